This design comes from an exercise in tuning for a short achievable clock period and few clock cycles on the open sky130 flow, not from production work. The RTL was checked by simulation tests, not by an equivalence proof against the original design. Runs are listed by start time; runs that overlapped did not see each other's results, and the first one shown may already differ from the original design. The series may have gaps, and a smaller design here may also do less where the tests do not look.

$ cat flow/constraint.sdc
create_clock -name core_clock -period 13.0 [get_ports {clk}]
set_input_delay 2.6000 -clock core_clock [delete_from_list [all_inputs] [get_ports {clk}]]
set_output_delay 2.6000 -clock core_clock [all_outputs]
set_load 0.01 [all_outputs]
$ cat flow/config.mk
export PLATFORM = sky130hd
export DESIGN_NAME = scs_core
export DESIGN_NICKNAME = scs_core
export VERILOG_FILES = /design/flow/design.v
export SDC_FILE = /design/flow/constraint.sdc
export NUM_CORES = 4
export LEC_CHECK = 0
export CAP_MARGIN = 20
export CORE_MARGIN = 2
export CORE_UTILIZATION = 40
export SLEW_MARGIN = 20
$ cat flow/design.v
module scs_core (
    input  wire        clk,
    input  wire        rst,           
    output wire [15:0] imem_addr,
    input  wire [31:0] imem_rdata,
    input  wire        plen_we,       
    input  wire [15:0] plen_wdata,
    input  wire        start,         
    input  wire        exec_valid,    
    input  wire [31:0] exec_word,
    output wire [1:0]  state,
    output wire [3:0]  cause,
    output wire        busy,
    input  wire [4:0]  dbg_sel,
    output reg  [31:0] dbg_data
);
    localparam [1:0] ST_IDLE    = 2'd0;
    localparam [1:0] ST_RUNNING = 2'd1;
    localparam [1:0] ST_HALTED  = 2'd2;
    localparam [1:0] ST_FAULTED = 2'd3;
    localparam [3:0] F_NONE       = 4'd0;
    localparam [3:0] F_ILLEGAL    = 4'd1;
    localparam [3:0] F_INVALID    = 4'd2;
    localparam [3:0] F_INCOMPLETE = 4'd3;
    localparam [3:0] F_ARITY      = 4'd4;
    localparam [3:0] F_UNDERFLOW  = 4'd5;
    localparam [3:0] F_OVERFLOW   = 4'd6;
    localparam [3:0] F_DIVZERO    = 4'd7;
    localparam [3:0] F_JUMPOOB    = 4'd8;
    localparam [3:0] F_NEGSHIFT   = 4'd9;
    localparam [4:0] OP_PUSH = 5'd1,  OP_POP  = 5'd2,  OP_ADD  = 5'd3,  OP_SUB  = 5'd4;
    localparam [4:0] OP_INC  = 5'd5,  OP_DEC  = 5'd6,  OP_IMUL = 5'd7,  OP_IDIV = 5'd8;
    localparam [4:0] OP_AND  = 5'd9,  OP_OR   = 5'd10, OP_XOR  = 5'd11, OP_SHL  = 5'd12;
    localparam [4:0] OP_SHR  = 5'd13, OP_CMP  = 5'd14, OP_JE   = 5'd15, OP_JMA  = 5'd16;
    localparam [4:0] OP_JNE  = 5'd17, OP_SKIP = 5'd18;
    localparam [1:0] PH_FETCH = 2'd0;
    localparam [1:0] PH_EXEC  = 2'd1;
    reg [31:0] x   [0:7];
    reg [31:0] stk [0:15];
    reg [4:0]  depth;         
    reg        z, p;
    reg [15:0] pc;
    reg [15:0] plen;
    reg [1:0]  st;
    reg [3:0]  cs;
    reg [1:0]  phase;
    reg        exec_mode;     
    reg [31:0] ir;
    assign imem_addr = pc;
    assign state     = st;
    assign cause     = cs;
    assign busy      = (st == ST_RUNNING) | exec_mode;
    wire [4:0]  op    = ir[4:0];
    wire [2:0]  fm    = ir[7:5];
    wire [2:0]  rs1   = ir[10:8];
    wire [2:0]  rs2   = ir[13:11];
    wire [2:0]  rd    = ir[16:14];
    wire [15:0] imm16 = ir[31:16];
    wire is_binop = (op == OP_ADD) || (op == OP_SUB) || (op == OP_IMUL) || (op == OP_IDIV) ||
                    (op == OP_AND) || (op == OP_OR)  || (op == OP_XOR)  || (op == OP_SHL)  ||
                    (op == OP_SHR);
    wire is_unop  = (op == OP_INC) || (op == OP_DEC);
    wire is_jump  = (op == OP_JE)  || (op == OP_JMA) || (op == OP_JNE);
    localparam [2:0] C_EXEC = 3'd0, C_INCOMPLETE = 3'd1, C_ARITY = 3'd2, C_BADLIT = 3'd3, C_ILLEGAL = 3'd4;
    localparam [2:0] FMT_N = 3'd0, FMT_R1 = 3'd1, FMT_R2 = 3'd2, FMT_R3 = 3'd3, FMT_I = 3'd4;
    reg [2:0] cls_t;
    reg [2:0] fmt;
    always @(*) begin
        cls_t = C_ILLEGAL;
        fmt   = FMT_N;
        if (fm == 3'd6 || fm == 3'd7) begin
            cls_t = C_ILLEGAL;
        end else if (op == OP_PUSH || is_jump) begin
            case (fm)
                3'd0: cls_t = C_EXEC;
                3'd1: begin cls_t = C_EXEC; fmt = FMT_I; end
                3'd5: cls_t = C_BADLIT;
                default: cls_t = C_ARITY;
            endcase
        end else if (op == OP_POP || op == OP_SKIP) begin
            case (fm)
                3'd0: cls_t = C_EXEC;
                3'd5: cls_t = C_ILLEGAL;
                default: cls_t = C_ARITY;
            endcase
        end else if (is_binop) begin
            case (fm)
                3'd0: cls_t = C_EXEC;
                3'd1, 3'd2: cls_t = C_INCOMPLETE;
                3'd3: begin cls_t = C_EXEC; fmt = FMT_R3; end
                3'd4: cls_t = C_ARITY;
                default: cls_t = C_ILLEGAL;
            endcase
        end else if (is_unop) begin
            case (fm)
                3'd0: cls_t = C_EXEC;
                3'd1: begin cls_t = C_EXEC; fmt = FMT_R1; end
                3'd5: cls_t = C_ILLEGAL;
                default: cls_t = C_ARITY;
            endcase
        end else if (op == OP_CMP) begin
            case (fm)
                3'd0: cls_t = C_EXEC;
                3'd1: cls_t = C_INCOMPLETE;
                3'd2: begin cls_t = C_EXEC; fmt = FMT_R2; end
                3'd5: cls_t = C_ILLEGAL;
                default: cls_t = C_ARITY;
            endcase
        end
    end
    reg [31:0] mbz;
    always @(*) begin
        case (fmt)
            FMT_R1:  mbz = 32'hFFFFF800;
            FMT_R2:  mbz = 32'hFFFFC000;
            FMT_R3:  mbz = 32'hFFFE0000;
            FMT_I:   mbz = 32'h0000FF00;
            default: mbz = 32'hFFFFFF00;
        endcase
    end
    wire [2:0] cls = (cls_t == C_ILLEGAL)                        ? C_ILLEGAL :
                     ((ir & mbz) != 32'd0)                       ? C_ILLEGAL :
                     (fmt == FMT_I && is_jump && imm16 == 16'd0) ? C_ILLEGAL :
                     cls_t;
    wire [31:0] top = stk[depth - 5'd1];
    wire [31:0] nos = stk[depth - 5'd2];
    wire [31:0] xr1 = x[rs1];
    wire [31:0] xr2 = x[rs2];
    wire stack_form = (fm == 3'd0);
    wire [31:0] a_bin = stack_form ? nos : xr1;
    wire [31:0] b_bin = stack_form ? top : xr2;
    wire [31:0] a_un  = stack_form ? top : xr1;
    wire [31:0] mul_res = a_bin * b_bin;
    wire        b_big   = (b_bin[31:5] != 27'd0);    
    wire [31:0] shl_res = b_big ? 32'd0 : (a_bin << b_bin[4:0]);
    wire [31:0] shr_ar  = $signed(a_bin) >>> b_bin[4:0];
    wire [31:0] shr_res = b_big ? {32{a_bin[31]}} : shr_ar;
    reg         div_run;
    reg         div_done;
    reg  [5:0]  div_cnt;
    reg  [31:0] div_q;
    reg  [32:0] div_r;
    reg  [31:0] div_d;
    reg         div_neg;
    wire [31:0] a_mag = a_bin[31] ? (32'd0 - a_bin) : a_bin;
    wire [31:0] b_mag = b_bin[31] ? (32'd0 - b_bin) : b_bin;
    wire [32:0] div_rs    = {div_r[31:0], div_q[31]};
    wire [32:0] div_trial = div_rs - {1'b0, div_d};
    wire [31:0] div_res = div_neg ? ((32'd0 - div_q) - {31'd0, (div_r[31:0] != 32'd0)}) : div_q;
    reg [31:0] alu_res;
    always @(*) begin
        case (op)
            OP_ADD:  alu_res = a_bin + b_bin;
            OP_SUB:  alu_res = a_bin - b_bin;
            OP_IMUL: alu_res = mul_res;
            OP_IDIV: alu_res = div_res;
            OP_AND:  alu_res = a_bin & b_bin;
            OP_OR:   alu_res = a_bin | b_bin;
            OP_XOR:  alu_res = a_bin ^ b_bin;
            OP_SHL:  alu_res = shl_res;
            OP_SHR:  alu_res = shr_res;
            OP_INC:  alu_res = a_un + 32'd1;
            OP_DEC:  alu_res = a_un - 32'd1;
            default: alu_res = 32'd0;
        endcase
    end
    wire        jcond  = (op == OP_JE) ? z : ~z;
    wire [33:0] jt     = {18'd0, pc} + {{2{top[31]}}, top};
    wire        j_oob  = jt[33] || (jt >= {18'd0, plen});
    wire [15:0] jlit_pc = imm16 - 16'd2;
    reg [3:0] fault;
    always @(*) begin
        fault = F_NONE;
        case (cls)
            C_ILLEGAL:    fault = F_ILLEGAL;
            C_INCOMPLETE: fault = F_INCOMPLETE;
            C_ARITY:      fault = F_ARITY;
            C_BADLIT:     fault = F_INVALID;
            default: begin
                if (op == OP_PUSH) begin
                    if (depth == 5'd16) fault = F_OVERFLOW;
                end else if (op == OP_POP) begin
                    if (depth == 5'd0) fault = F_UNDERFLOW;
                end else if (is_binop) begin
                    if (stack_form && depth < 5'd2)          fault = F_UNDERFLOW;
                    else if (op == OP_IDIV && b_bin == 32'd0) fault = F_DIVZERO;
                    else if ((op == OP_SHL || op == OP_SHR) && b_bin[31]) fault = F_NEGSHIFT;
                end else if (is_unop) begin
                    if (stack_form && depth == 5'd0) fault = F_UNDERFLOW;
                end else if (op == OP_CMP) begin
                    if (stack_form && depth < 5'd2) fault = F_UNDERFLOW;
                end else if (is_jump) begin
                    if (stack_form) begin
                        if (depth == 5'd0) fault = F_UNDERFLOW;
                        else if (j_oob)    fault = F_JUMPOOB;
                    end
                end
            end
        endcase
    end
    wire need_div = (op == OP_IDIV) && (fault == F_NONE) && !div_done;
    reg [15:0] pc_h;
    always @(*) begin
        pc_h = pc;
        if (is_jump && jcond) begin
            if (stack_form) pc_h = jt[15:0];
            else            pc_h = jlit_pc;
        end
    end
    always @(*) begin
        if (dbg_sel[4]) begin
            dbg_data = stk[dbg_sel[3:0]];
        end else begin
            case (dbg_sel[3:0])
                4'd0, 4'd1, 4'd2, 4'd3, 4'd4, 4'd5, 4'd6, 4'd7: dbg_data = x[dbg_sel[2:0]];
                4'd8:    dbg_data = {{27{1'b0}}, depth} - 32'd1;
                4'd9:    dbg_data = {30'd0, p, z};
                4'd10:   dbg_data = {16'd0, pc};
                4'd11:   dbg_data = {16'd0, plen};
                4'd12:   dbg_data = {16'd0, 10'd0, cs, st};
                default: dbg_data = 32'd0;
            endcase
        end
    end
    integer i;
    always @(posedge clk) begin
        if (rst) begin
            for (i = 0; i < 8; i = i + 1) x[i] <= 32'd0;
            depth     <= 5'd0;
            z         <= 1'b0;
            p         <= 1'b0;
            pc        <= 16'd0;
            plen      <= 16'd0;
            st        <= ST_IDLE;
            cs        <= F_NONE;
            phase     <= PH_FETCH;
            exec_mode <= 1'b0;
            ir        <= 32'd0;
            div_run   <= 1'b0;
            div_done  <= 1'b0;
            div_cnt   <= 6'd0;
        end else begin
            if (st == ST_IDLE && !exec_mode) begin
                if (plen_we) begin
                    plen <= plen_wdata;
                end else if (start) begin
                    st    <= ST_RUNNING;
                    phase <= PH_FETCH;
                end else if (exec_valid) begin
                    ir        <= exec_word;
                    exec_mode <= 1'b1;
                    phase     <= PH_EXEC;
                end
            end else if (st == ST_RUNNING && phase == PH_FETCH) begin
                if (pc >= plen) begin
                    st <= ST_HALTED;
                end else begin
                    ir    <= imem_rdata;
                    phase <= PH_EXEC;
                end
            end else if ((st == ST_RUNNING || exec_mode) && phase == PH_EXEC) begin
                if (fault != F_NONE) begin
                    st        <= ST_FAULTED;
                    cs        <= fault;
                    exec_mode <= 1'b0;
                    phase     <= PH_FETCH;
                end else if (need_div) begin
                    if (!div_run) begin
                        div_run <= 1'b1;
                        div_cnt <= 6'd0;
                        div_q   <= a_mag;
                        div_r   <= 33'd0;
                        div_d   <= b_mag;
                        div_neg <= a_bin[31] ^ b_bin[31];
                    end else begin
                        if (div_trial[32]) begin
                            div_r <= div_rs;
                            div_q <= {div_q[30:0], 1'b0};
                        end else begin
                            div_r <= div_trial;
                            div_q <= {div_q[30:0], 1'b1};
                        end
                        div_cnt <= div_cnt + 6'd1;
                        if (div_cnt == 6'd31) begin
                            div_run  <= 1'b0;
                            div_done <= 1'b1;
                        end
                    end
                end else begin
                    div_done <= 1'b0;
                    case (op)
                        OP_PUSH: begin
                            if (fm == 3'd0) begin
                                stk[depth[3:0]] <= x[0];
                                for (i = 0; i < 7; i = i + 1) x[i] <= x[i+1];
                                x[7] <= 32'd0;
                            end else begin
                                stk[depth[3:0]] <= {{16{imm16[15]}}, imm16};
                            end
                            depth <= depth + 5'd1;
                        end
                        OP_POP: begin
                            for (i = 1; i < 8; i = i + 1) x[i] <= x[i-1];
                            x[0]  <= top;
                            depth <= depth - 5'd1;
                        end
                        OP_INC, OP_DEC: begin
                            if (stack_form) stk[depth - 5'd1] <= alu_res;
                            else            x[rs1] <= alu_res;
                        end
                        OP_CMP: begin
                            z <= (a_bin == b_bin);
                            p <= ($signed(a_bin) > $signed(b_bin));
                        end
                        OP_JE, OP_JMA, OP_JNE: begin
                            if (stack_form) depth <= depth - 5'd1;
                        end
                        OP_SKIP: ;
                        default: begin  
                            if (stack_form) begin
                                stk[depth - 5'd2] <= alu_res;
                                depth <= depth - 5'd1;
                            end else begin
                                x[rd] <= alu_res;
                            end
                        end
                    endcase
                    if (exec_mode) begin
                        pc        <= pc_h;
                        exec_mode <= 1'b0;
                    end else begin
                        pc <= pc_h + 16'd1;
                    end
                    phase <= PH_FETCH;
                end
            end
        end
    end
endmodule
$ cat flow/run.sh
#!/bin/bash
# synth_recipe.tcl (not shown) runs the flow's synth.tcl, then flattens the netlist and writes it again
# the make line also repeats each setting of config.mk as NAME=value (left out here)
make -C /OpenROAD-flow-scripts/flow DESIGN_CONFIG=/design/flow/config.mk WORK_HOME=/design/flow/orfs CLKGATE_MAP_FILE= SYNTH_SCRIPT=/design/flow/synth_recipe.tcl finish
==> results by group, run 1 <==
Run status
  – Outcome: timing/DRC/antenna clean

Synth
  – Most common library cells after synthesis: 1010 x nand2_1, 865 x edfxtp_1, 747 x inv_1
  – Ys flop type: edfxtp_1
  – Yosys reg bits: 958
  – Simple-gate share of the synthesized area: 10.5%
  – Multiplexer share of the synthesized area: 21.2%
  – Post-synth top area share: 29.1%
  – Ranking of synthesized cells by area: edfxtp_1 29%, mux4_2 14%, fa_1 9.3%
  – Synth Area per Inst: 10.6 um^2
  – Synth async-reset ratio: 0%
  – Mapped Area: 89400 um^2
  – Largest family of logic cells by synthesized area: multiplexers
  – Register area share after synthesis: 31.1%
  – Xor/xnor share of the synthesized area: 2.76%
  – Leading area contributor after synthesis: edfxtp_1
  – Top-count cell post-synth: nand2_1
  – Number of synthesized flops with an enable pin: 865
  – Syn_nets: 9345
  – Netlist cell types: 125
  – Adder-Cell Fraction of Synth Area: 14.5%
  – Synth Instances: 8467
  – Compound-cell area share of the yosys netlist: 13.4%
  – Yosys warning total: 1

Layout
  – Final Net Count: 9325
  – Share of cells above drive strength 1: 15.6%
  – Final instance area: 98600 um^2
  – Area delta synth->final: 10.4%

Die
  – Die ar.: 227000 um^2
  – Initial core utilization: 40.2%
  – Die W: 477 um
  – Die Ht: 477 um
  – # IOs: 145
  – Core Rows: 173
  – Core area: 222000 um^2

Global route
  – Largest net degree at the start of global routing: 148
  – Initial antenna violation count: 22
  – Total Routing Usage GR: 33.6%
  – First-pass GRT wire length: 553 mm
  – Grt ovf: 0
  – Vias in the first global route: 74000

Placed design
  – GP Congestion: 1.04
  – I/O Buffers: 144
  – Post-DP Area: 94900 um^2
  – Final HPWL DP: 287 mm

Critical path
  – Worst setup path endpoint: stk[7][31]
  – Crit path launch type: flip-flop
  – R2R Setup Slk: 0.24 ns
  – CP required: 13.52 ns
  – Buf/Inv on CP: 8
  – Reg-to-reg critical path endpoint: stk[7][31]
  – Most used cell, CP: xnor2_1
  – Arr. time, crit path: 13.28 ns
  – Reg2reg start: depth[1]
  – R2R depth: 35
  – Crit path launch: depth[1]
  – Slowest cell on the critical path: o21ai_0
  – Kind of critical path: reg2reg
  – Crit-path max FO: 19
  – CP peak stage delay: 0.81 ns
  – CP Capture Type: flip-flop
  – Crit path max-delay family: adder cells
  – Worst path depth: 35

Timing
  – Final setup violating endpoints: 0
  – Setup TNS: 0 ns
  – FMAX: 78.4 MHz
  – Final Hold Viols: 0
  – Hold Slack: 0.475 ns
  – Tightest Pin Transition: 1.28 ns
  – Crit share post-route: 98.1%
  – Slew HR: 14.8%
  – Fin. max-slew vios: 0
  – RSZ-0062 raised after global routing: no
  – Setup Skew: 0.101 ns
  – Post-layout min period: 12.76 ns

Job
  – Maxcap violations: 0

Clock tree
  – Sink Count: 958
  – Clk slew on worst S/H paths: 0.06 ns
  – CTS max path bufs: 3
  – Num CTS Buffers: 110
  – CTS root buf: clkbuf_16
  – Worst skew pair latency: 0.83 ns
  – Hold_buf cts: 0
  – H-tree levels: 3
  – Clock tree from TritonCTS: built

Route
  – DRT Wirelength: 393 mm
  – DRT Pass-1 Iters: 8
  – Ratio of routed vias to standard cells: 6.63
  – DRT antenna net count: 0
  – Iter 0 DRT Violations: 12400
  – Routed via count: 76400
  – DRC errors left: 0
  – Average wire per cell in the routed design: 34.1 um

Worst hold path
  – Hold Crit Start: div_done
  – Type of the most critical hold path: reg2reg
[worst register-to-register path, delay by kind of cell, from the launching register on]
| family | cells | cell delay (ns) |
|---|---|---|
| and+or+nand+nor | 1 | 0.32 |
| xor gates and xnor gates | 12 | 3.05 |
| DFF | 1 | 0.34 |
| muxes | 2 | 0.69 |
| adders and majority gates | 9 | 4.13 |
| AOI/OAI and AO/OA | 3 | 1.68 |
| buffers and inverters | 8 | 2.25 |
[logic make-up after synthesis]
family,Yosys count
XOR/XNOR,274
AND/OR/NAND/NOR,2134
AO/OA/AOI/OAI,1780
multiplexers,1161
buffers and inverters,1372
adder cells (fa/ha/maj),788
flip-flops,958
[per-layer routing]
metal  part of all wire (%)  global-route usage (%)  vias up
li1                       -                       -    31100
met1                     37                    43.2    38300
met2                     43                    50.1     5725
met3                     13                    9.69     1237
met4                    7.4                    20.5       24
met5                  0.038                       0        -
[final cells by class]
cell class | instances | area, um^2
Antenna cell | 13 | 32.5
Clock buffer | 141 | 2920
Clock inverter | 57 | 717
Fill cell | 20900 | 123000
Inverter | 768 | 2890
Multi-Input combinational cell | 6137 | 56300
Sequential cell | 958 | 27900
Tap cell | 2975 | 3720
Timing Repair Buffer | 472 | 4150
[worst min path at each step]
stage / endpoint / slack, ns / cells past startpoint
final: div_done / 0.47 / 2
after global routing: plen[13] / 0.50 / 2
after CTS: div_done / 0.47 / 2
after detailed placement: div_done / 0.47 / 2
after global placement: div_done / 0.45 / 2
after floorplan: div_done / 0.44 / 2
[timing repair]
action | in CTS | in global routing
resized for setup | 0 | 0
setup buffers | 0 | 1
setup endpoints to repair | 0 | 84
[per-stage QoR]
| step | util (%) | setup WS [ns] | instances |
|---|---|---|---|
| after detailed placement | 42.7 | 0.305 | 11300 |
| after CTS | 44.4 | 0.234 | 11500 |
| after global routing | 44.4 | 0.0820 | 11500 |
| after floorplan | - | 0.862 | 8467 |
| final | 44.4 | 0.244 | 11500 |
| after global placement | 42.7 | 0.433 | 11300 |
[sequential cells by signal, indices dropped and copies added, names as in the netlist, 2 cells and up, named ones only]
name     cells
st           2
div_r       32
ir          32
cs           4
pc          16
div_q       32
depth        5
div_cnt      6
x          256
div_d       32
plen        16
stk        512
[cell usage in the layout, fill, tap and decap left out, types with 51 or more instances in the layout]
master / instances
a211oi_1: 100
nor3_1: 87
o21ai_0: 362
nand2_1: 1003
edfxtp_1: 865
a21o_1: 88
ha_1: 373
buf_4: 310
a21oi_1: 373
o211ai_1: 107
nand3_1: 99
a22oi_1: 139
dfxtp_1: 84
fa_1: 413
inv_1: 747
o22ai_1: 54
mux4_2: 571
xnor2_1: 204
mux2i_1: 479
mux2_2: 76
a221oi_1: 61
clkdlybuf4s50_1: 138
xor2_1: 61
o21a_1: 51
nor2_1: 558
clkbuf_16: 111
Testbench counts, summed over its fixed seeds: cycles 218,067.
Power of run 1 is left out: the tool's default activity adds up to more than one toggle a clock period on the data nets, which glitch-free logic cannot reach.
==> run 2, diff against run 1 <==
==> flow/design.v (replaced) <==
module scs_core (
    input  wire        clk,
    input  wire        rst,           
    output wire [15:0] imem_addr,
    input  wire [31:0] imem_rdata,
    input  wire        plen_we,       
    input  wire [15:0] plen_wdata,
    input  wire        start,         
    input  wire        exec_valid,    
    input  wire [31:0] exec_word,
    output wire [1:0]  state,
    output wire [3:0]  cause,
    output wire        busy,
    input  wire [4:0]  dbg_sel,
    output reg  [31:0] dbg_data
);
    localparam [1:0] ST_IDLE    = 2'd0;
    localparam [1:0] ST_RUNNING = 2'd1;
    localparam [1:0] ST_HALTED  = 2'd2;
    localparam [1:0] ST_FAULTED = 2'd3;
    localparam [3:0] F_NONE       = 4'd0;
    localparam [3:0] F_ILLEGAL    = 4'd1;
    localparam [3:0] F_INVALID    = 4'd2;
    localparam [3:0] F_INCOMPLETE = 4'd3;
    localparam [3:0] F_ARITY      = 4'd4;
    localparam [3:0] F_UNDERFLOW  = 4'd5;
    localparam [3:0] F_OVERFLOW   = 4'd6;
    localparam [3:0] F_DIVZERO    = 4'd7;
    localparam [3:0] F_JUMPOOB    = 4'd8;
    localparam [3:0] F_NEGSHIFT   = 4'd9;
    localparam [4:0] OP_PUSH = 5'd1,  OP_POP  = 5'd2,  OP_ADD  = 5'd3,  OP_SUB  = 5'd4;
    localparam [4:0] OP_INC  = 5'd5,  OP_DEC  = 5'd6,  OP_IMUL = 5'd7,  OP_IDIV = 5'd8;
    localparam [4:0] OP_AND  = 5'd9,  OP_OR   = 5'd10, OP_XOR  = 5'd11, OP_SHL  = 5'd12;
    localparam [4:0] OP_SHR  = 5'd13, OP_CMP  = 5'd14, OP_JE   = 5'd15, OP_JMA  = 5'd16;
    localparam [4:0] OP_JNE  = 5'd17, OP_SKIP = 5'd18;
    localparam integer DIV_K = 4;     
    reg [31:0] x   [0:7];
    reg [31:0] stk [0:15];
    reg [4:0]  depth;         
    reg        z, p;
    reg [15:0] pc;            
    reg [15:0] plen;
    reg [1:0]  st;
    reg [3:0]  cs;
    reg        exec_mode;     
    reg        ir_halt;       
    reg        d_push, d_pop, d_add, d_sub, d_inc, d_dec, d_mul, d_div;
    reg        d_and, d_or, d_xor, d_shl, d_shr, d_cmp, d_jmp, d_je;
    reg        d_sf;          
    reg [2:0]  d_rs1, d_rs2, d_rd;
    reg [15:0] d_imm;
    reg [15:0] d_jlnpc;       
    reg [3:0]  d_dfault;      
    wire        take_start = (st == ST_IDLE) && !exec_mode && !plen_we && start;
    wire        take_exec  = (st == ST_IDLE) && !exec_mode && !plen_we && !start && exec_valid;
    wire [31:0] fw    = take_exec ? exec_word : imem_rdata;
    wire [4:0]  f_op  = fw[4:0];
    wire [2:0]  f_fm  = fw[7:5];
    wire f_binop = (f_op == OP_ADD) || (f_op == OP_SUB) || (f_op == OP_IMUL) || (f_op == OP_IDIV) ||
                   (f_op == OP_AND) || (f_op == OP_OR)  || (f_op == OP_XOR)  || (f_op == OP_SHL)  ||
                   (f_op == OP_SHR);
    wire f_unop  = (f_op == OP_INC) || (f_op == OP_DEC);
    wire f_jump  = (f_op == OP_JE)  || (f_op == OP_JMA) || (f_op == OP_JNE);
    localparam [2:0] C_EXEC = 3'd0, C_INCOMPLETE = 3'd1, C_ARITY = 3'd2, C_BADLIT = 3'd3, C_ILLEGAL = 3'd4;
    localparam [2:0] FMT_N = 3'd0, FMT_R1 = 3'd1, FMT_R2 = 3'd2, FMT_R3 = 3'd3, FMT_I = 3'd4;
    reg [2:0] f_cls_t;
    reg [2:0] f_fmt;
    always @(*) begin
        f_cls_t = C_ILLEGAL;
        f_fmt   = FMT_N;
        if (f_fm == 3'd6 || f_fm == 3'd7) begin
            f_cls_t = C_ILLEGAL;
        end else if (f_op == OP_PUSH || f_jump) begin
            case (f_fm)
                3'd0: f_cls_t = C_EXEC;
                3'd1: begin f_cls_t = C_EXEC; f_fmt = FMT_I; end
                3'd5: f_cls_t = C_BADLIT;
                default: f_cls_t = C_ARITY;
            endcase
        end else if (f_op == OP_POP || f_op == OP_SKIP) begin
            case (f_fm)
                3'd0: f_cls_t = C_EXEC;
                3'd5: f_cls_t = C_ILLEGAL;
                default: f_cls_t = C_ARITY;
            endcase
        end else if (f_binop) begin
            case (f_fm)
                3'd0: f_cls_t = C_EXEC;
                3'd1, 3'd2: f_cls_t = C_INCOMPLETE;
                3'd3: begin f_cls_t = C_EXEC; f_fmt = FMT_R3; end
                3'd4: f_cls_t = C_ARITY;
                default: f_cls_t = C_ILLEGAL;
            endcase
        end else if (f_unop) begin
            case (f_fm)
                3'd0: f_cls_t = C_EXEC;
                3'd1: begin f_cls_t = C_EXEC; f_fmt = FMT_R1; end
                3'd5: f_cls_t = C_ILLEGAL;
                default: f_cls_t = C_ARITY;
            endcase
        end else if (f_op == OP_CMP) begin
            case (f_fm)
                3'd0: f_cls_t = C_EXEC;
                3'd1: f_cls_t = C_INCOMPLETE;
                3'd2: begin f_cls_t = C_EXEC; f_fmt = FMT_R2; end
                3'd5: f_cls_t = C_ILLEGAL;
                default: f_cls_t = C_ARITY;
            endcase
        end
    end
    reg [31:0] f_mbz;
    always @(*) begin
        case (f_fmt)
            FMT_R1:  f_mbz = 32'hFFFFF800;
            FMT_R2:  f_mbz = 32'hFFFFC000;
            FMT_R3:  f_mbz = 32'hFFFE0000;
            FMT_I:   f_mbz = 32'h0000FF00;
            default: f_mbz = 32'hFFFFFF00;
        endcase
    end
    wire [2:0] f_cls = (f_cls_t == C_ILLEGAL)                                 ? C_ILLEGAL :
                       ((fw & f_mbz) != 32'd0)                                ? C_ILLEGAL :
                       (f_fmt == FMT_I && f_jump && fw[31:16] == 16'd0)       ? C_ILLEGAL :
                       f_cls_t;
    reg [3:0] f_dfault;
    always @(*) begin
        case (f_cls)
            C_ILLEGAL:    f_dfault = F_ILLEGAL;
            C_INCOMPLETE: f_dfault = F_INCOMPLETE;
            C_ARITY:      f_dfault = F_ARITY;
            C_BADLIT:     f_dfault = F_INVALID;
            default:      f_dfault = F_NONE;
        endcase
    end
    wire [3:0]  sp   = depth[3:0] - 4'd1;
    wire [3:0]  sp1  = depth[3:0] - 4'd2;
    wire [31:0] top  = stk[sp];
    wire [31:0] nos  = stk[sp1];
    wire [31:0] xr1  = x[d_rs1];
    wire [31:0] xr2  = x[d_rs2];
    wire        d_unop = d_inc | d_dec;
    wire        d_binop = d_add | d_sub | d_mul | d_div | d_and | d_or | d_xor | d_shl | d_shr;
    wire [31:0] opa  = d_sf ? (d_unop ? top : nos) : xr1;
    wire [31:0] opb  = d_sf ? top : xr2;
    wire [31:0] add_res = opa + opb;
    wire [31:0] sub_res = opa - opb;
    wire [31:0] inc_res = opa + 32'd1;
    wire [31:0] dec_res = opa - 32'd1;
    wire [31:0] mul_res = opa * opb;
    wire        b_big   = (opb[31:5] != 27'd0);
    wire [31:0] shl_res = b_big ? 32'd0 : (opa << opb[4:0]);
    wire [31:0] shr_ar  = $signed(opa) >>> opb[4:0];
    wire [31:0] shr_res = b_big ? {32{opa[31]}} : shr_ar;
    wire        cmp_eq  = (opa == opb);
    wire        cmp_gt  = ($signed(opa) > $signed(opb));
    wire        a_neg   = opa[31];
    wire        b_neg   = opb[31];
    wire [31:0] a_mag   = a_neg ? (32'd0 - opa) : opa;
    wire [31:0] b_mag   = b_neg ? (32'd0 - opb) : opb;
    wire        q_zero  = (a_mag < b_mag);                        
    wire [31:0] quick_q = ((a_neg ^ b_neg) && (opa != 32'd0)) ? 32'hFFFFFFFF : 32'd0;
    localparam [1:0] DV_IDLE = 2'd0, DV_SETUP = 2'd1, DV_ITER = 2'd2, DV_DONE = 2'd3;
    reg [1:0]          dv_st;
    reg [31:0]         dv_a;         
    reg [31:0]         dv_b;         
    reg [31+DIV_K:0]   dv_d;         
    reg [31:0]         dv_q;
    reg [4:0]          dv_cnt;       
    reg                dv_neg;
    function [4:0] clz32;
        input [31:0] v;
        integer k;
        begin
            clz32 = 5'd31;
            for (k = 0; k < 32; k = k + 1)
                if (v[k]) clz32 = 5'd31 - k[4:0];
        end
    endfunction
    wire [4:0]  dv_n   = clz32(dv_b) - clz32(dv_a);       
    wire [4:0]  dv_sh  = dv_n | (DIV_K - 1);
    reg [31:0]       it_r;
    reg [31+DIV_K:0] it_d;
    reg [31:0]       it_q;
    reg [32+DIV_K:0] it_diff;
    integer j;
    always @(*) begin
        it_r = dv_a;
        it_d = dv_d;
        it_q = dv_q;
        for (j = 0; j < DIV_K; j = j + 1) begin
            it_diff = {{(DIV_K+1){1'b0}}, it_r} - {1'b0, it_d};
            if (!it_diff[32+DIV_K]) begin
                it_r = it_diff[31:0];
                it_q = {it_q[30:0], 1'b1};
            end else begin
                it_q = {it_q[30:0], 1'b0};
            end
            it_d = it_d >> 1;
        end
    end
    wire [31:0] dv_res = dv_neg ? ((~dv_q) + {31'd0, (dv_a == 32'd0)}) : dv_q;
    wire        dv_fin = (dv_st == DV_DONE);
    wire [31:0] div_res = dv_fin ? dv_res : quick_q;
    wire        jcond   = d_je ? z : ~z;
    wire [33:0] jt      = {18'd0, pc} + {{2{top[31]}}, top};
    wire        j_oob   = jt[33] || (jt >= {18'd0, plen});
    wire        jtaken  = d_jmp && jcond;
    wire [15:0] pc_inc  = pc + 16'd1;
    wire [15:0] jst_npc = pc + top[15:0] + 16'd1;
    wire [15:0] npc     = !jtaken ? pc_inc : (d_sf ? jst_npc : d_jlnpc);
    wire [15:0] pc_h    = !jtaken ? pc : (d_sf ? jt[15:0] : d_jlnpc - 16'd1);
    wire need2 = d_sf & (d_binop | d_cmp);
    wire need1 = d_sf & (d_unop | d_jmp) | d_pop;
    reg [3:0] fault;
    always @(*) begin
        if (d_dfault != F_NONE)                           fault = d_dfault;
        else if (d_push && depth[4])                      fault = F_OVERFLOW;
        else if (need2 && depth[4:1] == 4'd0)             fault = F_UNDERFLOW;
        else if (need1 && depth == 5'd0)                  fault = F_UNDERFLOW;
        else if (d_div && opb == 32'd0)                   fault = F_DIVZERO;
        else if ((d_shl | d_shr) && opb[31])              fault = F_NEGSHIFT;
        else if (d_jmp && d_sf && j_oob)                  fault = F_JUMPOOB;
        else                                              fault = F_NONE;
    end
    wire e_act  = ((st == ST_RUNNING) && !ir_halt) || exec_mode;
    wire e_flt  = e_act && (fault != F_NONE);
    wire stall  = d_div && !dv_fin && !q_zero;
    wire commit = e_act && (fault == F_NONE) && !stall;
    reg [31:0] res;
    always @(*) begin
        res = 32'd0;
        if (d_add) res = add_res;
        if (d_sub) res = sub_res;
        if (d_inc) res = inc_res;
        if (d_dec) res = dec_res;
        if (d_mul) res = mul_res;
        if (d_div) res = div_res;
        if (d_and) res = opa & opb;
        if (d_or)  res = opa | opb;
        if (d_xor) res = opa ^ opb;
        if (d_shl) res = shl_res;
        if (d_shr) res = shr_res;
    end
    wire running = (st == ST_RUNNING);
    assign imem_addr = running ? npc : pc;
    assign state     = (running && ir_halt) ? ST_HALTED : st;
    assign cause     = cs;
    assign busy      = (running && !ir_halt) || exec_mode;
    always @(*) begin
        if (dbg_sel[4]) begin
            dbg_data = stk[dbg_sel[3:0]];
        end else begin
            case (dbg_sel[3:0])
                4'd0, 4'd1, 4'd2, 4'd3, 4'd4, 4'd5, 4'd6, 4'd7: dbg_data = x[dbg_sel[2:0]];
                4'd8:    dbg_data = {{27{1'b0}}, depth} - 32'd1;
                4'd9:    dbg_data = {30'd0, p, z};
                4'd10:   dbg_data = {16'd0, pc};
                4'd11:   dbg_data = {16'd0, plen};
                4'd12:   dbg_data = {16'd0, 10'd0, cs, st};
                default: dbg_data = 32'd0;
            endcase
        end
    end
    wire load_ir = take_start || take_exec || (running && commit);
    integer i;
    always @(posedge clk) begin
        if (load_ir) begin
            d_push  <= (f_op == OP_PUSH);
            d_pop   <= (f_op == OP_POP);
            d_add   <= (f_op == OP_ADD);
            d_sub   <= (f_op == OP_SUB);
            d_inc   <= (f_op == OP_INC);
            d_dec   <= (f_op == OP_DEC);
            d_mul   <= (f_op == OP_IMUL);
            d_div   <= (f_op == OP_IDIV);
            d_and   <= (f_op == OP_AND);
            d_or    <= (f_op == OP_OR);
            d_xor   <= (f_op == OP_XOR);
            d_shl   <= (f_op == OP_SHL);
            d_shr   <= (f_op == OP_SHR);
            d_cmp   <= (f_op == OP_CMP);
            d_jmp   <= f_jump;
            d_je    <= (f_op == OP_JE);
            d_sf    <= (f_fm == 3'd0);
            d_rs1   <= fw[10:8];
            d_rs2   <= fw[13:11];
            d_rd    <= fw[16:14];
            d_imm   <= fw[31:16];
            d_jlnpc <= fw[31:16] - 16'd1;
            d_dfault <= f_dfault;
        end
    end
    always @(posedge clk) begin
        if (rst) begin
            for (i = 0; i < 8; i = i + 1) x[i] <= 32'd0;
            depth     <= 5'd0;
            z         <= 1'b0;
            p         <= 1'b0;
            pc        <= 16'd0;
            plen      <= 16'd0;
            st        <= ST_IDLE;
            cs        <= F_NONE;
            exec_mode <= 1'b0;
            ir_halt   <= 1'b0;
            dv_st     <= DV_IDLE;
        end else begin
            if (st == ST_IDLE && !exec_mode) begin
                if (plen_we) begin
                    plen <= plen_wdata;
                end else if (start) begin
                    st      <= ST_RUNNING;
                    ir_halt <= (pc >= plen);
                end else if (exec_valid) begin
                    exec_mode <= 1'b1;
                    ir_halt   <= 1'b0;
                end
            end
            if (running && ir_halt) begin
                st <= ST_HALTED;
            end
            if (e_flt) begin
                st        <= ST_FAULTED;
                cs        <= fault;
                exec_mode <= 1'b0;
            end
            case (dv_st)
                DV_IDLE: if (e_act && !e_flt && stall) begin
                    dv_st  <= DV_SETUP;
                    dv_a   <= a_mag;
                    dv_b   <= b_mag;
                    dv_neg <= a_neg ^ b_neg;
                end
                DV_SETUP: begin
                    dv_st  <= DV_ITER;
                    dv_d   <= {{DIV_K{1'b0}}, dv_b} << dv_sh;
                    dv_q   <= 32'd0;
                    dv_cnt <= dv_sh >> 2;
                end
                DV_ITER: begin
                    dv_a   <= it_r;
                    dv_d   <= it_d;
                    dv_q   <= it_q;
                    dv_cnt <= dv_cnt - 5'd1;
                    if (dv_cnt == 5'd0) dv_st <= DV_DONE;
                end
                default: dv_st <= DV_IDLE;     
            endcase
            if (commit) begin
                if (d_push) begin
                    stk[depth[3:0]] <= d_sf ? x[0] : {{16{d_imm[15]}}, d_imm};
                    if (d_sf) begin
                        for (i = 0; i < 7; i = i + 1) x[i] <= x[i+1];
                        x[7] <= 32'd0;
                    end
                    depth <= depth + 5'd1;
                end
                if (d_pop) begin
                    for (i = 1; i < 8; i = i + 1) x[i] <= x[i-1];
                    x[0]  <= top;
                    depth <= depth - 5'd1;
                end
                if (d_unop) begin
                    if (d_sf) stk[sp] <= res;
                    else      x[d_rs1] <= res;
                end
                if (d_binop) begin
                    if (d_sf) begin
                        stk[sp1] <= res;
                        depth    <= depth - 5'd1;
                    end else begin
                        x[d_rd] <= res;
                    end
                end
                if (d_cmp) begin
                    z <= cmp_eq;
                    p <= cmp_gt;
                end
                if (d_jmp && d_sf) depth <= depth - 5'd1;
                if (exec_mode) begin
                    pc        <= pc_h;
                    exec_mode <= 1'b0;
                end else begin
                    pc      <= npc;
                    ir_halt <= (npc >= plen);
                end
            end
        end
    end
endmodule
==> run 2 against run 1 <==
  * Still clean on timing, DRC and antenna
  * Routed wire length rose by 26%
  * Hold slack better by 0.011 ns
  * Sequential cell count increased by 63
  * Synthesized area up 19%
  * Sequential share of layout area fell by 3.5 points
  * Register-to-register slack gained 0.03 ns
  * Global-route usage up 2.0 points
  * Maximum frequency rose by 0.27%
  * Via count rose by 25%
  * Clock skew down 0.014 ns
  * Clock-buffer cell count grew 1
  * Largest cell class unchanged
==> results by group, run 2 <==
Run status
  – Outcome: timing/DRC/antenna clean

Layout
  – Area delta synth->final: 14.6%
  – Largest register FFs: 512 (unchanged)
  – Largest regs: stk: 512 flops, x: 256 flops, dv_d: 36 flops
  – Final Net Count: 11700 (+26%)
  – Share of cells above drive strength 1: 19.6% (+4.0 points)
  – Final instance area: 122000 um^2 (+23%)
  – Fin cells: 14400 (+25%)
  – Most frequent cells in the layout: 966 x edfxtp_1, 899 x nand2_1, 875 x mux2i_1
  – Most common cell after layout, fill and taps aside: edfxtp_1
  – Most flops, register: stk

Synth
  – Mapped Area: 106000 um^2 (+19%)
  – Most common library cells after synthesis: 966 x edfxtp_1, 901 x nand2_1, 880 x mux2i_1
  – Number of synthesized flops with an enable pin: 966 (+12%)
  – Yosys warning total: 1 (unchanged)
  – Syn_nets: 11300 (+21%)
  – Register area share after synthesis: 28.4% (-2.8 points)
  – Top-count cell post-synth: edfxtp_1
  – Yosys reg bits: 1021 (+6.6%)
  – Leading area contributor after synthesis: edfxtp_1
  – Synth Area per Inst: 10.3 um^2 (-2.6%)
  – Post-synth top area share: 27.3% (-1.7 points)
  – Synth Instances: 10300 (+22%)
  – Ys flop type: edfxtp_1
  – Netlist cell types: 121 (-3.2%)
  – Synth async-reset ratio: 0% (unchanged)
  – Ranking of synthesized cells by area: edfxtp_1 27%, mux4_2 14%, mux2i_1 8.3%

Route
  – Routed via count: 95200 (+25%)
  – Ratio of routed vias to standard cells: 6.61 (-0.32%)
  – Iter 0 DRT Violations: 13000 (+4.7%)
  – Top Metal Used: met5
  – Routed length on met3: 62.9 mm (+25%)
  – Met2 WL: 214 mm (+26%)
  – DRT Wirelength: 493 mm (+26%)
  – Met1 Wirelength: 182 mm (+27%)
  – Average wire per cell in the routed design: 34.3 um (+0.45%)
  – DRT antenna net count: 0 (unchanged)
  – DRT Pass-1 Iters: 9 (+1)
  – DRC errors left: 0 (unchanged)

Global route
  – Vias in the first global route: 92600 (+25%)
  – First-pass GRT wire length: 693 mm (+25%)
  – Initial antenna violation count: 27 (+23%)
  – Largest net degree at the start of global routing: 135 (-8.8%)
  – Total Routing Usage GR: 35.6% (+2.0 points)
  – Grt ovf: 0 (unchanged)

Timing
  – Post-layout min period: 12.72 ns (-0.0345 ns)
  – Final setup violating endpoints: 0 (unchanged)
  – Setup Skew: 0.0862 ns (-0.0144 ns)
  – Crit share post-route: 97.9% (-0.27 points)
  – FMAX: 78.6 MHz (+0.27%)
  – Final Hold Viols: 0 (unchanged)
  – Setup TNS: 0 ns (unchanged)
  – PnR worst setup slack: 0.278 ns (+0.0345 ns)
  – Slew HR: 12.2% (-2.6 points)
  – Fin. max-slew vios: 0 (unchanged)
  – Tightest Pin Transition: 1.31 ns (+0.0384 ns)

Clock tree
  – H-tree levels: 3 (unchanged)
  – Clk slew on worst S/H paths: 0.06 ns (about the same)
  – Worst skew pair latency: 0.84 ns (about the same)
  – Num CTS Buffers: 119 (+8.2%)
  – CTS root buf: clkbuf_16
  – Sink Count: 1021 (+6.6%)
  – Clock tree from TritonCTS: built
  – Hold_buf cts: 0 (unchanged)
  – CTS max path bufs: 3 (unchanged)

Critical path
  – Buf/Inv on CP: 12 (+4)
  – Crit-path max FO: 36 (+17)
  – CP Capture Type: flip-flop
  – Slowest cell on the critical path: o21a_1
  – Crit path max-delay family: adder cells
  – Crit path launch type: flip-flop
  – CP required: 13.53 ns (about the same)
  – Arr. time, crit path: 13.25 ns (-0.03 ns)
  – Kind of critical path: reg2reg
  – CP peak stage delay: 0.85 ns (+0.04 ns)

Placed design
  – I/O Buffers: 144 (unchanged)
  – GP Congestion: 1.08 (+3.7%)
  – Final HPWL DP: 369 mm (+29%)
  – Post-DP Area: 117000 um^2 (+24%)
  – Placed Cells: 14200 (+25%)
  – Setup WS pre-CTS: -0.938 ns (-1.24 ns)

Die
  – Core area: 265000 um^2 (+19%)
  – # IOs: 145 (unchanged)
  – Die ar.: 269000 um^2 (+19%)
  – Die Ht: 519 um (+8.9%)
  – Core Rows: 189 (+9.2%)
  – Initial core utilization: 40.1% (-0.14 points)
  – Die W: 519 um (+8.9%)

Worst hold path
  – Type of the most critical hold path: reg2reg

Job
  – Maxcap violations: 0 (unchanged)
## run 2: final cells by class
type	instances	area (um^2)
Tap cell	3533	4420
Clock buffer	142	3060
Sequential cell	1021	30100
Clock inverter	83	978
Antenna cell	18	45.0
Timing Repair Buffer	1124	10200
Multi-Input combinational cell	7648	69600
Inverter	832	3130
Fill cell	24600	143000
## run 2: stage by stage
step                      utilization, %  hold WS (ns)
after floorplan                        -         0.434
after global placement              44.3         0.465
after detailed placement            44.3         0.472
after CTS                           45.9         0.490
after global routing                45.9         0.501
final                               46.0         0.486
## run 2: what timing repair did
action | 4_1_cts | 5_1_grt
pin swaps | 2 | 13
gates cloned | 0 | 1
gates resized for setup | 20 | 30
setup endpoints to repair | 33 | 55
setup buffers | 1 | 1
## run 2: worst paths after layout
| kind | endpoint | from | slack [ns] | cells after the start |
|---|---|---|---|---|
| max | stk[1][30] | depth[2] | 0.28 | 39 |
| min | flip-flop | d_rs2[1] | 0.49 | 1 |
| max reg2reg | stk[1][30] | depth[2] | 0.28 | 39 |
| min reg2reg | flip-flop | d_rs2[1] | 0.49 | 1 |
## run 2: worst register-to-register path: cells and delay by family, from the launching register on
kind / cells / cell delay, ns
AOI/OAI and AO/OA: 11 / 3.59
xor gates and xnor gates: 2 / 0.79
adders and majority gates: 10 / 4.73
buffers and inverters: 12 / 1.88
DFF: 1 / 0.66
muxes: 2 / 0.34
and+or+nand+nor: 2 / 0.47
## run 2: logic make-up (layout without fill, tap and decap cells)
family                   after synthesis  in the layout  synth area share, %
buffers and inverters               1656           2181                 6.76
multiplexers                        1609           1609                 22.9
adder cells (fa/ha/maj)              889            889                 13.4
AND/OR/NAND/NOR                     2445           2445                 10.4
other                                  0             18                    0
AO/OA/AOI/OAI                       2263           2263                 14.3
XOR/XNOR                             442            442                 3.74
flip-flops                          1021           1021                 28.4
## run 2: layer usage
layer / track usage (%) / vias to the layer above
met4: 20.5 / 16
met1: 45.2 / 47500
li1: - / 39200
met3: 10.8 / 1571
met2: 53.7 / 6911
met5: 0 / -
Testbench counts for the RTL of run 2, summed over its fixed seeds: cycles 60,650.
Power of run 2 is left out for the same reason.
==> run 3, diff against run 2 <==
--- a/flow/design.v
+++ b/flow/design.v
@@ -34,5 +34,5 @@
     localparam [4:0] OP_SHR  = 5'd13, OP_CMP  = 5'd14, OP_JE   = 5'd15, OP_JMA  = 5'd16;
     localparam [4:0] OP_JNE  = 5'd17, OP_SKIP = 5'd18;
-    localparam integer DIV_K = 4;     
+    integer i;
     reg [31:0] x   [0:7];
     reg [31:0] stk [0:15];
@@ -133,19 +133,30 @@
         endcase
     end
+    reg  [31:0] t_r, n_r;
+    reg  [7:0]  d_rs1h, d_rs2h;   
     wire [3:0]  sp   = depth[3:0] - 4'd1;
     wire [3:0]  sp1  = depth[3:0] - 4'd2;
-    wire [31:0] top  = stk[sp];
-    wire [31:0] nos  = stk[sp1];
-    wire [31:0] xr1  = x[d_rs1];
-    wire [31:0] xr2  = x[d_rs2];
+    wire [3:0]  sp2  = depth[3:0] - 4'd3;
+    wire [31:0] third = stk[sp2];
+    reg  [31:0] xr1, xr2;
+    always @(*) begin
+        xr1 = 32'd0;
+        xr2 = 32'd0;
+        for (i = 0; i < 8; i = i + 1) begin
+            xr1 = xr1 | (x[i] & {32{d_rs1h[i]}});
+            xr2 = xr2 | (x[i] & {32{d_rs2h[i]}});
+        end
+    end
     wire        d_unop = d_inc | d_dec;
     wire        d_binop = d_add | d_sub | d_mul | d_div | d_and | d_or | d_xor | d_shl | d_shr;
-    wire [31:0] opa  = d_sf ? (d_unop ? top : nos) : xr1;
-    wire [31:0] opb  = d_sf ? top : xr2;
+    wire [31:0] opa  = d_sf ? (d_unop ? t_r : n_r) : xr1;
+    wire [31:0] opb  = d_sf ? t_r : xr2;
+    wire [31:0] top  = t_r;
     wire [31:0] add_res = opa + opb;
     wire [31:0] sub_res = opa - opb;
     wire [31:0] inc_res = opa + 32'd1;
     wire [31:0] dec_res = opa - 32'd1;
-    wire [31:0] mul_res = opa * opb;
+    wire [31:0] mul_res;
+    scs_mul u_mul (.a(opa), .b(opb), .p(mul_res));
     wire        b_big   = (opb[31:5] != 27'd0);
     wire [31:0] shl_res = b_big ? 32'd0 : (opa << opb[4:0]);
@@ -161,11 +172,13 @@
     wire [31:0] quick_q = ((a_neg ^ b_neg) && (opa != 32'd0)) ? 32'hFFFFFFFF : 32'd0;
     localparam [1:0] DV_IDLE = 2'd0, DV_SETUP = 2'd1, DV_ITER = 2'd2, DV_DONE = 2'd3;
-    reg [1:0]          dv_st;
-    reg [31:0]         dv_a;         
-    reg [31:0]         dv_b;         
-    reg [31+DIV_K:0]   dv_d;         
-    reg [31:0]         dv_q;
-    reg [4:0]          dv_cnt;       
-    reg                dv_neg;
+    reg [1:0]  dv_st;
+    reg [31:0] dv_r;         
+    reg [31:0] dv_b;         
+    reg [33:0] dv_b3;        
+    reg [35:0] dv_d;         
+    reg [35:0] dv_d3;        
+    reg [31:0] dv_q;
+    reg [2:0]  dv_cnt;       
+    reg        dv_neg;
     function [4:0] clz32;
         input [31:0] v;
@@ -177,27 +190,25 @@
         end
     endfunction
-    wire [4:0]  dv_n   = clz32(dv_b) - clz32(dv_a);       
-    wire [4:0]  dv_sh  = dv_n | (DIV_K - 1);
-    reg [31:0]       it_r;
-    reg [31+DIV_K:0] it_d;
-    reg [31:0]       it_q;
-    reg [32+DIV_K:0] it_diff;
-    integer j;
-    always @(*) begin
-        it_r = dv_a;
-        it_d = dv_d;
-        it_q = dv_q;
-        for (j = 0; j < DIV_K; j = j + 1) begin
-            it_diff = {{(DIV_K+1){1'b0}}, it_r} - {1'b0, it_d};
-            if (!it_diff[32+DIV_K]) begin
-                it_r = it_diff[31:0];
-                it_q = {it_q[30:0], 1'b1};
-            end else begin
-                it_q = {it_q[30:0], 1'b0};
-            end
-            it_d = it_d >> 1;
+    wire [4:0]  dv_n  = clz32(dv_b) - clz32(dv_r);       
+    wire [4:0]  dv_s  = {dv_n[4:2], 2'b10};              
+    function [33:0] r4step;            
+        input [31:0] r;
+        input [35:0] d;
+        input [35:0] d3;
+        reg   [36:0] e1, e2, e3;
+        begin
+            e1 = {5'd0, r} - {1'b0, d};
+            e2 = {5'd0, r} - {d, 1'b0};
+            e3 = {5'd0, r} - {1'b0, d3};
+            if (!e3[36])      r4step = {2'd3, e3[31:0]};
+            else if (!e2[36]) r4step = {2'd2, e2[31:0]};
+            else if (!e1[36]) r4step = {2'd1, e1[31:0]};
+            else              r4step = {2'd0, r};
         end
-    end
-    wire [31:0] dv_res = dv_neg ? ((~dv_q) + {31'd0, (dv_a == 32'd0)}) : dv_q;
+    endfunction
+    wire [33:0] st1 = r4step(dv_r, dv_d, dv_d3);
+    wire [33:0] st2 = r4step(st1[31:0], dv_d >> 2, dv_d3 >> 2);
+    wire [31:0] it_q = {dv_q[27:0], st1[33:32], st2[33:32]};
+    wire [31:0] dv_res = dv_neg ? ((~dv_q) + {31'd0, (dv_r == 32'd0)}) : dv_q;
     wire        dv_fin = (dv_st == DV_DONE);
     wire [31:0] div_res = dv_fin ? dv_res : quick_q;
@@ -263,5 +274,4 @@
     end
     wire load_ir = take_start || take_exec || (running && commit);
-    integer i;
     always @(posedge clk) begin
         if (load_ir) begin
@@ -284,4 +294,6 @@
             d_sf    <= (f_fm == 3'd0);
             d_rs1   <= fw[10:8];
+            d_rs1h  <= 8'd1 << fw[10:8];
+            d_rs2h  <= 8'd1 << fw[13:11];
             d_rs2   <= fw[13:11];
             d_rd    <= fw[16:14];
@@ -327,20 +339,23 @@
                 DV_IDLE: if (e_act && !e_flt && stall) begin
                     dv_st  <= DV_SETUP;
-                    dv_a   <= a_mag;
+                    dv_r   <= a_mag;
                     dv_b   <= b_mag;
+                    dv_b3  <= {2'b00, b_mag} + {1'b0, b_mag, 1'b0};
                     dv_neg <= a_neg ^ b_neg;
                 end
                 DV_SETUP: begin
                     dv_st  <= DV_ITER;
-                    dv_d   <= {{DIV_K{1'b0}}, dv_b} << dv_sh;
+                    dv_d   <= {4'd0, dv_b} << dv_s;
+                    dv_d3  <= {2'd0, dv_b3} << dv_s;
                     dv_q   <= 32'd0;
-                    dv_cnt <= dv_sh >> 2;
+                    dv_cnt <= dv_n[4:2];
                 end
                 DV_ITER: begin
-                    dv_a   <= it_r;
-                    dv_d   <= it_d;
+                    dv_r   <= st2[31:0];
+                    dv_d   <= dv_d >> 4;
+                    dv_d3  <= dv_d3 >> 4;
                     dv_q   <= it_q;
-                    dv_cnt <= dv_cnt - 5'd1;
-                    if (dv_cnt == 5'd0) dv_st <= DV_DONE;
+                    dv_cnt <= dv_cnt - 3'd1;
+                    if (dv_cnt == 3'd0) dv_st <= DV_DONE;
                 end
                 default: dv_st <= DV_IDLE;     
@@ -348,4 +363,13 @@
             if (commit) begin
                 if (d_push) begin
+                    t_r <= d_sf ? x[0] : {{16{d_imm[15]}}, d_imm};
+                    n_r <= t_r;
+                end
+                if (d_pop || (d_jmp && d_sf) || (d_binop && d_sf)) begin
+                    t_r <= (d_binop && d_sf) ? res : n_r;
+                    n_r <= third;
+                end
+                if (d_unop && d_sf) t_r <= res;
+                if (d_push) begin
                     stk[depth[3:0]] <= d_sf ? x[0] : {{16{d_imm[15]}}, d_imm};
                     if (d_sf) begin
@@ -388,2 +412,814 @@
     end
 endmodule
+module scs_mul (
+    input  wire [31:0] a,
+    input  wire [31:0] b,
+    output wire [31:0] p
+);
+    wire [32:0] bx = {b, 1'b0};
+    wire [32:0] ax = {a, 1'b0};
+    wire one0 = bx[1] ^ bx[0];
+    wire two0 = (bx[2] & ~bx[1] & ~bx[0]) | (~bx[2] & bx[1] & bx[0]);
+    wire neg0 = bx[2];
+    wire [31:0] pp0;
+    assign pp0[0] = neg0 ^ ((one0 & ax[1]) | (two0 & ax[0]));
+    assign pp0[1] = neg0 ^ ((one0 & ax[2]) | (two0 & ax[1]));
+    assign pp0[2] = neg0 ^ ((one0 & ax[3]) | (two0 & ax[2]));
+    assign pp0[3] = neg0 ^ ((one0 & ax[4]) | (two0 & ax[3]));
+    assign pp0[4] = neg0 ^ ((one0 & ax[5]) | (two0 & ax[4]));
+    assign pp0[5] = neg0 ^ ((one0 & ax[6]) | (two0 & ax[5]));
+    assign pp0[6] = neg0 ^ ((one0 & ax[7]) | (two0 & ax[6]));
+    assign pp0[7] = neg0 ^ ((one0 & ax[8]) | (two0 & ax[7]));
+    assign pp0[8] = neg0 ^ ((one0 & ax[9]) | (two0 & ax[8]));
+    assign pp0[9] = neg0 ^ ((one0 & ax[10]) | (two0 & ax[9]));
+    assign pp0[10] = neg0 ^ ((one0 & ax[11]) | (two0 & ax[10]));
+    assign pp0[11] = neg0 ^ ((one0 & ax[12]) | (two0 & ax[11]));
+    assign pp0[12] = neg0 ^ ((one0 & ax[13]) | (two0 & ax[12]));
+    assign pp0[13] = neg0 ^ ((one0 & ax[14]) | (two0 & ax[13]));
+    assign pp0[14] = neg0 ^ ((one0 & ax[15]) | (two0 & ax[14]));
+    assign pp0[15] = neg0 ^ ((one0 & ax[16]) | (two0 & ax[15]));
+    assign pp0[16] = neg0 ^ ((one0 & ax[17]) | (two0 & ax[16]));
+    assign pp0[17] = neg0 ^ ((one0 & ax[18]) | (two0 & ax[17]));
+    assign pp0[18] = neg0 ^ ((one0 & ax[19]) | (two0 & ax[18]));
+    assign pp0[19] = neg0 ^ ((one0 & ax[20]) | (two0 & ax[19]));
+    assign pp0[20] = neg0 ^ ((one0 & ax[21]) | (two0 & ax[20]));
+    assign pp0[21] = neg0 ^ ((one0 & ax[22]) | (two0 & ax[21]));
+    assign pp0[22] = neg0 ^ ((one0 & ax[23]) | (two0 & ax[22]));
+    assign pp0[23] = neg0 ^ ((one0 & ax[24]) | (two0 & ax[23]));
+    assign pp0[24] = neg0 ^ ((one0 & ax[25]) | (two0 & ax[24]));
+    assign pp0[25] = neg0 ^ ((one0 & ax[26]) | (two0 & ax[25]));
+    assign pp0[26] = neg0 ^ ((one0 & ax[27]) | (two0 & ax[26]));
+    assign pp0[27] = neg0 ^ ((one0 & ax[28]) | (two0 & ax[27]));
+    assign pp0[28] = neg0 ^ ((one0 & ax[29]) | (two0 & ax[28]));
+    assign pp0[29] = neg0 ^ ((one0 & ax[30]) | (two0 & ax[29]));
+    assign pp0[30] = neg0 ^ ((one0 & ax[31]) | (two0 & ax[30]));
+    assign pp0[31] = neg0 ^ ((one0 & ax[32]) | (two0 & ax[31]));
+    wire one1 = bx[3] ^ bx[2];
+    wire two1 = (bx[4] & ~bx[3] & ~bx[2]) | (~bx[4] & bx[3] & bx[2]);
+    wire neg1 = bx[4];
+    wire [29:0] pp1;
+    assign pp1[0] = neg1 ^ ((one1 & ax[1]) | (two1 & ax[0]));
+    assign pp1[1] = neg1 ^ ((one1 & ax[2]) | (two1 & ax[1]));
+    assign pp1[2] = neg1 ^ ((one1 & ax[3]) | (two1 & ax[2]));
+    assign pp1[3] = neg1 ^ ((one1 & ax[4]) | (two1 & ax[3]));
+    assign pp1[4] = neg1 ^ ((one1 & ax[5]) | (two1 & ax[4]));
+    assign pp1[5] = neg1 ^ ((one1 & ax[6]) | (two1 & ax[5]));
+    assign pp1[6] = neg1 ^ ((one1 & ax[7]) | (two1 & ax[6]));
+    assign pp1[7] = neg1 ^ ((one1 & ax[8]) | (two1 & ax[7]));
+    assign pp1[8] = neg1 ^ ((one1 & ax[9]) | (two1 & ax[8]));
+    assign pp1[9] = neg1 ^ ((one1 & ax[10]) | (two1 & ax[9]));
+    assign pp1[10] = neg1 ^ ((one1 & ax[11]) | (two1 & ax[10]));
+    assign pp1[11] = neg1 ^ ((one1 & ax[12]) | (two1 & ax[11]));
+    assign pp1[12] = neg1 ^ ((one1 & ax[13]) | (two1 & ax[12]));
+    assign pp1[13] = neg1 ^ ((one1 & ax[14]) | (two1 & ax[13]));
+    assign pp1[14] = neg1 ^ ((one1 & ax[15]) | (two1 & ax[14]));
+    assign pp1[15] = neg1 ^ ((one1 & ax[16]) | (two1 & ax[15]));
+    assign pp1[16] = neg1 ^ ((one1 & ax[17]) | (two1 & ax[16]));
+    assign pp1[17] = neg1 ^ ((one1 & ax[18]) | (two1 & ax[17]));
+    assign pp1[18] = neg1 ^ ((one1 & ax[19]) | (two1 & ax[18]));
+    assign pp1[19] = neg1 ^ ((one1 & ax[20]) | (two1 & ax[19]));
+    assign pp1[20] = neg1 ^ ((one1 & ax[21]) | (two1 & ax[20]));
+    assign pp1[21] = neg1 ^ ((one1 & ax[22]) | (two1 & ax[21]));
+    assign pp1[22] = neg1 ^ ((one1 & ax[23]) | (two1 & ax[22]));
+    assign pp1[23] = neg1 ^ ((one1 & ax[24]) | (two1 & ax[23]));
+    assign pp1[24] = neg1 ^ ((one1 & ax[25]) | (two1 & ax[24]));
+    assign pp1[25] = neg1 ^ ((one1 & ax[26]) | (two1 & ax[25]));
+    assign pp1[26] = neg1 ^ ((one1 & ax[27]) | (two1 & ax[26]));
+    assign pp1[27] = neg1 ^ ((one1 & ax[28]) | (two1 & ax[27]));
+    assign pp1[28] = neg1 ^ ((one1 & ax[29]) | (two1 & ax[28]));
+    assign pp1[29] = neg1 ^ ((one1 & ax[30]) | (two1 & ax[29]));
+    wire one2 = bx[5] ^ bx[4];
+    wire two2 = (bx[6] & ~bx[5] & ~bx[4]) | (~bx[6] & bx[5] & bx[4]);
+    wire neg2 = bx[6];
+    wire [27:0] pp2;
+    assign pp2[0] = neg2 ^ ((one2 & ax[1]) | (two2 & ax[0]));
+    assign pp2[1] = neg2 ^ ((one2 & ax[2]) | (two2 & ax[1]));
+    assign pp2[2] = neg2 ^ ((one2 & ax[3]) | (two2 & ax[2]));
+    assign pp2[3] = neg2 ^ ((one2 & ax[4]) | (two2 & ax[3]));
+    assign pp2[4] = neg2 ^ ((one2 & ax[5]) | (two2 & ax[4]));
+    assign pp2[5] = neg2 ^ ((one2 & ax[6]) | (two2 & ax[5]));
+    assign pp2[6] = neg2 ^ ((one2 & ax[7]) | (two2 & ax[6]));
+    assign pp2[7] = neg2 ^ ((one2 & ax[8]) | (two2 & ax[7]));
+    assign pp2[8] = neg2 ^ ((one2 & ax[9]) | (two2 & ax[8]));
+    assign pp2[9] = neg2 ^ ((one2 & ax[10]) | (two2 & ax[9]));
+    assign pp2[10] = neg2 ^ ((one2 & ax[11]) | (two2 & ax[10]));
+    assign pp2[11] = neg2 ^ ((one2 & ax[12]) | (two2 & ax[11]));
+    assign pp2[12] = neg2 ^ ((one2 & ax[13]) | (two2 & ax[12]));
+    assign pp2[13] = neg2 ^ ((one2 & ax[14]) | (two2 & ax[13]));
+    assign pp2[14] = neg2 ^ ((one2 & ax[15]) | (two2 & ax[14]));
+    assign pp2[15] = neg2 ^ ((one2 & ax[16]) | (two2 & ax[15]));
+    assign pp2[16] = neg2 ^ ((one2 & ax[17]) | (two2 & ax[16]));
+    assign pp2[17] = neg2 ^ ((one2 & ax[18]) | (two2 & ax[17]));
+    assign pp2[18] = neg2 ^ ((one2 & ax[19]) | (two2 & ax[18]));
+    assign pp2[19] = neg2 ^ ((one2 & ax[20]) | (two2 & ax[19]));
+    assign pp2[20] = neg2 ^ ((one2 & ax[21]) | (two2 & ax[20]));
+    assign pp2[21] = neg2 ^ ((one2 & ax[22]) | (two2 & ax[21]));
+    assign pp2[22] = neg2 ^ ((one2 & ax[23]) | (two2 & ax[22]));
+    assign pp2[23] = neg2 ^ ((one2 & ax[24]) | (two2 & ax[23]));
+    assign pp2[24] = neg2 ^ ((one2 & ax[25]) | (two2 & ax[24]));
+    assign pp2[25] = neg2 ^ ((one2 & ax[26]) | (two2 & ax[25]));
+    assign pp2[26] = neg2 ^ ((one2 & ax[27]) | (two2 & ax[26]));
+    assign pp2[27] = neg2 ^ ((one2 & ax[28]) | (two2 & ax[27]));
+    wire one3 = bx[7] ^ bx[6];
+    wire two3 = (bx[8] & ~bx[7] & ~bx[6]) | (~bx[8] & bx[7] & bx[6]);
+    wire neg3 = bx[8];
+    wire [25:0] pp3;
+    assign pp3[0] = neg3 ^ ((one3 & ax[1]) | (two3 & ax[0]));
+    assign pp3[1] = neg3 ^ ((one3 & ax[2]) | (two3 & ax[1]));
+    assign pp3[2] = neg3 ^ ((one3 & ax[3]) | (two3 & ax[2]));
+    assign pp3[3] = neg3 ^ ((one3 & ax[4]) | (two3 & ax[3]));
+    assign pp3[4] = neg3 ^ ((one3 & ax[5]) | (two3 & ax[4]));
+    assign pp3[5] = neg3 ^ ((one3 & ax[6]) | (two3 & ax[5]));
+    assign pp3[6] = neg3 ^ ((one3 & ax[7]) | (two3 & ax[6]));
+    assign pp3[7] = neg3 ^ ((one3 & ax[8]) | (two3 & ax[7]));
+    assign pp3[8] = neg3 ^ ((one3 & ax[9]) | (two3 & ax[8]));
+    assign pp3[9] = neg3 ^ ((one3 & ax[10]) | (two3 & ax[9]));
+    assign pp3[10] = neg3 ^ ((one3 & ax[11]) | (two3 & ax[10]));
+    assign pp3[11] = neg3 ^ ((one3 & ax[12]) | (two3 & ax[11]));
+    assign pp3[12] = neg3 ^ ((one3 & ax[13]) | (two3 & ax[12]));
+    assign pp3[13] = neg3 ^ ((one3 & ax[14]) | (two3 & ax[13]));
+    assign pp3[14] = neg3 ^ ((one3 & ax[15]) | (two3 & ax[14]));
+    assign pp3[15] = neg3 ^ ((one3 & ax[16]) | (two3 & ax[15]));
+    assign pp3[16] = neg3 ^ ((one3 & ax[17]) | (two3 & ax[16]));
+    assign pp3[17] = neg3 ^ ((one3 & ax[18]) | (two3 & ax[17]));
+    assign pp3[18] = neg3 ^ ((one3 & ax[19]) | (two3 & ax[18]));
+    assign pp3[19] = neg3 ^ ((one3 & ax[20]) | (two3 & ax[19]));
+    assign pp3[20] = neg3 ^ ((one3 & ax[21]) | (two3 & ax[20]));
+    assign pp3[21] = neg3 ^ ((one3 & ax[22]) | (two3 & ax[21]));
+    assign pp3[22] = neg3 ^ ((one3 & ax[23]) | (two3 & ax[22]));
+    assign pp3[23] = neg3 ^ ((one3 & ax[24]) | (two3 & ax[23]));
+    assign pp3[24] = neg3 ^ ((one3 & ax[25]) | (two3 & ax[24]));
+    assign pp3[25] = neg3 ^ ((one3 & ax[26]) | (two3 & ax[25]));
+    wire one4 = bx[9] ^ bx[8];
+    wire two4 = (bx[10] & ~bx[9] & ~bx[8]) | (~bx[10] & bx[9] & bx[8]);
+    wire neg4 = bx[10];
+    wire [23:0] pp4;
+    assign pp4[0] = neg4 ^ ((one4 & ax[1]) | (two4 & ax[0]));
+    assign pp4[1] = neg4 ^ ((one4 & ax[2]) | (two4 & ax[1]));
+    assign pp4[2] = neg4 ^ ((one4 & ax[3]) | (two4 & ax[2]));
+    assign pp4[3] = neg4 ^ ((one4 & ax[4]) | (two4 & ax[3]));
+    assign pp4[4] = neg4 ^ ((one4 & ax[5]) | (two4 & ax[4]));
+    assign pp4[5] = neg4 ^ ((one4 & ax[6]) | (two4 & ax[5]));
+    assign pp4[6] = neg4 ^ ((one4 & ax[7]) | (two4 & ax[6]));
+    assign pp4[7] = neg4 ^ ((one4 & ax[8]) | (two4 & ax[7]));
+    assign pp4[8] = neg4 ^ ((one4 & ax[9]) | (two4 & ax[8]));
+    assign pp4[9] = neg4 ^ ((one4 & ax[10]) | (two4 & ax[9]));
+    assign pp4[10] = neg4 ^ ((one4 & ax[11]) | (two4 & ax[10]));
+    assign pp4[11] = neg4 ^ ((one4 & ax[12]) | (two4 & ax[11]));
+    assign pp4[12] = neg4 ^ ((one4 & ax[13]) | (two4 & ax[12]));
+    assign pp4[13] = neg4 ^ ((one4 & ax[14]) | (two4 & ax[13]));
+    assign pp4[14] = neg4 ^ ((one4 & ax[15]) | (two4 & ax[14]));
+    assign pp4[15] = neg4 ^ ((one4 & ax[16]) | (two4 & ax[15]));
+    assign pp4[16] = neg4 ^ ((one4 & ax[17]) | (two4 & ax[16]));
+    assign pp4[17] = neg4 ^ ((one4 & ax[18]) | (two4 & ax[17]));
+    assign pp4[18] = neg4 ^ ((one4 & ax[19]) | (two4 & ax[18]));
+    assign pp4[19] = neg4 ^ ((one4 & ax[20]) | (two4 & ax[19]));
+    assign pp4[20] = neg4 ^ ((one4 & ax[21]) | (two4 & ax[20]));
+    assign pp4[21] = neg4 ^ ((one4 & ax[22]) | (two4 & ax[21]));
+    assign pp4[22] = neg4 ^ ((one4 & ax[23]) | (two4 & ax[22]));
+    assign pp4[23] = neg4 ^ ((one4 & ax[24]) | (two4 & ax[23]));
+    wire one5 = bx[11] ^ bx[10];
+    wire two5 = (bx[12] & ~bx[11] & ~bx[10]) | (~bx[12] & bx[11] & bx[10]);
+    wire neg5 = bx[12];
+    wire [21:0] pp5;
+    assign pp5[0] = neg5 ^ ((one5 & ax[1]) | (two5 & ax[0]));
+    assign pp5[1] = neg5 ^ ((one5 & ax[2]) | (two5 & ax[1]));
+    assign pp5[2] = neg5 ^ ((one5 & ax[3]) | (two5 & ax[2]));
+    assign pp5[3] = neg5 ^ ((one5 & ax[4]) | (two5 & ax[3]));
+    assign pp5[4] = neg5 ^ ((one5 & ax[5]) | (two5 & ax[4]));
+    assign pp5[5] = neg5 ^ ((one5 & ax[6]) | (two5 & ax[5]));
+    assign pp5[6] = neg5 ^ ((one5 & ax[7]) | (two5 & ax[6]));
+    assign pp5[7] = neg5 ^ ((one5 & ax[8]) | (two5 & ax[7]));
+    assign pp5[8] = neg5 ^ ((one5 & ax[9]) | (two5 & ax[8]));
+    assign pp5[9] = neg5 ^ ((one5 & ax[10]) | (two5 & ax[9]));
+    assign pp5[10] = neg5 ^ ((one5 & ax[11]) | (two5 & ax[10]));
+    assign pp5[11] = neg5 ^ ((one5 & ax[12]) | (two5 & ax[11]));
+    assign pp5[12] = neg5 ^ ((one5 & ax[13]) | (two5 & ax[12]));
+    assign pp5[13] = neg5 ^ ((one5 & ax[14]) | (two5 & ax[13]));
+    assign pp5[14] = neg5 ^ ((one5 & ax[15]) | (two5 & ax[14]));
+    assign pp5[15] = neg5 ^ ((one5 & ax[16]) | (two5 & ax[15]));
+    assign pp5[16] = neg5 ^ ((one5 & ax[17]) | (two5 & ax[16]));
+    assign pp5[17] = neg5 ^ ((one5 & ax[18]) | (two5 & ax[17]));
+    assign pp5[18] = neg5 ^ ((one5 & ax[19]) | (two5 & ax[18]));
+    assign pp5[19] = neg5 ^ ((one5 & ax[20]) | (two5 & ax[19]));
+    assign pp5[20] = neg5 ^ ((one5 & ax[21]) | (two5 & ax[20]));
+    assign pp5[21] = neg5 ^ ((one5 & ax[22]) | (two5 & ax[21]));
+    wire one6 = bx[13] ^ bx[12];
+    wire two6 = (bx[14] & ~bx[13] & ~bx[12]) | (~bx[14] & bx[13] & bx[12]);
+    wire neg6 = bx[14];
+    wire [19:0] pp6;
+    assign pp6[0] = neg6 ^ ((one6 & ax[1]) | (two6 & ax[0]));
+    assign pp6[1] = neg6 ^ ((one6 & ax[2]) | (two6 & ax[1]));
+    assign pp6[2] = neg6 ^ ((one6 & ax[3]) | (two6 & ax[2]));
+    assign pp6[3] = neg6 ^ ((one6 & ax[4]) | (two6 & ax[3]));
+    assign pp6[4] = neg6 ^ ((one6 & ax[5]) | (two6 & ax[4]));
+    assign pp6[5] = neg6 ^ ((one6 & ax[6]) | (two6 & ax[5]));
+    assign pp6[6] = neg6 ^ ((one6 & ax[7]) | (two6 & ax[6]));
+    assign pp6[7] = neg6 ^ ((one6 & ax[8]) | (two6 & ax[7]));
+    assign pp6[8] = neg6 ^ ((one6 & ax[9]) | (two6 & ax[8]));
+    assign pp6[9] = neg6 ^ ((one6 & ax[10]) | (two6 & ax[9]));
+    assign pp6[10] = neg6 ^ ((one6 & ax[11]) | (two6 & ax[10]));
+    assign pp6[11] = neg6 ^ ((one6 & ax[12]) | (two6 & ax[11]));
+    assign pp6[12] = neg6 ^ ((one6 & ax[13]) | (two6 & ax[12]));
+    assign pp6[13] = neg6 ^ ((one6 & ax[14]) | (two6 & ax[13]));
+    assign pp6[14] = neg6 ^ ((one6 & ax[15]) | (two6 & ax[14]));
+    assign pp6[15] = neg6 ^ ((one6 & ax[16]) | (two6 & ax[15]));
+    assign pp6[16] = neg6 ^ ((one6 & ax[17]) | (two6 & ax[16]));
+    assign pp6[17] = neg6 ^ ((one6 & ax[18]) | (two6 & ax[17]));
+    assign pp6[18] = neg6 ^ ((one6 & ax[19]) | (two6 & ax[18]));
+    assign pp6[19] = neg6 ^ ((one6 & ax[20]) | (two6 & ax[19]));
+    wire one7 = bx[15] ^ bx[14];
+    wire two7 = (bx[16] & ~bx[15] & ~bx[14]) | (~bx[16] & bx[15] & bx[14]);
+    wire neg7 = bx[16];
+    wire [17:0] pp7;
+    assign pp7[0] = neg7 ^ ((one7 & ax[1]) | (two7 & ax[0]));
+    assign pp7[1] = neg7 ^ ((one7 & ax[2]) | (two7 & ax[1]));
+    assign pp7[2] = neg7 ^ ((one7 & ax[3]) | (two7 & ax[2]));
+    assign pp7[3] = neg7 ^ ((one7 & ax[4]) | (two7 & ax[3]));
+    assign pp7[4] = neg7 ^ ((one7 & ax[5]) | (two7 & ax[4]));
+    assign pp7[5] = neg7 ^ ((one7 & ax[6]) | (two7 & ax[5]));
+    assign pp7[6] = neg7 ^ ((one7 & ax[7]) | (two7 & ax[6]));
+    assign pp7[7] = neg7 ^ ((one7 & ax[8]) | (two7 & ax[7]));
+    assign pp7[8] = neg7 ^ ((one7 & ax[9]) | (two7 & ax[8]));
+    assign pp7[9] = neg7 ^ ((one7 & ax[10]) | (two7 & ax[9]));
+    assign pp7[10] = neg7 ^ ((one7 & ax[11]) | (two7 & ax[10]));
+    assign pp7[11] = neg7 ^ ((one7 & ax[12]) | (two7 & ax[11]));
+    assign pp7[12] = neg7 ^ ((one7 & ax[13]) | (two7 & ax[12]));
+    assign pp7[13] = neg7 ^ ((one7 & ax[14]) | (two7 & ax[13]));
+    assign pp7[14] = neg7 ^ ((one7 & ax[15]) | (two7 & ax[14]));
+    assign pp7[15] = neg7 ^ ((one7 & ax[16]) | (two7 & ax[15]));
+    assign pp7[16] = neg7 ^ ((one7 & ax[17]) | (two7 & ax[16]));
+    assign pp7[17] = neg7 ^ ((one7 & ax[18]) | (two7 & ax[17]));
+    wire one8 = bx[17] ^ bx[16];
+    wire two8 = (bx[18] & ~bx[17] & ~bx[16]) | (~bx[18] & bx[17] & bx[16]);
+    wire neg8 = bx[18];
+    wire [15:0] pp8;
+    assign pp8[0] = neg8 ^ ((one8 & ax[1]) | (two8 & ax[0]));
+    assign pp8[1] = neg8 ^ ((one8 & ax[2]) | (two8 & ax[1]));
+    assign pp8[2] = neg8 ^ ((one8 & ax[3]) | (two8 & ax[2]));
+    assign pp8[3] = neg8 ^ ((one8 & ax[4]) | (two8 & ax[3]));
+    assign pp8[4] = neg8 ^ ((one8 & ax[5]) | (two8 & ax[4]));
+    assign pp8[5] = neg8 ^ ((one8 & ax[6]) | (two8 & ax[5]));
+    assign pp8[6] = neg8 ^ ((one8 & ax[7]) | (two8 & ax[6]));
+    assign pp8[7] = neg8 ^ ((one8 & ax[8]) | (two8 & ax[7]));
+    assign pp8[8] = neg8 ^ ((one8 & ax[9]) | (two8 & ax[8]));
+    assign pp8[9] = neg8 ^ ((one8 & ax[10]) | (two8 & ax[9]));
+    assign pp8[10] = neg8 ^ ((one8 & ax[11]) | (two8 & ax[10]));
+    assign pp8[11] = neg8 ^ ((one8 & ax[12]) | (two8 & ax[11]));
+    assign pp8[12] = neg8 ^ ((one8 & ax[13]) | (two8 & ax[12]));
+    assign pp8[13] = neg8 ^ ((one8 & ax[14]) | (two8 & ax[13]));
+    assign pp8[14] = neg8 ^ ((one8 & ax[15]) | (two8 & ax[14]));
+    assign pp8[15] = neg8 ^ ((one8 & ax[16]) | (two8 & ax[15]));
+    wire one9 = bx[19] ^ bx[18];
+    wire two9 = (bx[20] & ~bx[19] & ~bx[18]) | (~bx[20] & bx[19] & bx[18]);
+    wire neg9 = bx[20];
+    wire [13:0] pp9;
+    assign pp9[0] = neg9 ^ ((one9 & ax[1]) | (two9 & ax[0]));
+    assign pp9[1] = neg9 ^ ((one9 & ax[2]) | (two9 & ax[1]));
+    assign pp9[2] = neg9 ^ ((one9 & ax[3]) | (two9 & ax[2]));
+    assign pp9[3] = neg9 ^ ((one9 & ax[4]) | (two9 & ax[3]));
+    assign pp9[4] = neg9 ^ ((one9 & ax[5]) | (two9 & ax[4]));
+    assign pp9[5] = neg9 ^ ((one9 & ax[6]) | (two9 & ax[5]));
+    assign pp9[6] = neg9 ^ ((one9 & ax[7]) | (two9 & ax[6]));
+    assign pp9[7] = neg9 ^ ((one9 & ax[8]) | (two9 & ax[7]));
+    assign pp9[8] = neg9 ^ ((one9 & ax[9]) | (two9 & ax[8]));
+    assign pp9[9] = neg9 ^ ((one9 & ax[10]) | (two9 & ax[9]));
+    assign pp9[10] = neg9 ^ ((one9 & ax[11]) | (two9 & ax[10]));
+    assign pp9[11] = neg9 ^ ((one9 & ax[12]) | (two9 & ax[11]));
+    assign pp9[12] = neg9 ^ ((one9 & ax[13]) | (two9 & ax[12]));
+    assign pp9[13] = neg9 ^ ((one9 & ax[14]) | (two9 & ax[13]));
+    wire one10 = bx[21] ^ bx[20];
+    wire two10 = (bx[22] & ~bx[21] & ~bx[20]) | (~bx[22] & bx[21] & bx[20]);
+    wire neg10 = bx[22];
+    wire [11:0] pp10;
+    assign pp10[0] = neg10 ^ ((one10 & ax[1]) | (two10 & ax[0]));
+    assign pp10[1] = neg10 ^ ((one10 & ax[2]) | (two10 & ax[1]));
+    assign pp10[2] = neg10 ^ ((one10 & ax[3]) | (two10 & ax[2]));
+    assign pp10[3] = neg10 ^ ((one10 & ax[4]) | (two10 & ax[3]));
+    assign pp10[4] = neg10 ^ ((one10 & ax[5]) | (two10 & ax[4]));
+    assign pp10[5] = neg10 ^ ((one10 & ax[6]) | (two10 & ax[5]));
+    assign pp10[6] = neg10 ^ ((one10 & ax[7]) | (two10 & ax[6]));
+    assign pp10[7] = neg10 ^ ((one10 & ax[8]) | (two10 & ax[7]));
+    assign pp10[8] = neg10 ^ ((one10 & ax[9]) | (two10 & ax[8]));
+    assign pp10[9] = neg10 ^ ((one10 & ax[10]) | (two10 & ax[9]));
+    assign pp10[10] = neg10 ^ ((one10 & ax[11]) | (two10 & ax[10]));
+    assign pp10[11] = neg10 ^ ((one10 & ax[12]) | (two10 & ax[11]));
+    wire one11 = bx[23] ^ bx[22];
+    wire two11 = (bx[24] & ~bx[23] & ~bx[22]) | (~bx[24] & bx[23] & bx[22]);
+    wire neg11 = bx[24];
+    wire [9:0] pp11;
+    assign pp11[0] = neg11 ^ ((one11 & ax[1]) | (two11 & ax[0]));
+    assign pp11[1] = neg11 ^ ((one11 & ax[2]) | (two11 & ax[1]));
+    assign pp11[2] = neg11 ^ ((one11 & ax[3]) | (two11 & ax[2]));
+    assign pp11[3] = neg11 ^ ((one11 & ax[4]) | (two11 & ax[3]));
+    assign pp11[4] = neg11 ^ ((one11 & ax[5]) | (two11 & ax[4]));
+    assign pp11[5] = neg11 ^ ((one11 & ax[6]) | (two11 & ax[5]));
+    assign pp11[6] = neg11 ^ ((one11 & ax[7]) | (two11 & ax[6]));
+    assign pp11[7] = neg11 ^ ((one11 & ax[8]) | (two11 & ax[7]));
+    assign pp11[8] = neg11 ^ ((one11 & ax[9]) | (two11 & ax[8]));
+    assign pp11[9] = neg11 ^ ((one11 & ax[10]) | (two11 & ax[9]));
+    wire one12 = bx[25] ^ bx[24];
+    wire two12 = (bx[26] & ~bx[25] & ~bx[24]) | (~bx[26] & bx[25] & bx[24]);
+    wire neg12 = bx[26];
+    wire [7:0] pp12;
+    assign pp12[0] = neg12 ^ ((one12 & ax[1]) | (two12 & ax[0]));
+    assign pp12[1] = neg12 ^ ((one12 & ax[2]) | (two12 & ax[1]));
+    assign pp12[2] = neg12 ^ ((one12 & ax[3]) | (two12 & ax[2]));
+    assign pp12[3] = neg12 ^ ((one12 & ax[4]) | (two12 & ax[3]));
+    assign pp12[4] = neg12 ^ ((one12 & ax[5]) | (two12 & ax[4]));
+    assign pp12[5] = neg12 ^ ((one12 & ax[6]) | (two12 & ax[5]));
+    assign pp12[6] = neg12 ^ ((one12 & ax[7]) | (two12 & ax[6]));
+    assign pp12[7] = neg12 ^ ((one12 & ax[8]) | (two12 & ax[7]));
+    wire one13 = bx[27] ^ bx[26];
+    wire two13 = (bx[28] & ~bx[27] & ~bx[26]) | (~bx[28] & bx[27] & bx[26]);
+    wire neg13 = bx[28];
+    wire [5:0] pp13;
+    assign pp13[0] = neg13 ^ ((one13 & ax[1]) | (two13 & ax[0]));
+    assign pp13[1] = neg13 ^ ((one13 & ax[2]) | (two13 & ax[1]));
+    assign pp13[2] = neg13 ^ ((one13 & ax[3]) | (two13 & ax[2]));
+    assign pp13[3] = neg13 ^ ((one13 & ax[4]) | (two13 & ax[3]));
+    assign pp13[4] = neg13 ^ ((one13 & ax[5]) | (two13 & ax[4]));
+    assign pp13[5] = neg13 ^ ((one13 & ax[6]) | (two13 & ax[5]));
+    wire one14 = bx[29] ^ bx[28];
+    wire two14 = (bx[30] & ~bx[29] & ~bx[28]) | (~bx[30] & bx[29] & bx[28]);
+    wire neg14 = bx[30];
+    wire [3:0] pp14;
+    assign pp14[0] = neg14 ^ ((one14 & ax[1]) | (two14 & ax[0]));
+    assign pp14[1] = neg14 ^ ((one14 & ax[2]) | (two14 & ax[1]));
+    assign pp14[2] = neg14 ^ ((one14 & ax[3]) | (two14 & ax[2]));
+    assign pp14[3] = neg14 ^ ((one14 & ax[4]) | (two14 & ax[3]));
+    wire one15 = bx[31] ^ bx[30];
+    wire two15 = (bx[32] & ~bx[31] & ~bx[30]) | (~bx[32] & bx[31] & bx[30]);
+    wire neg15 = bx[32];
+    wire [1:0] pp15;
+    assign pp15[0] = neg15 ^ ((one15 & ax[1]) | (two15 & ax[0]));
+    assign pp15[1] = neg15 ^ ((one15 & ax[2]) | (two15 & ax[1]));
+    wire hs0 = neg12 ^ pp0[24];
+    wire hc0 = neg12 & pp0[24];
+    wire hs1 = pp0[25] ^ pp10[5];
+    wire hc1 = pp0[25] & pp10[5];
+    wire fs0 = neg13 ^ pp0[26] ^ pp10[6];
+    wire fc0 = (neg13 & pp0[26]) | (neg13 & pp10[6]) | (pp0[26] & pp10[6]);
+    wire hs2 = pp11[4] ^ pp12[2];
+    wire hc2 = pp11[4] & pp12[2];
+    wire fs1 = pp0[27] ^ pp10[7] ^ pp11[5];
+    wire fc1 = (pp0[27] & pp10[7]) | (pp0[27] & pp11[5]) | (pp10[7] & pp11[5]);
+    wire hs3 = pp12[3] ^ pp13[1];
+    wire hc3 = pp12[3] & pp13[1];
+    wire fs2 = neg14 ^ pp0[28] ^ pp10[8];
+    wire fc2 = (neg14 & pp0[28]) | (neg14 & pp10[8]) | (pp0[28] & pp10[8]);
+    wire fs3 = pp11[6] ^ pp12[4] ^ pp13[2];
+    wire fc3 = (pp11[6] & pp12[4]) | (pp11[6] & pp13[2]) | (pp12[4] & pp13[2]);
+    wire hs4 = pp14[0] ^ pp1[26];
+    wire hc4 = pp14[0] & pp1[26];
+    wire fs4 = pp0[29] ^ pp10[9] ^ pp11[7];
+    wire fc4 = (pp0[29] & pp10[9]) | (pp0[29] & pp11[7]) | (pp10[9] & pp11[7]);
+    wire fs5 = pp12[5] ^ pp13[3] ^ pp14[1];
+    wire fc5 = (pp12[5] & pp13[3]) | (pp12[5] & pp14[1]) | (pp13[3] & pp14[1]);
+    wire hs5 = pp1[27] ^ pp2[25];
+    wire hc5 = pp1[27] & pp2[25];
+    wire fs6 = neg15 ^ pp0[30] ^ pp10[10];
+    wire fc6 = (neg15 & pp0[30]) | (neg15 & pp10[10]) | (pp0[30] & pp10[10]);
+    wire fs7 = pp11[8] ^ pp12[6] ^ pp13[4];
+    wire fc7 = (pp11[8] & pp12[6]) | (pp11[8] & pp13[4]) | (pp12[6] & pp13[4]);
+    wire fs8 = pp14[2] ^ pp15[0] ^ pp1[28];
+    wire fc8 = (pp14[2] & pp15[0]) | (pp14[2] & pp1[28]) | (pp15[0] & pp1[28]);
+    wire hs6 = pp2[26] ^ pp3[24];
+    wire hc6 = pp2[26] & pp3[24];
+    wire fs9 = pp0[31] ^ pp10[11] ^ pp11[9];
+    wire fs10 = pp12[7] ^ pp13[5] ^ pp14[3];
+    wire fs11 = pp15[1] ^ pp1[29] ^ pp2[27];
+    wire hs7 = pp3[25] ^ pp4[23];
+    wire hs8 = neg8 ^ pp0[16];
+    wire hc8 = neg8 & pp0[16];
+    wire hs9 = pp0[17] ^ pp1[15];
+    wire hc9 = pp0[17] & pp1[15];
+    wire fs12 = neg9 ^ pp0[18] ^ pp1[16];
+    wire fc12 = (neg9 & pp0[18]) | (neg9 & pp1[16]) | (pp0[18] & pp1[16]);
+    wire hs10 = pp2[14] ^ pp3[12];
+    wire hc10 = pp2[14] & pp3[12];
+    wire fs13 = pp0[19] ^ pp1[17] ^ pp2[15];
+    wire fc13 = (pp0[19] & pp1[17]) | (pp0[19] & pp2[15]) | (pp1[17] & pp2[15]);
+    wire hs11 = pp3[13] ^ pp4[11];
+    wire hc11 = pp3[13] & pp4[11];
+    wire fs14 = neg10 ^ pp0[20] ^ pp10[0];
+    wire fc14 = (neg10 & pp0[20]) | (neg10 & pp10[0]) | (pp0[20] & pp10[0]);
+    wire fs15 = pp1[18] ^ pp2[16] ^ pp3[14];
+    wire fc15 = (pp1[18] & pp2[16]) | (pp1[18] & pp3[14]) | (pp2[16] & pp3[14]);
+    wire hs12 = pp4[12] ^ pp5[10];
+    wire hc12 = pp4[12] & pp5[10];
+    wire fs16 = pp0[21] ^ pp10[1] ^ pp1[19];
+    wire fc16 = (pp0[21] & pp10[1]) | (pp0[21] & pp1[19]) | (pp10[1] & pp1[19]);
+    wire fs17 = pp2[17] ^ pp3[15] ^ pp4[13];
+    wire fc17 = (pp2[17] & pp3[15]) | (pp2[17] & pp4[13]) | (pp3[15] & pp4[13]);
+    wire hs13 = pp5[11] ^ pp6[9];
+    wire hc13 = pp5[11] & pp6[9];
+    wire fs18 = neg11 ^ pp0[22] ^ pp10[2];
+    wire fc18 = (neg11 & pp0[22]) | (neg11 & pp10[2]) | (pp0[22] & pp10[2]);
+    wire fs19 = pp11[0] ^ pp1[20] ^ pp2[18];
+    wire fc19 = (pp11[0] & pp1[20]) | (pp11[0] & pp2[18]) | (pp1[20] & pp2[18]);
+    wire fs20 = pp3[16] ^ pp4[14] ^ pp5[12];
+    wire fc20 = (pp3[16] & pp4[14]) | (pp3[16] & pp5[12]) | (pp4[14] & pp5[12]);
+    wire hs14 = pp6[10] ^ pp7[8];
+    wire hc14 = pp6[10] & pp7[8];
+    wire fs21 = pp0[23] ^ pp10[3] ^ pp11[1];
+    wire fc21 = (pp0[23] & pp10[3]) | (pp0[23] & pp11[1]) | (pp10[3] & pp11[1]);
+    wire fs22 = pp1[21] ^ pp2[19] ^ pp3[17];
+    wire fc22 = (pp1[21] & pp2[19]) | (pp1[21] & pp3[17]) | (pp2[19] & pp3[17]);
+    wire fs23 = pp4[15] ^ pp5[13] ^ pp6[11];
+    wire fc23 = (pp4[15] & pp5[13]) | (pp4[15] & pp6[11]) | (pp5[13] & pp6[11]);
+    wire hs15 = pp7[9] ^ pp8[7];
+    wire hc15 = pp7[9] & pp8[7];
+    wire fs24 = pp10[4] ^ pp11[2] ^ pp12[0];
+    wire fc24 = (pp10[4] & pp11[2]) | (pp10[4] & pp12[0]) | (pp11[2] & pp12[0]);
+    wire fs25 = pp1[22] ^ pp2[20] ^ pp3[18];
+    wire fc25 = (pp1[22] & pp2[20]) | (pp1[22] & pp3[18]) | (pp2[20] & pp3[18]);
+    wire fs26 = pp4[16] ^ pp5[14] ^ pp6[12];
+    wire fc26 = (pp4[16] & pp5[14]) | (pp4[16] & pp6[12]) | (pp5[14] & pp6[12]);
+    wire fs27 = pp7[10] ^ pp8[8] ^ pp9[6];
+    wire fc27 = (pp7[10] & pp8[8]) | (pp7[10] & pp9[6]) | (pp8[8] & pp9[6]);
+    wire fs28 = pp11[3] ^ pp12[1] ^ pp1[23];
+    wire fc28 = (pp11[3] & pp12[1]) | (pp11[3] & pp1[23]) | (pp12[1] & pp1[23]);
+    wire fs29 = pp2[21] ^ pp3[19] ^ pp4[17];
+    wire fc29 = (pp2[21] & pp3[19]) | (pp2[21] & pp4[17]) | (pp3[19] & pp4[17]);
+    wire fs30 = pp5[15] ^ pp6[13] ^ pp7[11];
+    wire fc30 = (pp5[15] & pp6[13]) | (pp5[15] & pp7[11]) | (pp6[13] & pp7[11]);
+    wire fs31 = pp8[9] ^ pp9[7] ^ hc0;
+    wire fc31 = (pp8[9] & pp9[7]) | (pp8[9] & hc0) | (pp9[7] & hc0);
+    wire fs32 = pp13[0] ^ pp1[24] ^ pp2[22];
+    wire fc32 = (pp13[0] & pp1[24]) | (pp13[0] & pp2[22]) | (pp1[24] & pp2[22]);
+    wire fs33 = pp3[20] ^ pp4[18] ^ pp5[16];
+    wire fc33 = (pp3[20] & pp4[18]) | (pp3[20] & pp5[16]) | (pp4[18] & pp5[16]);
+    wire fs34 = pp6[14] ^ pp7[12] ^ pp8[10];
+    wire fc34 = (pp6[14] & pp7[12]) | (pp6[14] & pp8[10]) | (pp7[12] & pp8[10]);
+    wire fs35 = pp9[8] ^ hc1 ^ hs2;
+    wire fc35 = (pp9[8] & hc1) | (pp9[8] & hs2) | (hc1 & hs2);
+    wire fs36 = pp1[25] ^ pp2[23] ^ pp3[21];
+    wire fc36 = (pp1[25] & pp2[23]) | (pp1[25] & pp3[21]) | (pp2[23] & pp3[21]);
+    wire fs37 = pp4[19] ^ pp5[17] ^ pp6[15];
+    wire fc37 = (pp4[19] & pp5[17]) | (pp4[19] & pp6[15]) | (pp5[17] & pp6[15]);
+    wire fs38 = pp7[13] ^ pp8[11] ^ pp9[9];
+    wire fc38 = (pp7[13] & pp8[11]) | (pp7[13] & pp9[9]) | (pp8[11] & pp9[9]);
+    wire fs39 = hc2 ^ hs3 ^ fc0;
+    wire fc39 = (hc2 & hs3) | (hc2 & fc0) | (hs3 & fc0);
+    wire fs40 = pp2[24] ^ pp3[22] ^ pp4[20];
+    wire fc40 = (pp2[24] & pp3[22]) | (pp2[24] & pp4[20]) | (pp3[22] & pp4[20]);
+    wire fs41 = pp5[18] ^ pp6[16] ^ pp7[14];
+    wire fc41 = (pp5[18] & pp6[16]) | (pp5[18] & pp7[14]) | (pp6[16] & pp7[14]);
+    wire fs42 = pp8[12] ^ pp9[10] ^ hc3;
+    wire fc42 = (pp8[12] & pp9[10]) | (pp8[12] & hc3) | (pp9[10] & hc3);
+    wire fs43 = hs4 ^ fc1 ^ fs2;
+    wire fc43 = (hs4 & fc1) | (hs4 & fs2) | (fc1 & fs2);
+    wire fs44 = pp3[23] ^ pp4[21] ^ pp5[19];
+    wire fc44 = (pp3[23] & pp4[21]) | (pp3[23] & pp5[19]) | (pp4[21] & pp5[19]);
+    wire fs45 = pp6[17] ^ pp7[15] ^ pp8[13];
+    wire fc45 = (pp6[17] & pp7[15]) | (pp6[17] & pp8[13]) | (pp7[15] & pp8[13]);
+    wire fs46 = pp9[11] ^ hc4 ^ hs5;
+    wire fc46 = (pp9[11] & hc4) | (pp9[11] & hs5) | (hc4 & hs5);
+    wire fs47 = fc2 ^ fc3 ^ fs4;
+    wire fc47 = (fc2 & fc3) | (fc2 & fs4) | (fc3 & fs4);
+    wire fs48 = pp4[22] ^ pp5[20] ^ pp6[18];
+    wire fc48 = (pp4[22] & pp5[20]) | (pp4[22] & pp6[18]) | (pp5[20] & pp6[18]);
+    wire fs49 = pp7[16] ^ pp8[14] ^ pp9[12];
+    wire fc49 = (pp7[16] & pp8[14]) | (pp7[16] & pp9[12]) | (pp8[14] & pp9[12]);
+    wire fs50 = hc5 ^ hs6 ^ fc4;
+    wire fc50 = (hc5 & hs6) | (hc5 & fc4) | (hs6 & fc4);
+    wire fs51 = fc5 ^ fs6 ^ fs7;
+    wire fc51 = (fc5 & fs6) | (fc5 & fs7) | (fs6 & fs7);
+    wire fs52 = pp5[21] ^ pp6[19] ^ pp7[17];
+    wire fs53 = pp8[15] ^ pp9[13] ^ hc6;
+    wire fs54 = hs7 ^ fc6 ^ fc7;
+    wire fs55 = fc8 ^ fs10 ^ fs11;
+    wire hs16 = neg5 ^ pp0[10];
+    wire hc16 = neg5 & pp0[10];
+    wire hs17 = pp0[11] ^ pp1[9];
+    wire hc17 = pp0[11] & pp1[9];
+    wire fs56 = neg6 ^ pp0[12] ^ pp1[10];
+    wire fc56 = (neg6 & pp0[12]) | (neg6 & pp1[10]) | (pp0[12] & pp1[10]);
+    wire hs18 = pp2[8] ^ pp3[6];
+    wire hc18 = pp2[8] & pp3[6];
+    wire fs57 = pp0[13] ^ pp1[11] ^ pp2[9];
+    wire fc57 = (pp0[13] & pp1[11]) | (pp0[13] & pp2[9]) | (pp1[11] & pp2[9]);
+    wire hs19 = pp3[7] ^ pp4[5];
+    wire hc19 = pp3[7] & pp4[5];
+    wire fs58 = neg7 ^ pp0[14] ^ pp1[12];
+    wire fc58 = (neg7 & pp0[14]) | (neg7 & pp1[12]) | (pp0[14] & pp1[12]);
+    wire fs59 = pp2[10] ^ pp3[8] ^ pp4[6];
+    wire fc59 = (pp2[10] & pp3[8]) | (pp2[10] & pp4[6]) | (pp3[8] & pp4[6]);
+    wire hs20 = pp5[4] ^ pp6[2];
+    wire hc20 = pp5[4] & pp6[2];
+    wire fs60 = pp0[15] ^ pp1[13] ^ pp2[11];
+    wire fc60 = (pp0[15] & pp1[13]) | (pp0[15] & pp2[11]) | (pp1[13] & pp2[11]);
+    wire fs61 = pp3[9] ^ pp4[7] ^ pp5[5];
+    wire fc61 = (pp3[9] & pp4[7]) | (pp3[9] & pp5[5]) | (pp4[7] & pp5[5]);
+    wire hs21 = pp6[3] ^ pp7[1];
+    wire hc21 = pp6[3] & pp7[1];
+    wire fs62 = pp1[14] ^ pp2[12] ^ pp3[10];
+    wire fc62 = (pp1[14] & pp2[12]) | (pp1[14] & pp3[10]) | (pp2[12] & pp3[10]);
+    wire fs63 = pp4[8] ^ pp5[6] ^ pp6[4];
+    wire fc63 = (pp4[8] & pp5[6]) | (pp4[8] & pp6[4]) | (pp5[6] & pp6[4]);
+    wire fs64 = pp7[2] ^ pp8[0] ^ hs8;
+    wire fc64 = (pp7[2] & pp8[0]) | (pp7[2] & hs8) | (pp8[0] & hs8);
+    wire fs65 = pp2[13] ^ pp3[11] ^ pp4[9];
+    wire fc65 = (pp2[13] & pp3[11]) | (pp2[13] & pp4[9]) | (pp3[11] & pp4[9]);
+    wire fs66 = pp5[7] ^ pp6[5] ^ pp7[3];
+    wire fc66 = (pp5[7] & pp6[5]) | (pp5[7] & pp7[3]) | (pp6[5] & pp7[3]);
+    wire fs67 = pp8[1] ^ hc8 ^ hs9;
+    wire fc67 = (pp8[1] & hc8) | (pp8[1] & hs9) | (hc8 & hs9);
+    wire fs68 = pp4[10] ^ pp5[8] ^ pp6[6];
+    wire fc68 = (pp4[10] & pp5[8]) | (pp4[10] & pp6[6]) | (pp5[8] & pp6[6]);
+    wire fs69 = pp7[4] ^ pp8[2] ^ pp9[0];
+    wire fc69 = (pp7[4] & pp8[2]) | (pp7[4] & pp9[0]) | (pp8[2] & pp9[0]);
+    wire fs70 = hc9 ^ hs10 ^ fs12;
+    wire fc70 = (hc9 & hs10) | (hc9 & fs12) | (hs10 & fs12);
+    wire fs71 = pp5[9] ^ pp6[7] ^ pp7[5];
+    wire fc71 = (pp5[9] & pp6[7]) | (pp5[9] & pp7[5]) | (pp6[7] & pp7[5]);
+    wire fs72 = pp8[3] ^ pp9[1] ^ hc10;
+    wire fc72 = (pp8[3] & pp9[1]) | (pp8[3] & hc10) | (pp9[1] & hc10);
+    wire fs73 = hs11 ^ fc12 ^ fs13;
+    wire fc73 = (hs11 & fc12) | (hs11 & fs13) | (fc12 & fs13);
+    wire fs74 = pp6[8] ^ pp7[6] ^ pp8[4];
+    wire fc74 = (pp6[8] & pp7[6]) | (pp6[8] & pp8[4]) | (pp7[6] & pp8[4]);
+    wire fs75 = pp9[2] ^ hc11 ^ hs12;
+    wire fc75 = (pp9[2] & hc11) | (pp9[2] & hs12) | (hc11 & hs12);
+    wire fs76 = fc13 ^ fs14 ^ fs15;
+    wire fc76 = (fc13 & fs14) | (fc13 & fs15) | (fs14 & fs15);
+    wire fs77 = pp7[7] ^ pp8[5] ^ pp9[3];
+    wire fc77 = (pp7[7] & pp8[5]) | (pp7[7] & pp9[3]) | (pp8[5] & pp9[3]);
+    wire fs78 = hc12 ^ hs13 ^ fc14;
+    wire fc78 = (hc12 & hs13) | (hc12 & fc14) | (hs13 & fc14);
+    wire fs79 = fc15 ^ fs16 ^ fs17;
+    wire fc79 = (fc15 & fs16) | (fc15 & fs17) | (fs16 & fs17);
+    wire fs80 = pp8[6] ^ pp9[4] ^ hc13;
+    wire fc80 = (pp8[6] & pp9[4]) | (pp8[6] & hc13) | (pp9[4] & hc13);
+    wire fs81 = hs14 ^ fc16 ^ fc17;
+    wire fc81 = (hs14 & fc16) | (hs14 & fc17) | (fc16 & fc17);
+    wire fs82 = fs18 ^ fs19 ^ fs20;
+    wire fc82 = (fs18 & fs19) | (fs18 & fs20) | (fs19 & fs20);
+    wire fs83 = pp9[5] ^ hc14 ^ hs15;
+    wire fc83 = (pp9[5] & hc14) | (pp9[5] & hs15) | (hc14 & hs15);
+    wire fs84 = fc18 ^ fc19 ^ fc20;
+    wire fc84 = (fc18 & fc19) | (fc18 & fc20) | (fc19 & fc20);
+    wire fs85 = fs21 ^ fs22 ^ fs23;
+    wire fc85 = (fs21 & fs22) | (fs21 & fs23) | (fs22 & fs23);
+    wire fs86 = hc15 ^ hs0 ^ fc21;
+    wire fc86 = (hc15 & hs0) | (hc15 & fc21) | (hs0 & fc21);
+    wire fs87 = fc22 ^ fc23 ^ fs24;
+    wire fc87 = (fc22 & fc23) | (fc22 & fs24) | (fc23 & fs24);
+    wire fs88 = fs25 ^ fs26 ^ fs27;
+    wire fc88 = (fs25 & fs26) | (fs25 & fs27) | (fs26 & fs27);
+    wire fs89 = hs1 ^ fc24 ^ fc25;
+    wire fc89 = (hs1 & fc24) | (hs1 & fc25) | (fc24 & fc25);
+    wire fs90 = fc26 ^ fc27 ^ fs28;
+    wire fc90 = (fc26 & fc27) | (fc26 & fs28) | (fc27 & fs28);
+    wire fs91 = fs29 ^ fs30 ^ fs31;
+    wire fc91 = (fs29 & fs30) | (fs29 & fs31) | (fs30 & fs31);
+    wire fs92 = fc28 ^ fc29 ^ fc30;
+    wire fc92 = (fc28 & fc29) | (fc28 & fc30) | (fc29 & fc30);
+    wire fs93 = fs0 ^ fs32 ^ fs33;
+    wire fc93 = (fs0 & fs32) | (fs0 & fs33) | (fs32 & fs33);
+    wire fs94 = fs34 ^ fc31 ^ fs35;
+    wire fc94 = (fs34 & fc31) | (fs34 & fs35) | (fc31 & fs35);
+    wire fs95 = fc32 ^ fc33 ^ fc34;
+    wire fc95 = (fc32 & fc33) | (fc32 & fc34) | (fc33 & fc34);
+    wire fs96 = fs1 ^ fs36 ^ fs37;
+    wire fc96 = (fs1 & fs36) | (fs1 & fs37) | (fs36 & fs37);
+    wire fs97 = fs38 ^ fc35 ^ fs39;
+    wire fc97 = (fs38 & fc35) | (fs38 & fs39) | (fc35 & fs39);
+    wire fs98 = fc36 ^ fc37 ^ fc38;
+    wire fc98 = (fc36 & fc37) | (fc36 & fc38) | (fc37 & fc38);
+    wire fs99 = fs3 ^ fs40 ^ fs41;
+    wire fc99 = (fs3 & fs40) | (fs3 & fs41) | (fs40 & fs41);
+    wire fs100 = fs42 ^ fc39 ^ fs43;
+    wire fc100 = (fs42 & fc39) | (fs42 & fs43) | (fc39 & fs43);
+    wire fs101 = fc40 ^ fc41 ^ fs44;
+    wire fc101 = (fc40 & fc41) | (fc40 & fs44) | (fc41 & fs44);
+    wire fs102 = fs45 ^ fs5 ^ fc42;
+    wire fc102 = (fs45 & fs5) | (fs45 & fc42) | (fs5 & fc42);
+    wire fs103 = fs46 ^ fc43 ^ fs47;
+    wire fc103 = (fs46 & fc43) | (fs46 & fs47) | (fc43 & fs47);
+    wire fs104 = fc44 ^ fc45 ^ fs48;
+    wire fc104 = (fc44 & fc45) | (fc44 & fs48) | (fc45 & fs48);
+    wire fs105 = fs49 ^ fs8 ^ fc46;
+    wire fc105 = (fs49 & fs8) | (fs49 & fc46) | (fs8 & fc46);
+    wire fs106 = fc47 ^ fs50 ^ fs51;
+    wire fc106 = (fc47 & fs50) | (fc47 & fs51) | (fs50 & fs51);
+    wire fs107 = fc48 ^ fc49 ^ fs52;
+    wire fs108 = fs9 ^ fs53 ^ fc50;
+    wire fs109 = fc51 ^ fs54 ^ fs55;
+    wire hs22 = neg3 ^ pp0[6];
+    wire hc22 = neg3 & pp0[6];
+    wire hs23 = pp0[7] ^ pp1[5];
+    wire hc23 = pp0[7] & pp1[5];
+    wire fs110 = neg4 ^ pp0[8] ^ pp1[6];
+    wire fc110 = (neg4 & pp0[8]) | (neg4 & pp1[6]) | (pp0[8] & pp1[6]);
+    wire hs24 = pp2[4] ^ pp3[2];
+    wire hc24 = pp2[4] & pp3[2];
+    wire fs111 = pp0[9] ^ pp1[7] ^ pp2[5];
+    wire fc111 = (pp0[9] & pp1[7]) | (pp0[9] & pp2[5]) | (pp1[7] & pp2[5]);
+    wire hs25 = pp3[3] ^ pp4[1];
+    wire hc25 = pp3[3] & pp4[1];
+    wire fs112 = pp1[8] ^ pp2[6] ^ pp3[4];
+    wire fc112 = (pp1[8] & pp2[6]) | (pp1[8] & pp3[4]) | (pp2[6] & pp3[4]);
+    wire fs113 = pp4[2] ^ pp5[0] ^ hs16;
+    wire fc113 = (pp4[2] & pp5[0]) | (pp4[2] & hs16) | (pp5[0] & hs16);
+    wire fs114 = pp2[7] ^ pp3[5] ^ pp4[3];
+    wire fc114 = (pp2[7] & pp3[5]) | (pp2[7] & pp4[3]) | (pp3[5] & pp4[3]);
+    wire fs115 = pp5[1] ^ hc16 ^ hs17;
+    wire fc115 = (pp5[1] & hc16) | (pp5[1] & hs17) | (hc16 & hs17);
+    wire fs116 = pp4[4] ^ pp5[2] ^ pp6[0];
+    wire fc116 = (pp4[4] & pp5[2]) | (pp4[4] & pp6[0]) | (pp5[2] & pp6[0]);
+    wire fs117 = hc17 ^ hs18 ^ fs56;
+    wire fc117 = (hc17 & hs18) | (hc17 & fs56) | (hs18 & fs56);
+    wire fs118 = pp5[3] ^ pp6[1] ^ hc18;
+    wire fc118 = (pp5[3] & pp6[1]) | (pp5[3] & hc18) | (pp6[1] & hc18);
+    wire fs119 = hs19 ^ fc56 ^ fs57;
+    wire fc119 = (hs19 & fc56) | (hs19 & fs57) | (fc56 & fs57);
+    wire fs120 = pp7[0] ^ hc19 ^ hs20;
+    wire fc120 = (pp7[0] & hc19) | (pp7[0] & hs20) | (hc19 & hs20);
+    wire fs121 = fc57 ^ fs58 ^ fs59;
+    wire fc121 = (fc57 & fs58) | (fc57 & fs59) | (fs58 & fs59);
+    wire fs122 = hc20 ^ hs21 ^ fc58;
+    wire fc122 = (hc20 & hs21) | (hc20 & fc58) | (hs21 & fc58);
+    wire fs123 = fc59 ^ fs60 ^ fs61;
+    wire fc123 = (fc59 & fs60) | (fc59 & fs61) | (fs60 & fs61);
+    wire fs124 = hc21 ^ fc60 ^ fc61;
+    wire fc124 = (hc21 & fc60) | (hc21 & fc61) | (fc60 & fc61);
+    wire fs125 = fs62 ^ fs63 ^ fs64;
+    wire fc125 = (fs62 & fs63) | (fs62 & fs64) | (fs63 & fs64);
+    wire fs126 = fc62 ^ fc63 ^ fs65;
+    wire fc126 = (fc62 & fc63) | (fc62 & fs65) | (fc63 & fs65);
+    wire fs127 = fs66 ^ fc64 ^ fs67;
+    wire fc127 = (fs66 & fc64) | (fs66 & fs67) | (fc64 & fs67);
+    wire fs128 = fc65 ^ fc66 ^ fs68;
+    wire fc128 = (fc65 & fc66) | (fc65 & fs68) | (fc66 & fs68);
+    wire fs129 = fs69 ^ fc67 ^ fs70;
+    wire fc129 = (fs69 & fc67) | (fs69 & fs70) | (fc67 & fs70);
+    wire fs130 = fc68 ^ fc69 ^ fs71;
+    wire fc130 = (fc68 & fc69) | (fc68 & fs71) | (fc69 & fs71);
+    wire fs131 = fs72 ^ fc70 ^ fs73;
+    wire fc131 = (fs72 & fc70) | (fs72 & fs73) | (fc70 & fs73);
+    wire fs132 = fc71 ^ fs74 ^ fc72;
+    wire fc132 = (fc71 & fs74) | (fc71 & fc72) | (fs74 & fc72);
+    wire fs133 = fs75 ^ fc73 ^ fs76;
+    wire fc133 = (fs75 & fc73) | (fs75 & fs76) | (fc73 & fs76);
+    wire fs134 = fc74 ^ fs77 ^ fc75;
+    wire fc134 = (fc74 & fs77) | (fc74 & fc75) | (fs77 & fc75);
+    wire fs135 = fc76 ^ fs78 ^ fs79;
+    wire fc135 = (fc76 & fs78) | (fc76 & fs79) | (fs78 & fs79);
+    wire fs136 = fc77 ^ fs80 ^ fc78;
+    wire fc136 = (fc77 & fs80) | (fc77 & fc78) | (fs80 & fc78);
+    wire fs137 = fc79 ^ fs81 ^ fs82;
+    wire fc137 = (fc79 & fs81) | (fc79 & fs82) | (fs81 & fs82);
+    wire fs138 = fc80 ^ fs83 ^ fc81;
+    wire fc138 = (fc80 & fs83) | (fc80 & fc81) | (fs83 & fc81);
+    wire fs139 = fc82 ^ fs84 ^ fs85;
+    wire fc139 = (fc82 & fs84) | (fc82 & fs85) | (fs84 & fs85);
+    wire fs140 = fc83 ^ fc84 ^ fc85;
+    wire fc140 = (fc83 & fc84) | (fc83 & fc85) | (fc84 & fc85);
+    wire fs141 = fs86 ^ fs87 ^ fs88;
+    wire fc141 = (fs86 & fs87) | (fs86 & fs88) | (fs87 & fs88);
+    wire fs142 = fc86 ^ fc87 ^ fc88;
+    wire fc142 = (fc86 & fc87) | (fc86 & fc88) | (fc87 & fc88);
+    wire fs143 = fs89 ^ fs90 ^ fs91;
+    wire fc143 = (fs89 & fs90) | (fs89 & fs91) | (fs90 & fs91);
+    wire fs144 = fc89 ^ fc90 ^ fs92;
+    wire fc144 = (fc89 & fc90) | (fc89 & fs92) | (fc90 & fs92);
+    wire fs145 = fs93 ^ fc91 ^ fs94;
+    wire fc145 = (fs93 & fc91) | (fs93 & fs94) | (fc91 & fs94);
+    wire fs146 = fc92 ^ fc93 ^ fs95;
+    wire fc146 = (fc92 & fc93) | (fc92 & fs95) | (fc93 & fs95);
+    wire fs147 = fs96 ^ fc94 ^ fs97;
+    wire fc147 = (fs96 & fc94) | (fs96 & fs97) | (fc94 & fs97);
+    wire fs148 = fc95 ^ fc96 ^ fs98;
+    wire fc148 = (fc95 & fc96) | (fc95 & fs98) | (fc96 & fs98);
+    wire fs149 = fs99 ^ fc97 ^ fs100;
+    wire fc149 = (fs99 & fc97) | (fs99 & fs100) | (fc97 & fs100);
+    wire fs150 = fc98 ^ fc99 ^ fs101;
+    wire fc150 = (fc98 & fc99) | (fc98 & fs101) | (fc99 & fs101);
+    wire fs151 = fs102 ^ fc100 ^ fs103;
+    wire fc151 = (fs102 & fc100) | (fs102 & fs103) | (fc100 & fs103);
+    wire fs152 = fc101 ^ fs104 ^ fc102;
+    wire fc152 = (fc101 & fs104) | (fc101 & fc102) | (fs104 & fc102);
+    wire fs153 = fs105 ^ fc103 ^ fs106;
+    wire fc153 = (fs105 & fc103) | (fs105 & fs106) | (fc103 & fs106);
+    wire fs154 = fc104 ^ fs107 ^ fc105;
+    wire fs155 = fs108 ^ fc106 ^ fs109;
+    wire hs26 = neg2 ^ pp0[4];
+    wire hc26 = neg2 & pp0[4];
+    wire hs27 = pp0[5] ^ pp1[3];
+    wire hc27 = pp0[5] & pp1[3];
+    wire fs156 = pp1[4] ^ pp2[2] ^ pp3[0];
+    wire fc156 = (pp1[4] & pp2[2]) | (pp1[4] & pp3[0]) | (pp2[2] & pp3[0]);
+    wire fs157 = pp2[3] ^ pp3[1] ^ hc22;
+    wire fc157 = (pp2[3] & pp3[1]) | (pp2[3] & hc22) | (pp3[1] & hc22);
+    wire fs158 = pp4[0] ^ hc23 ^ hs24;
+    wire fc158 = (pp4[0] & hc23) | (pp4[0] & hs24) | (hc23 & hs24);
+    wire fs159 = hc24 ^ hs25 ^ fc110;
+    wire fc159 = (hc24 & hs25) | (hc24 & fc110) | (hs25 & fc110);
+    wire fs160 = hc25 ^ fc111 ^ fs112;
+    wire fc160 = (hc25 & fc111) | (hc25 & fs112) | (fc111 & fs112);
+    wire fs161 = fc112 ^ fs114 ^ fc113;
+    wire fc161 = (fc112 & fs114) | (fc112 & fc113) | (fs114 & fc113);
+    wire fs162 = fc114 ^ fs116 ^ fc115;
+    wire fc162 = (fc114 & fs116) | (fc114 & fc115) | (fs116 & fc115);
+    wire fs163 = fc116 ^ fs118 ^ fc117;
+    wire fc163 = (fc116 & fs118) | (fc116 & fc117) | (fs118 & fc117);
+    wire fs164 = fc118 ^ fs120 ^ fc119;
+    wire fc164 = (fc118 & fs120) | (fc118 & fc119) | (fs120 & fc119);
+    wire fs165 = fc120 ^ fc121 ^ fs122;
+    wire fc165 = (fc120 & fc121) | (fc120 & fs122) | (fc121 & fs122);
+    wire fs166 = fc122 ^ fc123 ^ fs124;
+    wire fc166 = (fc122 & fc123) | (fc122 & fs124) | (fc123 & fs124);
+    wire fs167 = fc124 ^ fs126 ^ fc125;
+    wire fc167 = (fc124 & fs126) | (fc124 & fc125) | (fs126 & fc125);
+    wire fs168 = fc126 ^ fs128 ^ fc127;
+    wire fc168 = (fc126 & fs128) | (fc126 & fc127) | (fs128 & fc127);
+    wire fs169 = fc128 ^ fs130 ^ fc129;
+    wire fc169 = (fc128 & fs130) | (fc128 & fc129) | (fs130 & fc129);
+    wire fs170 = fc130 ^ fs132 ^ fc131;
+    wire fc170 = (fc130 & fs132) | (fc130 & fc131) | (fs132 & fc131);
+    wire fs171 = fc132 ^ fs134 ^ fc133;
+    wire fc171 = (fc132 & fs134) | (fc132 & fc133) | (fs134 & fc133);
+    wire fs172 = fc134 ^ fs136 ^ fc135;
+    wire fc172 = (fc134 & fs136) | (fc134 & fc135) | (fs136 & fc135);
+    wire fs173 = fc136 ^ fs138 ^ fc137;
+    wire fc173 = (fc136 & fs138) | (fc136 & fc137) | (fs138 & fc137);
+    wire fs174 = fc138 ^ fc139 ^ fs140;
+    wire fc174 = (fc138 & fc139) | (fc138 & fs140) | (fc139 & fs140);
+    wire fs175 = fc140 ^ fc141 ^ fs142;
+    wire fc175 = (fc140 & fc141) | (fc140 & fs142) | (fc141 & fs142);
+    wire fs176 = fc142 ^ fs144 ^ fc143;
+    wire fc176 = (fc142 & fs144) | (fc142 & fc143) | (fs144 & fc143);
+    wire fs177 = fc144 ^ fs146 ^ fc145;
+    wire fc177 = (fc144 & fs146) | (fc144 & fc145) | (fs146 & fc145);
+    wire fs178 = fc146 ^ fs148 ^ fc147;
+    wire fc178 = (fc146 & fs148) | (fc146 & fc147) | (fs148 & fc147);
+    wire fs179 = fc148 ^ fs150 ^ fc149;
+    wire fc179 = (fc148 & fs150) | (fc148 & fc149) | (fs150 & fc149);
+    wire fs180 = fc150 ^ fs152 ^ fc151;
+    wire fc180 = (fc150 & fs152) | (fc150 & fc151) | (fs152 & fc151);
+    wire fs181 = fc152 ^ fs154 ^ fc153;
+    wire hs28 = neg1 ^ pp0[2];
+    wire hc28 = neg1 & pp0[2];
+    wire hs29 = pp0[3] ^ pp1[1];
+    wire hc29 = pp0[3] & pp1[1];
+    wire fs182 = pp1[2] ^ pp2[0] ^ hs26;
+    wire fc182 = (pp1[2] & pp2[0]) | (pp1[2] & hs26) | (pp2[0] & hs26);
+    wire fs183 = pp2[1] ^ hc26 ^ hs27;
+    wire fc183 = (pp2[1] & hc26) | (pp2[1] & hs27) | (hc26 & hs27);
+    wire fs184 = hc27 ^ hs22 ^ fs156;
+    wire fc184 = (hc27 & hs22) | (hc27 & fs156) | (hs22 & fs156);
+    wire fs185 = hs23 ^ fc156 ^ fs157;
+    wire fc185 = (hs23 & fc156) | (hs23 & fs157) | (fc156 & fs157);
+    wire fs186 = fs110 ^ fc157 ^ fs158;
+    wire fc186 = (fs110 & fc157) | (fs110 & fs158) | (fc157 & fs158);
+    wire fs187 = fs111 ^ fc158 ^ fs159;
+    wire fc187 = (fs111 & fc158) | (fs111 & fs159) | (fc158 & fs159);
+    wire fs188 = fs113 ^ fc159 ^ fs160;
+    wire fc188 = (fs113 & fc159) | (fs113 & fs160) | (fc159 & fs160);
+    wire fs189 = fs115 ^ fc160 ^ fs161;
+    wire fc189 = (fs115 & fc160) | (fs115 & fs161) | (fc160 & fs161);
+    wire fs190 = fs117 ^ fc161 ^ fs162;
+    wire fc190 = (fs117 & fc161) | (fs117 & fs162) | (fc161 & fs162);
+    wire fs191 = fs119 ^ fc162 ^ fs163;
+    wire fc191 = (fs119 & fc162) | (fs119 & fs163) | (fc162 & fs163);
+    wire fs192 = fs121 ^ fc163 ^ fs164;
+    wire fc192 = (fs121 & fc163) | (fs121 & fs164) | (fc163 & fs164);
+    wire fs193 = fs123 ^ fc164 ^ fs165;
+    wire fc193 = (fs123 & fc164) | (fs123 & fs165) | (fc164 & fs165);
+    wire fs194 = fs125 ^ fc165 ^ fs166;
+    wire fc194 = (fs125 & fc165) | (fs125 & fs166) | (fc165 & fs166);
+    wire fs195 = fs127 ^ fc166 ^ fs167;
+    wire fc195 = (fs127 & fc166) | (fs127 & fs167) | (fc166 & fs167);
+    wire fs196 = fs129 ^ fc167 ^ fs168;
+    wire fc196 = (fs129 & fc167) | (fs129 & fs168) | (fc167 & fs168);
+    wire fs197 = fs131 ^ fc168 ^ fs169;
+    wire fc197 = (fs131 & fc168) | (fs131 & fs169) | (fc168 & fs169);
+    wire fs198 = fs133 ^ fc169 ^ fs170;
+    wire fc198 = (fs133 & fc169) | (fs133 & fs170) | (fc169 & fs170);
+    wire fs199 = fs135 ^ fc170 ^ fs171;
+    wire fc199 = (fs135 & fc170) | (fs135 & fs171) | (fc170 & fs171);
+    wire fs200 = fs137 ^ fc171 ^ fs172;
+    wire fc200 = (fs137 & fc171) | (fs137 & fs172) | (fc171 & fs172);
+    wire fs201 = fs139 ^ fc172 ^ fs173;
+    wire fc201 = (fs139 & fc172) | (fs139 & fs173) | (fc172 & fs173);
+    wire fs202 = fs141 ^ fc173 ^ fs174;
+    wire fc202 = (fs141 & fc173) | (fs141 & fs174) | (fc173 & fs174);
+    wire fs203 = fs143 ^ fc174 ^ fs175;
+    wire fc203 = (fs143 & fc174) | (fs143 & fs175) | (fc174 & fs175);
+    wire fs204 = fs145 ^ fc175 ^ fs176;
+    wire fc204 = (fs145 & fc175) | (fs145 & fs176) | (fc175 & fs176);
+    wire fs205 = fs147 ^ fc176 ^ fs177;
+    wire fc205 = (fs147 & fc176) | (fs147 & fs177) | (fc176 & fs177);
+    wire fs206 = fs149 ^ fc177 ^ fs178;
+    wire fc206 = (fs149 & fc177) | (fs149 & fs178) | (fc177 & fs178);
+    wire fs207 = fs151 ^ fc178 ^ fs179;
+    wire fc207 = (fs151 & fc178) | (fs151 & fs179) | (fc178 & fs179);
+    wire fs208 = fs153 ^ fc179 ^ fs180;
+    wire fc208 = (fs153 & fc179) | (fs153 & fs180) | (fc179 & fs180);
+    wire fs209 = fs155 ^ fc180 ^ fs181;
+    wire [31:0] s0 = {fc208, fc207, fc206, fc205, fc204, fc203, fc202, fc201, fc200, fc199, fc198, fc197, fc196, fc195, fc194, fc193, fc192, fc191, fc190, fc189, fc188, fc187, fc186, fc185, fc184, fc183, fc182, hc29, hc28, hs28, pp0[1], neg0};
+    wire [31:0] s1 = {fs209, fs208, fs207, fs206, fs205, fs204, fs203, fs202, fs201, fs200, fs199, fs198, fs197, fs196, fs195, fs194, fs193, fs192, fs191, fs190, fs189, fs188, fs187, fs186, fs185, fs184, fs183, fs182, hs29, pp1[0], 1'b0, pp0[0]};
+    assign p = s0 + s1;
+endmodule
--- a/flow/config.mk
+++ b/flow/config.mk
@@ -6,6 +6,8 @@
 export NUM_CORES = 4
 export LEC_CHECK = 0
+export ABC_CLOCK_PERIOD_IN_PS = 5000
 export CAP_MARGIN = 20
 export CORE_MARGIN = 2
 export CORE_UTILIZATION = 40
+export SETUP_SLACK_MARGIN = 5
 export SLEW_MARGIN = 20
==> run 3 against run 2 <==
  * Clock skew down 0.0033 ns
  * Register-to-register slack improved by 3.8 ns
  * Global-route usage is 4.9 points higher
  * Critical path depth rose by 1
  * First-iteration DRC count is 41% higher
  * Core utilization is 2.2 points higher
  * Synthesized cell count increased by 12%
  * Highest routed layer unchanged
  * Final cell count up 7.7%
  * Non-clock buffer count decreased by 100
  * Final area increased by 7.4%
  * Clock-buffer cell count is 35 higher
  * Sequential share of layout area grew 1.5 points
  * Largest cell class unchanged
==> results by group, run 3 <==
Global route
  – First-pass GRT wire length: 805 mm (+16%)
  – Initial antenna violation count: 27 (unchanged)
  – Vias in the first global route: 104000 (+12%)
  – Largest net degree at the start of global routing: 83 (-39%)
  – Total Routing Usage GR: 40.6% (+4.9 points)
  – Grt ovf: 0 (unchanged)

Synth
  – Netlist cell types: 118 (-2.5%)
  – Register area share after synthesis: 31.4% (+3.0 points)
  – Mapped Area: 109000 um^2 (+2.9%)
  – Ys flop type: edfxtp_1
  – Yosys warning total: 1 (unchanged)
  – Synth Instances: 11600 (+12%)
  – Leading area contributor after synthesis: edfxtp_1
  – Most common library cells after synthesis: 1110 x edfxtp_1, 1059 x nor2_1, 997 x a21oi_1
  – Syn_nets: 12400 (+9.5%)
  – Ranking of synthesized cells by area: edfxtp_1 31%, mux4_2 7.9%, ha_1 5.8%
  – Post-synth top area share: 30.5% (+3.2 points)
  – Number of synthesized flops with an enable pin: 1110 (+15%)
  – Synth Area per Inst: 9.43 um^2 (-8.2%)
  – Synth async-reset ratio: 0% (unchanged)
  – Top-count cell post-synth: edfxtp_1
  – Yosys reg bits: 1159 (+14%)

Timing
  – Crit share post-route: 68.7% (-29 points)
  – Setup Skew: 0.0830 ns (-0.00327 ns)
  – Post-layout min period: 8.94 ns (-3.79 ns)
  – RSZ-0062 raised after global routing: yes
  – Tightest Pin Transition: 1.31 ns (-0.00391 ns)
  – FMAX: 112 MHz (+42%)
  – Slew HR: 12.6% (+0.43 points)
  – PnR worst setup slack: 4.06 ns (+3.79 ns)
  – Final Hold Viols: 0 (unchanged)
  – Setup TNS: 0 ns (unchanged)
  – Final setup violating endpoints: 0 (unchanged)
  – Fin. max-slew vios: 0 (unchanged)
  – Hold Slack: 0.496 ns (+0.00978 ns)

Layout
  – Largest register FFs: 512 (unchanged)
  – Share of cells above drive strength 1: 21.0% (+1.4 points)
  – Most frequent cells in the layout: 1110 x edfxtp_1, 1030 x nor2_1, 854 x a21oi_1
  – Final Net Count: 12600 (+7.7%)
  – Largest regs: stk: 512 flops, x: 256 flops
  – Most flops, register: stk
  – Area delta synth->final: 19.6%
  – Most common cell after layout, fill and taps aside: edfxtp_1
  – Fin cells: 15500 (+7.7%)

Worst hold path
  – Hold Crit Start: plen[2]
  – Hold endpoint: plen[2]
  – Type of the most critical hold path: reg2reg
  – Worst hold path cell count: 2 (+1)

Critical path
  – CP Capture Type: flip-flop
  – Slowest cell on the critical path: nand4_1
  – Reg-to-reg critical path endpoint: stk[6][30]
  – Reg2reg start: d_rs2h[2]
  – CP required: 13.59 ns (+0.06 ns)
  – Crit path launch type: flip-flop
  – Most used cell, CP: buf_6
  – R2R Setup Slk: 4.06 ns (+3.79 ns)
  – Arr. time, crit path: 9.53 ns (-3.72 ns)
  – Crit-path max FO: 6 (-83%)
  – CP peak stage delay: 0.61 ns (-0.24 ns)
  – Kind of critical path: reg2reg
  – R2R depth: 40 (+2.6%)

Die
  – Die ar.: 277000 um^2 (+2.9%)
  – Core area: 271000 um^2 (+2.5%)
  – Die Ht: 527 um (+1.4%)
  – Core Rows: 191 (+1.1%)
  – Die W: 527 um (+1.4%)
  – # IOs: 145 (unchanged)
  – Initial core utilization: 40.3% (+0.16 points)

Placed design
  – Setup WS pre-CTS: 2.62 ns (+3.55 ns)
  – I/O Buffers: 144 (unchanged)
  – Final HPWL DP: 394 mm (+7.0%)
  – GP Congestion: 1.09 (+0.90%)
  – Placed Cells: 14700 (+4.0%)

Clock tree
  – H-tree levels: 4 (+1)
  – CTS root buf: clkbuf_16
  – Worst skew pair latency: 0.90 ns (+0.06 ns)
  – CTS max path bufs: 4 (+1)
  – Sink Count: 1159 (+14%)
  – Clk slew on worst S/H paths: 0.06 ns (about the same)
  – Clock tree from TritonCTS: built
  – Num CTS Buffers: 148 (+24%)

Route
  – DRT antenna net count: 0 (unchanged)
  – DRT Wirelength: 590 mm (+20%)
  – DRC errors left: 0 (unchanged)
  – Routed via count: 109000 (+15%)
  – Average wire per cell in the routed design: 38.0 um (+11%)
  – DRT Pass-1 Iters: 10 (+1)
  – Iter 0 DRT Violations: 18300 (+41%)
  – Ratio of routed vias to standard cells: 7.05 (+6.6%)

Run status
  – Outcome: timing/DRC/antenna clean

Job
  – Maxcap violations: 0 (unchanged)
==> run 3: area by class of cell <==
cell class | count | area [um^2]
Clock inverter | 77 | 795
Timing Repair inverter | 1 | 11.3
Clock buffer | 177 | 3870
Inverter | 556 | 2210
Antenna cell | 11 | 27.5
Fill cell | 24900 | 141000
Timing Repair Buffer | 1024 | 11600
Sequential cell | 1159 | 34300
Tap cell | 3570 | 4470
Multi-Input combinational cell | 8941 | 73300
==> run 3: per-stage QoR <==
| stage | util, % | instance area, um^2 |
|---|---|---|
| after floorplan | - | 110000 |
| after global placement | 42.4 | 115000 |
| after detailed placement | 42.4 | 115000 |
| after CTS | 46.9 | 127000 |
| after global routing | 48.2 | 131000 |
| final | 48.2 | 131000 |
==> run 3: per-layer routing <==
layer | part of all wire (%) | vias up | track usage [%]
met5 | 0.020 | - | 0
met4 | 12 | 18 | 36.4
met3 | 13 | 2779 | 12.8
met2 | 42 | 9293 | 60.7
met1 | 33 | 53200 | 46.4
li1 | - | 44100 | -
==> run 3: how the worst max path moves through the flow <==
stage / from / to / cells past startpoint
2_1_floorplan: d_rs2h[3] / x[6][31] / 39
3_3_place_gp: d_rs2h[2] / t_r[29] / 29
3_5_place_dp: d_dec / x[7][29] / 28
4_1_cts: d_rs2h[2] / stk[4][31] / 35
5_1_grt: d_rs2h[2] / stk[8][31] / 37
6_report: d_rs2h[2] / stk[6][30] / 40
==> run 3: repair_timing <==
| item | CTS | global route |
|---|---|---|
| setup buffers | 325 | 122 |
| cloned | 51 | 20 |
| hold buffers | 0 | 0 |
| pin swaps | 164 | 196 |
| setup endpoints to repair | 1889 | 1865 |
| resized for setup | 682 | 411 |
==> run 3: cell families after synthesis <==
family	count (synthesis)	synth area share [%]
fa+ha+maj	710	9.54
mux	889	12.7
compound gates	3708	22.7
xor+xnor	710	5.71
flops	1159	31.4
simple gates	2903	12.1
buf+inv	1497	5.85
==> run 3: worst max-delay path, delay by kind of cell (launching register included) <==
family          cells  cell delay, ns
mux                 2            0.58
simple gates        2            0.71
buf+inv            18            2.18
xor+xnor            2            0.34
fa+ha+maj           5            2.18
flops               1            0.38
compound gates     11            2.22
Testbench counts for the RTL of run 3, summed over its fixed seeds: cycles 60,650.
Power of run 3 is left out for the same reason.
==> run 4, diff against run 3 <==
--- a/flow/design.v
+++ b/flow/design.v
@@ -45,4 +45,87 @@
     reg        exec_mode;     
     reg        ir_halt;       
+    reg [31:0] t_r, n_r;
+    localparam integer PD_W = 62;
+    function [PD_W-1:0] predecode;
+        input [31:0] w;
+        reg [4:0]  op;
+        reg [2:0]  fm;
+        reg        binop, unop, jump;
+        reg [2:0]  cls, fmt;
+        reg [31:0] mbz;
+        reg [3:0]  df;
+        begin
+            op = w[4:0];
+            fm = w[7:5];
+            binop = (op == OP_ADD) || (op == OP_SUB) || (op == OP_IMUL) || (op == OP_IDIV) ||
+                    (op == OP_AND) || (op == OP_OR)  || (op == OP_XOR)  || (op == OP_SHL)  ||
+                    (op == OP_SHR);
+            unop  = (op == OP_INC) || (op == OP_DEC);
+            jump  = (op == OP_JE)  || (op == OP_JMA) || (op == OP_JNE);
+            cls = 3'd4;
+            fmt = 3'd0;
+            if (fm == 3'd6 || fm == 3'd7) begin
+                cls = 3'd4;
+            end else if (op == OP_PUSH || jump) begin
+                case (fm)
+                    3'd0: cls = 3'd0;
+                    3'd1: begin cls = 3'd0; fmt = 3'd4; end
+                    3'd5: cls = 3'd3;
+                    default: cls = 3'd2;
+                endcase
+            end else if (op == OP_POP || op == OP_SKIP) begin
+                case (fm)
+                    3'd0: cls = 3'd0;
+                    3'd5: cls = 3'd4;
+                    default: cls = 3'd2;
+                endcase
+            end else if (binop) begin
+                case (fm)
+                    3'd0: cls = 3'd0;
+                    3'd1, 3'd2: cls = 3'd1;
+                    3'd3: begin cls = 3'd0; fmt = 3'd3; end
+                    3'd4: cls = 3'd2;
+                    default: cls = 3'd4;
+                endcase
+            end else if (unop) begin
+                case (fm)
+                    3'd0: cls = 3'd0;
+                    3'd1: begin cls = 3'd0; fmt = 3'd1; end
+                    3'd5: cls = 3'd4;
+                    default: cls = 3'd2;
+                endcase
+            end else if (op == OP_CMP) begin
+                case (fm)
+                    3'd0: cls = 3'd0;
+                    3'd1: cls = 3'd1;
+                    3'd2: begin cls = 3'd0; fmt = 3'd2; end
+                    3'd5: cls = 3'd4;
+                    default: cls = 3'd2;
+                endcase
+            end
+            case (fmt)
+                3'd1:    mbz = 32'hFFFFF800;
+                3'd2:    mbz = 32'hFFFFC000;
+                3'd3:    mbz = 32'hFFFE0000;
+                3'd4:    mbz = 32'h0000FF00;
+                default: mbz = 32'hFFFFFF00;
+            endcase
+            if ((w & mbz) != 32'd0)                          cls = 3'd4;
+            if (fmt == 3'd4 && jump && w[31:16] == 16'd0)    cls = 3'd4;
+            case (cls)
+                3'd4:    df = F_ILLEGAL;
+                3'd1:    df = F_INCOMPLETE;
+                3'd2:    df = F_ARITY;
+                3'd3:    df = F_INVALID;
+                default: df = F_NONE;
+            endcase
+            predecode = {df, w[31:16] - 16'd1, w[31:16],
+                         (op == OP_PUSH), (op == OP_POP), (op == OP_ADD), (op == OP_SUB),
+                         (op == OP_INC), (op == OP_DEC), (op == OP_IMUL), (op == OP_IDIV),
+                         (op == OP_AND), (op == OP_OR), (op == OP_XOR), (op == OP_SHL),
+                         (op == OP_SHR), (op == OP_CMP), jump, (op == OP_JE),
+                         (fm == 3'd0), w[16:14], w[13:11], w[10:8]};
+        end
+    endfunction
     reg        d_push, d_pop, d_add, d_sub, d_inc, d_dec, d_mul, d_div;
     reg        d_and, d_or, d_xor, d_shl, d_shr, d_cmp, d_jmp, d_je;
@@ -52,256 +135,241 @@
     reg [15:0] d_jlnpc;       
     reg [3:0]  d_dfault;      
-    wire        take_start = (st == ST_IDLE) && !exec_mode && !plen_we && start;
-    wire        take_exec  = (st == ST_IDLE) && !exec_mode && !plen_we && !start && exec_valid;
-    wire [31:0] fw    = take_exec ? exec_word : imem_rdata;
-    wire [4:0]  f_op  = fw[4:0];
-    wire [2:0]  f_fm  = fw[7:5];
-    wire f_binop = (f_op == OP_ADD) || (f_op == OP_SUB) || (f_op == OP_IMUL) || (f_op == OP_IDIV) ||
-                   (f_op == OP_AND) || (f_op == OP_OR)  || (f_op == OP_XOR)  || (f_op == OP_SHL)  ||
-                   (f_op == OP_SHR);
-    wire f_unop  = (f_op == OP_INC) || (f_op == OP_DEC);
-    wire f_jump  = (f_op == OP_JE)  || (f_op == OP_JMA) || (f_op == OP_JNE);
-    localparam [2:0] C_EXEC = 3'd0, C_INCOMPLETE = 3'd1, C_ARITY = 3'd2, C_BADLIT = 3'd3, C_ILLEGAL = 3'd4;
-    localparam [2:0] FMT_N = 3'd0, FMT_R1 = 3'd1, FMT_R2 = 3'd2, FMT_R3 = 3'd3, FMT_I = 3'd4;
-    reg [2:0] f_cls_t;
-    reg [2:0] f_fmt;
-    always @(*) begin
-        f_cls_t = C_ILLEGAL;
-        f_fmt   = FMT_N;
-        if (f_fm == 3'd6 || f_fm == 3'd7) begin
-            f_cls_t = C_ILLEGAL;
-        end else if (f_op == OP_PUSH || f_jump) begin
-            case (f_fm)
-                3'd0: f_cls_t = C_EXEC;
-                3'd1: begin f_cls_t = C_EXEC; f_fmt = FMT_I; end
-                3'd5: f_cls_t = C_BADLIT;
-                default: f_cls_t = C_ARITY;
-            endcase
-        end else if (f_op == OP_POP || f_op == OP_SKIP) begin
-            case (f_fm)
-                3'd0: f_cls_t = C_EXEC;
-                3'd5: f_cls_t = C_ILLEGAL;
-                default: f_cls_t = C_ARITY;
-            endcase
-        end else if (f_binop) begin
-            case (f_fm)
-                3'd0: f_cls_t = C_EXEC;
-                3'd1, 3'd2: f_cls_t = C_INCOMPLETE;
-                3'd3: begin f_cls_t = C_EXEC; f_fmt = FMT_R3; end
-                3'd4: f_cls_t = C_ARITY;
-                default: f_cls_t = C_ILLEGAL;
-            endcase
-        end else if (f_unop) begin
-            case (f_fm)
-                3'd0: f_cls_t = C_EXEC;
-                3'd1: begin f_cls_t = C_EXEC; f_fmt = FMT_R1; end
-                3'd5: f_cls_t = C_ILLEGAL;
-                default: f_cls_t = C_ARITY;
-            endcase
-        end else if (f_op == OP_CMP) begin
-            case (f_fm)
-                3'd0: f_cls_t = C_EXEC;
-                3'd1: f_cls_t = C_INCOMPLETE;
-                3'd2: begin f_cls_t = C_EXEC; f_fmt = FMT_R2; end
-                3'd5: f_cls_t = C_ILLEGAL;
-                default: f_cls_t = C_ARITY;
+    reg [31:0] oa, ob;        
+    wire d_unop  = d_inc | d_dec;
+    wire d_binop = d_add | d_sub | d_mul | d_div | d_and | d_or | d_xor | d_shl | d_shr;
+    wire        a_neg   = oa[31];
+    wire        b_neg   = ob[31];
+    wire        dq_neg  = a_neg ^ b_neg;
+    wire [31:0] a_mag   = a_neg ? (32'd0 - oa) : oa;
+    wire [31:0] b_mag   = b_neg ? (32'd0 - ob) : ob;
+    wire [33:0] bm1     = {2'd0, b_mag};
+    wire [33:0] bm3     = bm1 + {bm1[32:0], 1'b0};
+    wire [32:0] q_df    = {oa[31], oa} - {ob[31], ob};
+    wire [32:0] q_sm    = {oa[31], oa} + {ob[31], ob};
+    wire        q_zero  = !a_neg ? (!b_neg ? q_df[32] : q_sm[32]) :
+                                   (!b_neg ? !q_sm[32] && (q_sm != 33'd0) : !q_df[32] && (q_df != 33'd0));
+    wire [33:0] q_df2   = {{2{oa[31]}}, oa} - {ob[31], ob, 1'b0};
+    wire [33:0] q_sm2   = {{2{oa[31]}}, oa} + {ob[31], ob, 1'b0};
+    wire        q_lt2   = !a_neg ? (!b_neg ? q_df2[33] : q_sm2[33]) :
+                                   (!b_neg ? !q_sm2[33] && (q_sm2 != 34'd0) : !q_df2[33] && (q_df2 != 34'd0));
+    wire        q_one   = !q_zero && q_lt2;
+    wire [31:0] quick_q = q_zero ? {32{dq_neg && (oa != 32'd0)}} :
+                          !dq_neg ? 32'd1 : (q_sm == 33'd0) ? 32'hFFFFFFFF : 32'hFFFFFFFE;
+    function [5:0] clz32;
+        input [31:0] v;
+        reg   [7:0]  nz;
+        reg   [1:0]  c4 [0:7];
+        reg   [3:0]  nib;
+        integer k;
+        begin
+            for (k = 0; k < 8; k = k + 1) begin
+                nib   = v[4*k +: 4];
+                nz[k] = |nib;
+                c4[k] = nib[3] ? 2'd0 : nib[2] ? 2'd1 : nib[1] ? 2'd2 : 2'd3;
+            end
+            casez (nz)
+                8'b1???????: clz32 = {3'd0, 1'b0, c4[7]};
+                8'b01??????: clz32 = {3'd0, 1'b1, c4[6]};
+                8'b001?????: clz32 = {3'd1, 1'b0, c4[5]};
+                8'b0001????: clz32 = {3'd1, 1'b1, c4[4]};
+                8'b00001???: clz32 = {3'd2, 1'b0, c4[3]};
+                8'b000001??: clz32 = {3'd2, 1'b1, c4[2]};
+                8'b0000001?: clz32 = {3'd3, 1'b0, c4[1]};
+                8'b00000001: clz32 = {3'd3, 1'b1, c4[0]};
+                default:     clz32 = 6'd32;
             endcase
         end
-    end
-    reg [31:0] f_mbz;
-    always @(*) begin
-        case (f_fmt)
-            FMT_R1:  f_mbz = 32'hFFFFF800;
-            FMT_R2:  f_mbz = 32'hFFFFC000;
-            FMT_R3:  f_mbz = 32'hFFFE0000;
-            FMT_I:   f_mbz = 32'h0000FF00;
-            default: f_mbz = 32'hFFFFFF00;
-        endcase
-    end
-    wire [2:0] f_cls = (f_cls_t == C_ILLEGAL)                                 ? C_ILLEGAL :
-                       ((fw & f_mbz) != 32'd0)                                ? C_ILLEGAL :
-                       (f_fmt == FMT_I && f_jump && fw[31:16] == 16'd0)       ? C_ILLEGAL :
-                       f_cls_t;
-    reg [3:0] f_dfault;
-    always @(*) begin
-        case (f_cls)
-            C_ILLEGAL:    f_dfault = F_ILLEGAL;
-            C_INCOMPLETE: f_dfault = F_INCOMPLETE;
-            C_ARITY:      f_dfault = F_ARITY;
-            C_BADLIT:     f_dfault = F_INVALID;
-            default:      f_dfault = F_NONE;
-        endcase
-    end
-    reg  [31:0] t_r, n_r;
-    reg  [7:0]  d_rs1h, d_rs2h;   
-    wire [3:0]  sp   = depth[3:0] - 4'd1;
-    wire [3:0]  sp1  = depth[3:0] - 4'd2;
-    wire [3:0]  sp2  = depth[3:0] - 4'd3;
-    wire [31:0] third = stk[sp2];
-    reg  [31:0] xr1, xr2;
+    endfunction
+    wire [5:0]  cz_a    = clz32(oa ^ {32{a_neg}});
+    wire [5:0]  cz_b    = clz32(ob ^ {32{b_neg}});
+    wire [5:0]  cz_ae   = (a_neg && cz_a != 6'd0) ? cz_a - 6'd1 : cz_a;
+    wire [6:0]  dv_nd   = {1'b0, cz_b} - {1'b0, cz_ae};
+    wire [4:0]  dv_n    = dv_nd[6] ? 5'd0 : (dv_nd[5] ? 5'd31 : dv_nd[4:0]);
+    wire [3:0]  dv_mi   = dv_n[4:1];                          
+    reg  [31:0] al_r, al_a;                                   
     always @(*) begin
-        xr1 = 32'd0;
-        xr2 = 32'd0;
-        for (i = 0; i < 8; i = i + 1) begin
-            xr1 = xr1 | (x[i] & {32{d_rs1h[i]}});
-            xr2 = xr2 | (x[i] & {32{d_rs2h[i]}});
-        end
+        al_r = a_mag >> (6'd2 * ({2'd0, dv_mi} + 6'd1));
+        al_a = (dv_mi == 4'd15) ? a_mag : (a_mag << (6'd32 - 6'd2 * ({2'd0, dv_mi} + 6'd1)));
     end
-    wire        d_unop = d_inc | d_dec;
-    wire        d_binop = d_add | d_sub | d_mul | d_div | d_and | d_or | d_xor | d_shl | d_shr;
-    wire [31:0] opa  = d_sf ? (d_unop ? t_r : n_r) : xr1;
-    wire [31:0] opb  = d_sf ? t_r : xr2;
-    wire [31:0] top  = t_r;
-    wire [31:0] add_res = opa + opb;
-    wire [31:0] sub_res = opa - opb;
-    wire [31:0] inc_res = opa + 32'd1;
-    wire [31:0] dec_res = opa - 32'd1;
-    wire [31:0] mul_res;
-    scs_mul u_mul (.a(opa), .b(opb), .p(mul_res));
-    wire        b_big   = (opb[31:5] != 27'd0);
-    wire [31:0] shl_res = b_big ? 32'd0 : (opa << opb[4:0]);
-    wire [31:0] shr_ar  = $signed(opa) >>> opb[4:0];
-    wire [31:0] shr_res = b_big ? {32{opa[31]}} : shr_ar;
-    wire        cmp_eq  = (opa == opb);
-    wire        cmp_gt  = ($signed(opa) > $signed(opb));
-    wire        a_neg   = opa[31];
-    wire        b_neg   = opb[31];
-    wire [31:0] a_mag   = a_neg ? (32'd0 - opa) : opa;
-    wire [31:0] b_mag   = b_neg ? (32'd0 - opb) : opb;
-    wire        q_zero  = (a_mag < b_mag);                        
-    wire [31:0] quick_q = ((a_neg ^ b_neg) && (opa != 32'd0)) ? 32'hFFFFFFFF : 32'd0;
-    localparam [1:0] DV_IDLE = 2'd0, DV_SETUP = 2'd1, DV_ITER = 2'd2, DV_DONE = 2'd3;
-    reg [1:0]  dv_st;
+    reg        dv_run;       
     reg [31:0] dv_r;         
-    reg [31:0] dv_b;         
-    reg [33:0] dv_b3;        
-    reg [35:0] dv_d;         
-    reg [35:0] dv_d3;        
-    reg [31:0] dv_q;
-    reg [2:0]  dv_cnt;       
+    reg [31:0] dv_a;         
+    reg [33:0] dv_m1, dv_m3;
+    reg [31:0] dv_q;         
+    reg [31:0] dv_qm;        
+    reg [3:0]  dv_cnt;       
     reg        dv_neg;
-    function [4:0] clz32;
-        input [31:0] v;
-        integer k;
-        begin
-            clz32 = 5'd31;
-            for (k = 0; k < 32; k = k + 1)
-                if (v[k]) clz32 = 5'd31 - k[4:0];
-        end
-    endfunction
-    wire [4:0]  dv_n  = clz32(dv_b) - clz32(dv_r);       
-    wire [4:0]  dv_s  = {dv_n[4:2], 2'b10};              
-    function [33:0] r4step;            
-        input [31:0] r;
-        input [35:0] d;
-        input [35:0] d3;
-        reg   [36:0] e1, e2, e3;
-        begin
-            e1 = {5'd0, r} - {1'b0, d};
-            e2 = {5'd0, r} - {d, 1'b0};
-            e3 = {5'd0, r} - {1'b0, d3};
-            if (!e3[36])      r4step = {2'd3, e3[31:0]};
-            else if (!e2[36]) r4step = {2'd2, e2[31:0]};
-            else if (!e1[36]) r4step = {2'd1, e1[31:0]};
-            else              r4step = {2'd0, r};
-        end
-    endfunction
-    wire [33:0] st1 = r4step(dv_r, dv_d, dv_d3);
-    wire [33:0] st2 = r4step(st1[31:0], dv_d >> 2, dv_d3 >> 2);
-    wire [31:0] it_q = {dv_q[27:0], st1[33:32], st2[33:32]};
-    wire [31:0] dv_res = dv_neg ? ((~dv_q) + {31'd0, (dv_r == 32'd0)}) : dv_q;
-    wire        dv_fin = (dv_st == DV_DONE);
-    wire [31:0] div_res = dv_fin ? dv_res : quick_q;
+    wire [33:0] r_in = {dv_r, dv_a[31:30]};
+    wire [34:0] it_e1 = {1'b0, r_in} - {1'b0, dv_m1};
+    wire [34:0] it_e2 = {1'b0, r_in} - {1'b0, dv_m1[32:0], 1'b0};
+    wire [34:0] it_e3 = {1'b0, r_in} - {1'b0, dv_m3};
+    wire [1:0]  it_dg = !it_e3[34] ? 2'd3 : !it_e2[34] ? 2'd2 : !it_e1[34] ? 2'd1 : 2'd0;
+    wire [31:0] it_r  = !it_e3[34] ? it_e3[31:0] : !it_e2[34] ? it_e2[31:0] : !it_e1[34] ? it_e1[31:0] : r_in[31:0];
+    wire        it_rz = (r_in == 34'd0) || (r_in == dv_m1) || (r_in == {dv_m1[32:0], 1'b0}) || (r_in == dv_m3);
+    wire [31:0] it_q  = {dv_q[29:0], it_dg};
+    wire [31:0] it_qm = (it_dg != 2'd0) ? {dv_q[29:0], it_dg - 2'd1} : {dv_qm[29:0], 2'h3};
+    wire        dv_last = dv_run && (dv_cnt == 4'd0);
+    wire [31:0] dv_res  = !dv_neg ? it_q : it_rz ? ~it_qm : ~it_q;
+    wire [31:0] div_res = dv_last ? dv_res : quick_q;
+    wire [31:0] mul_res;
+    scs_mul u_mul (.a(oa), .b(ob), .p(mul_res));
+    wire        b_big   = (ob[31:5] != 27'd0);
+    wire [31:0] shl_res = b_big ? 32'd0 : (oa << ob[4:0]);
+    wire [31:0] shr_ar  = $signed(oa) >>> ob[4:0];
+    wire [31:0] shr_res = b_big ? {32{oa[31]}} : shr_ar;
+    reg [31:0] res;
+    always @(*) begin
+        res = 32'd0;
+        if (d_add) res = oa + ob;
+        if (d_sub) res = oa - ob;
+        if (d_inc) res = oa + 32'd1;
+        if (d_dec) res = oa - 32'd1;
+        if (d_mul) res = mul_res;
+        if (d_div) res = div_res;
+        if (d_and) res = oa & ob;
+        if (d_or)  res = oa | ob;
+        if (d_xor) res = oa ^ ob;
+        if (d_shl) res = shl_res;
+        if (d_shr) res = shr_res;
+    end
+    reg  [16:0] pcl;
     wire        jcond   = d_je ? z : ~z;
-    wire [33:0] jt      = {18'd0, pc} + {{2{top[31]}}, top};
-    wire        j_oob   = jt[33] || (jt >= {18'd0, plen});
+    wire [33:0] jt      = {18'd0, pc} + {{2{t_r[31]}}, t_r};
+    wire [33:0] jt_l    = {{17{pcl[16]}}, pcl} + {{2{t_r[31]}}, t_r};
+    wire        j_oob   = jt[33] || !jt_l[33];
     wire        jtaken  = d_jmp && jcond;
     wire [15:0] pc_inc  = pc + 16'd1;
-    wire [15:0] jst_npc = pc + top[15:0] + 16'd1;
+    wire [15:0] jst_npc = pc + t_r[15:0] + 16'd1;
     wire [15:0] npc     = !jtaken ? pc_inc : (d_sf ? jst_npc : d_jlnpc);
     wire [15:0] pc_h    = !jtaken ? pc : (d_sf ? jt[15:0] : d_jlnpc - 16'd1);
     wire need2 = d_sf & (d_binop | d_cmp);
     wire need1 = d_sf & (d_unop | d_jmp) | d_pop;
+    wire f_ovf = d_push && depth[4];
+    wire f_unf = (need2 && depth[4:1] == 4'd0) || (need1 && depth == 5'd0);
+    wire early_ok = (d_dfault == F_NONE) && !f_ovf && !f_unf;
+    wire f_dz  = d_div && (ob == 32'd0);
+    wire f_ns  = (d_shl | d_shr) && ob[31];
+    wire f_jo  = d_jmp && d_sf && j_oob;
     reg [3:0] fault;
     always @(*) begin
-        if (d_dfault != F_NONE)                           fault = d_dfault;
-        else if (d_push && depth[4])                      fault = F_OVERFLOW;
-        else if (need2 && depth[4:1] == 4'd0)             fault = F_UNDERFLOW;
-        else if (need1 && depth == 5'd0)                  fault = F_UNDERFLOW;
-        else if (d_div && opb == 32'd0)                   fault = F_DIVZERO;
-        else if ((d_shl | d_shr) && opb[31])              fault = F_NEGSHIFT;
-        else if (d_jmp && d_sf && j_oob)                  fault = F_JUMPOOB;
-        else                                              fault = F_NONE;
+        if (d_dfault != F_NONE) fault = d_dfault;
+        else if (f_ovf)         fault = F_OVERFLOW;
+        else if (f_unf)         fault = F_UNDERFLOW;
+        else if (f_dz)          fault = F_DIVZERO;
+        else if (f_ns)          fault = F_NEGSHIFT;
+        else if (f_jo)          fault = F_JUMPOOB;
+        else                    fault = F_NONE;
     end
-    wire e_act  = ((st == ST_RUNNING) && !ir_halt) || exec_mode;
+    wire running = (st == ST_RUNNING);
+    wire e_act  = (running && !ir_halt) || exec_mode;
     wire e_flt  = e_act && (fault != F_NONE);
-    wire stall  = d_div && !dv_fin && !q_zero;
-    wire commit = e_act && (fault == F_NONE) && !stall;
-    reg [31:0] res;
+    wire stall  = d_div && !dv_last && !q_zero && !q_one;
+    wire e_go   = e_act && early_ok && !stall;          
+    wire commit = e_go && !f_dz && !f_ns && !f_jo;
+    wire e_wr   = e_act && early_ok;
+    wire c_alu  = e_wr && !f_dz && !f_ns;
+    wire        c_push  = e_wr && d_push;
+    wire        c_pushx = e_wr && d_push && d_sf;
+    wire        c_pop   = e_wr && d_pop;
+    wire        c_jpop  = e_wr && d_jmp && d_sf;          
+    wire        c_bpop  = e_wr && d_binop && d_sf;        
+    wire [31:0] push_v  = d_sf ? x[0] : {{16{d_imm[15]}}, d_imm};
+    wire [4:0]  depth_p1 = depth + 5'd1;
+    wire [4:0]  depth_m1 = depth - 5'd1;
+    wire [3:0]  sp      = depth[3:0] - 4'd1;
+    wire [3:0]  sp1     = depth[3:0] - 4'd2;
+    wire [3:0]  sp2     = depth[3:0] - 4'd3;
+    wire [31:0] third   = stk[sp2];
+    reg  [31:0] x_nr [0:7];
+    integer     ki;
+    reg  [7:0]  wr_x;
     always @(*) begin
-        res = 32'd0;
-        if (d_add) res = add_res;
-        if (d_sub) res = sub_res;
-        if (d_inc) res = inc_res;
-        if (d_dec) res = dec_res;
-        if (d_mul) res = mul_res;
-        if (d_div) res = div_res;
-        if (d_and) res = opa & opb;
-        if (d_or)  res = opa | opb;
-        if (d_xor) res = opa ^ opb;
-        if (d_shl) res = shl_res;
-        if (d_shr) res = shr_res;
+        for (ki = 0; ki < 8; ki = ki + 1) begin
+            if (c_pushx)    x_nr[ki] = (ki == 7) ? 32'd0 : x[(ki + 1) % 8];
+            else if (c_pop) x_nr[ki] = (ki == 0) ? t_r : x[(ki + 7) % 8];
+            else            x_nr[ki] = x[ki];
+            wr_x[ki] = c_alu && !d_sf && ((d_binop && d_rd == ki) || (d_unop && d_rs1 == ki));
+        end
     end
-    wire running = (st == ST_RUNNING);
+    wire        wr_t = c_alu && d_sf && (d_binop || d_unop);
+    wire [31:0] t_nr = c_push ? push_v : (c_pop || c_jpop) ? n_r : t_r;
+    wire [31:0] n_nx = c_push ? t_r : (c_pop || c_jpop || c_bpop) ? third : n_r;
+    wire [PD_W-1:0] pd_m = predecode(imem_rdata);
+    wire [PD_W-1:0] pd_x = predecode(exec_word);
+    wire        pm_sf = pd_m[9],  pm_un = pd_m[21] | pd_m[20];
+    wire [2:0]  pm_r1 = pd_m[2:0], pm_r2 = pd_m[5:3];
+    wire        px_sf = pd_x[9],  px_un = pd_x[21] | pd_x[20];
+    wire [2:0]  px_r1 = pd_x[2:0], px_r2 = pd_x[5:3];
+    wire        byp_a = pm_sf ? (pm_un && wr_t) : wr_x[pm_r1];
+    wire        byp_b = pm_sf ? wr_t : wr_x[pm_r2];
+    wire [31:0] oa_m  = byp_a ? res : pm_sf ? (pm_un ? t_nr : n_nx) : x_nr[pm_r1];
+    wire [31:0] ob_m  = byp_b ? res : pm_sf ? t_nr : x_nr[pm_r2];
+    wire [31:0] oa_x  = px_sf ? (px_un ? t_r : n_r) : x[px_r1];
+    wire [31:0] ob_x  = px_sf ? t_r : x[px_r2];
     assign imem_addr = running ? npc : pc;
     assign state     = (running && ir_halt) ? ST_HALTED : st;
     assign cause     = cs;
     assign busy      = (running && !ir_halt) || exec_mode;
+    wire [31:0] sp_val  = {{27{1'b0}}, depth} - 32'd1;
+    wire [7:0]  dbg_lo  = 8'd1 << dbg_sel[2:0];
+    wire [3:0]  dbg_hi  = 4'd1 << dbg_sel[4:3];
+    reg  [31:0] dbg_src [0:31];
+    reg  [31:0] dbg_grp [0:3];
+    integer     di, dj;
     always @(*) begin
-        if (dbg_sel[4]) begin
-            dbg_data = stk[dbg_sel[3:0]];
-        end else begin
-            case (dbg_sel[3:0])
-                4'd0, 4'd1, 4'd2, 4'd3, 4'd4, 4'd5, 4'd6, 4'd7: dbg_data = x[dbg_sel[2:0]];
-                4'd8:    dbg_data = {{27{1'b0}}, depth} - 32'd1;
-                4'd9:    dbg_data = {30'd0, p, z};
-                4'd10:   dbg_data = {16'd0, pc};
-                4'd11:   dbg_data = {16'd0, plen};
-                4'd12:   dbg_data = {16'd0, 10'd0, cs, st};
-                default: dbg_data = 32'd0;
-            endcase
+        for (di = 0; di < 8; di = di + 1)  dbg_src[di] = x[di];
+        dbg_src[8]  = sp_val;
+        dbg_src[9]  = {30'd0, p, z};
+        dbg_src[10] = {16'd0, pc};
+        dbg_src[11] = {16'd0, plen};
+        dbg_src[12] = {16'd0, 10'd0, cs, st};
+        for (di = 13; di < 16; di = di + 1) dbg_src[di] = 32'd0;
+        for (di = 0; di < 16; di = di + 1) dbg_src[16+di] = stk[di];
+        dbg_data = 32'd0;
+        for (di = 0; di < 4; di = di + 1) begin
+            dbg_grp[di] = 32'd0;
+            for (dj = 0; dj < 8; dj = dj + 1)
+                dbg_grp[di] = dbg_grp[di] | (dbg_src[8*di+dj] & {32{dbg_lo[dj]}});
+            dbg_data = dbg_data | (dbg_grp[di] & {32{dbg_hi[di]}});
         end
     end
-    wire load_ir = take_start || take_exec || (running && commit);
+    wire idle_cmd   = (st == ST_IDLE) && !exec_mode;
+    wire take_start = idle_cmd && !plen_we && start;
+    wire take_exec  = idle_cmd && !plen_we && !start && exec_valid;
+    wire load_ir    = take_start || take_exec || (running && e_go);
+    wire [PD_W-1:0] pd_f = take_exec ? pd_x : pd_m;
+    wire [16:0] pcl_c  = {1'b0, (exec_mode ? pc_h : npc)} - {1'b0, plen};
+    wire [16:0] pcl_w  = {1'b0, pc} - {1'b0, plen_wdata};
+    wire [16:0] pcl_d  = rst ? 17'd0 : (idle_cmd && plen_we) ? pcl_w : commit ? pcl_c : pcl;
     always @(posedge clk) begin
         if (load_ir) begin
-            d_push  <= (f_op == OP_PUSH);
-            d_pop   <= (f_op == OP_POP);
-            d_add   <= (f_op == OP_ADD);
-            d_sub   <= (f_op == OP_SUB);
-            d_inc   <= (f_op == OP_INC);
-            d_dec   <= (f_op == OP_DEC);
-            d_mul   <= (f_op == OP_IMUL);
-            d_div   <= (f_op == OP_IDIV);
-            d_and   <= (f_op == OP_AND);
-            d_or    <= (f_op == OP_OR);
-            d_xor   <= (f_op == OP_XOR);
-            d_shl   <= (f_op == OP_SHL);
-            d_shr   <= (f_op == OP_SHR);
-            d_cmp   <= (f_op == OP_CMP);
-            d_jmp   <= f_jump;
-            d_je    <= (f_op == OP_JE);
-            d_sf    <= (f_fm == 3'd0);
-            d_rs1   <= fw[10:8];
-            d_rs1h  <= 8'd1 << fw[10:8];
-            d_rs2h  <= 8'd1 << fw[13:11];
-            d_rs2   <= fw[13:11];
-            d_rd    <= fw[16:14];
-            d_imm   <= fw[31:16];
-            d_jlnpc <= fw[31:16] - 16'd1;
-            d_dfault <= f_dfault;
+            {d_dfault, d_jlnpc, d_imm,
+             d_push, d_pop, d_add, d_sub, d_inc, d_dec, d_mul, d_div,
+             d_and, d_or, d_xor, d_shl, d_shr, d_cmp, d_jmp, d_je,
+             d_sf, d_rd, d_rs2, d_rs1} <= pd_f;
+            oa <= take_exec ? oa_x : oa_m;
+            ob <= take_exec ? ob_x : ob_m;
         end
     end
     always @(posedge clk) begin
+        if (!dv_run) begin
+            dv_r   <= al_r;
+            dv_a   <= al_a;
+            dv_m1  <= bm1;
+            dv_m3  <= bm3;
+            dv_cnt <= dv_mi;
+            dv_neg <= dq_neg;
+            dv_q   <= 32'd0;
+            dv_qm  <= 32'hFFFFFFFF;
+        end else begin
+            dv_r   <= it_r;
+            dv_a   <= {dv_a[29:0], 2'd0};
+            dv_q   <= it_q;
+            dv_qm  <= it_qm;
+            dv_cnt <= dv_cnt - 4'd1;
+        end
+    end
+    always @(posedge clk) pcl <= pcl_d;
+    always @(posedge clk) begin
         if (rst) begin
             for (i = 0; i < 8; i = i + 1) x[i] <= 32'd0;
@@ -315,7 +383,7 @@
             exec_mode <= 1'b0;
             ir_halt   <= 1'b0;
-            dv_st     <= DV_IDLE;
+            dv_run    <= 1'b0;
         end else begin
-            if (st == ST_IDLE && !exec_mode) begin
+            if (idle_cmd) begin
                 if (plen_we) begin
                     plen <= plen_wdata;
@@ -336,69 +404,25 @@
                 exec_mode <= 1'b0;
             end
-            case (dv_st)
-                DV_IDLE: if (e_act && !e_flt && stall) begin
-                    dv_st  <= DV_SETUP;
-                    dv_r   <= a_mag;
-                    dv_b   <= b_mag;
-                    dv_b3  <= {2'b00, b_mag} + {1'b0, b_mag, 1'b0};
-                    dv_neg <= a_neg ^ b_neg;
-                end
-                DV_SETUP: begin
-                    dv_st  <= DV_ITER;
-                    dv_d   <= {4'd0, dv_b} << dv_s;
-                    dv_d3  <= {2'd0, dv_b3} << dv_s;
-                    dv_q   <= 32'd0;
-                    dv_cnt <= dv_n[4:2];
-                end
-                DV_ITER: begin
-                    dv_r   <= st2[31:0];
-                    dv_d   <= dv_d >> 4;
-                    dv_d3  <= dv_d3 >> 4;
-                    dv_q   <= it_q;
-                    dv_cnt <= dv_cnt - 3'd1;
-                    if (dv_cnt == 3'd0) dv_st <= DV_DONE;
-                end
-                default: dv_st <= DV_IDLE;     
-            endcase
+            if (!dv_run) begin
+                if (e_act && early_ok && !f_dz && stall) dv_run <= 1'b1;
+            end else if (dv_cnt == 4'd0) begin
+                dv_run <= 1'b0;                  
+            end
+            for (i = 0; i < 8; i = i + 1)
+                x[i] <= wr_x[i] ? res : x_nr[i];
+            t_r <= wr_t ? res : t_nr;
+            n_r <= n_nx;
+            if (c_push) stk[depth[3:0]] <= push_v;
+            if (wr_t) begin
+                if (d_unop) stk[sp]  <= res;
+                else        stk[sp1] <= res;
+            end
+            if (commit && d_push)                                         depth <= depth_p1;
+            if (commit && (d_pop || (d_jmp && d_sf) || (d_binop && d_sf))) depth <= depth_m1;
             if (commit) begin
-                if (d_push) begin
-                    t_r <= d_sf ? x[0] : {{16{d_imm[15]}}, d_imm};
-                    n_r <= t_r;
-                end
-                if (d_pop || (d_jmp && d_sf) || (d_binop && d_sf)) begin
-                    t_r <= (d_binop && d_sf) ? res : n_r;
-                    n_r <= third;
-                end
-                if (d_unop && d_sf) t_r <= res;
-                if (d_push) begin
-                    stk[depth[3:0]] <= d_sf ? x[0] : {{16{d_imm[15]}}, d_imm};
-                    if (d_sf) begin
-                        for (i = 0; i < 7; i = i + 1) x[i] <= x[i+1];
-                        x[7] <= 32'd0;
-                    end
-                    depth <= depth + 5'd1;
-                end
-                if (d_pop) begin
-                    for (i = 1; i < 8; i = i + 1) x[i] <= x[i-1];
-                    x[0]  <= top;
-                    depth <= depth - 5'd1;
-                end
-                if (d_unop) begin
-                    if (d_sf) stk[sp] <= res;
-                    else      x[d_rs1] <= res;
-                end
-                if (d_binop) begin
-                    if (d_sf) begin
-                        stk[sp1] <= res;
-                        depth    <= depth - 5'd1;
-                    end else begin
-                        x[d_rd] <= res;
-                    end
-                end
                 if (d_cmp) begin
-                    z <= cmp_eq;
-                    p <= cmp_gt;
+                    z <= (oa == ob);
+                    p <= ($signed(oa) > $signed(ob));
                 end
-                if (d_jmp && d_sf) depth <= depth - 5'd1;
                 if (exec_mode) begin
                     pc        <= pc_h;
--- a/flow/config.mk
+++ b/flow/config.mk
@@ -6,5 +6,5 @@
 export NUM_CORES = 4
 export LEC_CHECK = 0
-export ABC_CLOCK_PERIOD_IN_PS = 5000
+export ABC_CLOCK_PERIOD_IN_PS = 1000
 export CAP_MARGIN = 20
 export CORE_MARGIN = 2
@@ -12,2 +12,3 @@
 export SETUP_SLACK_MARGIN = 5
 export SLEW_MARGIN = 20
+export TNS_END_PERCENT = 10
==> run 4 against run 3 <==
  * Clock skew rose by 0.0077 ns
  * Final cell count rose by 19%
  * Sequential share of layout area fell by 2.5 points
  * Largest cell class unchanged
  * Via count rose by 19%
  * Core utilization fell by 3.5 points
  * Still clean on timing, DRC and antenna
  * First-iteration DRC count rose by 22%
  * Die area rose by 10%
  * Synthesized area rose by 11%
  * Highest routed layer unchanged
  * Setup slack improved by 0.56 ns
==> results by group, run 4 <==
Layout
  – Most frequent cells in the layout: 1489 x nor2_1, 1406 x a21oi_1, 1278 x nand2_1
  – Largest register FFs: 512 (unchanged)
  – Area delta synth->final: 11.0%
  – Most flops, register: stk
  – Share of cells above drive strength 1: 11.0% (-10 points)
  – Filler cell count in the final layout: 29800 (+20%)
  – Multi-input gate area: 83000 um^2 (+13%)
  – Fin cells: 18500 (+19%)
  – Final Net Count: 15200 (+20%)
  – Largest regs: stk: 512 flops, x: 256 flops, dv_m3: 34 flops
  – FF/Latch Area: 31900 um^2 (-7.0%)
  – Most common cell after layout, fill and taps aside: nor2_1

Timing
  – Final Hold Viols: 0 (unchanged)
  – Setup Skew: 0.0906 ns (+0.00766 ns)
  – Setup TNS: 0 ns (unchanged)
  – FMAX: 119 MHz (+6.7%)
  – Slew HR: 4.88% (-7.7 points)
  – Final setup violating endpoints: 0 (unchanged)
  – Tightest Pin Transition: 1.41 ns (+0.101 ns)
  – Crit share post-route: 64.4% (-4.3 points)
  – Fin. max-slew vios: 0 (unchanged)
  – Post-layout min period: 8.38 ns (-0.560 ns)
  – RSZ-0062 raised after global routing: yes

Route
  – DRT Wirelength: 670 mm (+13%)
  – Ratio of routed vias to standard cells: 7.04 (-0.16%)
  – DRC errors left: 0 (unchanged)
  – DRT antenna net count: 0 (unchanged)
  – Iter 0 DRT Violations: 22300 (+22%)
  – DRT Pass-1 Iters: 10 (unchanged)
  – Routed via count: 130000 (+19%)
  – Average wire per cell in the routed design: 36.2 um (-4.8%)

Global route
  – Largest net degree at the start of global routing: 141 (+70%)
  – Initial antenna violation count: 63 (+130%)
  – First-pass GRT wire length: 926 mm (+15%)
  – Grt ovf: 0 (unchanged)
  – Vias in the first global route: 119000 (+15%)
  – Total Routing Usage GR: 41.6% (+1.1 points)

Critical path
  – Buf/Inv on CP: 3 (-15)
  – Kind of critical path: reg2reg
  – Crit-path max FO: 24 (+18)
  – CP Capture Type: flip-flop
  – Slowest cell on the critical path: ha_2
  – CP peak stage delay: 0.80 ns (+0.19 ns)
  – Crit path launch type: flip-flop
  – R2R Setup Slk: 4.62 ns (+0.56 ns)
  – Most used cell, CP: nand4_1
  – Arr. time, crit path: 8.93 ns (-0.60 ns)
  – CP required: 13.55 ns (-0.04 ns)
  – Crit path max-delay family: compound AO/OA/AOI/OAI gates
  – Cell-by-cell trace of the critical path: inv_1 > ha_2 > inv_1 > a21oi_1 > a21oi_1 > a2111oi_0 > nand4_1 > a2111oi_0 > nand4_1 > nor4b_1 > nand4_1 > nor4_4 > buf_4 > nor3_1 > o311ai_2 > nand2_2 > o31ai_1

Clock tree
  – Sink Count: 1212 (+4.6%)
  – CTS max path bufs: 4 (unchanged)
  – H-tree levels: 4 (unchanged)
  – CTS root buf: clkbuf_16
  – Worst skew pair latency: 0.88 ns (-0.02 ns)
  – Clk slew on worst S/H paths: 0.07 ns (about the same)
  – Num CTS Buffers: 154 (+4.1%)
  – Clock tree from TritonCTS: built
  – Hold_buf cts: 0 (unchanged)

Placed design
  – Final HPWL DP: 455 mm (+15%)
  – Placed Cells: 18100 (+23%)
  – I/O Buffers: 144 (unchanged)
  – GP Congestion: 1.09 (+0.26%)

Synth
  – Yosys warning total: 7 (+6)
  – Register area share after synthesis: 26.4% (-5.0 points)
  – Top-count cell post-synth: nor2_1
  – Synth Instances: 14800 (+28%)
  – Synth Area per Inst: 8.13 um^2 (-14%)
  – Mapped Area: 121000 um^2 (+11%)
  – Number of synthesized flops with an enable pin: 763 (-31%)
  – Post-synth top area share: 19.0% (-12 points)
  – Ranking of synthesized cells by area: edfxtp_1 19%, dfxtp_1 7.4%, a21oi_1 5.9%
  – Synth async-reset ratio: 0% (unchanged)
  – Yosys reg bits: 1212 (+4.6%)
  – Leading area contributor after synthesis: edfxtp_1
  – Syn_nets: 15700 (+26%)
  – Netlist cell types: 105 (-11%)
  – Most common library cells after synthesis: 1512 x nor2_1, 1433 x a21oi_1, 1292 x nand2_1
  – Ys flop type: edfxtp_1

Die
  – Die ar.: 306000 um^2 (+10%)
  – Die Ht: 553 um (+5.1%)
  – Initial core utilization: 40.2% (about the same)
  – Core Rows: 201 (+5.2%)
  – # IOs: 145 (unchanged)
  – Die W: 553 um (+5.1%)
  – Core area: 300000 um^2 (+11%)

Worst hold path
  – Type of the most critical hold path: reg2reg

Job
  – Maxcap violations: 0 (unchanged)

Run status
  – Outcome: timing/DRC/antenna clean
run 4: cell types whose count changed after synthesis, sizes merged, moves of 129 or more:
cell / delta
mux2i: +212
dfxtp: +400
edfxtp: -347
nand2: +448
a21oi: +254
clkbuf: +494
nor2: +444
o21ai: +553
or3: +129
mux4: -138
run 4: worst paths after layout:
kind,from,endpoint,cells past startpoint
worst max-delay path,oa[13],oa[18],17
worst min-delay path,dv_a[17],dv_a[19],2
worst max register to register,oa[13],oa[18],17
worst min register to register,dv_a[17],dv_a[19],2
run 4: kinds of logic (layout without fill, tap and decap cells):
group,count (synthesis),in the layout,share of synthesized area [%]
adder cells (fa/ha/maj),716,716,8.72
AO/OA/AOI/OAI,5022,5022,26.6
AND/OR/NAND/NOR,4192,4195,15.6
buffers and inverters,1948,1604,6.19
multiplexers,1043,1043,11.4
other,0,33,0
XOR/XNOR,713,713,5.17
flip-flops,1212,1212,26.4
run 4: repair_timing:
item / CTS / global route
hold endpoints to repair: 0 / 0
resized for setup: 201 / 149
cloned: 14 / 5
setup buffers: 38 / 42
pin swaps: 16 / 25
endpoints found under the setup margin: 728 / 655
run 4: layout make-up:
| class | count | share of cell area [%] |
|---|---|---|
| multi-input combinational | 11700 | 61.9 |
| clock buffer | 190 | 3.15 |
| timing repair inverter | 2 | 0.00747 |
| timing repair buffer | 705 | 4.92 |
| clock inverter | 91 | 0.628 |
| antenna | 33 | 0.0616 |
| inverter | 616 | 1.80 |
| tap | 3958 | 3.69 |
| sequential | 1212 | 23.8 |
run 4: worst min-delay path, stage by stage (launching register included):
cell and delay, ns:
dfxtp_1 0.30, inv_1 0.05, a32oi_1 0.05
run 4: through the flow:
step | setup slack (ns) | util, % | hold WS [ns] | instance area, um^2
after floorplan | 4.92 | - | 0.404 | 121000
after global placement | 3.37 | 42.1 | 0.415 | 126000
after detailed placement | 3.38 | 42.1 | 0.416 | 126000
after CTS | 4.76 | 44.3 | 0.433 | 133000
after global routing | 4.81 | 44.7 | 0.448 | 134000
final | 4.62 | 44.7 | 0.427 | 134000
run 4: metal layers:
layer | GRT usage [%] | vias up | wire length, um | share of wire, %
met3 | 14.9 | 3234 | 92900 | 14
met2 | 59.3 | 10600 | 270000 | 40
met4 | 34.1 | 46 | 69200 | 10
met5 | 0.313 | - | 477 | 0.071
met1 | 50.2 | 62100 | 237000 | 35
li1 | - | 54100 | - | -
Testbench counts for the RTL of run 4, summed over its fixed seeds: cycles 58,401.
Power of run 4 is not shown: the default activity estimate is doubtful for this run.

afterwards: timing with drivers on the ports:
The results above use ideal ports. As a check the final layouts listed here were re-extracted and re-timed, cells and wires unchanged.
Step 1 (the two cells are an assumption about what drives the block):
set clk [get_ports {clk}]
set_driving_cell -lib_cell sky130_fd_sc_hd__clkbuf_16 $clk
set_driving_cell -lib_cell sky130_fd_sc_hd__buf_2 [delete_from_list [all_inputs] $clk]
Step 2 adds t to the input delays and takes it off the output delays; t is the mean of the earliest and latest rising clock arrival at the registers after step 1. Input paths then give back, and output paths get back, about the clock's delay inside the block.
Slacks: ideal ports / drivers / drivers and shift; pairs: ideal ports / drivers.
run | shift t [ns] | slack for setup (ns) | cell pins on the clock port's net
run 1 | 0.867 | 0.244 / 0.244 / 0.244 | 1
run 2 | 0.893 | 0.278 / 0.278 / 0.278 | 1
run 3 | 0.967 | 4.065 / 4.065 / 4.065 | 1
run 4 | 0.946 | 4.625 / 4.625 / 4.625 | 1
After both steps setup and hold are still met in every run listed.
